Source: an optimization exercise on an open RTL-to-GDS flow (aim: small area, a short achievable clock period and few clock cycles). Production flows keep margins and buffers that such runs may drop. At most, simulation tests tie the RTL to the original design; equivalence was not proved. The runs stand in the order in which they began. Some may have run side by side, so a run need not build on the results above it, and the first need not be the original design. Some runs may be left out. An edit can pass the tests and still lose a function that they never use. Only the layout flow was run in run 2; the RTL was not checked for function there. Power is estimated from default activity; no workload was simulated.

==> design/flow/design.v <==
module hmac_sha256 (
    input  wire         clk,
    input  wire         rst,           
    input  wire         start,         
    input  wire         mode,          
    input  wire [511:0] key,           
    input  wire         in_valid,
    output wire         in_ready,
    input  wire [31:0]  in_data,       
    input  wire         in_last,
    input  wire [2:0]   in_nbytes,     
    output wire [255:0] mac,
    output wire         mac_valid
);
    localparam [2:0] S_IDLE  = 3'd0,
                     S_KEY   = 3'd1,
                     S_LOAD  = 3'd2,
                     S_PAD   = 3'd3,
                     S_ROUND = 3'd4,
                     S_FINAL = 3'd5,
                     S_OBLK  = 3'd6,
                     S_DONE  = 3'd7;
    localparam [1:0] P_IKEY = 2'd0,    
                     P_MSG  = 2'd1,    
                     P_OKEY = 2'd2,    
                     P_ODIG = 2'd3;    
    reg  [2:0]   state;
    reg  [1:0]   phase;
    reg  [3:0]   widx;         
    reg  [5:0]   rnd;          
    reg  [15:0]  nbytes;       
    reg          ended;        
    reg          need80;       
    reg          len_fits;     
    reg          final_blk;    
    reg          mode_r;
    reg  [511:0] key_r;
    reg  [255:0] inner;        
    reg  [31:0] H [0:7];
    reg  [31:0] a, b, c, d, e, f, g, h;
    reg  [31:0] w [0:15];
    integer i;
    wire [31:0] w1  = w[1];
    wire [31:0] w14 = w[14];
    wire [31:0] bsig0_a = {a[1:0], a[31:2]} ^ {a[12:0], a[31:13]} ^ {a[21:0], a[31:22]};
    wire [31:0] bsig1_e = {e[5:0], e[31:6]} ^ {e[10:0], e[31:11]} ^ {e[24:0], e[31:25]};
    wire [31:0] ch_efg  = (e & f) ^ (~e & g);
    wire [31:0] maj_abc = (a & b) ^ (a & c) ^ (b & c);
    wire [31:0] ssig0_w = {w1[6:0], w1[31:7]} ^ {w1[17:0], w1[31:18]} ^ (w1 >> 3);
    wire [31:0] ssig1_w = {w14[16:0], w14[31:17]} ^ {w14[18:0], w14[31:19]} ^ (w14 >> 10);
    reg  [31:0] k_t;
    always @(*) begin
        case (rnd)
            6'd0:  k_t = 32'h428a2f98; 6'd1:  k_t = 32'h71374491;
            6'd2:  k_t = 32'hb5c0fbcf; 6'd3:  k_t = 32'he9b5dba5;
            6'd4:  k_t = 32'h3956c25b; 6'd5:  k_t = 32'h59f111f1;
            6'd6:  k_t = 32'h923f82a4; 6'd7:  k_t = 32'hab1c5ed5;
            6'd8:  k_t = 32'hd807aa98; 6'd9:  k_t = 32'h12835b01;
            6'd10: k_t = 32'h243185be; 6'd11: k_t = 32'h550c7dc3;
            6'd12: k_t = 32'h72be5d74; 6'd13: k_t = 32'h80deb1fe;
            6'd14: k_t = 32'h9bdc06a7; 6'd15: k_t = 32'hc19bf174;
            6'd16: k_t = 32'he49b69c1; 6'd17: k_t = 32'hefbe4786;
            6'd18: k_t = 32'h0fc19dc6; 6'd19: k_t = 32'h240ca1cc;
            6'd20: k_t = 32'h2de92c6f; 6'd21: k_t = 32'h4a7484aa;
            6'd22: k_t = 32'h5cb0a9dc; 6'd23: k_t = 32'h76f988da;
            6'd24: k_t = 32'h983e5152; 6'd25: k_t = 32'ha831c66d;
            6'd26: k_t = 32'hb00327c8; 6'd27: k_t = 32'hbf597fc7;
            6'd28: k_t = 32'hc6e00bf3; 6'd29: k_t = 32'hd5a79147;
            6'd30: k_t = 32'h06ca6351; 6'd31: k_t = 32'h14292967;
            6'd32: k_t = 32'h27b70a85; 6'd33: k_t = 32'h2e1b2138;
            6'd34: k_t = 32'h4d2c6dfc; 6'd35: k_t = 32'h53380d13;
            6'd36: k_t = 32'h650a7354; 6'd37: k_t = 32'h766a0abb;
            6'd38: k_t = 32'h81c2c92e; 6'd39: k_t = 32'h92722c85;
            6'd40: k_t = 32'ha2bfe8a1; 6'd41: k_t = 32'ha81a664b;
            6'd42: k_t = 32'hc24b8b70; 6'd43: k_t = 32'hc76c51a3;
            6'd44: k_t = 32'hd192e819; 6'd45: k_t = 32'hd6990624;
            6'd46: k_t = 32'hf40e3585; 6'd47: k_t = 32'h106aa070;
            6'd48: k_t = 32'h19a4c116; 6'd49: k_t = 32'h1e376c08;
            6'd50: k_t = 32'h2748774c; 6'd51: k_t = 32'h34b0bcb5;
            6'd52: k_t = 32'h391c0cb3; 6'd53: k_t = 32'h4ed8aa4a;
            6'd54: k_t = 32'h5b9cca4f; 6'd55: k_t = 32'h682e6ff3;
            6'd56: k_t = 32'h748f82ee; 6'd57: k_t = 32'h78a5636f;
            6'd58: k_t = 32'h84c87814; 6'd59: k_t = 32'h8cc70208;
            6'd60: k_t = 32'h90befffa; 6'd61: k_t = 32'ha4506ceb;
            6'd62: k_t = 32'hbef9a3f7; default: k_t = 32'hc67178f2;
        endcase
    end
    localparam [255:0] IV224 = {32'hc1059ed8, 32'h367cd507, 32'h3070dd17, 32'hf70e5939,
                                32'hffc00b31, 32'h68581511, 32'h64f98fa7, 32'hbefa4fa4};
    localparam [255:0] IV256 = {32'h6a09e667, 32'hbb67ae85, 32'h3c6ef372, 32'ha54ff53a,
                                32'h510e527f, 32'h9b05688c, 32'h1f83d9ab, 32'h5be0cd19};
    wire        xfer = in_valid && (state == S_LOAD) && !start;
    reg  [31:0] last_word;
    always @(*) begin
        case (in_nbytes)
            3'd0:    last_word = 32'h80000000;
            3'd1:    last_word = {in_data[31:24], 24'h800000};
            3'd2:    last_word = {in_data[31:16], 16'h8000};
            3'd3:    last_word = {in_data[31:8], 8'h80};
            default: last_word = in_data;
        endcase
    end
    wire [15:0] nbytes_next = nbytes + (in_last ? {13'd0, in_nbytes} : 16'd4);
    wire [31:0] in_word     = in_last ? last_word : in_data;
    wire [16:0] inner_len = {1'b0, nbytes} + 17'd64;
    reg  [31:0] pad_word;
    always @(*) begin
        if (need80)
            pad_word = 32'h80000000;
        else if (len_fits && widx == 4'd15)
            pad_word = {12'd0, inner_len, 3'd0};   
        else
            pad_word = 32'h0;                      
    end
    wire [31:0] kpad = (phase == P_IKEY) ? 32'h36363636 : 32'h5c5c5c5c;
    wire [31:0] t1 = h + bsig1_e + ch_efg + k_t + w[0];
    wire [31:0] t2 = bsig0_a + maj_abc;
    wire [31:0] w_new = ssig1_w + w[9] + ssig0_w + w[0];
    wire [255:0] h_sum = {H[0] + a, H[1] + b, H[2] + c, H[3] + d,
                          H[4] + e, H[5] + f, H[6] + g, H[7] + h};
    always @(posedge clk) begin
        if (rst) begin
            state     <= S_IDLE;
            phase     <= P_IKEY;
            widx      <= 4'd0;
            rnd       <= 6'd0;
            nbytes    <= 16'd0;
            ended     <= 1'b0;
            need80    <= 1'b0;
            len_fits  <= 1'b0;
            final_blk <= 1'b0;
        end else if (start) begin
            state     <= S_KEY;
            phase     <= P_IKEY;
            widx      <= 4'd0;
            rnd       <= 6'd0;
            nbytes    <= 16'd0;
            ended     <= 1'b0;
            need80    <= 1'b0;
            len_fits  <= 1'b0;
            final_blk <= 1'b0;
        end else begin
            case (state)
                S_KEY, S_OBLK: begin
                    state <= S_ROUND;
                    rnd   <= 6'd0;
                end
                S_LOAD: if (xfer) begin
                    widx   <= widx + 4'd1;
                    nbytes <= nbytes_next;
                    if (in_last) begin
                        ended    <= 1'b1;
                        need80   <= (in_nbytes == 3'd4);
                        len_fits <= (in_nbytes != 3'd4) && (widx <= 4'd13);
                    end
                    if (widx == 4'd15) begin
                        state     <= S_ROUND;
                        rnd       <= 6'd0;
                        final_blk <= 1'b0;
                    end else if (in_last) begin
                        state <= S_PAD;
                    end
                end
                S_PAD: begin
                    widx <= widx + 4'd1;
                    if (need80) begin
                        need80   <= 1'b0;
                        len_fits <= (widx <= 4'd13);
                    end
                    if (widx == 4'd15) begin
                        state     <= S_ROUND;
                        rnd       <= 6'd0;
                        final_blk <= len_fits && !need80;
                    end
                end
                S_ROUND: begin
                    rnd <= rnd + 6'd1;
                    if (rnd == 6'd63)
                        state <= S_FINAL;
                end
                S_FINAL: begin
                    widx <= 4'd0;
                    case (phase)
                        P_IKEY: begin
                            phase <= P_MSG;
                            state <= S_LOAD;
                        end
                        P_MSG: begin
                            if (final_blk) begin
                                phase <= P_OKEY;
                                state <= S_KEY;
                            end else if (ended) begin
                                state    <= S_PAD;
                                len_fits <= 1'b1;
                            end else begin
                                state <= S_LOAD;
                            end
                        end
                        P_OKEY: begin
                            phase <= P_ODIG;
                            state <= S_OBLK;
                        end
                        default: state <= S_DONE;
                    endcase
                end
                default: ;
            endcase
        end
    end
    always @(posedge clk) begin
        if (!rst && start) begin
            {H[0], H[1], H[2], H[3], H[4], H[5], H[6], H[7]} <= (mode ? IV224 : IV256);
            mode_r <= mode;
            key_r  <= key;
        end else if (!rst) begin
            case (state)
                S_KEY: begin
                    for (i = 0; i < 16; i = i + 1)
                        w[i] <= key_r[511 - 32*i -: 32] ^ kpad;
                    a <= H[0]; b <= H[1]; c <= H[2]; d <= H[3];
                    e <= H[4]; f <= H[5]; g <= H[6]; h <= H[7];
                end
                S_OBLK: begin
                    for (i = 0; i < 7; i = i + 1)
                        w[i] <= inner[255 - 32*i -: 32];
                    w[7] <= mode_r ? 32'h80000000 : inner[31:0];
                    w[8] <= mode_r ? 32'h0 : 32'h80000000;
                    for (i = 9; i < 15; i = i + 1)
                        w[i] <= 32'h0;
                    w[15] <= mode_r ? 32'd736 : 32'd768;    
                    a <= H[0]; b <= H[1]; c <= H[2]; d <= H[3];
                    e <= H[4]; f <= H[5]; g <= H[6]; h <= H[7];
                end
                S_LOAD: if (xfer) begin
                    w[widx] <= in_word;
                    if (widx == 4'd15) begin
                        a <= H[0]; b <= H[1]; c <= H[2]; d <= H[3];
                        e <= H[4]; f <= H[5]; g <= H[6]; h <= H[7];
                    end
                end
                S_PAD: begin
                    w[widx] <= pad_word;
                    if (widx == 4'd15) begin
                        a <= H[0]; b <= H[1]; c <= H[2]; d <= H[3];
                        e <= H[4]; f <= H[5]; g <= H[6]; h <= H[7];
                    end
                end
                S_ROUND: begin
                    h <= g; g <= f; f <= e; e <= d + t1;
                    d <= c; c <= b; b <= a; a <= t1 + t2;
                    for (i = 0; i < 15; i = i + 1)
                        w[i] <= w[i + 1];
                    w[15] <= w_new;
                end
                S_FINAL: begin
                    if (phase == P_MSG && final_blk) begin
                        inner <= h_sum;
                        {H[0], H[1], H[2], H[3], H[4], H[5], H[6], H[7]} <= (mode_r ? IV224 : IV256);
                    end else begin
                        {H[0], H[1], H[2], H[3], H[4], H[5], H[6], H[7]} <= h_sum;
                    end
                end
                default: ;
            endcase
        end
    end
    assign in_ready  = (state == S_LOAD);
    assign mac_valid = (state == S_DONE);
    assign mac       = {H[0], H[1], H[2], H[3], H[4], H[5], H[6], H[7]};
endmodule
==> design/flow/run.sh <==
#!/bin/bash
# synth_recipe.tcl (not shown) runs the flow's synth.tcl, then flattens the netlist and writes it again
# the make line also repeats each setting of config.mk as NAME=value (left out here)
make -C /OpenROAD-flow-scripts/flow DESIGN_CONFIG=/design/flow/config.mk WORK_HOME=/design/flow/orfs CLKGATE_MAP_FILE= SYNTH_SCRIPT=/design/flow/synth_recipe.tcl finish
==> design/flow/config.mk <==
export PLATFORM = sky130hd
export DESIGN_NAME = hmac_sha256
export DESIGN_NICKNAME = hmac_sha256
export VERILOG_FILES = /design/flow/design.v
export SDC_FILE = /design/flow/constraint.sdc
export NUM_CORES = 4
export LEC_CHECK = 0
export CAP_MARGIN = 20
export CORE_MARGIN = 2
export CORE_UTILIZATION = 40
export SLEW_MARGIN = 20
==> design/flow/constraint.sdc <==
create_clock -name core_clock -period 10.0 [get_ports {clk}]
set_input_delay 2.0000 -clock core_clock [delete_from_list [all_inputs] [get_ports {clk}]]
set_output_delay 2.0000 -clock core_clock [all_outputs]
set_load 0.01 [all_outputs]
==> results.txt, run 1 <==
first-pass GRT wire length = 662 mm
Initial DRC Count = 13900
synthesized flop and latch total = 1860
dpl hpwl = 372 mm
largest family of logic cells by synthesized area = compound AO/OA/AOI/OAI gates
CP Data Required Time = 10680 ps
EDFF count, synth = 1793
dpl ws = 1730 ps
Synth Area per Inst = 11.1 um^2
row cnt = 186
die span in y = 512 um
fin crit share = 0.841
P_leak = 0.0441 uW
final setup margin = 1590 ps
crit path kind = flop to flop
Rel. slew slack = 0.109
final setup TNS = 0 ps
drt drc = 0
PortBufs = 810
main flop type after synthesis = edfxtp_1
final wirelength = 495 mm
leading cell types by count after synthesis = 1793 x edfxtp_1, 1256 x nand2_1, 686 x o21ai_0
Synthesized Nets = 10400
CTS tree = built
CTS resizes = 0
htree depth = 4
Cells after Synth = 9285
Worst path most repeated cell = fa_1
count leader, synth = edfxtp_1
Critical path buffers and inverters = 2
Synth Cell Area = 103000 um^2
status = no timing/DRC/antenna violations
Final Max Slew Viols = 0
vias in the first global route = 78900
Max clock buf depth = 3
CP max-delay cell = edfxtp_1
gr ovfl total = 0
core footprint = 257000 um^2
max-cap violations = 0
ratio of cells with drive above 1 in the final layout = 0.0605
Max IR drop VDD = 0.000223 V
crit-path max FO = 6
Worst Hold Class = flop to flop
io pins = 811
CP startpoint kind = flop
Synth top area share = 0.521
largest net degree at the start of global routing = 171
Initial Utilization = 0.402
die area = 262000 um^2
top routing layer used = met5
Setup Buffers After CTS = 0
Fill cells = 23300
mux cell area share after synthesis = 0.00504
# clock sinks = 1860
XOR/XNOR share of the synthesized area = 0.0732
CTS root buf = clkbuf_16
GRT Resource Usage Total = 0.366
RSZ-0062 raised after global routing = false
fmax = 0.119 GHz
Vias/cell = 6.28
Clk Latency, worst-skew pair = 930 ps
clock slew at reported path FFs = 60 ps
Setup violations, final = 0
routability congestion estimate = 1.01
Die Width = 512 um
Crit path largest cell delay = 570 ps
post-synthesis simple-gate area fraction = 0.102
PwrDens = 224 nW/um^2
Adder-Cell Fraction of Synth Area = 0.0892
DR WL/cell = 36.7 um
total power = 27400 uW
sequential area share after synthesis = 0.534
Synth area leader = edfxtp_1
WL met2 = 212 mm
Vias = 84800
yosys warns = 2
Max Clock Skew = 90.2 ps
worst-margin pin slew = 1320 ps
complex-gate fraction of the synthesized area = 0.164
Detailed Routing Iterations Pass 1 = 8
antenna viol nets, final = 0
worst endpoint data arrival time = 9090 ps
Post-CTS Hold Fix Bufs = 0
initial antenna violation count = 115
Num CTS Buffers = 206
Setup crit end kind = flop
Area contributors post-synth = edfxtp_1 52%, xnor2_1 4.9%, ha_1 4.9%, nand2_1 4.6%, fa_1 3.8%
ys async rst share = 0
WL met3 = 61.2 mm
minimum clock period = 8410 ps
M1 WL = 190 mm
Layout area overhead = 18.7%
post-synth cell types = 82
Top Family by Delay on Critical Path = compound AO/OA/AOI/OAI gates
Final nets = 11100
final hold viol count = 0
final timing paths:
path,start,to,slack (ps),cells past startpoint
worst min-delay path,key_r[88]$_DFFE_PP_,w[13][24]$_DFFE_PP_,500,2
worst max-delay path,e[13]$_DFFE_PP_,a[31]$_DFFE_PP_,1590,29
worst max register to register,e[13]$_DFFE_PP_,a[31]$_DFFE_PP_,1590,29
worst min register to register,key_r[88]$_DFFE_PP_,w[13][24]$_DFFE_PP_,500,2
cell type report:
type	instances	area, um^2	share of cell area
flip-flops and latches	1860	55200	0.450
repair buffers	994	9700	0.0792
well taps	3384	4230	0.0346
inverters	310	1180	0.00963
multi-input cells	6536	45200	0.369
clock inverters	133	1600	0.0130
clock buffers	248	5360	0.0438
diodes	40	100	0.000817
report_power, final:
group / switching [uW] / internal, uW / leakage, uW
registers: 470 / 9130 / 0.0171
clock network: 3520 / 4460 / 0.00335
logic: 6040 / 3790 / 0.0236
worst register-to-register path: cells and delay by family, from the launching register on:
kind / cells / cell delay, ps
AO/OA/AOI/OAI: 14 / 3190
adder cells (fa/ha/maj): 6 / 2740
XOR/XNOR: 3 / 790
AND/OR/NAND/NOR: 3 / 620
flip-flops: 1 / 570
multiplexers: 1 / 230
buffers and inverters: 2 / 110
metal layers:
metal | vias up | track usage
met5 | - | 0
met1 | 42400 | 0.486
li1 | 35400 | -
met2 | 5943 | 0.541
met4 | 52 | 0.196
met3 | 949 | 0.103
placed cells by master (no fill, tap or decap), types with 193 or more instances in the layout:
master / Yosys / layout
xor2_1: 283 / 281
o21ai_0: 686 / 683
xnor2_1: 578 / 572
a211oi_1: 196 / 193
nand2_1: 1256 / 1249
nor2_1: 437 / 424
clkdlybuf4s50_1: 0 / 810
a21o_1: 200 / 198
edfxtp_1: 1793 / 1793
inv_1: 303 / 303
fa_1: 196 / 196
clkbuf_16: 0 / 206
o211ai_1: 377 / 377
a21oi_1: 514 / 508
ha_1: 404 / 403
per-stage QoR:
stage                     hold slack (ps)   util  instance area, um^2  instances
after detailed placement              489  0.450               115000      13100
after global placement                472  0.449               115000      13100
final                                 495  0.477               123000      13500
after global routing                  514  0.477               122000      13500
after floorplan                       450      -               103000       9285
after CTS                             498  0.477               122000      13500
cells by family after synthesis:
kind of cell    count (synthesis)
flops                        1860
compound gates               2612
fa+ha+maj                     623
buf+inv                       889
xor+xnor                      862
mux                            49
simple gates                 2390
flip-flops by register name (all words and copies together) (netlist names), 2 cells and up:
name and flops:
b 32, key_r 512, rnd 6, f 32, H 256, nbytes 16, d 32, c 32
w 512, inner 256, state 3, h 32, a 32, phase 2, e 32, g 32
widx 4, k_t 32
Testbench counts, summed over its fixed seeds: cycles 83,001.
==> run 2: changes to the inputs <==
==> design/flow/design.v (replaced) <==
module hmac_sha256 (
    input  wire         clk,
    input  wire         rst,           
    input  wire         start,         
    input  wire         mode,          
    input  wire [511:0] key,           
    input  wire         in_valid,
    output wire         in_ready,
    input  wire [31:0]  in_data,       
    input  wire         in_last,
    input  wire [2:0]   in_nbytes,     
    output wire [255:0] mac,
    output wire         mac_valid
);
    localparam [2:0] B_INIT = 3'd0,    
                     B_IKEY = 3'd1,
                     B_MSG  = 3'd2,
                     B_OKEY = 3'd3,
                     B_ODIG = 3'd4,
                     B_IDLE = 3'd5;
    localparam [255:0] IV224 = {32'hc1059ed8, 32'h367cd507, 32'h3070dd17, 32'hf70e5939,
                                32'hffc00b31, 32'h68581511, 32'h64f98fa7, 32'hbefa4fa4};
    localparam [255:0] IV256 = {32'h6a09e667, 32'hbb67ae85, 32'h3c6ef372, 32'ha54ff53a,
                                32'h510e527f, 32'h9b05688c, 32'h1f83d9ab, 32'h5be0cd19};
    reg  [2:0]   blk;
    reg  [6:0]   cnt;          
    reg          mode_r;
    reg  [511:0] ks;           
    reg  [255:0] hc;           
    reg  [31:0]  a, b, c, d, e, f, g, h, hkw;
    reg  [31:0]  w [0:15];
    reg          mac_v;
    reg  [3:0]   rot_ph;       
    reg          open_r;       
    reg          buf_v, buf_last;
    reg  [2:0]   buf_nb;
    reg  [31:0]  buf_d;
    reg          ended;        
    reg          need80;       
    reg          len_fits;     
    reg          final_blk;    
    reg  [15:0]  nbytes;
    integer i;
    wire [255:0] iv = mode_r ? IV224 : IV256;
    wire is_f = cnt[6];
    reg  [2:0] nblk;
    always @(*) begin
        case (blk)
            B_INIT:  nblk = B_IKEY;
            B_IKEY:  nblk = B_MSG;
            B_MSG:   nblk = final_blk ? B_OKEY : B_MSG;
            B_OKEY:  nblk = B_ODIG;
            default: nblk = B_IDLE;
        endcase
    end
    wire       slot_next = (cnt == 7'd63) || is_f;
    wire       slot_cur  = (cnt <= 7'd13);
    wire [2:0] wblk      = slot_next ? nblk : blk;
    wire [3:0] wk        = (cnt == 7'd63) ? 4'd0 : is_f ? 4'd1 : (cnt[3:0] + 4'd2);
    wire       word_slot = slot_next || slot_cur;
    wire       msg_slot  = word_slot && (wblk == B_MSG);
    wire wait_in = msg_slot && !ended && !buf_v;
    wire rot     = (rot_ph != 4'd0) || wait_in;
    wire adv     = (blk != B_IDLE) && !rot;
    wire consume = msg_slot && !ended && buf_v && (rot_ph == 4'd0);
    assign in_ready = open_r && (!buf_v || consume);
    wire   xfer     = in_valid && in_ready && !start && !rst;
    wire [3:0]  kidx  = (wblk == B_ODIG) ? {1'b1, wk[2:0]} : wk;
    wire [31:0] kword = ks[511 - 32*kidx -: 32];
    reg  [31:0] last_word;
    always @(*) begin
        case (buf_nb)
            3'd0:    last_word = 32'h80000000;
            3'd1:    last_word = {buf_d[31:24], 24'h800000};
            3'd2:    last_word = {buf_d[31:16], 16'h8000};
            3'd3:    last_word = {buf_d[31:8], 8'h80};
            default: last_word = buf_d;
        endcase
    end
    wire [16:0] inner_len = {1'b0, nbytes} + 17'd64;
    reg  [31:0] msg_word;
    always @(*) begin
        if (!ended)
            msg_word = buf_last ? last_word : buf_d;
        else if (need80)
            msg_word = 32'h80000000;
        else if (len_fits && wk == 4'd15)
            msg_word = {12'd0, inner_len, 3'd0};
        else
            msg_word = 32'h0;
    end
    reg  [31:0] dig_word;
    always @(*) begin
        if (wk[3] == 1'b0 && !(wk[2:0] == 3'd7 && mode_r))
            dig_word = kword;
        else if ((wk == 4'd7 && mode_r) || (wk == 4'd8 && !mode_r))
            dig_word = 32'h80000000;
        else if (wk == 4'd15)
            dig_word = mode_r ? 32'd736 : 32'd768;    
        else
            dig_word = 32'h0;
    end
    reg  [31:0] blk_word;
    always @(*) begin
        case (wblk)
            B_IKEY:  blk_word = kword ^ 32'h36363636;
            B_OKEY:  blk_word = kword ^ 32'h5c5c5c5c;
            B_MSG:   blk_word = msg_word;
            default: blk_word = dig_word;
        endcase
    end
    wire [31:0] w1  = w[1];
    wire [31:0] w14 = w[14];
    wire [31:0] ssig0_w = {w1[6:0], w1[31:7]} ^ {w1[17:0], w1[31:18]} ^ (w1 >> 3);
    wire [31:0] ssig1_w = {w14[16:0], w14[31:17]} ^ {w14[18:0], w14[31:19]} ^ (w14 >> 10);
    wire [31:0] sw_s1 = w[9] ^ w[0] ^ ssig0_w;
    wire [31:0] sw_c1 = ((w[9] & w[0]) | (w[9] & ssig0_w) | (w[0] & ssig0_w)) << 1;
    wire [31:0] sw_s2 = sw_s1 ^ sw_c1 ^ ssig1_w;
    wire [31:0] sw_c2 = ((sw_s1 & sw_c1) | (sw_s1 & ssig1_w) | (sw_c1 & ssig1_w)) << 1;
    wire [31:0] w_new = sw_s2 + sw_c2;
    wire [31:0] w_in = word_slot ? blk_word : w_new;
    reg  [31:0] k_n;
    always @(*) begin
        case (cnt)
            7'd63: k_n = 32'h428a2f98; 7'd0:  k_n = 32'h71374491;
            7'd1:  k_n = 32'hb5c0fbcf; 7'd2:  k_n = 32'he9b5dba5;
            7'd3:  k_n = 32'h3956c25b; 7'd4:  k_n = 32'h59f111f1;
            7'd5:  k_n = 32'h923f82a4; 7'd6:  k_n = 32'hab1c5ed5;
            7'd7:  k_n = 32'hd807aa98; 7'd8:  k_n = 32'h12835b01;
            7'd9:  k_n = 32'h243185be; 7'd10: k_n = 32'h550c7dc3;
            7'd11: k_n = 32'h72be5d74; 7'd12: k_n = 32'h80deb1fe;
            7'd13: k_n = 32'h9bdc06a7; 7'd14: k_n = 32'hc19bf174;
            7'd15: k_n = 32'he49b69c1; 7'd16: k_n = 32'hefbe4786;
            7'd17: k_n = 32'h0fc19dc6; 7'd18: k_n = 32'h240ca1cc;
            7'd19: k_n = 32'h2de92c6f; 7'd20: k_n = 32'h4a7484aa;
            7'd21: k_n = 32'h5cb0a9dc; 7'd22: k_n = 32'h76f988da;
            7'd23: k_n = 32'h983e5152; 7'd24: k_n = 32'ha831c66d;
            7'd25: k_n = 32'hb00327c8; 7'd26: k_n = 32'hbf597fc7;
            7'd27: k_n = 32'hc6e00bf3; 7'd28: k_n = 32'hd5a79147;
            7'd29: k_n = 32'h06ca6351; 7'd30: k_n = 32'h14292967;
            7'd31: k_n = 32'h27b70a85; 7'd32: k_n = 32'h2e1b2138;
            7'd33: k_n = 32'h4d2c6dfc; 7'd34: k_n = 32'h53380d13;
            7'd35: k_n = 32'h650a7354; 7'd36: k_n = 32'h766a0abb;
            7'd37: k_n = 32'h81c2c92e; 7'd38: k_n = 32'h92722c85;
            7'd39: k_n = 32'ha2bfe8a1; 7'd40: k_n = 32'ha81a664b;
            7'd41: k_n = 32'hc24b8b70; 7'd42: k_n = 32'hc76c51a3;
            7'd43: k_n = 32'hd192e819; 7'd44: k_n = 32'hd6990624;
            7'd45: k_n = 32'hf40e3585; 7'd46: k_n = 32'h106aa070;
            7'd47: k_n = 32'h19a4c116; 7'd48: k_n = 32'h1e376c08;
            7'd49: k_n = 32'h2748774c; 7'd50: k_n = 32'h34b0bcb5;
            7'd51: k_n = 32'h391c0cb3; 7'd52: k_n = 32'h4ed8aa4a;
            7'd53: k_n = 32'h5b9cca4f; 7'd54: k_n = 32'h682e6ff3;
            7'd55: k_n = 32'h748f82ee; 7'd56: k_n = 32'h78a5636f;
            7'd57: k_n = 32'h84c87814; 7'd58: k_n = 32'h8cc70208;
            7'd59: k_n = 32'h90befffa; 7'd60: k_n = 32'ha4506ceb;
            7'd61: k_n = 32'hbef9a3f7; 7'd62: k_n = 32'hc67178f2;
            default: k_n = 32'h428a2f98;
        endcase
    end
    reg  [1:0]  jj;
    always @(*) begin
        case (cnt[1:0])
            2'd1:    jj = 2'd3;
            2'd2:    jj = 2'd2;
            2'd3:    jj = 2'd1;
            default: jj = 2'd0;
        endcase
    end
    wire sum_cyc = (cnt >= 7'd61) && (blk != B_INIT) && (blk != B_IDLE);
    wire [255:0] src = (blk == B_MSG || blk == B_ODIG) ? hc : iv;
    wire [31:0]  xa  = src[255 - 32*jj -: 32];
    wire [31:0]  xe  = src[127 - 32*jj -: 32];
    wire [31:0]  sa  = xa + a;
    wire [31:0]  se  = xe + e;
    wire [255:0] dst     = hc;
    wire         nkey    = (nblk == B_IKEY) || (nblk == B_OKEY);
    wire [31:0] bsig0_a = {a[1:0], a[31:2]} ^ {a[12:0], a[31:13]} ^ {a[21:0], a[31:22]};
    wire [31:0] bsig1_e = {e[5:0], e[31:6]} ^ {e[10:0], e[31:11]} ^ {e[24:0], e[31:25]};
    wire [31:0] ch_efg  = (e & f) ^ (~e & g);
    wire [31:0] maj_abc = (a & b) ^ (a & c) ^ (b & c);
    wire [31:0] re_s1 = d ^ hkw ^ ch_efg;
    wire [31:0] re_c1 = ((d & hkw) | (d & ch_efg) | (hkw & ch_efg)) << 1;
    wire [31:0] re_s2 = re_s1 ^ re_c1 ^ bsig1_e;
    wire [31:0] re_c2 = ((re_s1 & re_c1) | (re_s1 & bsig1_e) | (re_c1 & bsig1_e)) << 1;
    wire [31:0] e_new = re_s2 + re_c2;
    wire [31:0] ra_s1 = hkw ^ ch_efg ^ maj_abc;
    wire [31:0] ra_c1 = ((hkw & ch_efg) | (hkw & maj_abc) | (ch_efg & maj_abc)) << 1;
    wire [31:0] ra_s2 = ra_s1 ^ ra_c1 ^ bsig0_a;
    wire [31:0] ra_c2 = ((ra_s1 & ra_c1) | (ra_s1 & bsig0_a) | (ra_c1 & bsig0_a)) << 1;
    wire [31:0] ra_s3 = ra_s2 ^ ra_c2 ^ bsig1_e;
    wire [31:0] ra_c3 = ((ra_s2 & ra_c2) | (ra_s2 & bsig1_e) | (ra_c2 & bsig1_e)) << 1;
    wire [31:0] a_new = ra_s3 + ra_c3;
    wire [31:0] hop   = is_f ? (nkey ? iv[31:0] : dst[31:0]) : g;
    wire [31:0] hk_s  = hop ^ k_n ^ w[15];
    wire [31:0] hk_c  = ((hop & k_n) | (hop & w[15]) | (k_n & w[15])) << 1;
    wire [31:0] hkw_n = hk_s + hk_c;
    always @(posedge clk) begin
        if (rst) begin
            blk    <= B_IDLE;
            rot_ph <= 4'd0;
            open_r <= 1'b0;
            buf_v  <= 1'b0;
            mac_v  <= 1'b0;
        end else if (start) begin
            blk       <= B_INIT;
            cnt       <= 7'd64;
            rot_ph    <= 4'd0;
            mode_r    <= mode;
            open_r    <= 1'b1;
            buf_v     <= 1'b0;
            mac_v     <= 1'b0;
            ended     <= 1'b0;
            need80    <= 1'b0;
            len_fits  <= 1'b0;
            final_blk <= 1'b0;
            nbytes    <= 16'd0;
        end else begin
            if (xfer) begin
                buf_v    <= 1'b1;
                buf_d    <= in_data;
                buf_last <= in_last;
                buf_nb   <= in_nbytes;
                if (in_last)
                    open_r <= 1'b0;
            end else if (consume) begin
                buf_v <= 1'b0;
            end
            if (rot)
                rot_ph <= rot_ph + 4'd1;
            if (adv) begin
                if (is_f) begin
                    cnt <= 7'd0;
                    blk <= nblk;
                    if (nblk == B_IDLE)
                        mac_v <= 1'b1;
                end else begin
                    cnt <= cnt + 7'd1;
                end
                if (msg_slot) begin
                    if (!ended) begin
                        nbytes <= nbytes + (buf_last ? {13'd0, buf_nb} : 16'd4);
                        if (buf_last) begin
                            ended    <= 1'b1;
                            need80   <= (buf_nb == 3'd4);
                            len_fits <= (buf_nb != 3'd4) && (wk <= 4'd13);
                        end
                    end else begin
                        if (need80) begin
                            need80   <= 1'b0;
                            len_fits <= (wk <= 4'd13);
                        end
                        if (wk == 4'd15 && len_fits && !need80)
                            final_blk <= 1'b1;
                    end
                    if (wk == 4'd15)
                        len_fits <= 1'b1;
                end
            end
        end
    end
    always @(posedge clk) begin
        for (i = 0; i < 15; i = i + 1)
            w[i] <= w[i + 1];
        if (!rst && start)
            w[15] <= key[511:480] ^ 32'h36363636;
        else if (rot)
            w[15] <= w[0];
        else
            w[15] <= w_in;
        if (rot) begin
            a <= d; e <= h;
        end else if (is_f) begin
            a <= nkey ? iv[255:224] : sa;
            e <= nkey ? iv[127:96]  : se;
        end else begin
            a <= a_new; e <= e_new;
        end
        if (is_f && !rot) begin
            if (nkey) begin
                {b, c, d} <= iv[223:128];
                {f, g, h} <= iv[95:0];
            end else begin
                {b, c, d} <= dst[223:128];
                {f, g, h} <= dst[95:0];
            end
        end else begin
            d <= c; c <= b; b <= a;
            h <= g; g <= f; f <= e;
        end
        if (!rot)
            hkw <= hkw_n;
    end
    always @(posedge clk) begin
        if (!rst && start) begin
            ks <= key;
        end else if (!rst && adv) begin
            if (blk == B_OKEY && cnt == 7'd14)
                ks[255:0] <= hc;                  
            if (sum_cyc) begin
                hc[255 - 32*jj -: 32] <= sa;
                hc[127 - 32*jj -: 32] <= se;
            end
        end
    end
    assign mac_valid = mac_v;
    assign mac       = hc;
endmodule
--- a/design/flow/config.mk
+++ b/design/flow/config.mk
@@ -8,4 +8,5 @@
 export CAP_MARGIN = 20
 export CORE_MARGIN = 2
 export CORE_UTILIZATION = 40
+export SETUP_SLACK_MARGIN = 5
 export SLEW_MARGIN = 20
==> run 2 against run 1 <==
Compared with the run above: synthesized area is 19% lower; via count is 9.2% lower; still clean on timing, DRC and antenna; critical path depth is 12 lower; non-clock buffer count is 305 higher; sequential share of layout area is 6.0 points lower; synthesized cell count is 14% lower; design area is 12% lower; worst setup slack better by 3100 ps; highest routed layer unchanged; wire length is 2.2% higher; register-to-register slack better by 3100 ps; first-iteration DRC count is 3.5% lower.
==> results.txt, run 2 <==
status = no timing/DRC/antenna violations (unchanged)
max-cap violations = 0 (unchanged)
main flop type after synthesis = edfxtp_1 (unchanged)
final wirelength = 507 mm (was 495 mm)
CTS root buf = clkbuf_16 (unchanged)
largest registers = ks (512), w (512), hc (256) (was key_r (512), w (512))
Synth Cell Area = 83500 um^2 (was 103000 um^2)
dpl ws = 3090 ps (was 1730 ps)
Worst Hold Class = flop to flop (unchanged)
die area = 212000 um^2 (was 262000 um^2)
first-pass GRT wire length = 648 mm (was 662 mm)
sequential area share after synthesis = 0.505 (was 0.534)
PortBufs = 810 (unchanged)
Clk Latency, worst-skew pair = 900 ps (was 930 ps)
antenna viol nets, final = 0 (unchanged)
post-synth cell types = 98 (was 82)
fin crit share = 0.534 (was 0.841)
worst r2r src = a[22]$_DFF_P_ (was e[13]$_DFFE_PP_)
crit path to = a[31]$_DFF_P_ (was a[31]$_DFFE_PP_)
Hold Slack = 310 ps (was 495 ps)
gr ovfl total = 0 (unchanged)
yosys warns = 2 (unchanged)
initial antenna violation count = 120 (was 115)
ratio of cells with drive above 1 in the final layout = 0.162 (was 0.0605)
dpl hpwl = 379 mm (was 372 mm)
Reg2Reg Setup Slack = 4660 ps (was 1590 ps)
Cells after Synth = 7945 (was 9285)
CTS tree = built (unchanged)
routability congestion estimate = 1.07 (was 1.01)
vias in the first global route = 69600 (was 78900)
Initial DRC Count = 13400 (was 13900)
worst endpoint data arrival time = 6080 ps (was 9090 ps)
Layout area overhead = 29.6% (was 18.7%)
Worst Setup SP = a[22]$_DFF_P_ (was e[13]$_DFFE_PP_)
GRT Resource Usage Total = 0.459 (was 0.366)
clock slew at reported path FFs = 70 ps (was 60 ps)
Area contributors post-synth = edfxtp_1 31%, dfxtp_1 19%, fa_1 6.0%, nand2_1 4.6%, o21ai_0 3.9% (was edfxtp_1 52%, xnor2_1 4.9%, ha_1 4.9%, nand2_1 4.6%, fa_1 3.8%)
drt drc = 0 (unchanged)
Num CTS Buffers = 181 (was 206)
CP Data Required Time = 10740 ps (was 10680 ps)
io pins = 811 (unchanged)
DR WL/cell = 42.3 um (was 36.7 um)
largest net degree at the start of global routing = 158 (was 171)
final setup margin = 4660 ps (was 1590 ps)
synthesized flop and latch total = 1674 (was 1860)
most common cell after layout, fill and taps aside = nand2_1 (was edfxtp_1)
die span in y = 461 um (was 512 um)
Synthesized Nets = 8974 (was 10400)
FF-to-FF path depth = 17 (was 29)
Synth top area share = 0.311 (was 0.521)
crit path kind = flop to flop (unchanged)
Setup violations, final = 0 (unchanged)
core footprint = 207000 um^2 (was 257000 um^2)
Synth Area per Inst = 10.5 um^2 (was 11.1 um^2)
final hold viol count = 0 (unchanged)
htree depth = 4 (unchanged)
CP startpoint kind = flop (unchanged)
Rel. slew slack = 0.125 (was 0.109)
Die Width = 461 um (was 512 um)
Setup crit end kind = flop (unchanged)
Final Max Slew Viols = 0 (unchanged)
minimum clock period = 5340 ps (was 8410 ps)
ys async rst share = 0 (unchanged)
worst-margin pin slew = 1300 ps (was 1320 ps)
final setup TNS = 0 ps (unchanged)
leading cell types by count after synthesis = 1023 x nand2_1, 864 x edfxtp_1, 810 x dfxtp_1 (was 1793 x edfxtp_1, 1256 x nand2_1, 686 x o21ai_0)
reg2reg end = a[31]$_DFF_P_ (was a[31]$_DFFE_PP_)
Synth area leader = edfxtp_1 (unchanged)
# clock sinks = 1674 (was 1860)
count leader, synth = nand2_1 (was edfxtp_1)
Final nets = 9955 (was 11100)
crit-path max FO = 6 (unchanged)
RSZ-0062 raised after global routing = true (was false)
EDFF count, synth = 864 (was 1793)
Detailed Routing Iterations Pass 1 = 10 (was 8)
Max clock buf depth = 3 (unchanged)
Vias/cell = 6.42 (was 6.28)
Vias = 76900 (was 84800)
commonest cells after routing, fill and taps aside = 1007 x nand2_1, 864 x edfxtp_1, 807 x clkdlybuf4s50_1, 776 x dfxtp_1, 602 x o21ai_0 (was 1793 x edfxtp_1, 1249 x nand2_1, 810 x clkdlybuf4s50_1, 683 x o21ai_0, 572 x xnor2_1)
Max Clock Skew = 79.3 ps (was 90.2 ps)
row cnt = 167 (was 186)
fmax = 0.187 GHz (was 0.119 GHz)
Initial Utilization = 0.403 (was 0.402)
==> run 2: kinds of logic after synthesis <==
logic type      synth area share
compound gates             0.159
xor+xnor                  0.0477
fa+ha+maj                 0.0975
buf+inv                   0.0509
flops                      0.505
mux                       0.0442
simple gates              0.0959
==> run 2: how the worst min path moves through the flow <==
stage	from	end	slack, ps	depth (start not counted)
final	w[10][25]$_DFF_P_	w[9][25]$_DFF_P_	310	0
after floorplan	w[11][0]$_DFF_P_	w[10][0]$_DFF_P_	310	0
after global placement	w[6][23]$_DFF_P_	w[5][23]$_DFF_P_	310	0
after global routing	w[7][27]$_DFF_P_	w[6][27]$_DFF_P_	300	0
after detailed placement	w[11][11]$_DFF_P_	w[10][11]$_DFF_P_	310	0
after CTS	w[7][27]$_DFF_P_	w[6][27]$_DFF_P_	300	0
==> run 2: worst max-delay path, stage by stage (launching register included) <==
cell	delay, ps
dfxtp_1	760
xor2_1	170
xnor2_1	730
fa_1	520
inv_1	70
fa_1	410
ha_1	460
nand3_1	170
a211oi_2	40
buf_4	180
o41ai_2	320
buf_4	250
o21a_4	160
o21ai_4	60
a41oi_2	260
nor2_2	80
mux2i_2	190
or3_1	360
==> run 2: repair_timing <==
item                                     CTS  global route
pin swaps                                 96           131
gates cloned                              27             7
endpoints found under the setup margin  1211           225
hold buffers                               0             0
gates resized for setup                  492           276
endpoints found under the hold margin      0             0
setup buffers                            153           120
==> run 2: final cells by class <==
cell class / instances / area [um^2]
flip-flops and latches: 1674 / 42200
fillers: 18600 / 99100
well taps: 2788 / 3490
clock inverters: 91 / 1170
inverters: 584 / 2250
multi-input cells: 5186 / 40300
diodes: 110 / 275
repair buffers: 1299 / 13400
clock buffers: 244 / 5090
==> run 2: per-stage QoR <==
step / instances / cell area (um^2) / utilization
after floorplan: 7945 / 83600 / -
after global placement: 11200 / 94900 / 0.458
after detailed placement: 11200 / 95000 / 0.458
after CTS: 11700 / 105000 / 0.509
after global routing: 11900 / 108000 / 0.521
final: 12000 / 108000 / 0.522
==> run 2: routing by layer <==
metal | global-route usage | vias up | routed length (um)
met5 | 0.00643 | - | 945
met4 | 0.311 | 44 | 42200
met3 | 0.196 | 1515 | 72800
met2 | 0.626 | 6581 | 201000
met1 | 0.585 | 38500 | 190000
li1 | - | 30300 | -
Power of run 2 is left out: the tool's default activity adds up to more than one toggle a clock period on the data nets, which glitch-free logic cannot reach.
==> run 3: changes to the inputs <==
--- a/design/flow/design.v
+++ b/design/flow/design.v
@@ -27,7 +27,7 @@
     reg          mode_r;
     reg  [511:0] ks;           
     reg  [255:0] hc;           
-    reg  [31:0]  a, b, c, d, e, f, g, h, hkw;
+    reg  [31:0]  a, b, c, d, e, f, g, h;    
     reg  [31:0]  w [0:15];
     reg          mac_v;
     reg  [3:0]   rot_ph;       
@@ -178,13 +178,13 @@
     wire [31:0] bsig1_e = {e[5:0], e[31:6]} ^ {e[10:0], e[31:11]} ^ {e[24:0], e[31:25]};
     wire [31:0] ch_efg  = (e & f) ^ (~e & g);
     wire [31:0] maj_abc = (a & b) ^ (a & c) ^ (b & c);
-    wire [31:0] re_s1 = d ^ hkw ^ ch_efg;
-    wire [31:0] re_c1 = ((d & hkw) | (d & ch_efg) | (hkw & ch_efg)) << 1;
+    wire [31:0] re_s1 = d ^ h ^ ch_efg;
+    wire [31:0] re_c1 = ((d & h) | (d & ch_efg) | (h & ch_efg)) << 1;
     wire [31:0] re_s2 = re_s1 ^ re_c1 ^ bsig1_e;
     wire [31:0] re_c2 = ((re_s1 & re_c1) | (re_s1 & bsig1_e) | (re_c1 & bsig1_e)) << 1;
     wire [31:0] e_new = re_s2 + re_c2;
-    wire [31:0] ra_s1 = hkw ^ ch_efg ^ maj_abc;
-    wire [31:0] ra_c1 = ((hkw & ch_efg) | (hkw & maj_abc) | (ch_efg & maj_abc)) << 1;
+    wire [31:0] ra_s1 = h ^ ch_efg ^ maj_abc;
+    wire [31:0] ra_c1 = ((h & ch_efg) | (h & maj_abc) | (ch_efg & maj_abc)) << 1;
     wire [31:0] ra_s2 = ra_s1 ^ ra_c1 ^ bsig0_a;
     wire [31:0] ra_c2 = ((ra_s1 & ra_c1) | (ra_s1 & bsig0_a) | (ra_c1 & bsig0_a)) << 1;
     wire [31:0] ra_s3 = ra_s2 ^ ra_c2 ^ bsig1_e;
@@ -278,17 +278,16 @@
         if (is_f && !rot) begin
             if (nkey) begin
                 {b, c, d} <= iv[223:128];
-                {f, g, h} <= iv[95:0];
+                {f, g} <= iv[95:32];
             end else begin
                 {b, c, d} <= dst[223:128];
-                {f, g, h} <= dst[95:0];
+                {f, g} <= dst[95:32];
             end
         end else begin
             d <= c; c <= b; b <= a;
-            h <= g; g <= f; f <= e;
+            g <= f; f <= e;
         end
-        if (!rot)
-            hkw <= hkw_n;
+        h <= rot ? g : hkw_n;
     end
     always @(posedge clk) begin
         if (!rst && start) begin
==> design/flow/flow/run.sh (new file) <==
#!/bin/bash
set -euo pipefail
export SETUP_SLACK_MARGIN=6.0
bash standard.sh > standard.log 2>&1
==> design/flow/standard.sh (new file) <==
#!/bin/bash
# synth_recipe.tcl (not shown) runs the flow's synth.tcl, then flattens the netlist and writes it again
# the make line also repeats each setting of config.mk as NAME=value (left out here)
make -C /OpenROAD-flow-scripts/flow DESIGN_CONFIG=/design/flow/config.mk WORK_HOME=/design/flow/orfs CLKGATE_MAP_FILE= SYNTH_SCRIPT=/design/flow/synth_recipe.tcl "${@:-finish}"
--- a/design/flow/config.mk
+++ b/design/flow/config.mk
@@ -8,5 +8,4 @@
 export CAP_MARGIN = 20
 export CORE_MARGIN = 2
 export CORE_UTILIZATION = 40
-export SETUP_SLACK_MARGIN = 5
 export SLEW_MARGIN = 20
removed: design/flow/run.sh
==> run 3 against run 2 <==
Compared with the run above: still clean; utilization is 5.7 points higher; via count increased by 4.4%; count of clock-buffer cells in the layout up 5; synthesized area down 1.4%; first-iteration DRC count grew 0.77%; worst hold slack lost 31 ps; worst setup slack better by 140 ps; critical endpoint is now hc[190]$_DFFE_PP_; largest cell class is now multi-input gates.
==> results.txt, run 3 <==
Synth area leader = edfxtp_1 (unchanged)
Vias/cell = 6.48 (was 6.42)
Layout area overhead = 43.9% (was 29.6%)
ratio of cells with drive above 1 in the final layout = 0.275 (was 0.162)
antenna viol nets, final = 0 (unchanged)
commonest cells after routing, fill and taps aside = 1010 x nand2_1, 832 x edfxtp_1, 743 x dfxtp_1, 694 x clkdlybuf4s50_1, 626 x buf_4 (was 1007 x nand2_1, 864 x edfxtp_1, 807 x clkdlybuf4s50_1, 776 x dfxtp_1, 602 x o21ai_0)
main flop type after synthesis = edfxtp_1 (unchanged)
RSZ-0062 raised after global routing = true (unchanged)
Detailed Routing Iterations Pass 1 = 11 (was 10)
die area = 210000 um^2 (was 212000 um^2)
Vias = 80300 (was 76900)
CTS root buf = clkbuf_16 (unchanged)
first-pass GRT wire length = 673 mm (was 648 mm)
Post-CTS Hold Fix Bufs = 0 (unchanged)
cell chain of the critical path = ha_4 > buf_6 > buf_12 > or2_4 > buf_12 > buf_16 > buf_4 > o31ai_2 > a222oi_1 > ha_1 > nand3_2 > o21bai_4 > a211oi_4 > buf_4 > o311ai_4 > a21oi_2 > a21oi_2 > buf_6 > o31ai_4 > buf_12 > xnor2_4 > buf_6 > o22ai_2 (was xor2_1 > xnor2_1 > fa_1 > inv_1 > fa_1 > ha_1 > nand3_1 > a211oi_2 > buf_4 > o41ai_2 > buf_4 > o21a_4 > o21ai_4 > a41oi_2 > nor2_2 > mux2i_2 > or3_1)
Initial Utilization = 0.403 (about the same)
CTS tree = built (unchanged)
row cnt = 166 (was 167)
CP startpoint kind = flop (unchanged)
most common cell after layout, fill and taps aside = nand2_1 (unchanged)
Initial DRC Count = 13500 (was 13400)
Die Width = 458 um (was 461 um)
status = no timing/DRC/antenna violations (unchanged)
PortBufs = 810 (unchanged)
Synth Area per Inst = 10.5 um^2 (about the same)
largest registers = ks (512), w (512), hc (256) (unchanged)
worst hold path stage count = 0 (unchanged)
initial antenna violation count = 132 (was 120)
Num CTS Buffers = 179 (was 181)
CP Data Required Time = 10610 ps (was 10740 ps)
htree depth = 4 (unchanged)
Hold Slack = 279 ps (was 310 ps)
largest net degree at the start of global routing = 147 (was 158)
Cells after Synth = 7857 (was 7945)
Rel. slew slack = 0.0993 (was 0.125)
io pins = 811 (unchanged)
die span in y = 458 um (was 461 um)
minimum clock period = 5200 ps (was 5340 ps)
EDFF count, synth = 832 (was 864)
Fill cells = 17300 (was 18600)
Worst Hold Class = flop to flop (unchanged)
clock slew at reported path FFs = 60 ps (was 70 ps)
Crit path largest cell delay = 490 ps (was 760 ps)
CP max-delay cell = edfxtp_1 (was dfxtp_1)
final wirelength = 524 mm (was 507 mm)
fmax = 0.192 GHz (was 0.187 GHz)
final setup margin = 4800 ps (was 4660 ps)
worst-margin pin slew = 1350 ps (was 1300 ps)
count leader, synth = nand2_1 (unchanged)
final hold viol count = 0 (unchanged)
Max clock buf depth = 3 (unchanged)
crit path kind = flop to flop (unchanged)
fin crit share = 0.520 (was 0.534)
crit-path max FO = 8 (was 6)
leading cell types by count after synthesis = 1063 x nand2_1, 832 x edfxtp_1, 810 x dfxtp_1 (was 1023 x nand2_1, 864 x edfxtp_1, 810 x dfxtp_1)
multi-input logic area = 44200 um^2 (was 40300 um^2)
Setup violations, final = 0 (unchanged)
sequential area share after synthesis = 0.500 (was 0.505)
Max Clock Skew = 85.2 ps (was 79.3 ps)
Synth Cell Area = 82400 um^2 (was 83500 um^2)
FF-to-FF path depth = 23 (was 17)
Seq. cell area = 41400 um^2 (was 42200 um^2)
# clock sinks = 1642 (was 1674)
dpl hpwl = 369 mm (was 379 mm)
Area contributors post-synth = edfxtp_1 30%, dfxtp_1 20%, fa_1 6.1%, nand2_1 4.8%, o21ai_0 3.8% (was edfxtp_1 31%, dfxtp_1 19%, fa_1 6.0%, nand2_1 4.6%, o21ai_0 3.9%)
yosys warns = 2 (unchanged)
dpl ws = 3100 ps (was 3090 ps)
Synth top area share = 0.303 (was 0.311)
post-synth cell types = 94 (was 98)
vias in the first global route = 73500 (was 69600)
synthesized flop and latch total = 1642 (was 1674)
Clk Latency, worst-skew pair = 950 ps (was 900 ps)
Synthesized Nets = 8886 (was 8974)
Final nets = 10500 (was 9955)
DR WL/cell = 42.2 um (was 42.3 um)
GRT Resource Usage Total = 0.481 (was 0.459)
max-cap violations = 0 (unchanged)
gr ovfl total = 0 (unchanged)
worst endpoint data arrival time = 5820 ps (was 6080 ps)
core footprint = 205000 um^2 (was 207000 um^2)
Final Max Slew Viols = 0 (unchanged)
ys async rst share = 0 (unchanged)
Setup crit end kind = flop (unchanged)
routability congestion estimate = 1.11 (was 1.07)
drt drc = 0 (unchanged)
-- run 3: repair_timing --
| action | in CTS | in global routing |
|---|---|---|
| gates cloned | 45 | 11 |
| pin swaps | 317 | 375 |
| endpoints found under the setup margin | 1723 | 580 |
| setup buffers | 608 | 283 |
| resized for setup | 1360 | 723 |
-- run 3: final cells by class --
type                    count  area share
inverters                 605      0.0199
multi-input cells        5112       0.373
well taps                2688      0.0284
repair inverters            2    0.000148
clock inverters            82     0.00897
flip-flops and latches   1642       0.349
diodes                     88     0.00186
repair buffers           1935       0.176
clock buffers             249      0.0427
-- run 3: worst max-delay path, delay by kind of cell, from the launching register on --
family | cells | cell delay (ps)
AO/OA/AOI/OAI | 9 | 1810
XOR/XNOR | 1 | 150
adder cells (fa/ha/maj) | 2 | 690
buffers and inverters | 9 | 1270
flip-flops | 1 | 490
AND/OR/NAND/NOR | 2 | 460
-- run 3: per-layer routing --
metal	track usage	wire (um)	vias up	part of all wire
met5	0.0170	1280	-	0.0024
met4	0.418	60300	88	0.12
met3	0.216	74400	2280	0.14
met2	0.673	210000	7166	0.40
met1	0.554	177000	39500	0.34
li1	-	-	31300	-
-- run 3: cells by family after synthesis --
family	synth area share
flip-flops	0.500
AND/OR/NAND/NOR	0.0936
XOR/XNOR	0.0497
AO/OA/AOI/OAI	0.159
buffers and inverters	0.0531
multiplexers	0.0460
adder cells (fa/ha/maj)	0.0988
-- run 3: through the flow --
step	area, um^2	cells	util	setup TNS (ps)
finish	119000	12400	0.579	0
global route	118000	12300	0.578	0
floorplan	83000	7857	-	-279170
CTS	113000	12000	0.551	0
detailed placement	94000	11000	0.460	0
global placement	94000	11000	0.459	0
-- run 3: worst paths after layout --
kind,startpoint,end,slack [ps]
hold / removal,w[3][27]$_DFF_P_,w[2][27]$_DFF_P_,280
setup / recovery,cnt[0]$_SDFFCE_PP0N_,hc[190]$_DFFE_PP_,4800
setup reg to reg,cnt[0]$_SDFFCE_PP0N_,hc[190]$_DFFE_PP_,4800
hold reg to reg,w[3][27]$_DFF_P_,w[2][27]$_DFF_P_,280
Testbench counts for the RTL of run 3, summed over its fixed seeds: cycles 73,769.
Power of run 3 is left out for the same reason.
==> run 4: changes to the inputs <==
--- a/design/flow/design.v
+++ b/design/flow/design.v
@@ -23,7 +23,8 @@
     localparam [255:0] IV256 = {32'h6a09e667, 32'hbb67ae85, 32'h3c6ef372, 32'ha54ff53a,
                                 32'h510e527f, 32'h9b05688c, 32'h1f83d9ab, 32'h5be0cd19};
     reg  [2:0]   blk;
-    reg  [6:0]   cnt;          
+    reg  [5:0]   cnt;          
+    reg          isf;          
     reg          mode_r;
     reg  [511:0] ks;           
     reg  [255:0] hc;           
@@ -42,7 +43,48 @@
     reg  [15:0]  nbytes;
     integer i;
     wire [255:0] iv = mode_r ? IV224 : IV256;
-    wire is_f = cnt[6];
+    function automatic [63:0] csa(input [31:0] x, input [31:0] y, input [31:0] z);
+        reg [31:0] t, s, cy;
+        begin
+            t   = x ^ y;
+            s   = (z & ~t) | (~z & t);
+            cy  = (t & z) | (~t & x);
+            csa = {cy[30:0], 1'b0, s};
+        end
+    endfunction
+    function [31:0] add32(input [31:0] a, input [31:0] b);
+        reg [31:0] g, p, tg, tp;
+        begin
+            g  = a & b;
+            p  = a ^ b;
+            tg = (g & 32'h55555555) << 1;
+            tp = (p & 32'h55555555) << 1;
+            g  = g | (p & tg);
+            p  = p & (tp | 32'h55555555);
+            tg = (g & 32'h22222222) << 1;
+            tp = (p & 32'h22222222) << 1;
+            tg = tg | (tg << 1);
+            tp = tp | (tp << 1);
+            g  = g | (p & tg);
+            p  = p & (tp | 32'h33333333);
+            tg = (g & 32'h08080808) << 1;
+            tp = (p & 32'h08080808) << 1;
+            tg = tg | (tg << 1);
+            tp = tp | (tp << 1);
+            tg = tg | (tg << 2);
+            tp = tp | (tp << 2);
+            g  = g | (p & tg);
+            p  = p & (tp | 32'h0f0f0f0f);
+            tg = {{8{g[23]}}, 8'h00, {8{g[7]}}, 8'h00};
+            tp = {{8{p[23]}}, 8'h00, {8{p[7]}}, 8'h00};
+            g  = g | (p & tg);
+            p  = p & (tp | 32'h00ff00ff);
+            tg = {{16{g[15]}}, 16'h0000};
+            g  = g | (p & tg);
+            add32 = a ^ b ^ {g[30:0], 1'b0};
+        end
+    endfunction
+    wire is_f = isf;
     reg  [2:0] nblk;
     always @(*) begin
         case (blk)
@@ -53,10 +95,10 @@
             default: nblk = B_IDLE;
         endcase
     end
-    wire       slot_next = (cnt == 7'd63) || is_f;
-    wire       slot_cur  = (cnt <= 7'd13);
+    wire       slot_next = (cnt == 6'd63);
+    wire       slot_cur  = (cnt <= 6'd13);
     wire [2:0] wblk      = slot_next ? nblk : blk;
-    wire [3:0] wk        = (cnt == 7'd63) ? 4'd0 : is_f ? 4'd1 : (cnt[3:0] + 4'd2);
+    wire [3:0] wk        = is_f ? 4'd1 : (cnt == 6'd63) ? 4'd0 : (cnt[3:0] + 4'd2);
     wire       word_slot = slot_next || slot_cur;
     wire       msg_slot  = word_slot && (wblk == B_MSG);
     wire wait_in = msg_slot && !ended && !buf_v;
@@ -113,87 +155,68 @@
     wire [31:0] w14 = w[14];
     wire [31:0] ssig0_w = {w1[6:0], w1[31:7]} ^ {w1[17:0], w1[31:18]} ^ (w1 >> 3);
     wire [31:0] ssig1_w = {w14[16:0], w14[31:17]} ^ {w14[18:0], w14[31:19]} ^ (w14 >> 10);
-    wire [31:0] sw_s1 = w[9] ^ w[0] ^ ssig0_w;
-    wire [31:0] sw_c1 = ((w[9] & w[0]) | (w[9] & ssig0_w) | (w[0] & ssig0_w)) << 1;
-    wire [31:0] sw_s2 = sw_s1 ^ sw_c1 ^ ssig1_w;
-    wire [31:0] sw_c2 = ((sw_s1 & sw_c1) | (sw_s1 & ssig1_w) | (sw_c1 & ssig1_w)) << 1;
-    wire [31:0] w_new = sw_s2 + sw_c2;
+    wire [63:0] sw1   = csa(w[9], w[0], ssig0_w);
+    wire [63:0] sw2   = csa(sw1[31:0], sw1[63:32], ssig1_w);
+    wire [31:0] w_new = add32(sw2[31:0], sw2[63:32]);
     wire [31:0] w_in = word_slot ? blk_word : w_new;
     reg  [31:0] k_n;
     always @(*) begin
         case (cnt)
-            7'd63: k_n = 32'h428a2f98; 7'd0:  k_n = 32'h71374491;
-            7'd1:  k_n = 32'hb5c0fbcf; 7'd2:  k_n = 32'he9b5dba5;
-            7'd3:  k_n = 32'h3956c25b; 7'd4:  k_n = 32'h59f111f1;
-            7'd5:  k_n = 32'h923f82a4; 7'd6:  k_n = 32'hab1c5ed5;
-            7'd7:  k_n = 32'hd807aa98; 7'd8:  k_n = 32'h12835b01;
-            7'd9:  k_n = 32'h243185be; 7'd10: k_n = 32'h550c7dc3;
-            7'd11: k_n = 32'h72be5d74; 7'd12: k_n = 32'h80deb1fe;
-            7'd13: k_n = 32'h9bdc06a7; 7'd14: k_n = 32'hc19bf174;
-            7'd15: k_n = 32'he49b69c1; 7'd16: k_n = 32'hefbe4786;
-            7'd17: k_n = 32'h0fc19dc6; 7'd18: k_n = 32'h240ca1cc;
-            7'd19: k_n = 32'h2de92c6f; 7'd20: k_n = 32'h4a7484aa;
-            7'd21: k_n = 32'h5cb0a9dc; 7'd22: k_n = 32'h76f988da;
-            7'd23: k_n = 32'h983e5152; 7'd24: k_n = 32'ha831c66d;
-            7'd25: k_n = 32'hb00327c8; 7'd26: k_n = 32'hbf597fc7;
-            7'd27: k_n = 32'hc6e00bf3; 7'd28: k_n = 32'hd5a79147;
-            7'd29: k_n = 32'h06ca6351; 7'd30: k_n = 32'h14292967;
-            7'd31: k_n = 32'h27b70a85; 7'd32: k_n = 32'h2e1b2138;
-            7'd33: k_n = 32'h4d2c6dfc; 7'd34: k_n = 32'h53380d13;
-            7'd35: k_n = 32'h650a7354; 7'd36: k_n = 32'h766a0abb;
-            7'd37: k_n = 32'h81c2c92e; 7'd38: k_n = 32'h92722c85;
-            7'd39: k_n = 32'ha2bfe8a1; 7'd40: k_n = 32'ha81a664b;
-            7'd41: k_n = 32'hc24b8b70; 7'd42: k_n = 32'hc76c51a3;
-            7'd43: k_n = 32'hd192e819; 7'd44: k_n = 32'hd6990624;
-            7'd45: k_n = 32'hf40e3585; 7'd46: k_n = 32'h106aa070;
-            7'd47: k_n = 32'h19a4c116; 7'd48: k_n = 32'h1e376c08;
-            7'd49: k_n = 32'h2748774c; 7'd50: k_n = 32'h34b0bcb5;
-            7'd51: k_n = 32'h391c0cb3; 7'd52: k_n = 32'h4ed8aa4a;
-            7'd53: k_n = 32'h5b9cca4f; 7'd54: k_n = 32'h682e6ff3;
-            7'd55: k_n = 32'h748f82ee; 7'd56: k_n = 32'h78a5636f;
-            7'd57: k_n = 32'h84c87814; 7'd58: k_n = 32'h8cc70208;
-            7'd59: k_n = 32'h90befffa; 7'd60: k_n = 32'ha4506ceb;
-            7'd61: k_n = 32'hbef9a3f7; 7'd62: k_n = 32'hc67178f2;
-            default: k_n = 32'h428a2f98;
-        endcase
-    end
-    reg  [1:0]  jj;
-    always @(*) begin
-        case (cnt[1:0])
-            2'd1:    jj = 2'd3;
-            2'd2:    jj = 2'd2;
-            2'd3:    jj = 2'd1;
-            default: jj = 2'd0;
+            6'd63: k_n = 32'h428a2f98; 6'd0:  k_n = 32'h71374491;
+            6'd1:  k_n = 32'hb5c0fbcf; 6'd2:  k_n = 32'he9b5dba5;
+            6'd3:  k_n = 32'h3956c25b; 6'd4:  k_n = 32'h59f111f1;
+            6'd5:  k_n = 32'h923f82a4; 6'd6:  k_n = 32'hab1c5ed5;
+            6'd7:  k_n = 32'hd807aa98; 6'd8:  k_n = 32'h12835b01;
+            6'd9:  k_n = 32'h243185be; 6'd10: k_n = 32'h550c7dc3;
+            6'd11: k_n = 32'h72be5d74; 6'd12: k_n = 32'h80deb1fe;
+            6'd13: k_n = 32'h9bdc06a7; 6'd14: k_n = 32'hc19bf174;
+            6'd15: k_n = 32'he49b69c1; 6'd16: k_n = 32'hefbe4786;
+            6'd17: k_n = 32'h0fc19dc6; 6'd18: k_n = 32'h240ca1cc;
+            6'd19: k_n = 32'h2de92c6f; 6'd20: k_n = 32'h4a7484aa;
+            6'd21: k_n = 32'h5cb0a9dc; 6'd22: k_n = 32'h76f988da;
+            6'd23: k_n = 32'h983e5152; 6'd24: k_n = 32'ha831c66d;
+            6'd25: k_n = 32'hb00327c8; 6'd26: k_n = 32'hbf597fc7;
+            6'd27: k_n = 32'hc6e00bf3; 6'd28: k_n = 32'hd5a79147;
+            6'd29: k_n = 32'h06ca6351; 6'd30: k_n = 32'h14292967;
+            6'd31: k_n = 32'h27b70a85; 6'd32: k_n = 32'h2e1b2138;
+            6'd33: k_n = 32'h4d2c6dfc; 6'd34: k_n = 32'h53380d13;
+            6'd35: k_n = 32'h650a7354; 6'd36: k_n = 32'h766a0abb;
+            6'd37: k_n = 32'h81c2c92e; 6'd38: k_n = 32'h92722c85;
+            6'd39: k_n = 32'ha2bfe8a1; 6'd40: k_n = 32'ha81a664b;
+            6'd41: k_n = 32'hc24b8b70; 6'd42: k_n = 32'hc76c51a3;
+            6'd43: k_n = 32'hd192e819; 6'd44: k_n = 32'hd6990624;
+            6'd45: k_n = 32'hf40e3585; 6'd46: k_n = 32'h106aa070;
+            6'd47: k_n = 32'h19a4c116; 6'd48: k_n = 32'h1e376c08;
+            6'd49: k_n = 32'h2748774c; 6'd50: k_n = 32'h34b0bcb5;
+            6'd51: k_n = 32'h391c0cb3; 6'd52: k_n = 32'h4ed8aa4a;
+            6'd53: k_n = 32'h5b9cca4f; 6'd54: k_n = 32'h682e6ff3;
+            6'd55: k_n = 32'h748f82ee; 6'd56: k_n = 32'h78a5636f;
+            6'd57: k_n = 32'h84c87814; 6'd58: k_n = 32'h8cc70208;
+            6'd59: k_n = 32'h90befffa; 6'd60: k_n = 32'ha4506ceb;
+            6'd61: k_n = 32'hbef9a3f7; 6'd62: k_n = 32'hc67178f2;
         endcase
     end
-    wire sum_cyc = (cnt >= 7'd61) && (blk != B_INIT) && (blk != B_IDLE);
-    wire [255:0] src = (blk == B_MSG || blk == B_ODIG) ? hc : iv;
-    wire [31:0]  xa  = src[255 - 32*jj -: 32];
-    wire [31:0]  xe  = src[127 - 32*jj -: 32];
-    wire [31:0]  sa  = xa + a;
-    wire [31:0]  se  = xe + e;
-    wire [255:0] dst     = hc;
+    wire [1:0]  jj      = is_f ? 2'd0 : (2'd0 - cnt[1:0]);
+    wire        sum_cyc = (cnt >= 6'd61) && (blk != B_INIT) && (blk != B_IDLE);
+    wire        src_iv  = (blk == B_IKEY) || (blk == B_OKEY);
+    wire [31:0]  xa  = src_iv ? iv[255 - 32*jj -: 32] : hc[159:128];
+    wire [31:0]  xe  = src_iv ? iv[127 - 32*jj -: 32] : hc[31:0];
+    wire [31:0]  sa  = add32(xa, a);
+    wire [31:0]  se  = add32(xe, e);
     wire         nkey    = (nblk == B_IKEY) || (nblk == B_OKEY);
     wire [31:0] bsig0_a = {a[1:0], a[31:2]} ^ {a[12:0], a[31:13]} ^ {a[21:0], a[31:22]};
     wire [31:0] bsig1_e = {e[5:0], e[31:6]} ^ {e[10:0], e[31:11]} ^ {e[24:0], e[31:25]};
     wire [31:0] ch_efg  = (e & f) ^ (~e & g);
     wire [31:0] maj_abc = (a & b) ^ (a & c) ^ (b & c);
-    wire [31:0] re_s1 = d ^ h ^ ch_efg;
-    wire [31:0] re_c1 = ((d & h) | (d & ch_efg) | (h & ch_efg)) << 1;
-    wire [31:0] re_s2 = re_s1 ^ re_c1 ^ bsig1_e;
-    wire [31:0] re_c2 = ((re_s1 & re_c1) | (re_s1 & bsig1_e) | (re_c1 & bsig1_e)) << 1;
-    wire [31:0] e_new = re_s2 + re_c2;
-    wire [31:0] ra_s1 = h ^ ch_efg ^ maj_abc;
-    wire [31:0] ra_c1 = ((h & ch_efg) | (h & maj_abc) | (ch_efg & maj_abc)) << 1;
-    wire [31:0] ra_s2 = ra_s1 ^ ra_c1 ^ bsig0_a;
-    wire [31:0] ra_c2 = ((ra_s1 & ra_c1) | (ra_s1 & bsig0_a) | (ra_c1 & bsig0_a)) << 1;
-    wire [31:0] ra_s3 = ra_s2 ^ ra_c2 ^ bsig1_e;
-    wire [31:0] ra_c3 = ((ra_s2 & ra_c2) | (ra_s2 & bsig1_e) | (ra_c2 & bsig1_e)) << 1;
-    wire [31:0] a_new = ra_s3 + ra_c3;
-    wire [31:0] hop   = is_f ? (nkey ? iv[31:0] : dst[31:0]) : g;
-    wire [31:0] hk_s  = hop ^ k_n ^ w[15];
-    wire [31:0] hk_c  = ((hop & k_n) | (hop & w[15]) | (k_n & w[15])) << 1;
-    wire [31:0] hkw_n = hk_s + hk_c;
+    wire [63:0] rt    = csa(h, ch_efg, bsig1_e);
+    wire [63:0] re    = csa(rt[31:0], rt[63:32], d);
+    wire [31:0] e_new = add32(re[31:0], re[63:32]);
+    wire [63:0] ra1   = csa(rt[31:0], rt[63:32], maj_abc);
+    wire [63:0] ra2   = csa(ra1[31:0], ra1[63:32], bsig0_a);
+    wire [31:0] a_new = add32(ra2[31:0], ra2[63:32]);
+    wire [31:0] hop   = is_f ? (nkey ? iv[31:0] : hc[63:32]) : g;
+    wire [63:0] hk    = csa(hop, k_n, w[15]);
+    wire [31:0] hkw_n = add32(hk[31:0], hk[63:32]);
     always @(posedge clk) begin
         if (rst) begin
             blk    <= B_IDLE;
@@ -203,7 +226,8 @@
             mac_v  <= 1'b0;
         end else if (start) begin
             blk       <= B_INIT;
-            cnt       <= 7'd64;
+            cnt       <= 6'd63;
+            isf       <= 1'b1;
             rot_ph    <= 4'd0;
             mode_r    <= mode;
             open_r    <= 1'b1;
@@ -229,12 +253,15 @@
                 rot_ph <= rot_ph + 4'd1;
             if (adv) begin
                 if (is_f) begin
-                    cnt <= 7'd0;
+                    cnt <= 6'd0;
+                    isf <= 1'b0;
                     blk <= nblk;
                     if (nblk == B_IDLE)
                         mac_v <= 1'b1;
+                end else if (cnt == 6'd63) begin
+                    isf <= 1'b1;
                 end else begin
-                    cnt <= cnt + 7'd1;
+                    cnt <= cnt + 6'd1;
                 end
                 if (msg_slot) begin
                     if (!ended) begin
@@ -280,8 +307,8 @@
                 {b, c, d} <= iv[223:128];
                 {f, g} <= iv[95:32];
             end else begin
-                {b, c, d} <= dst[223:128];
-                {f, g} <= dst[95:32];
+                {b, c, d} <= hc[255:160];
+                {f, g} <= hc[127:64];
             end
         end else begin
             d <= c; c <= b; b <= a;
@@ -293,11 +320,11 @@
         if (!rst && start) begin
             ks <= key;
         end else if (!rst && adv) begin
-            if (blk == B_OKEY && cnt == 7'd14)
+            if (blk == B_OKEY && cnt == 6'd14)
                 ks[255:0] <= hc;                  
             if (sum_cyc) begin
-                hc[255 - 32*jj -: 32] <= sa;
-                hc[127 - 32*jj -: 32] <= se;
+                hc[255:128] <= {sa, hc[255:160]};
+                hc[127:0]   <= {se, hc[127:32]};
             end
         end
     end
==> design/flow/run.sh (new file) <==
#!/bin/bash
# synth_recipe.tcl (not shown) runs the flow's synth.tcl, then flattens the netlist and writes it again
# the make line also repeats each setting of config.mk as NAME=value (left out here)
make -C /OpenROAD-flow-scripts/flow DESIGN_CONFIG=/design/flow/config.mk WORK_HOME=/design/flow/orfs CLKGATE_MAP_FILE= SYNTH_SCRIPT=/design/flow/synth_recipe.tcl finish
--- a/design/flow/config.mk
+++ b/design/flow/config.mk
@@ -8,4 +8,5 @@
 export CAP_MARGIN = 20
 export CORE_MARGIN = 2
 export CORE_UTILIZATION = 40
+export SETUP_SLACK_MARGIN = 5
 export SLEW_MARGIN = 20
removed: design/flow/flow/run.sh
removed: design/flow/standard.sh
==> run 4 against run 3 <==
Compared with the run above: die area is 6.7% lower; synthesized cell count is 7.4% lower; worst hold slack improved by 31 ps; largest cell class is now flip-flops and latches; wire length shrank 26%; critical path depth is 7 lower; via count shrank 20%; cell count decreased by 13%; sequential share of layout area grew 8.2 points; highest routed layer unchanged; flip-flop and latch count unchanged; non-clock buffer count fell by 932; design area shrank 19%; worst setup slack hardly changed.
==> results.txt, run 4 <==
status = no timing/DRC/antenna violations (unchanged)
Worst Hold Class = flop to flop (unchanged)
Synth Area per Inst = 10.6 um^2 (was 10.5 um^2)
Setup violations, final = 0 (unchanged)
mux cell area share after synthesis = 0.0444 (was 0.0460)
crit path kind = flop to flop (unchanged)
ys async rst share = 0 (unchanged)
largest registers = ks (512), w (512), hc (256) (unchanged)
WL met3 = 40.8 mm (was 74.4 mm)
most common cell after layout, fill and taps aside = nand2_1 (unchanged)
Max Clock Skew = 51.0 ps (was 85.2 ps)
Max clock buf depth = 3 (unchanged)
CP Data Required Time = 10770 ps (was 10610 ps)
io pins = 811 (unchanged)
Vias = 64000 (was 80300)
worst r2r src = cnt[1]$_SDFFCE_PP1N_ (was cnt[0]$_SDFFCE_PP0N_)
Critical path buffers and inverters = 3 (was 9)
commonest cells after routing, fill and taps aside = 1367 x nand2_1, 832 x edfxtp_1, 808 x clkdlybuf4s50_1, 782 x dfxtp_1, 513 x xnor2_1 (was 1010 x nand2_1, 832 x edfxtp_1, 743 x dfxtp_1, 694 x clkdlybuf4s50_1, 626 x buf_4)
Clk Latency, worst-skew pair = 870 ps (was 950 ps)
count leader, synth = nand2_1 (unchanged)
Synth area leader = edfxtp_1 (unchanged)
routability congestion estimate = 1.06 (was 1.11)
Synth top area share = 0.325 (was 0.303)
Area contributors post-synth = edfxtp_1 33%, dfxtp_1 21%, nand2_1 6.7%, xnor2_1 6.1%, ha_1 3.7% (was edfxtp_1 30%, dfxtp_1 20%, fa_1 6.1%, nand2_1 4.8%, o21ai_0 3.8%)
CTS root buf = clkbuf_16 (unchanged)
worst-margin pin slew = 1240 ps (was 1350 ps)
final wirelength = 388 mm (was 524 mm)
# clock sinks = 1642 (unchanged)
crit-path max FO = 59 (was 8)
dpl hpwl = 300 mm (was 369 mm)
sequential area share after synthesis = 0.536 (was 0.500)
max-cap violations = 0 (unchanged)
core footprint = 191000 um^2 (was 205000 um^2)
fmax = 0.192 GHz (about the same)
Rel. slew slack = 0.170 (was 0.0993)
final hold viol count = 0 (unchanged)
Vias/cell = 5.94 (was 6.48)
hold path start = w[8][13]$_DFF_P_ (was w[3][27]$_DFF_P_)
largest net degree at the start of global routing = 171 (was 147)
DR WL/cell = 36.0 um (was 42.2 um)
CP max-delay cell = a21oi_1 (was edfxtp_1)
drt drc = 0 (unchanged)
Initial Utilization = 0.403 (about the same)
RSZ-0062 raised after global routing = true (unchanged)
Cells after Synth = 7278 (was 7857)
Initial DRC Count = 8644 (was 13500)
htree depth = 4 (unchanged)
WL met2 = 170 mm (was 210 mm)
worst endpoint data arrival time = 5980 ps (was 5820 ps)
M1 WL = 149 mm (was 177 mm)
antenna viol nets, final = 0 (unchanged)
Layout area overhead = 24.6% (was 43.9%)
Post-CTS Hold Fix Bufs = 0 (unchanged)
Crit path largest cell delay = 930 ps (was 490 ps)
first-pass GRT wire length = 516 mm (was 673 mm)
initial antenna violation count = 70 (was 132)
minimum clock period = 5210 ps (was 5200 ps)
main flop type after synthesis = edfxtp_1 (unchanged)
gr ovfl total = 0 (unchanged)
Top Family by Delay on Critical Path = compound AO/OA/AOI/OAI gates (unchanged)
cell chain of the critical path = buf_6 > ha_4 > nand3_4 > nor2_2 > buf_6 > nor2_1 > nand2_1 > ha_4 > buf_6 > a21oi_1 > a311oi_1 > o32ai_1 > a21oi_2 > mux2i_1 > a211oi_1 > o21ai_1 (was ha_4 > buf_6 > buf_12 > or2_4 > buf_12 > buf_16 > buf_4 > o31ai_2 > a222oi_1 > ha_1 > nand3_2 > o21bai_4 > a211oi_4 > buf_4 > o311ai_4 > a21oi_2 > a21oi_2 > buf_6 > o31ai_4 > buf_12 > xnor2_4 > buf_6 > o22ai_2)
clock slew at reported path FFs = 60 ps (about the same)
GRT Resource Usage Total = 0.384 (was 0.481)
vias in the first global route = 60400 (was 73500)
Final nets = 8875 (was 10500)
PortBufs = 810 (unchanged)
Adder-Cell Fraction of Synth Area = 0.0574 (was 0.0988)
row cnt = 160 (was 166)
top routing layer used = met5 (unchanged)
Worst path most repeated cell = buf_6
largest family of logic cells by synthesized area = compound AO/OA/AOI/OAI gates (unchanged)
Num CTS Buffers = 178 (was 179)
Worst Setup SP = cnt[1]$_SDFFCE_PP1N_ (was cnt[0]$_SDFFCE_PP0N_)
XOR/XNOR share of the synthesized area = 0.0912 (was 0.0497)
die area = 196000 um^2 (was 210000 um^2)
CTS tree = built (unchanged)
yosys warns = 2 (unchanged)
die span in y = 442 um (was 458 um)
fin crit share = 0.521 (was 0.520)
ratio of cells with drive above 1 in the final layout = 0.101 (was 0.275)
Setup crit end kind = flop (unchanged)
post-synthesis simple-gate area fraction = 0.118 (was 0.0936)
EDFF count, synth = 832 (unchanged)
Synthesized Nets = 8087 (was 8886)
CP startpoint kind = flop (unchanged)
post-synth cell types = 101 (was 94)
Detailed Routing Iterations Pass 1 = 7 (was 11)
Final Max Slew Viols = 0 (unchanged)
final setup TNS = 0 ps (unchanged)
synthesized flop and latch total = 1642 (unchanged)
Die Width = 442 um (was 458 um)
Synth Cell Area = 76800 um^2 (was 82400 um^2)
leading cell types by count after synthesis = 1378 x nand2_1, 832 x edfxtp_1, 810 x dfxtp_1 (was 1063 x nand2_1, 832 x edfxtp_1, 810 x dfxtp_1)
complex-gate fraction of the synthesized area = 0.125 (was 0.159)
## run 4: cell types whose count changed after synthesis, moves of 211 or more
cell / previous run / this run
fa_1: 251 / 27
xnor2_1: 327 / 538
nand2_1: 1063 / 1378
o22ai_1: 273 / 36
o21ai_0: 628 / 405
inv_1: 599 / 116
## run 4: metal layers
layer,vias up,global-route usage
li1,27300,-
met2,3813,0.583
met4,20,0.232
met1,32000,0.492
met3,825,0.0989
met5,-,0
## run 4: cells by family (layout without fill, tap and decap cells)
logic type / count (synthesis) / after routing
AO/OA/AOI/OAI: 1542 / 1542
XOR/XNOR: 794 / 794
adder cells (fa/ha/maj): 356 / 356
buffers and inverters: 519 / 1459
flip-flops: 1642 / 1642
multiplexers: 226 / 226
other: 0 / 41
AND/OR/NAND/NOR: 2199 / 2200
## run 4: what timing repair did
item	in CTS	in global routing
pin swaps	15	26
setup buffers	36	46
endpoints found under the setup margin	542	305
cloned	7	2
gates resized for setup	145	152
## run 4: path summary, 6_finish.rpt
path / end / slack, ps / cells after the start
min: w[7][13]$_DFF_P_ / 310 / 0
max reg2reg: w[15][2]$_DFF_P_ / 4790 / 16
max: w[15][2]$_DFF_P_ / 4790 / 16
min reg2reg: w[7][13]$_DFF_P_ / 310 / 0
## run 4: final cells by class
cell class,instances,area (um^2)
Timing Repair Buffer,1003,10000
Clock inverter,74,653
Fill cell,17400,94800
Tap cell,2511,3140
Timing Repair inverter,1,5.00
Inverter,122,524
Clock buffer,259,5370
Multi-Input combinational cell,5118,34700
Sequential cell,1642,41300
Antenna cell,41,103
## run 4: through the flow
step           hold slack [ps]  instances  cell area (um^2)   util  setup slack (ps)
2_1_floorplan              310       7278             76900      -              8.61
3_3_place_gp               310      10300             87500  0.459              3160
3_5_place_dp               312      10300             87600  0.459              3030
4_1_cts                    311      10700             94600  0.496              4840
5_1_grt                    326      10800             95700  0.502              4840
6_report                   310      10800             95800  0.502              4790
Testbench counts for the RTL of run 4, summed over its fixed seeds: cycles 73,769.
Power of run 4 is left out for the same reason.
==> run 5: changes to the inputs <==
==> design/flow/flow/run.sh (new file) <==
#!/bin/bash
set -euo pipefail
export SETUP_SLACK_MARGIN=5.5
export BUFFER_PORTS_ARGS="-buffer_cell sky130_fd_sc_hd__buf_1"
bash standard.sh > standard.log 2>&1
==> design/flow/standard.sh (new file) <==
#!/bin/bash
# synth_recipe.tcl (not shown) runs the flow's synth.tcl, then flattens the netlist and writes it again
# the make line also repeats each setting of config.mk as NAME=value (left out here)
make -C /OpenROAD-flow-scripts/flow DESIGN_CONFIG=/design/flow/config.mk WORK_HOME=/design/flow/orfs CLKGATE_MAP_FILE= SYNTH_SCRIPT=/design/flow/synth_recipe.tcl "${@:-finish}"
--- a/design/flow/config.mk
+++ b/design/flow/config.mk
@@ -8,5 +8,5 @@
 export CAP_MARGIN = 20
 export CORE_MARGIN = 2
 export CORE_UTILIZATION = 40
-export SETUP_SLACK_MARGIN = 5
 export SLEW_MARGIN = 20
+export TNS_END_PERCENT = 10
removed: design/flow/run.sh
==> run 5 against run 4 <==
Compared with the run above: non-clock buffer count grew 82; utilization is 1.3 points lower; worst setup slack improved by 220 ps; via count increased by 2.0%; global-route usage rose by 0.60 points; synthesized cell count did not move; count of clock-buffer cells in the layout shrank 21; synthesized area stayed put; cell count increased by 0.71%; worst hold slack got worse by 5.7 ps; largest cell class unchanged.
==> results.txt, run 5 <==
Clk Latency, worst-skew pair = 890 ps (was 870 ps)
Final Max Slew Viols = 0 (unchanged)
Area contributors post-synth = edfxtp_1 33%, dfxtp_1 21%, nand2_1 6.7%, xnor2_1 6.1%, ha_1 3.7% (unchanged)
most common cell after layout, fill and taps aside = nand2_1 (unchanged)
crit path kind = flop to flop (unchanged)
Synth top area share = 0.325 (unchanged)
die area = 196000 um^2 (unchanged)
commonest cells after routing, fill and taps aside = 1360 x nand2_1, 832 x edfxtp_1, 808 x buf_1, 754 x dfxtp_1, 484 x xnor2_1 (was 1367 x nand2_1, 832 x edfxtp_1, 808 x clkdlybuf4s50_1, 782 x dfxtp_1, 513 x xnor2_1)
Max Clock Skew = 86.3 ps (was 51.0 ps)
fin crit share = 0.498 (was 0.521)
Worst Setup SP = cnt[0]$_SDFFCE_PP1N_ (was cnt[1]$_SDFFCE_PP1N_)
minimum clock period = 4980 ps (was 5210 ps)
Vias = 65300 (was 64000)
dpl hpwl = 301 mm (was 300 mm)
Layout area overhead = 21.3% (was 24.6%)
final setup TNS = 0 ps (unchanged)
largest family of logic cells by synthesized area = compound AO/OA/AOI/OAI gates (unchanged)
max-cap violations = 0 (unchanged)
DR WL/cell = 36.5 um (was 36.0 um)
count leader, synth = nand2_1 (unchanged)
Setup crit end kind = flop (unchanged)
post-synth cell types = 101 (unchanged)
die span in y = 442 um (unchanged)
worst endpoint data arrival time = 5610 ps (was 5980 ps)
GRT Resource Usage Total = 0.390 (was 0.384)
Fill cells = 17700 (was 17400)
Die Width = 442 um (unchanged)
CTS root buf = clkbuf_16 (unchanged)
hold path start = w[8][16]$_DFF_P_ (was w[8][13]$_DFF_P_)
EDFF count, synth = 832 (unchanged)
Synth Area per Inst = 10.6 um^2 (unchanged)
RSZ-0062 raised after global routing = true (unchanged)
Setup violations, final = 0 (unchanged)
PortBufs = 810 (unchanged)
initial antenna violation count = 48 (was 70)
final core utilization = 0.489 (was 0.502)
io pins = 811 (unchanged)
Seq. cell area = 41300 um^2 (about the same)
main flop type after synthesis = edfxtp_1 (unchanged)
ratio of cells with drive above 1 in the final layout = 0.135 (was 0.101)
routability congestion estimate = 1.05 (was 1.06)
leading cell types by count after synthesis = 1378 x nand2_1, 832 x edfxtp_1, 810 x dfxtp_1 (unchanged)
antenna viol nets, final = 0 (unchanged)
htree depth = 4 (unchanged)
Post-CTS Hold Fix Bufs = 0 (unchanged)
Reg2Reg Setup Slack = 5020 ps (was 4790 ps)
complex-gate fraction of the synthesized area = 0.125 (unchanged)
Cells after Synth = 7278 (unchanged)
reg2reg end = hc[127]$_DFFE_PP_ (was w[15][2]$_DFF_P_)
final hold viol count = 0 (unchanged)
gr ovfl total = 0 (unchanged)
worst-margin pin slew = 1190 ps (was 1240 ps)
first-pass GRT wire length = 523 mm (was 516 mm)
Synth area leader = edfxtp_1 (unchanged)
ys async rst share = 0 (unchanged)
crit-path max FO = 5 (was 59)
Adder-Cell Fraction of Synth Area = 0.0574 (unchanged)
largest registers = ks (512), w (512), hc (256) (unchanged)
yosys warns = 2 (unchanged)
Rel. slew slack = 0.182 (was 0.170)
drt drc = 0 (unchanged)
Synth Cell Area = 76800 um^2 (unchanged)
XOR/XNOR share of the synthesized area = 0.0912 (unchanged)
CP Data Required Time = 10630 ps (was 10770 ps)
Synthesized Nets = 8087 (unchanged)
core footprint = 191000 um^2 (unchanged)
Final nets = 8961 (was 8875)
CTS tree = built (unchanged)
status = no timing/DRC/antenna violations (unchanged)
Detailed Routing Iterations Pass 1 = 6 (was 7)
row cnt = 160 (unchanged)
vias in the first global route = 61500 (was 60400)
worst r2r src = cnt[0]$_SDFFCE_PP1N_ (was cnt[1]$_SDFFCE_PP1N_)
Worst Hold Class = flop to flop (unchanged)
Initial Utilization = 0.403 (unchanged)
clock slew at reported path FFs = 70 ps (was 60 ps)
fmax = 0.201 GHz (was 0.192 GHz)
post-synthesis simple-gate area fraction = 0.118 (unchanged)
FF-to-FF path depth = 17 (was 16)
largest net degree at the start of global routing = 155 (was 171)
synthesized flop and latch total = 1642 (unchanged)
mux cell area share after synthesis = 0.0444 (unchanged)
sequential area share after synthesis = 0.536 (unchanged)
Initial DRC Count = 9216 (was 8644)
CP startpoint kind = flop (unchanged)
multi-input logic area = 36000 um^2 (was 34700 um^2)
crit path to = hc[127]$_DFFE_PP_ (was w[15][2]$_DFF_P_)
Max clock buf depth = 3 (unchanged)
# clock sinks = 1642 (unchanged)
final wirelength = 396 mm (was 388 mm)
Vias/cell = 6.02 (was 5.94)
Num CTS Buffers = 179 (was 178)
## run 5: cell count changes in the layout (fill, tap and decap cells not counted), moves of 23 or more
cell,change
xnor2_2,+26
buf_1,+808
a21oi_1,-23
xnor2_1,-29
clkdlybuf4s50_1,-808
dfxtp_1,-28
o21ai_0,-33
buf_4,+63
## run 5: logic make-up (layout without fill, tap and decap cells)
| logic type | Yosys count | after routing |
|---|---|---|
| and+or+nand+nor | 2199 | 2202 |
| adders and majority gates | 356 | 356 |
| AOI/OAI and AO/OA | 1542 | 1543 |
| buffers and inverters | 519 | 1540 |
| muxes | 226 | 226 |
| DFF | 1642 | 1642 |
| other | 0 | 34 |
| xor gates and xnor gates | 794 | 794 |
## run 5: worst min path at each step
stage | end | slack (ps) | depth (start not counted)
6_report | w[7][16]$_DFF_P_ | 300 | 0
4_1_cts | w[7][16]$_DFF_P_ | 300 | 0
5_1_grt | w[7][16]$_DFF_P_ | 310 | 0
2_1_floorplan | w[10][0]$_DFF_P_ | 310 | 0
3_5_place_dp | w[10][1]$_DFF_P_ | 310 | 0
3_3_place_gp | w[9][27]$_DFF_P_ | 310 | 0
## run 5: area by class of cell
type                       count  area share
timing repair inverter         1   0.0000940
clock inverter                94      0.0132
timing repair buffer        1085      0.0636
multi-input combinational   5121       0.386
tap                         2511      0.0337
sequential                  1642       0.443
inverter                     122     0.00576
clock buffer                 238      0.0533
antenna                       34    0.000913
## run 5: metal layers
| metal | vias up | part of all wire | track usage |
|---|---|---|---|
| li1 | 27500 | - | - |
| met1 | 32600 | 0.38 | 0.505 |
| met2 | 4175 | 0.44 | 0.592 |
| met3 | 964 | 0.11 | 0.0946 |
| met4 | 16 | 0.074 | 0.235 |
| met5 | - | 0.00026 | 0 |
## run 5: what timing repair did
| item | CTS | global route |
|---|---|---|
| resized for setup | 541 | 92 |
| pin swaps | 110 | 71 |
| endpoints found under the hold margin | 0 | 0 |
| gates cloned | 20 | 1 |
| setup endpoints to repair | 976 | 602 |
| setup buffers | 120 | 38 |
## run 5: critical path: stages, from the launching register on
cell,delay (ps)
edfxtp_1,380
buf_6,170
clkinvlp_4,130
ha_4,290
nand2_8,100
buf_4,160
clkinvlp_4,240
nor3_2,520
a21o_1,220
ha_1,310
a21o_1,220
a21o_1,220
a311oi_2,360
o21ai_2,130
o31a_1,330
o21a_1,230
or4_4,510
and3_1,190
## run 5: through the flow
stage | cell area [um^2] | hold WS (ps) | worst slack (ps) | std cells
after floorplan | 76900 | 310 | 8.61 | 7278
after global placement | 82500 | 310 | 3520 | 10300
after detailed placement | 82500 | 312 | 3530 | 10300
after CTS | 92400 | 297 | 5190 | 10800
after global routing | 93200 | 306 | 5000 | 10800
final | 93200 | 305 | 5020 | 10800
Power of run 5 is left out for the same reason.
==> run 6: changes to the inputs <==
--- a/design/flow/design.v
+++ b/design/flow/design.v
@@ -29,6 +29,7 @@
     reg  [511:0] ks;           
     reg  [255:0] hc;           
     reg  [31:0]  a, b, c, d, e, f, g, h;    
+    reg  [31:0]  s1_r, ch_r;                
     reg  [31:0]  w [0:15];
     reg          mac_v;
     reg  [3:0]   rot_ph;       
@@ -205,8 +206,8 @@
     wire [31:0]  se  = add32(xe, e);
     wire         nkey    = (nblk == B_IKEY) || (nblk == B_OKEY);
     wire [31:0] bsig0_a = {a[1:0], a[31:2]} ^ {a[12:0], a[31:13]} ^ {a[21:0], a[31:22]};
-    wire [31:0] bsig1_e = {e[5:0], e[31:6]} ^ {e[10:0], e[31:11]} ^ {e[24:0], e[31:25]};
-    wire [31:0] ch_efg  = (e & f) ^ (~e & g);
+    wire [31:0] bsig1_e = s1_r;
+    wire [31:0] ch_efg  = ch_r;
     wire [31:0] maj_abc = (a & b) ^ (a & c) ^ (b & c);
     wire [63:0] rt    = csa(h, ch_efg, bsig1_e);
     wire [63:0] re    = csa(rt[31:0], rt[63:32], d);
@@ -285,6 +286,13 @@
             end
         end
     end
+    wire        take_new = !rot && !is_f;
+    wire [31:0] a_alt    = rot ? d : nkey ? iv[255:224] : sa;
+    wire [31:0] e_alt    = rot ? h : nkey ? iv[127:96]  : se;
+    wire        load_f   = is_f && !rot;
+    wire [31:0] e_d      = take_new ? e_new : e_alt;
+    wire [31:0] f_d      = !load_f ? e : nkey ? iv[95:64] : hc[127:96];
+    wire [31:0] g_d      = !load_f ? f : nkey ? iv[63:32] : hc[95:64];
     always @(posedge clk) begin
         for (i = 0; i < 15; i = i + 1)
             w[i] <= w[i + 1];
@@ -294,25 +302,20 @@
             w[15] <= w[0];
         else
             w[15] <= w_in;
-        if (rot) begin
-            a <= d; e <= h;
-        end else if (is_f) begin
-            a <= nkey ? iv[255:224] : sa;
-            e <= nkey ? iv[127:96]  : se;
-        end else begin
-            a <= a_new; e <= e_new;
-        end
+        a <= take_new ? a_new : a_alt;
+        e <= e_d;
+        f <= f_d;
+        g <= g_d;
+        s1_r <= {e_d[5:0], e_d[31:6]} ^ {e_d[10:0], e_d[31:11]} ^ {e_d[24:0], e_d[31:25]};
+        ch_r <= (e_d & f_d) ^ (~e_d & g_d);
         if (is_f && !rot) begin
             if (nkey) begin
                 {b, c, d} <= iv[223:128];
-                {f, g} <= iv[95:32];
             end else begin
                 {b, c, d} <= hc[255:160];
-                {f, g} <= hc[127:64];
             end
         end else begin
             d <= c; c <= b; b <= a;
-            g <= f; f <= e;
         end
         h <= rot ? g : hkw_n;
     end
==> design/flow/flow/run.sh (replaced) <==
#!/bin/bash
set -euo pipefail
export SETUP_SLACK_MARGIN=6.0
export BUFFER_PORTS_ARGS="-buffer_cell sky130_fd_sc_hd__buf_1"
bash standard.sh > standard.log 2>&1
==> run 6 against run 5 <==
Compared with the run above: critical path depth is 2 lower; non-clock buffer count is 43 higher; critical path type unchanged; via count is 0.51% higher; count of clock-buffer cells in the layout is 22 higher; clock skew is 6.3 ps lower; first-iteration DRC count is 0.63% higher; flip-flop and latch count is 64 higher; synthesized cell count is 1.6% higher.
==> results.txt, run 6 <==
status = no timing/DRC/antenna violations (unchanged)
gr ovfl total = 0 (unchanged)
core footprint = 195000 um^2 (was 191000 um^2)
Final Max Slew Viols = 0 (unchanged)
htree depth = 4 (unchanged)
crit path kind = flop to flop (unchanged)
Post-CTS Hold Fix Bufs = 0 (unchanged)
antenna viol nets, final = 0 (unchanged)
Crit path largest cell delay = 740 ps (was 520 ps)
row cnt = 162 (was 160)
crit path to = w[15][10]$_DFF_P_ (was hc[127]$_DFFE_PP_)
routability congestion estimate = 1.03 (was 1.05)
max-cap violations = 0 (unchanged)
minimum clock period = 5030 ps (was 4980 ps)
Critical path buffers and inverters = 5 (was 4)
worst r2r src = cnt[0]$_SDFFCE_PP1N_ (unchanged)
CTS tree = built (unchanged)
DR WL/cell = 35.4 um (was 36.5 um)
Setup violations, final = 0 (unchanged)
dpl hpwl = 302 mm (was 301 mm)
Initial Utilization = 0.403 (about the same)
fin crit share = 0.503 (was 0.498)
Synth area leader = edfxtp_1 (unchanged)
CTS root buf = clkbuf_16 (unchanged)
Fill cells = 18000 (was 17700)
synthesized flop and latch total = 1706 (was 1642)
vias in the first global route = 61500 (about the same)
sequential area share after synthesis = 0.542 (was 0.536)
Layout area overhead = 21.8% (was 21.3%)
Synth top area share = 0.319 (was 0.325)
Setup crit end kind = flop (unchanged)
Synth Cell Area = 78400 um^2 (was 76800 um^2)
final wirelength = 394 mm (was 396 mm)
die area = 200000 um^2 (was 196000 um^2)
reg2reg end = w[15][10]$_DFF_P_ (was hc[127]$_DFFE_PP_)
worst hold path stage count = 0 (unchanged)
Critical Path Stages = 15 (was 17)
Worst Setup SP = cnt[0]$_SDFFCE_PP1N_ (unchanged)
Max clock buf depth = 3 (unchanged)
worst endpoint data arrival time = 5760 ps (was 5610 ps)
Synthesized Nets = 8205 (was 8087)
Final nets = 9143 (was 8961)
ys async rst share = 0 (unchanged)
Cells after Synth = 7395 (was 7278)
Vias/cell = 5.89 (was 6.02)
initial antenna violation count = 53 (was 48)
die span in y = 447 um (was 442 um)
fmax = 0.199 GHz (was 0.201 GHz)
main flop type after synthesis = dfxtp_1 (was edfxtp_1)
largest net degree at the start of global routing = 187 (was 155)
clock slew at reported path FFs = 60 ps (was 70 ps)
leading cell types by count after synthesis = 1284 x nand2_1, 874 x dfxtp_1, 832 x edfxtp_1 (was 1378 x nand2_1, 832 x edfxtp_1, 810 x dfxtp_1)
Initial DRC Count = 9274 (was 9216)
EDFF count, synth = 832 (unchanged)
Detailed Routing Iterations Pass 1 = 6 (unchanged)
RSZ-0062 raised after global routing = true (unchanged)
CP max-delay cell = mux4_2 (was nor3_2)
CP startpoint kind = flop (unchanged)
count leader, synth = nand2_1 (unchanged)
Num CTS Buffers = 184 (was 179)
worst-margin pin slew = 1230 ps (was 1190 ps)
drt drc = 0 (unchanged)
PortBufs = 810 (unchanged)
Die Width = 447 um (was 442 um)
Worst path most repeated cell = buf_6 (was a21o_1)
io pins = 811 (unchanged)
crit-path max FO = 41 (was 5)
FF-to-FF path depth = 15 (was 17)
yosys warns = 2 (unchanged)
CP Data Required Time = 10720 ps (was 10630 ps)
post-synth cell types = 108 (was 101)
Rel. slew slack = 0.178 (was 0.182)
largest registers = ks (512), w (512), hc (256) (unchanged)
commonest cells after routing, fill and taps aside = 1270 x nand2_1, 847 x dfxtp_1, 832 x edfxtp_1, 807 x buf_1, 545 x nor2_1 (was 1360 x nand2_1, 832 x edfxtp_1, 808 x buf_1, 754 x dfxtp_1, 484 x xnor2_1)
first-pass GRT wire length = 517 mm (was 523 mm)
Worst Hold Class = flop to flop (unchanged)
GRT Resource Usage Total = 0.381 (was 0.390)
Vias = 65600 (was 65300)
Top Family by Delay on Critical Path = buffers and inverters (was compound AO/OA/AOI/OAI gates)
most common cell after layout, fill and taps aside = nand2_1 (unchanged)
Max Clock Skew = 80.0 ps (was 86.3 ps)
Clk Latency, worst-skew pair = 870 ps (was 890 ps)
Synth Area per Inst = 10.6 um^2 (about the same)
final setup TNS = 0 ps (unchanged)
Reg2Reg Setup Slack = 4970 ps (was 5020 ps)
Area contributors post-synth = edfxtp_1 32%, dfxtp_1 22%, nand2_1 6.1%, xnor2_1 5.8%, ha_1 3.7% (was edfxtp_1 33%, dfxtp_1 21%, nand2_1 6.7%, xnor2_1 6.1%, ha_1 3.7%)
final hold viol count = 0 (unchanged)
cell chain of the critical path = buf_6 > ha_4 > nand3_2 > nor2_4 > o21ai_4 > buf_6 > inv_12 > buf_16 > buf_8 > mux4_2 > o21a_1 > a221oi_1 > mux2i_1 > o221ai_1 > o211ai_1 (was buf_6 > clkinvlp_4 > ha_4 > nand2_8 > buf_4 > clkinvlp_4 > nor3_2 > a21o_1 > ha_1 > a21o_1 > a21o_1 > a311oi_2 > o21ai_2 > o31a_1 > o21a_1 > or4_4 > and3_1)
ratio of cells with drive above 1 in the final layout = 0.141 (was 0.135)
# clock sinks = 1706 (was 1642)
[run 6: changes by cell type after synthesis, sizes merged, moves of 26 or more]
cell	change
nand2	-93
nor2	+119
dfxtp	+64
o22a	-44
o21a	+27
o21ai	-108
mux2i	-50
a22o	-32
nor2b	+33
xor2	+26
nand3	+48
a21oi	+83
[run 6: layer usage]
layer / GRT usage / part of all wire
met1: 0.491 / 0.39
met2: 0.584 / 0.44
met3: 0.0804 / 0.10
met4: 0.240 / 0.074
met5: 0 / 0.00032
[run 6: stage by stage]
stage | hold WS (ps) | area (um^2) | instances | setup slack (ps) | utilization
global placement | 310 | 84300 | 10600 | 2470 | 0.433
floorplan | 310 | 78500 | 7395 | 3220 | -
detailed placement | 312 | 84300 | 10600 | 2560 | 0.433
CTS | 305 | 94100 | 11100 | 5040 | 0.483
global route | 315 | 95400 | 11100 | 4900 | 0.490
finish | 311 | 95500 | 11100 | 4970 | 0.490
[run 6: repair_timing]
| item | in CTS | in global routing |
|---|---|---|
| cloned | 10 | 4 |
| hold endpoints to repair | 0 | 0 |
| pin swaps | 127 | 71 |
| setup buffers | 143 | 57 |
| setup endpoints to repair | 1187 | 943 |
| gates resized for setup | 497 | 188 |
[run 6: area by class of cell]
type / count / area [um^2] / area share
Timing Repair Buffer: 1128 / 6220 / 0.0651
Antenna cell: 23 / 57.6 / 0.000603
Clock buffer: 260 / 5250 / 0.0550
Multi-Input combinational cell: 5191 / 36600 / 0.384
Clock inverter: 83 / 946 / 0.00991
Sequential cell: 1706 / 42500 / 0.445
Timing Repair inverter: 2 / 17.5 / 0.000183
Tap cell: 2624 / 3280 / 0.0344
Inverter: 120 / 549 / 0.00575
[run 6: worst reg2reg max path: cells and delay by family, from the launching register on]
kind	cells	cell delay, ps
DFF	1	380
muxes	2	1040
and+or+nand+nor	2	380
adders and majority gates	1	160
buffers and inverters	5	1610
AOI/OAI and AO/OA	5	1330
[run 6: worst min path at each step]
| stage | from | to | slack, ps |
|---|---|---|---|
| after global placement | w[6][6]$_DFF_P_ | w[5][6]$_DFF_P_ | 310 |
| after floorplan | w[11][0]$_DFF_P_ | w[10][0]$_DFF_P_ | 310 |
| after detailed placement | w[11][20]$_DFF_P_ | w[10][20]$_DFF_P_ | 310 |
| after global routing | w[5][15]$_DFF_P_ | w[4][15]$_DFF_P_ | 310 |
| after CTS | w[8][19]$_DFF_P_ | w[7][19]$_DFF_P_ | 310 |
| final | w[5][15]$_DFF_P_ | w[4][15]$_DFF_P_ | 310 |
[run 6: logic make-up (layout without fill, tap and decap cells)]
| family | after synthesis | count (layout) | share of synthesized area |
|---|---|---|---|
| AOI/OAI and AO/OA | 1511 | 1511 | 0.121 |
| xor gates and xnor gates | 798 | 798 | 0.0896 |
| adders and majority gates | 355 | 355 | 0.0561 |
| buffers and inverters | 502 | 1593 | 0.0261 |
| DFF | 1706 | 1706 | 0.542 |
| muxes | 202 | 202 | 0.0420 |
| other | 0 | 23 | 0 |
| and+or+nand+nor | 2321 | 2325 | 0.124 |
Testbench counts for the RTL of run 6, summed over its fixed seeds: cycles 73,769.
Power of run 6 is left out for the same reason.
==> run 7: changes to the inputs <==
==> design/flow/flow/run.sh (replaced) <==
#!/bin/bash
set -euo pipefail
export SETUP_SLACK_MARGIN=5.7
export BUFFER_PORTS_ARGS="-buffer_cell sky130_fd_sc_hd__buf_1"
bash standard.sh > standard.log 2>&1
--- a/design/flow/config.mk
+++ b/design/flow/config.mk
@@ -7,6 +7,7 @@
 export LEC_CHECK = 0
 export CAP_MARGIN = 20
 export CORE_MARGIN = 2
-export CORE_UTILIZATION = 40
+export CORE_UTILIZATION = 45
+export CTS_BUF_LIST = sky130_fd_sc_hd__clkbuf_8
 export SLEW_MARGIN = 20
 export TNS_END_PERCENT = 10
==> run 7 against run 6 <==
Compared with the run above: wire length is 1.2% lower; still clean; die area is 11% lower; flip-flop and latch count unchanged; design area is 1.0% lower; synthesized area is the same; highest routed layer unchanged; via count grew 1.5%; non-clock buffer count decreased by 21; global-route usage is 3.7 points higher.
==> results.txt, run 7 <==
worst endpoint data arrival time = 3100 ps (was 5760 ps)
vias in the first global route = 62300 (was 61500)
CP startpoint kind = flop (unchanged)
final setup TNS = 0 ps (unchanged)
Vias = 66600 (was 65600)
worst-margin pin slew = 1360 ps (was 1230 ps)
main flop type after synthesis = dfxtp_1 (unchanged)
Inst Count DP = 10300 (was 10600)
Synth area leader = edfxtp_1 (unchanged)
Synthesized Nets = 8205 (unchanged)
ratio of cells with drive above 1 in the final layout = 0.146 (was 0.141)
mux cell area share after synthesis = 0.0420 (unchanged)
EDFF count, synth = 832 (unchanged)
largest family of logic cells by synthesized area = simple AND/OR/NAND/NOR gates (unchanged)
complex-gate fraction of the synthesized area = 0.121 (unchanged)
Hold Slack = 252 ps (was 311 ps)
final hold viol count = 0 (unchanged)
PortBufs = 810 (unchanged)
Post-DP Area = 83900 um^2 (was 84300 um^2)
largest registers = ks (512), w (512), hc (256) (unchanged)
count leader, synth = nand2_1 (unchanged)
Final nets = 9244 (was 9143)
fin crit share = 0.510 (was 0.503)
crit path kind = flop to primary output (was flop to flop)
Post-CTS Hold Fix Bufs = 0 (unchanged)
final wirelength = 389 mm (was 394 mm)
routability congestion estimate = 1.13 (was 1.03)
Setup crit end kind = primary output (was flop)
RSZ-0062 raised after global routing = true (unchanged)
antenna viol nets, final = 0 (unchanged)
# clock sinks = 1706 (unchanged)
Vias/cell = 6.06 (was 5.89)
leading cell types by count after synthesis = 1284 x nand2_1, 874 x dfxtp_1, 832 x edfxtp_1 (unchanged)
max-cap violations = 0 (unchanged)
Initial DRC Count = 9941 (was 9274)
Max Clock Skew = 107 ps (was 80.0 ps)
die span in y = 421 um (was 447 um)
gr ovfl total = 0 (unchanged)
Synth Cell Area = 78400 um^2 (unchanged)
most common cell after layout, fill and taps aside = nand2_1 (unchanged)
worst r2r src = cnt[0]$_SDFFCE_PP1N_ (unchanged)
drt drc = 0 (unchanged)
Initial Utilization = 0.452 (was 0.403)
clock slew at reported path FFs = 60 ps (about the same)
post-layout instance area = 94500 um^2 (was 95500 um^2)
final cell count without fillers = 11000 (was 11100)
Max clock buf depth = 4 (was 3)
Setup violations, final = 0 (unchanged)
Worst Setup SP = cnt[0]$_SDFFCE_PP1N_ (unchanged)
post-synthesis simple-gate area fraction = 0.124 (unchanged)
Synth Area per Inst = 10.6 um^2 (unchanged)
largest net degree at the start of global routing = 170 (was 187)
XOR/XNOR share of the synthesized area = 0.0896 (unchanged)
CP Data Required Time = 8000 ps (was 10720 ps)
htree depth = 5 (was 4)
Adder-Cell Fraction of Synth Area = 0.0561 (unchanged)
Rel. slew slack = 0.0956 (was 0.178)
Worst Hold Class = flop to flop (unchanged)
Layout area overhead = 20.5% (was 21.8%)
post-synth cell types = 108 (unchanged)
crit-path max FO = 4 (was 41)
GRT Resource Usage Total = 0.418 (was 0.381)
minimum clock period = 5100 ps (was 5030 ps)
Final Max Slew Viols = 0 (unchanged)
core footprint = 173000 um^2 (was 195000 um^2)
yosys warns = 2 (unchanged)
Clk Latency, worst-skew pair = 1080 ps (was 870 ps)
commonest cells after routing, fill and taps aside = 1267 x nand2_1, 865 x dfxtp_1, 832 x edfxtp_1, 807 x buf_1, 550 x nor2_1 (was 1270 x nand2_1, 847 x dfxtp_1, 832 x edfxtp_1, 807 x buf_1, 545 x nor2_1)
Synth top area share = 0.319 (unchanged)
hold path start = w[13][1]$_DFF_P_ (was w[5][15]$_DFF_P_)
sequential area share after synthesis = 0.542 (unchanged)
ys async rst share = 0 (unchanged)
Cells after Synth = 7395 (unchanged)
first-pass GRT wire length = 510 mm (was 517 mm)
die area = 178000 um^2 (was 200000 um^2)
Die Width = 421 um (was 447 um)
Num CTS Buffers = 306 (was 184)
dpl hpwl = 295 mm (was 302 mm)
fmax = 0.196 GHz (was 0.199 GHz)
status = no timing/DRC/antenna violations (unchanged)
row cnt = 153 (was 162)
io pins = 811 (unchanged)
DR WL/cell = 35.4 um (about the same)
CTS root buf = clkbuf_8 (was clkbuf_16)
synthesized flop and latch total = 1706 (unchanged)
Detailed Routing Iterations Pass 1 = 6 (unchanged)
Area contributors post-synth = edfxtp_1 32%, dfxtp_1 22%, nand2_1 6.1%, xnor2_1 5.8%, ha_1 3.7% (unchanged)
CTS tree = built (unchanged)
initial antenna violation count = 54 (was 53)
## run 7: cell counts after synthesis
Identical to the previous run, type by type.
## run 7: per-stage QoR
step,setup slack (ps),util
2_1_floorplan,3220,-
3_3_place_gp,2430,0.484
3_5_place_dp,2480,0.484
4_1_cts,4910,0.533
5_1_grt,4800,0.545
6_report,4900,0.545
## run 7: path summary, 6_finish.rpt
check / endpoint / slack (ps) / cells past startpoint
worst min-delay path: w[12][1]$_DFF_P_ / 250 / 0
worst max register to register: s1_r[10]$_DFF_P_ / 4940 / 22
worst max-delay path: in_ready / 4900 / 9
worst min register to register: w[12][1]$_DFF_P_ / 250 / 0
## run 7: kinds of logic (layout without fill, tap and decap cells)
group / count (synthesis) / count (layout)
AO/OA/AOI/OAI: 1511 / 1512
XOR/XNOR: 798 / 798
adder cells (fa/ha/maj): 355 / 355
buffers and inverters: 502 / 1751
flip-flops: 1706 / 1706
multiplexers: 202 / 203
other: 0 / 16
AND/OR/NAND/NOR: 2321 / 2324
## run 7: timing repair
item / CTS / global route
gates resized for setup: 371 / 265
pin swaps: 139 / 90
setup endpoints to repair: 785 / 803
setup buffers: 107 / 75
gates cloned: 7 / 8
## run 7: layout make-up
type / count / area (um^2)
tap: 2325 / 2910
multi-input combinational: 5192 / 36500
clock inverter: 175 / 1030
clock buffer: 348 / 4790
timing repair buffer: 1107 / 6140
inverter: 120 / 563
sequential: 1706 / 42500
timing repair inverter: 1 / 11.3
fill: 15600 / 78900
antenna: 16 / 40.0
## run 7: worst max-delay path: stages (launching register included)
cell and delay, ps:
edfxtp_1 500, buf_6 140, buf_8 120, ha_4 140
and4bb_2 280, nor2_4 130, nor2_4 50, o41ai_4 340
and2_4 240, buf_6 110
## run 7: metal layers
layer | global-route usage | part of all wire | wire (um)
met5 | 0 | 0.00088 | 342
met4 | 0.255 | 0.072 | 28100
met3 | 0.130 | 0.12 | 46800
met2 | 0.627 | 0.43 | 169000
met1 | 0.528 | 0.37 | 145000
Power of run 7 is left out for the same reason.
==> run 8: changes to the inputs <==
--- a/design/flow/design.v
+++ b/design/flow/design.v
@@ -25,18 +25,25 @@
     reg  [2:0]   blk;
     reg  [5:0]   cnt;          
     reg          isf;          
+    reg  [2:0]   wblk_r;       
+    reg  [3:0]   wk_r;         
+    reg          wslot_r;      
+    reg  [1:0]   jj_r;         
+    reg          sumc_r;       
     reg          mode_r;
     reg  [511:0] ks;           
     reg  [255:0] hc;           
     reg  [31:0]  a, b, c, d, e, f, g, h;    
-    reg  [31:0]  s1_r, ch_r;                
     reg  [31:0]  w [0:15];
     reg          mac_v;
     reg  [3:0]   rot_ph;       
     reg          open_r;       
-    reg          buf_v, buf_last;
+    reg          buf_v, buf_last;    
     reg  [2:0]   buf_nb;
     reg  [31:0]  buf_d;
+    reg          tl_v, tl_last;      
+    reg  [2:0]   tl_nb;
+    reg  [31:0]  tl_d;
     reg          ended;        
     reg          need80;       
     reg          len_fits;     
@@ -96,17 +103,15 @@
             default: nblk = B_IDLE;
         endcase
     end
-    wire       slot_next = (cnt == 6'd63);
-    wire       slot_cur  = (cnt <= 6'd13);
-    wire [2:0] wblk      = slot_next ? nblk : blk;
-    wire [3:0] wk        = is_f ? 4'd1 : (cnt == 6'd63) ? 4'd0 : (cnt[3:0] + 4'd2);
-    wire       word_slot = slot_next || slot_cur;
+    wire [2:0] wblk      = wblk_r;
+    wire [3:0] wk        = wk_r;
+    wire       word_slot = wslot_r;
     wire       msg_slot  = word_slot && (wblk == B_MSG);
     wire wait_in = msg_slot && !ended && !buf_v;
     wire rot     = (rot_ph != 4'd0) || wait_in;
     wire adv     = (blk != B_IDLE) && !rot;
     wire consume = msg_slot && !ended && buf_v && (rot_ph == 4'd0);
-    assign in_ready = open_r && (!buf_v || consume);
+    assign in_ready = open_r && !tl_v;
     wire   xfer     = in_valid && in_ready && !start && !rst;
     wire [3:0]  kidx  = (wblk == B_ODIG) ? {1'b1, wk[2:0]} : wk;
     wire [31:0] kword = ks[511 - 32*kidx -: 32];
@@ -197,8 +202,8 @@
             6'd61: k_n = 32'hbef9a3f7; 6'd62: k_n = 32'hc67178f2;
         endcase
     end
-    wire [1:0]  jj      = is_f ? 2'd0 : (2'd0 - cnt[1:0]);
-    wire        sum_cyc = (cnt >= 6'd61) && (blk != B_INIT) && (blk != B_IDLE);
+    wire [1:0]  jj      = jj_r;
+    wire        sum_cyc = sumc_r;
     wire        src_iv  = (blk == B_IKEY) || (blk == B_OKEY);
     wire [31:0]  xa  = src_iv ? iv[255 - 32*jj -: 32] : hc[159:128];
     wire [31:0]  xe  = src_iv ? iv[127 - 32*jj -: 32] : hc[31:0];
@@ -206,8 +211,8 @@
     wire [31:0]  se  = add32(xe, e);
     wire         nkey    = (nblk == B_IKEY) || (nblk == B_OKEY);
     wire [31:0] bsig0_a = {a[1:0], a[31:2]} ^ {a[12:0], a[31:13]} ^ {a[21:0], a[31:22]};
-    wire [31:0] bsig1_e = s1_r;
-    wire [31:0] ch_efg  = ch_r;
+    wire [31:0] bsig1_e = {e[5:0], e[31:6]} ^ {e[10:0], e[31:11]} ^ {e[24:0], e[31:25]};
+    wire [31:0] ch_efg  = (e & f) ^ (~e & g);
     wire [31:0] maj_abc = (a & b) ^ (a & c) ^ (b & c);
     wire [63:0] rt    = csa(h, ch_efg, bsig1_e);
     wire [63:0] re    = csa(rt[31:0], rt[63:32], d);
@@ -222,37 +227,68 @@
         if (rst) begin
             blk    <= B_IDLE;
             rot_ph <= 4'd0;
+            wblk_r <= B_IDLE;
             open_r <= 1'b0;
             buf_v  <= 1'b0;
             mac_v  <= 1'b0;
+            tl_v   <= 1'b0;
         end else if (start) begin
             blk       <= B_INIT;
             cnt       <= 6'd63;
             isf       <= 1'b1;
             rot_ph    <= 4'd0;
+            wblk_r    <= B_IKEY;
+            wk_r      <= 4'd1;
+            wslot_r   <= 1'b1;
+            jj_r      <= 2'd0;
+            sumc_r    <= 1'b0;
             mode_r    <= mode;
             open_r    <= 1'b1;
             buf_v     <= 1'b0;
             mac_v     <= 1'b0;
+            tl_v      <= 1'b0;
             ended     <= 1'b0;
             need80    <= 1'b0;
             len_fits  <= 1'b0;
             final_blk <= 1'b0;
             nbytes    <= 16'd0;
         end else begin
-            if (xfer) begin
-                buf_v    <= 1'b1;
-                buf_d    <= in_data;
-                buf_last <= in_last;
-                buf_nb   <= in_nbytes;
-                if (in_last)
-                    open_r <= 1'b0;
-            end else if (consume) begin
-                buf_v <= 1'b0;
+            if (consume) begin
+                if (tl_v) begin
+                    buf_d    <= tl_d;
+                    buf_last <= tl_last;
+                    buf_nb   <= tl_nb;
+                    tl_v     <= 1'b0;
+                end else if (xfer) begin
+                    buf_d    <= in_data;
+                    buf_last <= in_last;
+                    buf_nb   <= in_nbytes;
+                end else begin
+                    buf_v    <= 1'b0;
+                end
+            end else if (xfer) begin
+                if (buf_v) begin
+                    tl_v     <= 1'b1;
+                    tl_d     <= in_data;
+                    tl_last  <= in_last;
+                    tl_nb    <= in_nbytes;
+                end else begin
+                    buf_v    <= 1'b1;
+                    buf_d    <= in_data;
+                    buf_last <= in_last;
+                    buf_nb   <= in_nbytes;
+                end
             end
+            if (xfer && in_last)
+                open_r <= 1'b0;
             if (rot)
                 rot_ph <= rot_ph + 4'd1;
             if (adv) begin
+                wblk_r  <= (is_f || cnt >= 6'd62) ? nblk : blk;
+                wk_r    <= (cnt == 6'd62 && !is_f) ? 4'd0 : wk_r + 4'd1;
+                wslot_r <= is_f || cnt >= 6'd62 || cnt <= 6'd12;
+                jj_r    <= (cnt == 6'd63 && !is_f) ? 2'd0 : ~cnt[1:0];
+                sumc_r  <= !is_f && cnt >= 6'd60 && blk != B_INIT && blk != B_IDLE;
                 if (is_f) begin
                     cnt <= 6'd0;
                     isf <= 1'b0;
@@ -286,13 +322,6 @@
             end
         end
     end
-    wire        take_new = !rot && !is_f;
-    wire [31:0] a_alt    = rot ? d : nkey ? iv[255:224] : sa;
-    wire [31:0] e_alt    = rot ? h : nkey ? iv[127:96]  : se;
-    wire        load_f   = is_f && !rot;
-    wire [31:0] e_d      = take_new ? e_new : e_alt;
-    wire [31:0] f_d      = !load_f ? e : nkey ? iv[95:64] : hc[127:96];
-    wire [31:0] g_d      = !load_f ? f : nkey ? iv[63:32] : hc[95:64];
     always @(posedge clk) begin
         for (i = 0; i < 15; i = i + 1)
             w[i] <= w[i + 1];
@@ -302,20 +331,25 @@
             w[15] <= w[0];
         else
             w[15] <= w_in;
-        a <= take_new ? a_new : a_alt;
-        e <= e_d;
-        f <= f_d;
-        g <= g_d;
-        s1_r <= {e_d[5:0], e_d[31:6]} ^ {e_d[10:0], e_d[31:11]} ^ {e_d[24:0], e_d[31:25]};
-        ch_r <= (e_d & f_d) ^ (~e_d & g_d);
+        if (rot) begin
+            a <= d; e <= h;
+        end else if (is_f) begin
+            a <= nkey ? iv[255:224] : sa;
+            e <= nkey ? iv[127:96]  : se;
+        end else begin
+            a <= a_new; e <= e_new;
+        end
         if (is_f && !rot) begin
             if (nkey) begin
                 {b, c, d} <= iv[223:128];
+                {f, g} <= iv[95:32];
             end else begin
                 {b, c, d} <= hc[255:160];
+                {f, g} <= hc[127:64];
             end
         end else begin
             d <= c; c <= b; b <= a;
+            g <= f; f <= e;
         end
         h <= rot ? g : hkw_n;
     end
==> design/flow/flow/run.sh (replaced) <==
#!/bin/bash
set -euo pipefail
export SETUP_SLACK_MARGIN=5.5
export BUFFER_PORTS_ARGS="-buffer_cell sky130_fd_sc_hd__buf_1"
bash standard.sh > standard.log 2>&1
--- a/design/flow/config.mk
+++ b/design/flow/config.mk
@@ -7,7 +7,6 @@
 export LEC_CHECK = 0
 export CAP_MARGIN = 20
 export CORE_MARGIN = 2
-export CORE_UTILIZATION = 45
-export CTS_BUF_LIST = sky130_fd_sc_hd__clkbuf_8
+export CORE_UTILIZATION = 40
 export SLEW_MARGIN = 20
 export TNS_END_PERCENT = 10
==> run 8 against run 7 <==
Compared with the run above: still clean; worst hold slack better by 53 ps; count of clock-buffer cells in the layout down 102; worst setup slack better by 500 ps; register-to-register slack better by 550 ps; highest routed layer unchanged.
==> results.txt, run 8 <==
Num CTS Buffers = 179 (was 306)
CP startpoint kind = input port (was flop)
leading cell types by count after synthesis = 1362 x nand2_1, 876 x edfxtp_1, 814 x dfxtp_1 (was 1284 x nand2_1, 874 x dfxtp_1, 832 x edfxtp_1)
yosys warns = 2 (unchanged)
Setup crit end kind = flop (was primary output)
Synthesized Nets = 8074 (was 8205)
CTS root buf = clkbuf_16 (was clkbuf_8)
Vias/cell = 5.96 (was 6.06)
vias in the first global route = 59700 (was 62300)
max-cap violations = 0 (unchanged)
Initial Utilization = 0.402 (was 0.452)
Fill cells = 18000 (was 15600)
main flop type after synthesis = edfxtp_1 (was dfxtp_1)
die span in y = 446 um (was 421 um)
GRT Resource Usage Total = 0.365 (was 0.418)
EDFF count, synth = 876 (was 832)
worst endpoint data arrival time = 5340 ps (was 3100 ps)
worst hold path stage count = 0 (unchanged)
status = no timing/DRC/antenna violations (unchanged)
commonest cells after routing, fill and taps aside = 1353 x nand2_1, 876 x edfxtp_1, 809 x buf_1, 773 x dfxtp_1, 492 x xnor2_1 (was 1267 x nand2_1, 865 x dfxtp_1, 832 x edfxtp_1, 807 x buf_1, 550 x nor2_1)
Die Width = 446 um (was 421 um)
final setup TNS = 0 ps (unchanged)
first-pass GRT wire length = 497 mm (was 510 mm)
synthesized flop and latch total = 1690 (was 1706)
ys async rst share = 0 (unchanged)
io pins = 811 (unchanged)
most common cell after layout, fill and taps aside = nand2_1 (unchanged)
sequential area share after synthesis = 0.544 (was 0.542)
Layout area overhead = 17.5% (was 20.5%)
initial antenna violation count = 63 (was 54)
Vias = 64200 (was 66600)
crit-path max FO = 21 (was 4)
Rel. slew slack = 0.166 (was 0.0956)
largest net degree at the start of global routing = 133 (was 170)
die area = 199000 um^2 (was 178000 um^2)
Synth Area per Inst = 10.8 um^2 (was 10.6 um^2)
Final Max Slew Viols = 0 (unchanged)
htree depth = 4 (was 5)
DR WL/cell = 34.9 um (was 35.4 um)
PortBufs = 810 (unchanged)
gr ovfl total = 0 (unchanged)
Initial DRC Count = 9177 (was 9941)
dpl ws = 3060 ps (was 2480 ps)
largest registers = ks (512), w (512), hc (256) (unchanged)
dpl hpwl = 291 mm (was 295 mm)
CP Data Required Time = 10740 ps (was 8000 ps)
fin crit share = 0.460 (was 0.510)
Area contributors post-synth = edfxtp_1 34%, dfxtp_1 21%, nand2_1 6.5%, xnor2_1 5.8%, ha_1 3.6% (was edfxtp_1 32%, dfxtp_1 22%, nand2_1 6.1%, xnor2_1 5.8%, ha_1 3.7%)
Post-CTS Hold Fix Bufs = 0 (unchanged)
Worst Hold Class = flop to flop (unchanged)
crit path kind = input port to flop (was flop to primary output)
Max clock buf depth = 3 (was 4)
Synth Cell Area = 78300 um^2 (was 78400 um^2)
worst-margin pin slew = 1240 ps (was 1360 ps)
Cells after Synth = 7266 (was 7395)
core footprint = 195000 um^2 (was 173000 um^2)
Synth area leader = edfxtp_1 (unchanged)
Detailed Routing Iterations Pass 1 = 6 (unchanged)
# clock sinks = 1690 (was 1706)
Clk Latency, worst-skew pair = 880 ps (was 1080 ps)
row cnt = 162 (was 153)
drt drc = 0 (unchanged)
clock slew at reported path FFs = 60 ps (about the same)
Setup violations, final = 0 (unchanged)
RSZ-0062 raised after global routing = true (unchanged)
final wirelength = 376 mm (was 389 mm)
final setup margin = 5400 ps (was 4900 ps)
minimum clock period = 4600 ps (was 5100 ps)
post-synth cell types = 94 (was 108)
final hold viol count = 0 (unchanged)
Hold Slack = 306 ps (was 252 ps)
FF-to-FF path depth = 19 (was 22)
CTS tree = built (unchanged)
count leader, synth = nand2_1 (unchanged)
ratio of cells with drive above 1 in the final layout = 0.114 (was 0.146)
routability congestion estimate = 1.04 (was 1.13)
Max Clock Skew = 49.0 ps (was 107 ps)
Synth top area share = 0.336 (was 0.319)
antenna viol nets, final = 0 (unchanged)
fmax = 0.217 GHz (was 0.196 GHz)
Final nets = 8832 (was 9244)
[run 8: changes by cell type in the layout (fill, tap and decap cells not counted), moves of 55 or more]
cell	change
clkbuf_8	-324
clkbuf_16	+189
o21ai_0	+117
a21oi_1	-109
inv_1	-99
dfxtp_1	-92
nand2_1	+86
nor2_1	-75
buf_4	-68
nand3_1	-58
mux2_2	+55
[run 8: kinds of logic (layout without fill, tap and decap cells)]
logic type | count (synthesis) | count (layout) | synth area share
flops | 1690 | 1690 | 0.544
simple gates | 2188 | 2191 | 0.115
compound gates | 1487 | 1487 | 0.118
other cells | 0 | 43 | 0
fa+ha+maj | 354 | 354 | 0.0560
buf+inv | 507 | 1416 | 0.0263
mux | 249 | 249 | 0.0510
xor+xnor | 791 | 791 | 0.0894
[run 8: worst paths after layout]
kind                    startpoint               end  slack (ps)
max reg2reg  jj_r[0]$_SDFFCE_PP0P_     e[27]$_DFF_P_        5490
max                            rst   k_n[27]$_DFF_P_        5400
min reg2reg       w[2][17]$_DFF_P_  w[1][17]$_DFF_P_         310
min               w[2][17]$_DFF_P_  w[1][17]$_DFF_P_         310
[run 8: metrics by stage]
stage / cells / utilization / instance area [um^2]
4_1_cts: 10700 / 0.467 / 90900
2_1_floorplan: 7266 / - / 78300
3_5_place_dp: 10300 / 0.431 / 83900
6_report: 10800 / 0.473 / 92000
3_3_place_gp: 10300 / 0.431 / 83900
5_1_grt: 10700 / 0.472 / 91900
[run 8: what timing repair did]
item | CTS | global route
resized for setup | 148 | 193
setup buffers | 30 | 23
gates cloned | 6 | 4
pin swaps | 9 | 45
hold endpoints to repair | 0 | 0
setup endpoints to repair | 556 | 237
[run 8: worst max-delay path: stages]
cell        delay [ps]
buf_1              120
buf_4              230
or3_4              460
nand3_1            120
o21a_1             130
buf_4              360
clkinvlp_4         220
ha_1               360
buf_4              240
and2_1             180
a21oi_1            390
a21oi_1            130
a211oi_1           250
nor3_1              90
[run 8: layer usage]
layer | global-route usage | vias up | routed length, um
li1 | - | 27200 | -
met1 | 0.466 | 31900 | 142000
met2 | 0.548 | 4126 | 163000
met3 | 0.0778 | 867 | 38700
met4 | 0.261 | 20 | 31700
met5 | 0 | - | 130
[run 8: layout make-up]
class                      instances  area [um^2]  share of cell area
tap                             2542         3180              0.0346
antenna                           43          108             0.00117
clock inverter                    89          905             0.00983
clock buffer                     246         5170              0.0562
multi-input combinational       5072        34900               0.379
inverter                         109          478             0.00520
timing repair buffer             971         4560              0.0496
timing repair inverter             1         8.76           0.0000952
sequential                      1690        42700               0.464
Testbench counts for the RTL of run 8, summed over its fixed seeds: cycles 73,769.
Power of run 8 is left out for the same reason.
==> run 9: changes to the inputs <==
--- a/design/flow/config.mk
+++ b/design/flow/config.mk
@@ -7,6 +7,7 @@
 export LEC_CHECK = 0
 export CAP_MARGIN = 20
 export CORE_MARGIN = 2
-export CORE_UTILIZATION = 40
+export CORE_UTILIZATION = 45
+export CTS_BUF_LIST = sky130_fd_sc_hd__clkbuf_8
 export SLEW_MARGIN = 20
 export TNS_END_PERCENT = 10
==> run 9 against run 8 <==
Compared with the run above: register-to-register slack worse by 160 ps; worst setup slack worse by 71 ps; non-clock buffer count up 39; critical path depth up 6; largest cell class unchanged.
==> results.txt, run 9 <==
status = no timing/DRC/antenna violations (unchanged)
io pins = 811 (unchanged)
die area = 177000 um^2 (was 199000 um^2)
ratio of cells with drive above 1 in the final layout = 0.137 (was 0.114)
minimum clock period = 4670 ps (was 4600 ps)
multi-input logic area = 35400 um^2 (was 34900 um^2)
crit path kind = flop to flop (was input port to flop)
# clock sinks = 1690 (unchanged)
Layout area overhead = 18.0% (was 17.5%)
fin crit share = 0.467 (was 0.460)
Die Width = 421 um (was 446 um)
crit-path max FO = 6 (was 21)
post-synth cell types = 94 (unchanged)
yosys warns = 2 (unchanged)
Fill cells = 15700 (was 18000)
Post-CTS Hold Fix Bufs = 0 (unchanged)
clock slew at reported path FFs = 60 ps (about the same)
WL met2 = 160 mm (was 163 mm)
antenna viol nets, final = 0 (unchanged)
GRT Resource Usage Total = 0.404 (was 0.365)
Setup crit end kind = flop (unchanged)
Synth Area per Inst = 10.8 um^2 (unchanged)
Synth Cell Area = 78300 um^2 (unchanged)
count leader, synth = nand2_1 (unchanged)
Area contributors post-synth = edfxtp_1 34%, dfxtp_1 21%, nand2_1 6.5%, xnor2_1 5.8%, ha_1 3.6% (unchanged)
Initial Utilization = 0.452 (was 0.402)
Synth top area share = 0.336 (unchanged)
worst endpoint data arrival time = 5540 ps (was 5340 ps)
Worst Setup SP = jj_r[0]$_SDFFCE_PP0P_ (was rst)
CTS root buf = clkbuf_8 (was clkbuf_16)
Rel. slew slack = 0.207 (was 0.166)
final hold viol count = 0 (unchanged)
Max Clock Skew = 100 ps (was 49.0 ps)
worst r2r src = jj_r[0]$_SDFFCE_PP0P_ (unchanged)
sequential area share after synthesis = 0.544 (unchanged)
Vias/cell = 6.07 (was 5.96)
largest net degree at the start of global routing = 181 (was 133)
M1 WL = 143 mm (was 142 mm)
final wirelength = 371 mm (was 376 mm)
ys async rst share = 0 (unchanged)
first-pass GRT wire length = 496 mm (was 497 mm)
PortBufs = 810 (unchanged)
Final nets = 8990 (was 8832)
Seq. cell area = 42700 um^2 (unchanged)
gr ovfl total = 0 (unchanged)
WL met3 = 42.4 mm (was 38.7 mm)
top routing layer used = met5 (unchanged)
leading cell types by count after synthesis = 1362 x nand2_1, 876 x edfxtp_1, 814 x dfxtp_1 (unchanged)
synthesized flop and latch total = 1690 (unchanged)
fmax = 0.214 GHz (was 0.217 GHz)
CP startpoint kind = flop (was input port)
RSZ-0062 raised after global routing = true (unchanged)
final setup TNS = 0 ps (unchanged)
initial antenna violation count = 54 (was 63)
most common cell after layout, fill and taps aside = nand2_1 (unchanged)
Initial DRC Count = 9657 (was 9177)
DR WL/cell = 34.5 um (was 34.9 um)
routability congestion estimate = 1.04 (about the same)
Max clock buf depth = 4 (was 3)
vias in the first global route = 60400 (was 59700)
worst-margin pin slew = 1190 ps (was 1240 ps)
Reg2Reg Setup Slack = 5330 ps (was 5490 ps)
Vias = 65300 (was 64200)
Synth area leader = edfxtp_1 (unchanged)
Detailed Routing Iterations Pass 1 = 6 (unchanged)
main flop type after synthesis = edfxtp_1 (unchanged)
dpl hpwl = 285 mm (was 291 mm)
CP Data Required Time = 10860 ps (was 10740 ps)
Num CTS Buffers = 299 (was 179)
Worst Hold Class = flop to flop (unchanged)
Synthesized Nets = 8074 (unchanged)
max-cap violations = 0 (unchanged)
htree depth = 5 (was 4)
hold path start = w[8][5]$_DFF_P_ (was w[2][17]$_DFF_P_)
CTS tree = built (unchanged)
largest registers = ks (512), w (512), hc (256) (unchanged)
row cnt = 153 (was 162)
die span in y = 421 um (was 446 um)
core footprint = 173000 um^2 (was 195000 um^2)
drt drc = 0 (unchanged)
commonest cells after routing, fill and taps aside = 1348 x nand2_1, 876 x edfxtp_1, 808 x buf_1, 779 x dfxtp_1, 485 x xnor2_1 (was 1353 x nand2_1, 876 x edfxtp_1, 809 x buf_1, 773 x dfxtp_1, 492 x xnor2_1)
Setup violations, final = 0 (unchanged)
EDFF count, synth = 876 (unchanged)
Final Max Slew Viols = 0 (unchanged)
Cells after Synth = 7266 (unchanged)
Clk Latency, worst-skew pair = 1080 ps (was 880 ps)
[run 9: cell count changes in the layout (fill, tap and decap cells not counted), moves of 14 or more]
cell,before,now
clkbuf_1,34,0
inv_6,18,4
buf_4,132,160
clkbuf_8,24,353
inv_1,95,179
o21ai_0,381,362
clkbuf_16,192,3
[run 9: worst max-delay path: stages, from the launching register on]
cell        delay (ps)
edfxtp_1           470
buf_12             160
clkinvlp_4         130
buf_12             160
ha_4               200
buf_12             160
or2_4              240
a21oi_4            170
a211oi_2            60
a21o_2             270
ha_4               270
a21o_1             170
a21oi_2            200
o21ai_2             80
or4_4              520
a31oi_4            220
nand2_2            100
a221oi_4           300
xnor2_2            180
a21oi_2            280
o221ai_1           130
[run 9: cell families (layout without fill, tap and decap cells)]
| logic type | Yosys count | in the layout | share of synthesized area |
|---|---|---|---|
| other | 0 | 42 | 0 |
| AOI/OAI and AO/OA | 1487 | 1487 | 0.118 |
| buffers and inverters | 507 | 1631 | 0.0263 |
| muxes | 249 | 249 | 0.0510 |
| DFF | 1690 | 1690 | 0.544 |
| and+or+nand+nor | 2188 | 2191 | 0.115 |
| adders and majority gates | 354 | 354 | 0.0560 |
| xor gates and xnor gates | 791 | 791 | 0.0894 |
[run 9: metal layers]
layer	GRT usage	vias up
met4	0.240	12
met5	0	-
met1	0.535	32500
met2	0.595	4257
li1	-	27600
met3	0.105	919
[run 9: stage by stage]
stage	cell area, um^2	cells	util	worst slack, ps	hold slack, ps
finish	92300	10800	0.533	5330	295
global route	92300	10700	0.533	5310	305
CTS	90700	10700	0.524	5390	292
detailed placement	83600	10100	0.482	3160	312
global placement	83600	10100	0.482	3280	310
floorplan	78300	7266	-	3600	310
[run 9: final timing paths]
path	endpoint	cells after the start
max	e[27]$_DFF_P_	20
min	w[7][5]$_DFF_P_	0
max reg2reg	e[27]$_DFF_P_	20
min reg2reg	w[7][5]$_DFF_P_	0
[run 9: final cells by class]
cell class	count	share of cell area
tap	2325	0.0315
timing repair buffer	1010	0.0543
clock inverter	160	0.0104
multi-input combinational	5072	0.383
sequential	1690	0.462
clock buffer	352	0.0525
inverter	109	0.00503
antenna	42	0.00114
[run 9: timing repair]
| action | 4_1_cts | 5_1_grt |
|---|---|---|
| resized for setup | 209 | 242 |
| cloned | 8 | 3 |
| pin swaps | 35 | 100 |
| setup buffers | 44 | 52 |
| endpoints found under the setup margin | 567 | 261 |
Power of run 9 is left out for the same reason.
==> run 10: changes to the inputs <==
--- a/design/flow/design.v
+++ b/design/flow/design.v
@@ -165,41 +165,42 @@
     wire [63:0] sw2   = csa(sw1[31:0], sw1[63:32], ssig1_w);
     wire [31:0] w_new = add32(sw2[31:0], sw2[63:32]);
     wire [31:0] w_in = word_slot ? blk_word : w_new;
-    reg  [31:0] k_n;
+    wire [5:0]  cnt_nx = is_f ? 6'd0 : (cnt == 6'd63) ? 6'd63 : cnt + 6'd1;
+    reg  [31:0] k_n, k_t;
     always @(*) begin
-        case (cnt)
-            6'd63: k_n = 32'h428a2f98; 6'd0:  k_n = 32'h71374491;
-            6'd1:  k_n = 32'hb5c0fbcf; 6'd2:  k_n = 32'he9b5dba5;
-            6'd3:  k_n = 32'h3956c25b; 6'd4:  k_n = 32'h59f111f1;
-            6'd5:  k_n = 32'h923f82a4; 6'd6:  k_n = 32'hab1c5ed5;
-            6'd7:  k_n = 32'hd807aa98; 6'd8:  k_n = 32'h12835b01;
-            6'd9:  k_n = 32'h243185be; 6'd10: k_n = 32'h550c7dc3;
-            6'd11: k_n = 32'h72be5d74; 6'd12: k_n = 32'h80deb1fe;
-            6'd13: k_n = 32'h9bdc06a7; 6'd14: k_n = 32'hc19bf174;
-            6'd15: k_n = 32'he49b69c1; 6'd16: k_n = 32'hefbe4786;
-            6'd17: k_n = 32'h0fc19dc6; 6'd18: k_n = 32'h240ca1cc;
-            6'd19: k_n = 32'h2de92c6f; 6'd20: k_n = 32'h4a7484aa;
-            6'd21: k_n = 32'h5cb0a9dc; 6'd22: k_n = 32'h76f988da;
-            6'd23: k_n = 32'h983e5152; 6'd24: k_n = 32'ha831c66d;
-            6'd25: k_n = 32'hb00327c8; 6'd26: k_n = 32'hbf597fc7;
-            6'd27: k_n = 32'hc6e00bf3; 6'd28: k_n = 32'hd5a79147;
-            6'd29: k_n = 32'h06ca6351; 6'd30: k_n = 32'h14292967;
-            6'd31: k_n = 32'h27b70a85; 6'd32: k_n = 32'h2e1b2138;
-            6'd33: k_n = 32'h4d2c6dfc; 6'd34: k_n = 32'h53380d13;
-            6'd35: k_n = 32'h650a7354; 6'd36: k_n = 32'h766a0abb;
-            6'd37: k_n = 32'h81c2c92e; 6'd38: k_n = 32'h92722c85;
-            6'd39: k_n = 32'ha2bfe8a1; 6'd40: k_n = 32'ha81a664b;
-            6'd41: k_n = 32'hc24b8b70; 6'd42: k_n = 32'hc76c51a3;
-            6'd43: k_n = 32'hd192e819; 6'd44: k_n = 32'hd6990624;
-            6'd45: k_n = 32'hf40e3585; 6'd46: k_n = 32'h106aa070;
-            6'd47: k_n = 32'h19a4c116; 6'd48: k_n = 32'h1e376c08;
-            6'd49: k_n = 32'h2748774c; 6'd50: k_n = 32'h34b0bcb5;
-            6'd51: k_n = 32'h391c0cb3; 6'd52: k_n = 32'h4ed8aa4a;
-            6'd53: k_n = 32'h5b9cca4f; 6'd54: k_n = 32'h682e6ff3;
-            6'd55: k_n = 32'h748f82ee; 6'd56: k_n = 32'h78a5636f;
-            6'd57: k_n = 32'h84c87814; 6'd58: k_n = 32'h8cc70208;
-            6'd59: k_n = 32'h90befffa; 6'd60: k_n = 32'ha4506ceb;
-            6'd61: k_n = 32'hbef9a3f7; 6'd62: k_n = 32'hc67178f2;
+        case (cnt_nx)
+            6'd63: k_t = 32'h428a2f98; 6'd0:  k_t = 32'h71374491;
+            6'd1:  k_t = 32'hb5c0fbcf; 6'd2:  k_t = 32'he9b5dba5;
+            6'd3:  k_t = 32'h3956c25b; 6'd4:  k_t = 32'h59f111f1;
+            6'd5:  k_t = 32'h923f82a4; 6'd6:  k_t = 32'hab1c5ed5;
+            6'd7:  k_t = 32'hd807aa98; 6'd8:  k_t = 32'h12835b01;
+            6'd9:  k_t = 32'h243185be; 6'd10: k_t = 32'h550c7dc3;
+            6'd11: k_t = 32'h72be5d74; 6'd12: k_t = 32'h80deb1fe;
+            6'd13: k_t = 32'h9bdc06a7; 6'd14: k_t = 32'hc19bf174;
+            6'd15: k_t = 32'he49b69c1; 6'd16: k_t = 32'hefbe4786;
+            6'd17: k_t = 32'h0fc19dc6; 6'd18: k_t = 32'h240ca1cc;
+            6'd19: k_t = 32'h2de92c6f; 6'd20: k_t = 32'h4a7484aa;
+            6'd21: k_t = 32'h5cb0a9dc; 6'd22: k_t = 32'h76f988da;
+            6'd23: k_t = 32'h983e5152; 6'd24: k_t = 32'ha831c66d;
+            6'd25: k_t = 32'hb00327c8; 6'd26: k_t = 32'hbf597fc7;
+            6'd27: k_t = 32'hc6e00bf3; 6'd28: k_t = 32'hd5a79147;
+            6'd29: k_t = 32'h06ca6351; 6'd30: k_t = 32'h14292967;
+            6'd31: k_t = 32'h27b70a85; 6'd32: k_t = 32'h2e1b2138;
+            6'd33: k_t = 32'h4d2c6dfc; 6'd34: k_t = 32'h53380d13;
+            6'd35: k_t = 32'h650a7354; 6'd36: k_t = 32'h766a0abb;
+            6'd37: k_t = 32'h81c2c92e; 6'd38: k_t = 32'h92722c85;
+            6'd39: k_t = 32'ha2bfe8a1; 6'd40: k_t = 32'ha81a664b;
+            6'd41: k_t = 32'hc24b8b70; 6'd42: k_t = 32'hc76c51a3;
+            6'd43: k_t = 32'hd192e819; 6'd44: k_t = 32'hd6990624;
+            6'd45: k_t = 32'hf40e3585; 6'd46: k_t = 32'h106aa070;
+            6'd47: k_t = 32'h19a4c116; 6'd48: k_t = 32'h1e376c08;
+            6'd49: k_t = 32'h2748774c; 6'd50: k_t = 32'h34b0bcb5;
+            6'd51: k_t = 32'h391c0cb3; 6'd52: k_t = 32'h4ed8aa4a;
+            6'd53: k_t = 32'h5b9cca4f; 6'd54: k_t = 32'h682e6ff3;
+            6'd55: k_t = 32'h748f82ee; 6'd56: k_t = 32'h78a5636f;
+            6'd57: k_t = 32'h84c87814; 6'd58: k_t = 32'h8cc70208;
+            6'd59: k_t = 32'h90befffa; 6'd60: k_t = 32'ha4506ceb;
+            6'd61: k_t = 32'hbef9a3f7; 6'd62: k_t = 32'hc67178f2;
         endcase
     end
     wire [1:0]  jj      = jj_r;
@@ -236,6 +237,7 @@
             blk       <= B_INIT;
             cnt       <= 6'd63;
             isf       <= 1'b1;
+            k_n       <= 32'h428a2f98;       
             rot_ph    <= 4'd0;
             wblk_r    <= B_IKEY;
             wk_r      <= 4'd1;
@@ -284,6 +286,7 @@
             if (rot)
                 rot_ph <= rot_ph + 4'd1;
             if (adv) begin
+                k_n     <= k_t;
                 wblk_r  <= (is_f || cnt >= 6'd62) ? nblk : blk;
                 wk_r    <= (cnt == 6'd62 && !is_f) ? 4'd0 : wk_r + 4'd1;
                 wslot_r <= is_f || cnt >= 6'd62 || cnt <= 6'd12;
--- a/design/flow/config.mk
+++ b/design/flow/config.mk
@@ -7,7 +7,6 @@
 export LEC_CHECK = 0
 export CAP_MARGIN = 20
 export CORE_MARGIN = 2
-export CORE_UTILIZATION = 45
-export CTS_BUF_LIST = sky130_fd_sc_hd__clkbuf_8
+export CORE_UTILIZATION = 40
 export SLEW_MARGIN = 20
 export TNS_END_PERCENT = 10
==> run 10 against run 9 <==
Compared with the run above: fmax decreased by 2.3%; wire length increased by 7.2%; synthesized cell count increased by 4.3%; utilization decreased by 5.2 points; still clean on timing, DRC and antenna; synthesized area increased by 1.3%; critical path depth decreased by 12; design area increased by 2.7%; cell count increased by 4.1%; sequential share of layout area decreased by 0.83 points; largest cell class unchanged; die area increased by 14%; flip-flop and latch count unchanged; count of clock-buffer cells in the layout decreased by 124.
==> results.txt, run 10 <==
ys async rst share = 0 (unchanged)
worst-margin pin slew = 1350 ps (was 1190 ps)
final setup TNS = 0 ps (unchanged)
most common cell after layout, fill and taps aside = nand2_1 (unchanged)
die span in y = 449 um (was 421 um)
Synth Area per Inst = 10.5 um^2 (was 10.8 um^2)
Area contributors post-synth = edfxtp_1 34%, dfxtp_1 20%, nand2_1 7.6%, xnor2_1 5.9%, ha_1 3.6% (was edfxtp_1 34%, dfxtp_1 21%, nand2_1 6.5%, xnor2_1 5.8%, ha_1 3.6%)
WL met2 = 176 mm (was 160 mm)
Clk Latency, worst-skew pair = 870 ps (was 1080 ps)
PortBufs = 810 (unchanged)
htree depth = 4 (was 5)
synthesized flop and latch total = 1690 (unchanged)
M1 WL = 152 mm (was 143 mm)
reg2reg end = ks[134]$_DFFE_PP_ (was e[27]$_DFF_P_)
dpl ws = 3650 ps (was 3160 ps)
status = no timing/DRC/antenna violations (unchanged)
initial antenna violation count = 68 (was 54)
largest registers = ks (512), w (512), hc (256) (unchanged)
EDFF count, synth = 908 (was 876)
drt drc = 0 (unchanged)
crit-path max FO = 174 (was 6)
Vias = 66800 (was 65300)
CTS tree = built (unchanged)
Initial Utilization = 0.402 (was 0.452)
Vias/cell = 5.96 (was 6.07)
post-synth cell types = 92 (was 94)
yosys warns = 2 (unchanged)
crit path kind = flop to flop (unchanged)
hold path start = w[3][5]$_DFF_P_ (was w[8][5]$_DFF_P_)
dpl hpwl = 302 mm (was 285 mm)
final core utilization = 0.481 (was 0.533)
WL met3 = 39.7 mm (was 42.4 mm)
gr ovfl total = 0 (unchanged)
Final Max Slew Viols = 0 (unchanged)
fmax = 0.209 GHz (was 0.214 GHz)
clock slew at reported path FFs = 60 ps (about the same)
Die Width = 449 um (was 421 um)
Max Clock Skew = 79.0 ps (was 100 ps)
main flop type after synthesis = edfxtp_1 (unchanged)
routability congestion estimate = 1.06 (was 1.04)
Detailed Routing Iterations Pass 1 = 17 (was 6)
# clock sinks = 1690 (unchanged)
leading cell types by count after synthesis = 1607 x nand2_1, 908 x edfxtp_1, 782 x dfxtp_1 (was 1362 x nand2_1, 876 x edfxtp_1, 814 x dfxtp_1)
core footprint = 197000 um^2 (was 173000 um^2)
Reg2Reg Setup Slack = 5220 ps (was 5330 ps)
final setup margin = 5220 ps (was 5330 ps)
GRT Resource Usage Total = 0.380 (was 0.404)
row cnt = 163 (was 153)
Final nets = 9178 (was 8990)
final hold viol count = 0 (unchanged)
die area = 202000 um^2 (was 177000 um^2)
CP startpoint kind = flop (unchanged)
Hold Path End = w[2][5]$_DFF_P_ (was w[7][5]$_DFF_P_)
final wirelength = 398 mm (was 371 mm)
Max clock buf depth = 3 (was 4)
Worst Setup SP = ended$_SDFFCE_PP0P_ (was jj_r[0]$_SDFFCE_PP0P_)
largest net degree at the start of global routing = 184 (was 181)
first-pass GRT wire length = 529 mm (was 496 mm)
worst endpoint data arrival time = 5210 ps (was 5540 ps)
Synth top area share = 0.344 (was 0.336)
worst r2r src = ended$_SDFFCE_PP0P_ (was jj_r[0]$_SDFFCE_PP0P_)
CP Data Required Time = 10430 ps (was 10860 ps)
Rel. slew slack = 0.0973 (was 0.207)
ratio of cells with drive above 1 in the final layout = 0.128 (was 0.137)
Synthesized Nets = 8387 (was 8074)
Initial DRC Count = 9768 (was 9657)
io pins = 811 (unchanged)
fin crit share = 0.478 (was 0.467)
Fill cells = 18500 (was 15700)
commonest cells after routing, fill and taps aside = 1595 x nand2_1, 908 x edfxtp_1, 809 x buf_1, 726 x dfxtp_1, 460 x xnor2_1 (was 1348 x nand2_1, 876 x edfxtp_1, 808 x buf_1, 779 x dfxtp_1, 485 x xnor2_1)
FF-to-FF path depth = 8 (was 20)
RSZ-0062 raised after global routing = true (unchanged)
CTS root buf = clkbuf_16 (was clkbuf_8)
count leader, synth = nand2_1 (unchanged)
Post-CTS Hold Fix Bufs = 0 (unchanged)
Setup violations, final = 0 (unchanged)
antenna viol nets, final = 0 (unchanged)
Cells after Synth = 7580 (was 7266)
Layout area overhead = 19.7% (was 18.0%)
vias in the first global route = 62600 (was 60400)
top routing layer used = met5 (unchanged)
minimum clock period = 4780 ps (was 4670 ps)
Synth area leader = edfxtp_1 (unchanged)
Worst Hold Class = flop to flop (unchanged)
Setup crit end kind = flop (unchanged)
Synth Cell Area = 79300 um^2 (was 78300 um^2)
Num CTS Buffers = 181 (was 299)
sequential area share after synthesis = 0.541 (was 0.544)
max-cap violations = 0 (unchanged)
worst hold path stage count = 0 (unchanged)
DR WL/cell = 35.5 um (was 34.5 um)
run 10: routing by layer:
layer | vias to the layer above | track usage
li1 | 28300 | -
met1 | 33400 | 0.489
met2 | 4195 | 0.582
met3 | 904 | 0.0852
met4 | 32 | 0.236
met5 | - | 0
run 10: area by class of cell:
type / count / area, um^2 / area share
Antenna cell: 33 / 82.6 / 0.000870
Clock buffer: 228 / 4930 / 0.0520
Clock inverter: 113 / 1290 / 0.0136
Inverter: 111 / 469 / 0.00495
Multi-Input combinational cell: 5354 / 36600 / 0.385
Sequential cell: 1690 / 43100 / 0.454
Tap cell: 2640 / 3300 / 0.0348
Timing Repair Buffer: 1033 / 5170 / 0.0545
run 10: worst max-delay path, stage by stage (launching register included):
cell and delay [ps]:
edfxtp_1 740, nor2b_1 240, nand2_1 320, o21ai_4 230, buf_4 340, a21oi_2 360
nor2_4 100, nor3_4 900, buf_12 610
run 10: cell families after synthesis:
logic type / count (synthesis) / synth area share
compound gates: 1503 / 0.117
xor+xnor: 795 / 0.0882
fa+ha+maj: 351 / 0.0549
buf+inv: 541 / 0.0262
flops: 1690 / 0.541
mux: 220 / 0.0442
simple gates: 2480 / 0.128
run 10: timing repair:
item,4_1_cts,5_1_grt
setup endpoints to repair,700,632
setup buffers,62,47
pin swaps,61,66
cloned,10,1
gates resized for setup,328,190
run 10: how the worst max path moves through the flow:
stage                                   end  slack (ps)  cells past startpoint
final                     ks[134]$_DFFE_PP_        5220                      8
after detailed placement      a[27]$_DFF_P_        3650                     18
after CTS                     h[30]$_DFF_P_        5370                     16
after global placement        a[27]$_DFF_P_        3580                     18
after floorplan             ks[0]$_DFFE_PP_        1300                      3
after global routing          a[31]$_DFF_P_        5080                     20
run 10: through the flow:
stage / hold slack [ps] / std cells / instance area, um^2
3_3_place_gp: 310 / 10700 / 85100
4_1_cts: 298 / 11100 / 93500
5_1_grt: 311 / 11200 / 94800
2_1_floorplan: 310 / 7580 / 79300
3_5_place_dp: 312 / 10700 / 85100
6_report: 308 / 11200 / 94900
Testbench counts for the RTL of run 10, summed over its fixed seeds: cycles 73,769.
Power of run 10 is left out for the same reason.
==> run 11: changes to the inputs <==
--- a/design/flow/design.v
+++ b/design/flow/design.v
@@ -328,7 +328,7 @@
     always @(posedge clk) begin
         for (i = 0; i < 15; i = i + 1)
             w[i] <= w[i + 1];
-        if (!rst && start)
+        if (start)
             w[15] <= key[511:480] ^ 32'h36363636;
         else if (rot)
             w[15] <= w[0];
@@ -357,7 +357,7 @@
         h <= rot ? g : hkw_n;
     end
     always @(posedge clk) begin
-        if (!rst && start) begin
+        if (start) begin
             ks <= key;
         end else if (!rst && adv) begin
             if (blk == B_OKEY && cnt == 6'd14)
--- a/design/flow/config.mk
+++ b/design/flow/config.mk
@@ -8,5 +8,7 @@
 export CAP_MARGIN = 20
 export CORE_MARGIN = 2
 export CORE_UTILIZATION = 40
+export CTS_CLUSTER_DIAMETER = 60
+export CTS_CLUSTER_SIZE = 20
 export SLEW_MARGIN = 20
 export TNS_END_PERCENT = 10
==> run 11 against run 10 <==
Compared with the run above: largest cell class unchanged; global-route usage increased by 0.14 points; still clean on timing, DRC and antenna; sequential share of layout area increased by 0.71 points; fmax increased by 1.2%; register-to-register slack improved by 60 ps; first-iteration DRC count increased by 2.3%.
==> results.txt, run 11 <==
post-synth cell types = 91 (was 92)
RSZ-0062 raised after global routing = true (unchanged)
worst r2r src = wk_r[1]$_SDFFCE_PP0P_ (was ended$_SDFFCE_PP0P_)
Clk Latency, worst-skew pair = 870 ps (about the same)
CP startpoint kind = flop (unchanged)
# clock sinks = 1690 (unchanged)
Die Width = 448 um (was 449 um)
largest net degree at the start of global routing = 175 (was 184)
Setup violations, final = 0 (unchanged)
CP Data Required Time = 10660 ps (was 10430 ps)
final core utilization = 0.478 (was 0.481)
first-pass GRT wire length = 512 mm (was 529 mm)
Max clock buf depth = 3 (unchanged)
ys async rst share = 0 (unchanged)
Vias/cell = 6.09 (was 5.96)
WL met2 = 172 mm (was 176 mm)
most common cell after layout, fill and taps aside = edfxtp_1 (was nand2_1)
vias in the first global route = 57400 (was 62600)
Setup crit end kind = flop (unchanged)
Synthesized Nets = 7589 (was 8387)
dpl hpwl = 310 mm (was 302 mm)
commonest cells after routing, fill and taps aside = 908 x edfxtp_1, 809 x buf_1, 736 x dfxtp_1, 627 x nand2_1, 473 x xnor2_1 (was 1595 x nand2_1, 908 x edfxtp_1, 809 x buf_1, 726 x dfxtp_1, 460 x xnor2_1)
FF-to-FF path depth = 11 (was 8)
Detailed Routing Iterations Pass 1 = 6 (was 17)
max-cap violations = 0 (unchanged)
GRT Resource Usage Total = 0.382 (was 0.380)
Crit path largest cell delay = 760 ps (was 900 ps)
initial antenna violation count = 113 (was 68)
htree depth = 4 (unchanged)
final setup TNS = 0 ps (unchanged)
final cell count without fillers = 10400 (was 11200)
sequential area share after synthesis = 0.545 (was 0.541)
worst endpoint data arrival time = 5380 ps (was 5210 ps)
main flop type after synthesis = edfxtp_1 (unchanged)
DR WL/cell = 38.2 um (was 35.5 um)
antenna viol nets, final = 0 (unchanged)
minimum clock period = 4720 ps (was 4780 ps)
Rel. slew slack = 0.0941 (was 0.0973)
leading cell types by count after synthesis = 908 x edfxtp_1, 782 x dfxtp_1, 640 x nand2_1 (was 1607 x nand2_1, 908 x edfxtp_1, 782 x dfxtp_1)
Inst Count DP = 9957 (was 10700)
fin crit share = 0.472 (was 0.478)
largest registers = ks (512), w (512), hc (256) (unchanged)
CTS tree = built (unchanged)
final wirelength = 397 mm (was 398 mm)
gr ovfl total = 0 (unchanged)
Vias = 63400 (was 66800)
Reg2Reg Setup Slack = 5280 ps (was 5220 ps)
WL met3 = 44.2 mm (was 39.7 mm)
Initial Utilization = 0.403 (was 0.402)
cell chain of the critical path = inv_1 > ha_4 > buf_4 > mux4_2 > mux4_2 > a22oi_1 > mux2i_1 > o21ai_0 > o211ai_1 > o211ai_1 > o21ai_0 (was nor2b_1 > nand2_1 > o21ai_4 > buf_4 > a21oi_2 > nor2_4 > nor3_4 > buf_12)
Synth Cell Area = 78800 um^2 (was 79300 um^2)
Synth top area share = 0.346 (was 0.344)
CP max-delay cell = ha_4 (was nor3_4)
M1 WL = 151 mm (was 152 mm)
row cnt = 162 (was 163)
Final Max Slew Viols = 0 (unchanged)
Final nets = 8400 (was 9178)
Num CTS Buffers = 150 (was 181)
Critical path buffers and inverters = 2 (unchanged)
Max Clock Skew = 80.1 ps (was 79.0 ps)
final hold viol count = 0 (unchanged)
reg2reg end = w[15][20]$_DFF_P_ (was ks[134]$_DFFE_PP_)
Initial DRC Count = 9997 (was 9768)
drt drc = 0 (unchanged)
worst-margin pin slew = 1340 ps (was 1350 ps)
top routing layer used = met5 (unchanged)
ratio of cells with drive above 1 in the final layout = 0.174 (was 0.128)
hold path start = w[11][3]$_DFF_P_ (was w[3][5]$_DFF_P_)
Layout area overhead = 18.5% (was 19.7%)
Post-CTS Hold Fix Bufs = 0 (unchanged)
crit-path max FO = 47 (was 174)
clock slew at reported path FFs = 80 ps (was 60 ps)
die span in y = 448 um (was 449 um)
EDFF count, synth = 908 (unchanged)
routability congestion estimate = 1.07 (was 1.06)
core footprint = 195000 um^2 (was 197000 um^2)
Top Family by Delay on Critical Path = multiplexers (was simple AND/OR/NAND/NOR gates)
synthesized flop and latch total = 1690 (unchanged)
Cells after Synth = 6782 (was 7580)
PortBufs = 810 (unchanged)
Worst Setup SP = wk_r[1]$_SDFFCE_PP0P_ (was ended$_SDFFCE_PP0P_)
crit path kind = flop to flop (unchanged)
Synth Area per Inst = 11.6 um^2 (was 10.5 um^2)
count leader, synth = edfxtp_1 (was nand2_1)
Worst Hold Class = flop to flop (unchanged)
Fill cells = 17900 (was 18500)
io pins = 811 (unchanged)
die area = 200000 um^2 (was 202000 um^2)
crit path to = w[15][20]$_DFF_P_ (was ks[134]$_DFFE_PP_)
Critical Path Stages = 11 (was 8)
status = no timing/DRC/antenna violations (unchanged)
CTS root buf = clkbuf_16 (unchanged)
Synth area leader = edfxtp_1 (unchanged)
fmax = 0.212 GHz (was 0.209 GHz)
yosys warns = 2 (unchanged)
Area contributors post-synth = edfxtp_1 35%, dfxtp_1 20%, xnor2_1 5.9%, mux2_2 4.8%, ha_1 3.6% (was edfxtp_1 34%, dfxtp_1 20%, nand2_1 7.6%, xnor2_1 5.9%, ha_1 3.6%)
-- run 11: changes by cell type after synthesis, moves of 22 or more --
cell,delta
mux2_2,+257
nand3_1,-63
a22o_1,+52
buf_1,-29
nor3_1,+23
clkbuf_1,-46
a21o_1,-22
o22a_1,+44
a32oi_1,-26
o21ai_0,-53
nand2_1,-967
-- run 11: layout make-up --
type	instances	area, um^2	area share
Multi-Input combinational cell	4599	35900	0.384
Clock inverter	105	1400	0.0149
Inverter	108	433	0.00464
Timing Repair Buffer	1044	5210	0.0558
Antenna cell	67	168	0.00180
Tap cell	2624	3280	0.0352
Clock buffer	168	3950	0.0423
Sequential cell	1690	43000	0.461
-- run 11: logic make-up after synthesis --
logic type               after synthesis  share of synthesized area
flip-flops                          1690                      0.545
AO/OA/AOI/OAI                       1502                      0.121
AND/OR/NAND/NOR                     1452                     0.0783
XOR/XNOR                             785                     0.0877
multiplexers                         506                     0.0878
buffers and inverters                494                     0.0252
adder cells (fa/ha/maj)              353                     0.0555
-- run 11: worst min path at each step --
stage / endpoint / slack (ps) / cells past startpoint
floorplan: w[10][0]$_DFF_P_ / 310 / 0
global placement: w[4][4]$_DFF_P_ / 310 / 0
detailed placement: w[1][10]$_DFF_P_ / 310 / 0
CTS: w[10][3]$_DFF_P_ / 310 / 0
global route: w[10][3]$_DFF_P_ / 310 / 0
finish: w[10][3]$_DFF_P_ / 310 / 0
-- run 11: per-layer routing --
layer,GRT usage,up-vias
met2,0.566,4271
met1,0.495,31900
met5,0,-
li1,-,26300
met3,0.0974,892
met4,0.247,36
-- run 11: what timing repair did --
action                                  CTS  global route
endpoints found under the setup margin  560           512
gates cloned                              3             6
resized for setup                       199           289
pin swaps                                38           104
setup buffers                            36            63
-- run 11: stage by stage --
step / hold WS, ps / worst slack (ps) / cell area (um^2)
2_1_floorplan: 310 / 3210 / 78800
3_3_place_gp: 310 / 3480 / 84800
3_5_place_dp: 312 / 3450 / 84800
4_1_cts: 313 / 5390 / 91200
5_1_grt: 311 / 5280 / 93200
6_report: 310 / 5280 / 93300
Testbench counts for the RTL of run 11, summed over its fixed seeds: cycles 73,769.
Power of run 11 is left out for the same reason.
==> run 12: changes to the inputs <==
==> design/flow/design.v: back to that of run 8 <==
==> design/flow/flow/run.sh (replaced) <==
#!/bin/bash
set -euo pipefail
export SETUP_SLACK_MARGIN=5.8
export BUFFER_PORTS_ARGS="-buffer_cell sky130_fd_sc_hd__buf_1"
bash standard.sh > standard.log 2>&1
--- a/design/flow/config.mk
+++ b/design/flow/config.mk
@@ -8,7 +8,5 @@
 export CAP_MARGIN = 20
 export CORE_MARGIN = 2
 export CORE_UTILIZATION = 40
-export CTS_CLUSTER_DIAMETER = 60
-export CTS_CLUSTER_SIZE = 20
 export SLEW_MARGIN = 20
 export TNS_END_PERCENT = 10
==> run 12 against run 11 <==
Compared with the run above: clock skew is 22 ps lower; die area is 0.63% lower; via count is 2.2% higher; flip-flop and latch count stayed put; fmax is 4.7% higher; cell count is 4.4% higher; critical endpoint is now e[27]$_DFF_P_; count of clock-buffer cells in the layout is 78 higher; register-to-register slack better by 210 ps.
==> results.txt, run 12 <==
Setup crit end kind = flop (unchanged)
Cells after Synth = 7266 (was 6782)
max-cap violations = 0 (unchanged)
Layout area overhead = 20.5% (was 18.5%)
most common cell after layout, fill and taps aside = nand2_1 (was edfxtp_1)
die span in y = 446 um (was 448 um)
Detailed Routing Iterations Pass 1 = 6 (unchanged)
CP Data Required Time = 10710 ps (was 10660 ps)
largest registers = ks (512), w (512), hc (256) (unchanged)
busiest grt layer = met2 (unchanged)
Max Clock Skew = 58.3 ps (was 80.1 ps)
Fill cells = 17900 (about the same)
initial antenna violation count = 67 (was 113)
antenna viol nets, final = 0 (unchanged)
Vias/cell = 5.97 (was 6.09)
Synthesized Nets = 8074 (was 7589)
count leader, synth = nand2_1 (was edfxtp_1)
Vias = 64800 (was 63400)
drt drc = 0 (unchanged)
crit-path max FO = 8 (was 47)
status = no timing/DRC/antenna violations (unchanged)
RSZ-0062 raised after global routing = true (unchanged)
# clock sinks = 1690 (unchanged)
DR WL/cell = 35.0 um (was 38.2 um)
minimum clock period = 4510 ps (was 4720 ps)
PortBufs = 810 (unchanged)
largest net degree at the start of global routing = 133 (was 175)
dpl hpwl = 291 mm (was 310 mm)
crit path kind = flop to flop (unchanged)
fmax = 0.222 GHz (was 0.212 GHz)
CP startpoint kind = flop (unchanged)
Die Width = 446 um (was 448 um)
Max clock buf depth = 3 (unchanged)
Synth top area share = 0.336 (was 0.346)
main flop type after synthesis = edfxtp_1 (unchanged)
ys async rst share = 0 (unchanged)
Initial Utilization = 0.402 (was 0.403)
Synth area leader = edfxtp_1 (unchanged)
GRT Resource Usage Total = 0.366 (was 0.382)
sequential area share after synthesis = 0.544 (was 0.545)
htree depth = 4 (unchanged)
vias in the first global route = 60100 (was 57400)
Clk Latency, worst-skew pair = 880 ps (was 870 ps)
Area contributors post-synth = edfxtp_1 34%, dfxtp_1 21%, nand2_1 6.5%, xnor2_1 5.8%, ha_1 3.6% (was edfxtp_1 35%, dfxtp_1 20%, xnor2_1 5.9%, mux2_2 4.8%, ha_1 3.6%)
Initial DRC Count = 9791 (was 9997)
ratio of cells with drive above 1 in the final layout = 0.147 (was 0.174)
final setup TNS = 0 ps (unchanged)
Synth Area per Inst = 10.8 um^2 (was 11.6 um^2)
Synth Cell Area = 78300 um^2 (was 78800 um^2)
first-pass GRT wire length = 499 mm (was 512 mm)
Worst Hold Class = flop to flop (unchanged)
met2 Track Usage GR = 0.545 (was 0.566)
Num CTS Buffers = 179 (was 150)
final wirelength = 380 mm (was 397 mm)
GR Layer Usage met3 = 0.0778 (was 0.0974)
commonest cells after routing, fill and taps aside = 1340 x nand2_1, 876 x edfxtp_1, 809 x buf_1, 754 x dfxtp_1, 463 x nor2_1 (was 908 x edfxtp_1, 809 x buf_1, 736 x dfxtp_1, 627 x nand2_1, 473 x xnor2_1)
CTS tree = built (unchanged)
Rel. slew slack = 0.159 (was 0.0941)
worst endpoint data arrival time = 5230 ps (was 5380 ps)
fin crit share = 0.451 (was 0.472)
gr ovfl total = 0 (unchanged)
worst-margin pin slew = 1250 ps (was 1340 ps)
routability congestion estimate = 1.04 (was 1.07)
met1 GRT Util = 0.468 (was 0.495)
leading cell types by count after synthesis = 1362 x nand2_1, 876 x edfxtp_1, 814 x dfxtp_1 (was 908 x edfxtp_1, 782 x dfxtp_1, 640 x nand2_1)
Final nets = 8925 (was 8400)
final hold viol count = 0 (unchanged)
yosys warns = 2 (unchanged)
clock slew at reported path FFs = 70 ps (was 80 ps)
row cnt = 162 (unchanged)
EDFF count, synth = 876 (was 908)
synthesized flop and latch total = 1690 (unchanged)
io pins = 811 (unchanged)
CTS root buf = clkbuf_16 (unchanged)
Setup violations, final = 0 (unchanged)
die area = 199000 um^2 (was 200000 um^2)
post-synth cell types = 94 (was 91)
Final Max Slew Viols = 0 (unchanged)
Post-CTS Hold Fix Bufs = 0 (unchanged)
core footprint = 195000 um^2 (about the same)
[run 12: metal layers]
layer  part of all wire  routed length, um
met4              0.086              32600
met5            0.00043                165
met2               0.43             164000
met3               0.10              39000
met1               0.38             144000
[run 12: metrics by stage]
stage | setup WS (ps) | std cells | utilization | instance area (um^2) | hold WS [ps]
global route | 5470 | 10800 | 0.484 | 94200 | 329
detailed placement | 3060 | 10300 | 0.431 | 83900 | 312
global placement | 3060 | 10300 | 0.431 | 83900 | 310
finish | 5490 | 10900 | 0.485 | 94300 | 302
floorplan | 3600 | 7266 | - | 78300 | 310
CTS | 5600 | 10700 | 0.471 | 91700 | 304
[run 12: final timing paths]
kind,depth (start not counted),start,end,slack (ps)
worst min register to register,0,w[2][17]$_DFF_P_,w[1][17]$_DFF_P_,300
worst max register to register,20,jj_r[0]$_SDFFCE_PP0P_,e[27]$_DFF_P_,5490
worst max-delay path,20,jj_r[0]$_SDFFCE_PP0P_,e[27]$_DFF_P_,5490
worst min-delay path,0,w[2][17]$_DFF_P_,w[1][17]$_DFF_P_,300
[run 12: final cells by class]
| type | count | area, um^2 | share of cell area |
|---|---|---|---|
| Antenna cell | 48 | 120 | 0.00127 |
| Clock buffer | 246 | 5170 | 0.0549 |
| Clock inverter | 89 | 905 | 0.00959 |
| Inverter | 109 | 510 | 0.00541 |
| Multi-Input combinational cell | 5075 | 36100 | 0.383 |
| Sequential cell | 1690 | 42800 | 0.453 |
| Tap cell | 2542 | 3180 | 0.0337 |
| Timing Repair Buffer | 1061 | 5540 | 0.0587 |
| Timing Repair inverter | 1 | 8.76 | 0.0000929 |
[run 12: cell families after synthesis]
logic type	after synthesis	share of synthesized area
AOI/OAI and AO/OA	1487	0.118
buffers and inverters	507	0.0263
adders and majority gates	354	0.0560
muxes	249	0.0510
and+or+nand+nor	2188	0.115
DFF	1690	0.544
xor gates and xnor gates	791	0.0894
[run 12: critical path, stage by stage, from the launching register on]
cell	delay [ps]
edfxtp_1	440
buf_12	150
clkinvlp_4	180
ha_4	390
clkinvlp_4	240
nand2_4	150
nand2_2	50
o211ai_1	260
nand2_1	180
ha_4	250
a21o_1	180
a21oi_2	170
a21oi_2	90
o21a_2	260
buf_6	130
o211ai_1	270
nand2_2	110
a221oi_2	300
xnor2_1	160
a21oi_2	250
o221ai_1	150
[run 12: repair_timing]
item | 4_1_cts | 5_1_grt
pin swaps | 41 | 152
setup buffers | 55 | 86
endpoints found under the hold margin | 0 | 0
gates resized for setup | 265 | 394
cloned | 9 | 6
endpoints found under the setup margin | 865 | 680
Testbench counts for the RTL of run 12, summed over its fixed seeds: cycles 73,769.
Power of run 12 is left out for the same reason.
==> run 13: changes to the inputs <==
==> design/flow/design.v: back to that of run 11 <==
==> design/flow/flow/run.sh (replaced) <==
#!/bin/bash
set -euo pipefail
export SETUP_SLACK_MARGIN=5.65
export BUFFER_PORTS_ARGS="-buffer_cell sky130_fd_sc_hd__buf_1"
bash standard.sh > standard.log 2>&1
==> run 13 against run 12 <==
Compared with the run above: design area rose by 0.71%; synthesized cell count shrank 6.7%; cell count decreased by 3.3%; flip-flop and latch count unchanged; worst setup slack worse by 51 ps; synthesized area is 0.64% higher; first-iteration DRC count shrank 1.1%; clock skew is 22 ps higher; global-route usage rose by 1.8 points; critical path depth shrank 9; utilization up 0.14 points; worst hold slack improved by 4.8 ps.
==> results.txt, run 13 <==
status = no timing/DRC/antenna violations (unchanged)
initial antenna violation count = 120 (was 67)
Max Clock Skew = 80.1 ps (was 58.3 ps)
clock slew at reported path FFs = 70 ps (about the same)
routability congestion estimate = 1.07 (was 1.04)
worst endpoint data arrival time = 5200 ps (was 5230 ps)
final hold viol count = 0 (unchanged)
Die Width = 448 um (was 446 um)
Synth Cell Area = 78800 um^2 (was 78300 um^2)
CP max-delay cell = ha_4 (was edfxtp_1)
Synth Area per Inst = 11.6 um^2 (was 10.8 um^2)
Vias = 64000 (was 64800)
die area = 200000 um^2 (was 199000 um^2)
sequential area share after synthesis = 0.545 (was 0.544)
Max clock buf depth = 3 (unchanged)
largest net degree at the start of global routing = 175 (was 133)
final setup TNS = 0 ps (unchanged)
Crit path largest cell delay = 800 ps (was 440 ps)
most common cell after layout, fill and taps aside = edfxtp_1 (was nand2_1)
post-synthesis simple-gate area fraction = 0.0783 (was 0.115)
synthesized flop and latch total = 1690 (unchanged)
CTS root buf = clkbuf_16 (unchanged)
vias in the first global route = 58300 (was 60100)
Post-DP Area = 84800 um^2 (was 83900 um^2)
met2 Track Usage GR = 0.568 (was 0.545)
Clk Latency, worst-skew pair = 880 ps (about the same)
dpl ws = 3450 ps (was 3060 ps)
DR WL/cell = 38.0 um (was 35.0 um)
Adder-Cell Fraction of Synth Area = 0.0555 (was 0.0560)
antenna viol nets, final = 0 (unchanged)
Fill cells = 17800 (was 17900)
crit path kind = flop to flop (unchanged)
die span in y = 448 um (was 446 um)
met1 GRT Util = 0.492 (was 0.468)
Worst Setup SP = wk_r[0]$_SDFFCE_PP1P_ (was jj_r[0]$_SDFFCE_PP0P_)
crit-path max FO = 47 (was 8)
largest family of logic cells by synthesized area = compound AO/OA/AOI/OAI gates (unchanged)
Hold Slack = 307 ps (was 302 ps)
Final nets = 8478 (was 8925)
gr ovfl total = 0 (unchanged)
io pins = 811 (unchanged)
Initial Utilization = 0.403 (was 0.402)
Synthesized Nets = 7589 (was 8074)
hold path start = w[10][18]$_DFF_P_ (was w[2][17]$_DFF_P_)
Cells after Synth = 6782 (was 7266)
CTS tree = built (unchanged)
Worst Hold Class = flop to flop (unchanged)
Initial DRC Count = 9686 (was 9791)
Post-CTS Hold Fix Bufs = 0 (unchanged)
drt drc = 0 (unchanged)
post-synth cell types = 91 (was 94)
max-cap violations = 0 (unchanged)
main flop type after synthesis = edfxtp_1 (unchanged)
htree depth = 4 (unchanged)
Final Max Slew Viols = 0 (unchanged)
final setup margin = 5430 ps (was 5490 ps)
# clock sinks = 1690 (unchanged)
CP startpoint kind = flop (unchanged)
Layout area overhead = 20.6% (was 20.5%)
PortBufs = 810 (unchanged)
Detailed Routing Iterations Pass 1 = 6 (unchanged)
Setup crit end kind = flop (unchanged)
final wirelength = 400 mm (was 380 mm)
minimum clock period = 4570 ps (was 4510 ps)
GRT Resource Usage Total = 0.385 (was 0.366)
worst r2r src = wk_r[0]$_SDFFCE_PP1P_ (was jj_r[0]$_SDFFCE_PP0P_)
post-layout instance area = 95000 um^2 (was 94300 um^2)
leading cell types by count after synthesis = 908 x edfxtp_1, 782 x dfxtp_1, 640 x nand2_1 (was 1362 x nand2_1, 876 x edfxtp_1, 814 x dfxtp_1)
mux cell area share after synthesis = 0.0878 (was 0.0510)
Num CTS Buffers = 181 (was 179)
Synth top area share = 0.346 (was 0.336)
fmax = 0.219 GHz (was 0.222 GHz)
busiest grt layer = met2 (unchanged)
EDFF count, synth = 908 (was 876)
GR Layer Usage met3 = 0.106 (was 0.0778)
Area contributors post-synth = edfxtp_1 35%, dfxtp_1 20%, xnor2_1 5.9%, mux2_2 4.8%, ha_1 3.6% (was edfxtp_1 34%, dfxtp_1 21%, nand2_1 6.5%, xnor2_1 5.8%, ha_1 3.6%)
ys async rst share = 0 (unchanged)
RSZ-0062 raised after global routing = true (unchanged)
ratio of cells with drive above 1 in the final layout = 0.188 (was 0.147)
worst-margin pin slew = 1370 ps (was 1250 ps)
Rel. slew slack = 0.0775 (was 0.159)
complex-gate fraction of the synthesized area = 0.121 (was 0.118)
dpl hpwl = 310 mm (was 291 mm)
row cnt = 162 (unchanged)
core footprint = 195000 um^2 (about the same)
cell chain of the critical path = inv_1 > ha_4 > buf_6 > mux4_2 > mux4_2 > a22oi_1 > mux2i_1 > o21ai_0 > o211ai_1 > o211ai_1 > o21ai_0 (was buf_12 > clkinvlp_4 > ha_4 > clkinvlp_4 > nand2_4 > nand2_2 > o211ai_1 > nand2_1 > ha_4 > a21o_1 > a21oi_2 > a21oi_2 > o21a_2 > buf_6 > o211ai_1 > nand2_2 > a221oi_2 > xnor2_1 > a21oi_2 > o221ai_1)
XOR/XNOR share of the synthesized area = 0.0877 (was 0.0894)
fin crit share = 0.457 (was 0.451)
Vias/cell = 6.09 (was 5.97)
Synth area leader = edfxtp_1 (unchanged)
count leader, synth = edfxtp_1 (was nand2_1)
CP Data Required Time = 10640 ps (was 10710 ps)
first-pass GRT wire length = 516 mm (was 499 mm)
Setup violations, final = 0 (unchanged)
commonest cells after routing, fill and taps aside = 908 x edfxtp_1, 809 x buf_1, 721 x dfxtp_1, 628 x nand2_1, 456 x xnor2_1 (was 1340 x nand2_1, 876 x edfxtp_1, 809 x buf_1, 754 x dfxtp_1, 463 x nor2_1)
yosys warns = 2 (unchanged)
largest registers = ks (512), w (512), hc (256) (unchanged)
## run 13: cell count changes after synthesis, moves of 10 or more
cell	previous run	this run
dfxtp_1	814	782
a221oi_1	18	31
a31oi_1	73	62
xor2_1	265	247
xnor2_1	521	535
nand2_1	1362	640
edfxtp_1	876	908
a22oi_1	43	31
nor2_1	493	483
clkbuf_1	305	288
mux2_2	83	339
nand3_1	77	57
nor3_1	60	81
## run 13: kinds of logic (layout without fill, tap and decap cells)
kind of cell | count (synthesis) | in the layout
AO/OA/AOI/OAI | 1502 | 1502
XOR/XNOR | 785 | 785
adder cells (fa/ha/maj) | 353 | 353
buffers and inverters | 494 | 1533
flip-flops | 1690 | 1690
multiplexers | 506 | 506
other | 0 | 58
AND/OR/NAND/NOR | 1452 | 1452
## run 13: worst paths after layout
| path | end | cells past startpoint | slack (ps) |
|---|---|---|---|
| setup / recovery | w[15][20]$_DFF_P_ | 11 | 5430 |
| hold / removal | w[9][18]$_DFF_P_ | 0 | 310 |
| hold reg to reg | w[9][18]$_DFF_P_ | 0 | 310 |
| setup reg to reg | w[15][20]$_DFF_P_ | 11 | 5430 |
## run 13: cell type report
class	instances	area, um^2	share of cell area
well taps	2624	3280	0.0346
inverters	108	434	0.00457
flip-flops and latches	1690	43100	0.454
diodes	58	145	0.00153
clock inverters	99	1100	0.0115
clock buffers	234	4960	0.0522
repair buffers	1092	5670	0.0597
multi-input cells	4598	36300	0.382
## run 13: repair_timing
| item | CTS | global route |
|---|---|---|
| endpoints found under the hold margin | 0 | 0 |
| gates cloned | 5 | 4 |
| pin swaps | 70 | 94 |
| setup buffers | 86 | 60 |
| gates resized for setup | 302 | 290 |
| endpoints found under the setup margin | 596 | 557 |
## run 13: routing by layer
metal	wire length (um)	part of all wire
met1	152000	0.38
met2	172000	0.43
met3	44800	0.11
met4	30900	0.077
met5	317	0.00079
## run 13: per-stage QoR
step | cells | utilization
floorplan | 6782 | -
global placement | 9957 | 0.434
detailed placement | 9957 | 0.434
CTS | 10400 | 0.475
global route | 10500 | 0.486
finish | 10500 | 0.486
## run 13: worst max-delay path, delay by kind of cell, from the launching register on
kind,cells,cell delay (ps)
AOI/OAI and AO/OA,5,1180
DFF,1,380
muxes,3,1240
buffers and inverters,2,660
adders and majority gates,1,800
Testbench counts for the RTL of run 13, summed over its fixed seeds: cycles 73,769.
Power of run 13 is left out for the same reason.
==> run 14: changes to the inputs <==
==> design/flow/design.v: back to that of run 8 <==
==> design/flow/flow/run.sh (replaced) <==
#!/bin/bash
set -euo pipefail
export SETUP_SLACK_MARGIN=5.8
export BUFFER_PORTS_ARGS="-buffer_cell sky130_fd_sc_hd__buf_1"
bash standard.sh > standard.log 2>&1
--- a/design/flow/config.mk
+++ b/design/flow/config.mk
@@ -5,7 +5,7 @@
 export SDC_FILE = /design/flow/constraint.sdc
 export NUM_CORES = 4
 export LEC_CHECK = 0
-export CAP_MARGIN = 20
+export CAP_MARGIN = 30
 export CORE_MARGIN = 2
 export CORE_UTILIZATION = 40
 export SLEW_MARGIN = 20
==> run 14 against run 13 <==
Compared with the run above: still clean; synthesized cell count grew 7.1%; register-to-register slack gained 60 ps; worst hold slack lost 1.1 ps; design area shrank 0.57%; first-iteration DRC count shrank 4.3%; critical path depth grew 11; clock skew shrank 31 ps; non-clock buffer count shrank 2; flip-flop and latch count is the same; largest cell class unchanged.
==> results.txt, run 14 <==
Top Family by Delay on Critical Path = compound AO/OA/AOI/OAI gates (was multiplexers)
Layout area overhead = 20.7% (was 20.6%)
vias in the first global route = 60000 (was 58300)
GRT Resource Usage Total = 0.367 (was 0.385)
yosys warns = 2 (unchanged)
met1 GRT Util = 0.468 (was 0.492)
CP max-delay cell = edfxtp_1 (was ha_4)
Post-DP Area = 83900 um^2 (was 84800 um^2)
gr ovfl total = 0 (unchanged)
Synth top area share = 0.336 (was 0.346)
Initial DRC Count = 9268 (was 9686)
Critical path buffers and inverters = 5 (was 2)
CP Data Required Time = 10720 ps (was 10640 ps)
fin crit share = 0.451 (was 0.457)
final core utilization = 0.485 (was 0.486)
synthesized flop and latch total = 1690 (unchanged)
Synth Cell Area = 78300 um^2 (was 78800 um^2)
status = no timing/DRC/antenna violations (unchanged)
Hold Slack = 306 ps (was 307 ps)
Setup violations, final = 0 (unchanged)
crit-path max FO = 6 (was 47)
busiest grt layer = met2 (unchanged)
sequential area share after synthesis = 0.544 (was 0.545)
cell chain of the critical path = buf_12 > clkinvlp_4 > buf_12 > ha_4 > buf_12 > nor2_4 > a211oi_4 > a31oi_4 > o21ai_2 > ha_2 > fa_2 > a21o_1 > nand4_1 > a21oi_2 > o21a_2 > buf_4 > o211ai_1 > nand2_1 > a221oi_2 > xnor2_1 > a21oi_2 > o221ai_1 (was inv_1 > ha_4 > buf_6 > mux4_2 > mux4_2 > a22oi_1 > mux2i_1 > o21ai_0 > o211ai_1 > o211ai_1 > o21ai_0)
Clk Latency, worst-skew pair = 860 ps (was 880 ps)
RSZ-0062 raised after global routing = true (unchanged)
Detailed Routing Iterations Pass 1 = 6 (unchanged)
Seq. cell area = 42700 um^2 (was 43100 um^2)
minimum clock period = 4510 ps (was 4570 ps)
Final nets = 8953 (was 8478)
count leader, synth = nand2_1 (was edfxtp_1)
Vias = 65000 (was 64000)
PortBufs = 810 (unchanged)
final hold viol count = 0 (unchanged)
drt drc = 0 (unchanged)
routability congestion estimate = 1.04 (was 1.07)
die area = 199000 um^2 (was 200000 um^2)
Max Clock Skew = 48.6 ps (was 80.1 ps)
met2 Track Usage GR = 0.548 (was 0.568)
DR WL/cell = 35.1 um (was 38.0 um)
FF-to-FF path depth = 22 (was 11)
Crit path largest cell delay = 450 ps (was 800 ps)
GR Layer Usage met3 = 0.0819 (was 0.106)
Initial Utilization = 0.402 (was 0.403)
Rel. slew slack = 0.292 (was 0.0775)
io pins = 811 (unchanged)
fmax = 0.222 GHz (was 0.219 GHz)
initial antenna violation count = 67 (was 120)
Die Width = 446 um (was 448 um)
Max clock buf depth = 3 (unchanged)
Final Max Slew Viols = 0 (unchanged)
dpl hpwl = 291 mm (was 310 mm)
Vias/cell = 5.98 (was 6.09)
CTS tree = built (unchanged)
clock slew at reported path FFs = 60 ps (was 70 ps)
Critical Path Stages = 22 (was 11)
antenna viol nets, final = 0 (unchanged)
die span in y = 446 um (was 448 um)
final wirelength = 381 mm (was 400 mm)
max-cap violations = 0 (unchanged)
post-layout instance area = 94400 um^2 (was 95000 um^2)
CP startpoint kind = flop (unchanged)
multi-input logic area = 36100 um^2 (was 36300 um^2)
worst-margin pin slew = 1050 ps (was 1370 ps)
htree depth = 4 (unchanged)
Setup crit end kind = flop (unchanged)
most common cell after layout, fill and taps aside = nand2_1 (was edfxtp_1)
Worst path most repeated cell = buf_12
Num CTS Buffers = 176 (was 181)
Synth area leader = edfxtp_1 (unchanged)
main flop type after synthesis = edfxtp_1 (unchanged)
Worst Hold Class = flop to flop (unchanged)
Cells after Synth = 7266 (was 6782)
CTS root buf = clkbuf_16 (unchanged)
EDFF count, synth = 876 (was 908)
Synth Area per Inst = 10.8 um^2 (was 11.6 um^2)
commonest cells after routing, fill and taps aside = 1344 x nand2_1, 876 x edfxtp_1, 809 x buf_1, 754 x dfxtp_1, 461 x nor2_1 (was 908 x edfxtp_1, 809 x buf_1, 721 x dfxtp_1, 628 x nand2_1, 456 x xnor2_1)
Area contributors post-synth = edfxtp_1 34%, dfxtp_1 21%, nand2_1 6.5%, xnor2_1 5.8%, ha_1 3.6% (was edfxtp_1 35%, dfxtp_1 20%, xnor2_1 5.9%, mux2_2 4.8%, ha_1 3.6%)
worst hold path stage count = 0 (unchanged)
crit path kind = flop to flop (unchanged)
leading cell types by count after synthesis = 1362 x nand2_1, 876 x edfxtp_1, 814 x dfxtp_1 (was 908 x edfxtp_1, 782 x dfxtp_1, 640 x nand2_1)
ratio of cells with drive above 1 in the final layout = 0.148 (was 0.188)
core footprint = 195000 um^2 (about the same)
Synthesized Nets = 8074 (was 7589)
row cnt = 162 (unchanged)
largest registers = ks (512), w (512), hc (256) (unchanged)
ys async rst share = 0 (unchanged)
Post-CTS Hold Fix Bufs = 0 (unchanged)
worst endpoint data arrival time = 5230 ps (was 5200 ps)
Fill cells = 18000 (was 17800)
# clock sinks = 1690 (unchanged)
post-synth cell types = 94 (was 91)
largest net degree at the start of global routing = 133 (was 175)
final setup TNS = 0 ps (unchanged)
first-pass GRT wire length = 500 mm (was 516 mm)
==> run 14: cell count changes after synthesis, sizes merged, moves of 14 or more <==
cell	before	now
nand2	640	1369
mux2	339	85
dfxtp	782	814
edfxtp	908	876
nor3	82	60
nand3	57	77
xor2	248	265
clkbuf	289	305
a221oi	34	19
xnor2	535	521
==> run 14: path summary, 6_finish.rpt <==
path	startpoint	endpoint	slack, ps
worst min-delay path	w[3][17]$_DFF_P_	w[2][17]$_DFF_P_	310
worst min register to register	w[3][17]$_DFF_P_	w[2][17]$_DFF_P_	310
worst max register to register	jj_r[0]$_SDFFCE_PP0P_	e[27]$_DFF_P_	5490
worst max-delay path	jj_r[0]$_SDFFCE_PP0P_	e[27]$_DFF_P_	5490
==> run 14: metal layers <==
layer,routed length [um],vias up
li1,-,27500
met1,143000,32400
met2,165000,4209
met3,40300,898
met4,33000,18
met5,133,-
==> run 14: through the flow <==
step	instances	worst slack, ps
after floorplan	7266	3600
after global placement	10300	3060
after detailed placement	10300	3150
after CTS	10700	5590
after global routing	10900	5460
final	10900	5490
==> run 14: cell type report <==
type | instances | area share
inverter | 109 | 0.00530
timing repair buffer | 1090 | 0.0620
clock buffer | 239 | 0.0530
clock inverter | 90 | 0.0100
antenna | 37 | 0.000980
timing repair inverter | 3 | 0.000278
tap | 2542 | 0.0337
multi-input combinational | 5075 | 0.382
sequential | 1690 | 0.453
==> run 14: logic make-up (layout without fill, tap and decap cells) <==
logic type,Yosys count,after routing,share of synthesized area
xor gates and xnor gates,791,791,0.0894
buffers and inverters,507,1531,0.0263
DFF,1690,1690,0.544
other,0,37,0
muxes,249,249,0.0510
adders and majority gates,354,354,0.0560
AOI/OAI and AO/OA,1487,1489,0.118
and+or+nand+nor,2188,2192,0.115
==> run 14: what timing repair did <==
item                                    in CTS  in global routing
cloned                                      13                  7
pin swaps                                   49                163
resized for setup                          296                346
endpoints found under the hold margin        0                  0
setup buffers                               63                 94
endpoints found under the setup margin     679                353
Testbench counts for the RTL of run 14, summed over its fixed seeds: cycles 73,769.
Power of run 14 is left out for the same reason.
==> run 15: changes to the inputs <==
==> design/flow/flow/run.sh (replaced) <==
#!/bin/bash
set -euo pipefail
export SETUP_SLACK_MARGIN=5.5
export BUFFER_PORTS_ARGS="-buffer_cell sky130_fd_sc_hd__buf_1"
bash standard.sh > standard.log 2>&1
--- a/design/flow/config.mk
+++ b/design/flow/config.mk
@@ -5,8 +5,9 @@
 export SDC_FILE = /design/flow/constraint.sdc
 export NUM_CORES = 4
 export LEC_CHECK = 0
-export CAP_MARGIN = 30
+export CAP_MARGIN = 20
 export CORE_MARGIN = 2
 export CORE_UTILIZATION = 40
+export PLACE_DENSITY = 0.65
 export SLEW_MARGIN = 20
 export TNS_END_PERCENT = 10
==> run 15 against run 14 <==
Compared with the run above: via count shrank 0.74%; worst setup slack lost 84 ps; sequential share of layout area grew 1.0 points; fmax shrank 1.8%; critical path depth shrank 16; die area is the same; synthesized area is the same; first-iteration DRC count shrank 1.3%; design area shrank 2.3%; largest cell class unchanged.
==> results.txt, run 15 <==
io pins = 811 (unchanged)
Clk Latency, worst-skew pair = 860 ps (about the same)
multi-input logic area = 35000 um^2 (was 36100 um^2)
Initial Utilization = 0.402 (unchanged)
first-pass GRT wire length = 494 mm (was 500 mm)
drt drc = 0 (unchanged)
yosys warns = 2 (unchanged)
Vias/cell = 5.99 (was 5.98)
CP startpoint kind = flop (unchanged)
Die Width = 446 um (unchanged)
synthesized flop and latch total = 1690 (unchanged)
top routing layer used = met5 (unchanged)
row cnt = 162 (unchanged)
ys async rst share = 0 (unchanged)
initial antenna violation count = 71 (was 67)
largest registers = ks (512), w (512), hc (256) (unchanged)
Hold Slack = 309 ps (was 306 ps)
Layout area overhead = 17.8% (was 20.7%)
Num CTS Buffers = 177 (was 176)
crit-path max FO = 166 (was 6)
Synthesized Nets = 8074 (unchanged)
FF-to-FF path depth = 6 (was 22)
commonest cells after routing, fill and taps aside = 1353 x nand2_1, 876 x edfxtp_1, 809 x buf_1, 772 x dfxtp_1, 480 x xnor2_1 (was 1344 x nand2_1, 876 x edfxtp_1, 809 x buf_1, 754 x dfxtp_1, 461 x nor2_1)
Initial DRC Count = 9145 (was 9268)
die span in y = 446 um (unchanged)
Worst Hold Class = flop to flop (unchanged)
final cell count without fillers = 10800 (was 10900)
routability congestion estimate = 1.07 (was 1.04)
Rel. slew slack = 0.188 (was 0.292)
Seq. cell area = 42700 um^2 (about the same)
Synth top area share = 0.336 (unchanged)
Setup violations, final = 0 (unchanged)
largest net degree at the start of global routing = 186 (was 133)
minimum clock period = 4590 ps (was 4510 ps)
final wirelength = 374 mm (was 381 mm)
DR WL/cell = 34.7 um (was 35.1 um)
# clock sinks = 1690 (unchanged)
CP Data Required Time = 10470 ps (was 10720 ps)
Max clock buf depth = 3 (unchanged)
CP max-delay cell = nor2_4 (was edfxtp_1)
crit path kind = flop to flop (unchanged)
Final Max Slew Viols = 0 (unchanged)
fin crit share = 0.459 (was 0.451)
post-synth cell types = 94 (unchanged)
status = no timing/DRC/antenna violations (unchanged)
worst r2r src = cnt[1]$_SDFFCE_PP1P_ (was jj_r[0]$_SDFFCE_PP0P_)
WL met2 = 162 mm (was 165 mm)
clock slew at reported path FFs = 70 ps (was 60 ps)
most common cell after layout, fill and taps aside = nand2_1 (unchanged)
Setup crit end kind = flop (unchanged)
CTS root buf = clkbuf_16 (unchanged)
Fill cells = 18000 (about the same)
Synth Cell Area = 78300 um^2 (unchanged)
hold path start = w[10][19]$_DFF_P_ (was w[3][17]$_DFF_P_)
max-cap violations = 0 (unchanged)
Vias = 64600 (was 65000)
gr ovfl total = 0 (unchanged)
final setup TNS = 0 ps (unchanged)
Worst Setup SP = cnt[1]$_SDFFCE_PP1P_ (was jj_r[0]$_SDFFCE_PP0P_)
dpl hpwl = 286 mm (was 291 mm)
Synth Area per Inst = 10.8 um^2 (unchanged)
main flop type after synthesis = edfxtp_1 (unchanged)
Final nets = 8841 (was 8953)
Post-CTS Hold Fix Bufs = 0 (unchanged)
worst endpoint data arrival time = 5060 ps (was 5230 ps)
M1 WL = 137 mm (was 143 mm)
Reg2Reg Setup Slack = 5410 ps (was 5490 ps)
final setup margin = 5410 ps (was 5490 ps)
Cells after Synth = 7266 (unchanged)
htree depth = 4 (unchanged)
Max Clock Skew = 44.2 ps (was 48.6 ps)
GRT Resource Usage Total = 0.362 (was 0.367)
cell chain of the critical path = ha_1 > nand3_1 > nor4_1 > a21oi_2 > nor2_4 > buf_12 (was buf_12 > clkinvlp_4 > buf_12 > ha_4 > buf_12 > nor2_4 > a211oi_4 > a31oi_4 > o21ai_2 > ha_2 > fa_2 > a21o_1 > nand4_1 > a21oi_2 > o21a_2 > buf_4 > o211ai_1 > nand2_1 > a221oi_2 > xnor2_1 > a21oi_2 > o221ai_1)
Detailed Routing Iterations Pass 1 = 6 (unchanged)
Crit path largest cell delay = 850 ps (was 450 ps)
WL met3 = 41.4 mm (was 40.3 mm)
count leader, synth = nand2_1 (unchanged)
CTS tree = built (unchanged)
final hold viol count = 0 (unchanged)
worst hold path stage count = 0 (unchanged)
Area contributors post-synth = edfxtp_1 34%, dfxtp_1 21%, nand2_1 6.5%, xnor2_1 5.8%, ha_1 3.6% (unchanged)
die area = 199000 um^2 (unchanged)
Synth area leader = edfxtp_1 (unchanged)
EDFF count, synth = 876 (unchanged)
ratio of cells with drive above 1 in the final layout = 0.115 (was 0.148)
Inst Count DP = 10300 (about the same)
PortBufs = 810 (unchanged)
dpl ws = 3330 ps (was 3150 ps)
sequential area share after synthesis = 0.544 (unchanged)
worst-margin pin slew = 1210 ps (was 1050 ps)
fmax = 0.218 GHz (was 0.222 GHz)
RSZ-0062 raised after global routing = true (unchanged)
antenna viol nets, final = 0 (unchanged)
leading cell types by count after synthesis = 1362 x nand2_1, 876 x edfxtp_1, 814 x dfxtp_1 (unchanged)
core footprint = 195000 um^2 (unchanged)
vias in the first global route = 59600 (was 60000)
==> run 15: cell counts after synthesis <==
No cell type changed its count.
==> run 15: worst max-delay path: cells and delay by family, from the launching register on <==
family	cells	cell delay, ps
buffers and inverters	1	650
AOI/OAI and AO/OA	1	160
adders and majority gates	1	490
DFF	1	590
and+or+nand+nor	3	1900
==> run 15: path summary, 6_finish.rpt <==
path / endpoint
max: ks[181]$_DFFE_PP_
min: w[9][19]$_DFF_P_
max reg2reg: ks[181]$_DFFE_PP_
min reg2reg: w[9][19]$_DFF_P_
==> run 15: metal layers <==
layer  vias to the layer above  track usage
met5                         -            0
met4                        36        0.270
met3                      1023       0.0953
met2                      4332        0.543
met1                     31900        0.448
li1                      27300            -
==> run 15: timing repair <==
| item | 4_1_cts | 5_1_grt |
|---|---|---|
| gates resized for setup | 183 | 180 |
| gates cloned | 8 | 4 |
| pin swaps | 14 | 49 |
| setup buffers | 30 | 31 |
| setup endpoints to repair | 420 | 157 |
==> run 15: area by class of cell <==
cell class,count,area share
clock buffer,240,0.0558
sequential,1690,0.463
inverter,109,0.00507
tap,2542,0.0345
antenna,53,0.00144
timing repair buffer,980,0.0512
multi-input combinational,5075,0.379
clock inverter,84,0.00994
==> run 15: logic make-up after synthesis <==
| family | synth area share |
|---|---|
| AOI/OAI and AO/OA | 0.118 |
| xor gates and xnor gates | 0.0894 |
| adders and majority gates | 0.0560 |
| buffers and inverters | 0.0263 |
| DFF | 0.544 |
| muxes | 0.0510 |
| and+or+nand+nor | 0.115 |
==> run 15: through the flow <==
stage / utilization / area [um^2]
global route: 0.474 / 92100
finish: 0.474 / 92200
floorplan: - / 78300
detailed placement: 0.431 / 83900
CTS: 0.468 / 91000
global placement: 0.431 / 83900
Power of run 15 is left out for the same reason.

==> static timing again, ports no longer ideal <==
No port has a modelled driver above. Below, the same layouts with a new extraction and two added sets of constraints.
Step 1: set_driving_cell puts a clkbuf_16 on clk and a buf_2 on each other input, an assumption about the parent block.
Step 2 adds t to the input delays and takes it off the output delays; t is the mean of the earliest and latest rising clock arrival at the registers after step 1. Input paths then give back, and output paths get back, about the clock's delay inside the block.
a / b / c = ideal ports / drivers / drivers and shift; a / b = the first two.
run	t (ns)	setup WS [ns]	worst setup path after step 2
run 1	0.988	1.586 / 1.586 / 1.586	register to register
run 2	0.958	4.657 / 4.657 / 4.043	input to register
run 3	0.991	4.795 / 4.795 / 4.795	register to register
run 4	0.936	4.795 / 4.795 / 4.174	input to register
run 5	0.942	5.017 / 5.017 / 4.526	input to register
run 6	0.931	4.965 / 4.965 / 4.327	input to register
run 7	1.123	4.900 / 4.807 / 4.297	input to register
run 8	0.953	5.399 / 5.479 / 4.526	input to register
run 9	1.126	5.328 / 5.328 / 4.339	input to register
run 10	0.926	5.216 / 5.216 / 4.322	input to register
run 11	0.935	5.275 / 5.275 / 4.722	input to register
run 12	0.951	5.485 / 5.485 / 4.762	input to register
run 13	0.939	5.434 / 5.434 / 4.817	input to register
run 14	0.938	5.493 / 5.493 / 4.715	input to register
run 15	0.934	5.409 / 5.409 / 4.632	input to register
After both steps setup and hold are still met in every run listed. For run 9, which loses most, drivers alone change the setup slack by 0.000 ns; drivers and shift together by -0.989 ns.
